What follows belongs to an exercise in optimizing a design on an open flow for small area, a short achievable clock period and few clock cycles; a production flow would make more cautious choices. Function was checked by simulation only, so behaviour that the tests miss may differ from the original. Runs are listed by start time; runs that overlapped did not see each other's results, and the first one shown may already differ from the original design. Some runs may be left out. An edit can pass the tests and still lose a function that they never use. Power and IR drop assume default switching activity.

File: flow/run.sh
#!/bin/bash
# synth_recipe.tcl (not shown) runs the flow's synth.tcl, then flattens the netlist and writes it again
# the make line also repeats each setting of config.mk as NAME=value (left out here)
make -C /OpenROAD-flow-scripts/flow DESIGN_CONFIG=/design/flow/config.mk WORK_HOME=/design/flow/orfs CLKGATE_MAP_FILE= SYNTH_SCRIPT=/design/flow/synth_recipe.tcl finish
File: flow/config.mk
export PLATFORM = sky130hd
export DESIGN_NAME = pmask_rast
export DESIGN_NICKNAME = pmask_rast
export VERILOG_FILES = /design/flow/design.v
export SDC_FILE = /design/flow/constraint.sdc
export NUM_CORES = 4
export LEC_CHECK = 0
export CAP_MARGIN = 20
export CORE_MARGIN = 2
export CORE_UTILIZATION = 40
export SLEW_MARGIN = 20
File: flow/constraint.sdc
create_clock -name core_clock -period 10.0 [get_ports {clk}]
set_input_delay 2.0000 -clock core_clock [delete_from_list [all_inputs] [get_ports {clk}]]
set_output_delay 2.0000 -clock core_clock [all_outputs]
set_load 0.01 [all_outputs]
File: flow/design.v
module pmask_rast (
    input  wire        clk,
    input  wire        rst,
    input  wire        reg_en,
    input  wire        reg_we,
    input  wire [1:0]  reg_size,
    input  wire [11:0] reg_addr,
    input  wire [31:0] reg_wdata,
    output reg  [31:0] reg_rdata,
    output reg         reg_err,
    input  wire        mem_en,
    input  wire        mem_we,
    input  wire [1:0]  mem_size,
    input  wire [31:0] mem_addr,
    input  wire [31:0] mem_wdata,
    output reg  [31:0] mem_rdata,
    output reg         mem_err
);
    localparam MEM_BYTES = 256;
    localparam OP_RASTERIZE = 4'd1;
    localparam OP_CLEAR     = 4'd2;
    localparam OP_DRAW_RECT = 4'd3;
    localparam ERR_NONE     = 2'd0;
    localparam ERR_SIZE     = 2'd1;
    localparam ERR_RECT     = 2'd2;
    localparam ERR_ILLEGAL  = 2'd3;
    localparam S_IDLE   = 3'd0;
    localparam S_START  = 3'd1;
    localparam S_CLEAR  = 3'd2;
    localparam S_DINIT  = 3'd3;
    localparam S_DRAW   = 3'd4;
    localparam S_FINISH = 3'd5;
    reg [15:0] canvas_w, canvas_h, rect_x, rect_y, rect_w, rect_h;
    reg        busy, done, ovr;
    reg [1:0]  err;
    reg [31:0] mem [0:63];
    wire        reg_ok    = (reg_size == 2'd2) && (reg_addr[1:0] == 2'b00);
    wire [9:0]  reg_idx   = reg_addr[11:2];
    wire        reg_wr    = reg_en && reg_we && reg_ok;
    wire        cmd_wr    = reg_wr && (reg_idx == 10'd0);
    wire        status_wr = reg_wr && (reg_idx == 10'd1);
    wire [16:0] cw_plus7  = {1'b0, canvas_w} + 17'd7;
    wire [13:0] cur_pitch = cw_plus7[16:3];
    wire [31:0] status_val = {24'd0, 2'b00, err, 1'b0, ovr, done, busy};
    reg [31:0] reg_read_val;
    always @(*) begin
        case (reg_idx)
            10'd1:   reg_read_val = status_val;
            10'd2:   reg_read_val = {16'd0, canvas_w};
            10'd3:   reg_read_val = {16'd0, canvas_h};
            10'd4:   reg_read_val = {16'd0, rect_x};
            10'd5:   reg_read_val = {16'd0, rect_y};
            10'd6:   reg_read_val = {16'd0, rect_w};
            10'd7:   reg_read_val = {16'd0, rect_h};
            10'd8:   reg_read_val = {18'd0, cur_pitch};
            10'd9:   reg_read_val = MEM_BYTES;
            default: reg_read_val = 32'd0;
        endcase
    end
    wire [3:0]  cmd_op     = reg_wdata[3:0];
    wire        op_legal   = (cmd_op == OP_RASTERIZE) || (cmd_op == OP_CLEAR) ||
                             (cmd_op == OP_DRAW_RECT);
    wire        op_draws   = (cmd_op == OP_RASTERIZE) || (cmd_op == OP_DRAW_RECT);
    wire [29:0] canvas_bytes = cur_pitch * canvas_h;
    wire        too_big      = canvas_bytes > MEM_BYTES;
    wire [16:0] bottom       = {1'b0, rect_y} + {1'b0, rect_h};
    wire signed [17:0] right_x = {{2{rect_x[15]}}, rect_x} + $signed({2'b00, rect_w});
    wire signed [17:0] left_x  = rect_x[15] ? 18'sd0 : $signed({2'b00, rect_x});
    wire        rect_bad     = (rect_h == 16'd0) || (bottom > {1'b0, canvas_h}) ||
                               (right_x > $signed({2'b00, canvas_w}));
    reg [1:0] issue_err;
    always @(*) begin
        if (!op_legal)
            issue_err = ERR_ILLEGAL;
        else if (too_big)
            issue_err = ERR_SIZE;
        else if (op_draws && rect_bad)
            issue_err = ERR_RECT;
        else
            issue_err = ERR_NONE;
    end
    wire issue  = cmd_wr && !busy;
    wire accept = issue && (issue_err == ERR_NONE);
    reg [3:0]  l_op;
    reg [8:0]  l_total;    
    reg [8:0]  l_pitch;
    reg [7:0]  l_y;
    reg [8:0]  l_h;
    reg        l_span;     
    reg [7:0]  l_lbyte;
    reg [2:0]  l_lbo;
    reg [8:0]  l_rbyte;
    reg [2:0]  l_rbr;
    reg [2:0]  state;
    reg [8:0]  addr;       
    reg [8:0]  base;       
    reg [7:0]  col;        
    reg [8:0]  rows_left;
    wire [7:0] last_byte  = (l_rbr != 3'd0) ? l_rbyte[7:0] : (l_rbyte[7:0] - 8'd1);
    wire [7:0] lo_mask    = (col == l_lbyte) ? (8'hFF << l_lbo) : 8'hFF;
    wire [7:0] hi_mask    = ({1'b0, col} == l_rbyte) ? ~(8'hFF << l_rbr) : 8'hFF;
    wire [7:0] span_mask  = lo_mask & hi_mask;
    wire [7:0] draw_addr  = base[7:0] + col;
    wire [31:0] draw_word = mem[draw_addr[7:2]];
    wire [7:0]  draw_old  = draw_word[8*draw_addr[1:0] +: 8];
    reg        eng_we;
    reg [7:0]  eng_addr;
    reg [7:0]  eng_data;
    always @(*) begin
        eng_we   = 1'b0;
        eng_addr = 8'd0;
        eng_data = 8'd0;
        if (state == S_CLEAR) begin
            eng_we   = 1'b1;
            eng_addr = addr[7:0];
            eng_data = 8'd0;
        end else if (state == S_DRAW) begin
            eng_we   = 1'b1;
            eng_addr = draw_addr;
            eng_data = draw_old | span_mask;
        end
    end
    wire mem_ok = !busy &&
                  (((mem_size == 2'd0) && (mem_addr < MEM_BYTES)) ||
                   ((mem_size == 2'd2) && (mem_addr[1:0] == 2'b00) &&
                    (mem_addr <= MEM_BYTES - 4)));
    wire        host_we   = mem_en && mem_we && mem_ok;
    wire [31:0] host_word = mem[mem_addr[7:2]];
    wire [7:0]  host_byte = host_word[8*mem_addr[1:0] +: 8];
    integer k;
    always @(posedge clk) begin
        if (eng_we) begin
            for (k = 0; k < 4; k = k + 1)
                if (eng_addr[1:0] == k[1:0])
                    mem[eng_addr[7:2]][8*k +: 8] <= eng_data;
        end else if (host_we) begin
            if (mem_size == 2'd2)
                mem[mem_addr[7:2]] <= mem_wdata;
            else
                for (k = 0; k < 4; k = k + 1)
                    if (mem_addr[1:0] == k[1:0])
                        mem[mem_addr[7:2]][8*k +: 8] <= mem_wdata[7:0];
        end
    end
    always @(posedge clk) begin
        if (rst) begin
            mem_rdata <= 32'd0;
            mem_err   <= 1'b0;
        end else if (mem_en) begin
            mem_err <= !mem_ok;
            if (!mem_we)
                mem_rdata <= (mem_size == 2'd2) ? host_word : {24'd0, host_byte};
        end
    end
    always @(posedge clk) begin
        if (rst) begin
            canvas_w  <= 16'd0;
            canvas_h  <= 16'd0;
            rect_x    <= 16'd0;
            rect_y    <= 16'd0;
            rect_w    <= 16'd0;
            rect_h    <= 16'd0;
            busy      <= 1'b0;
            done      <= 1'b0;
            ovr       <= 1'b0;
            err       <= ERR_NONE;
            state     <= S_IDLE;
            reg_rdata <= 32'd0;
            reg_err   <= 1'b0;
        end else begin
            if (reg_en) begin
                reg_err <= !reg_ok;
                if (!reg_we)
                    reg_rdata <= reg_read_val;
            end
            if (reg_wr) begin
                case (reg_idx)
                    10'd2: canvas_w <= reg_wdata[15:0];
                    10'd3: canvas_h <= reg_wdata[15:0];
                    10'd4: rect_x   <= reg_wdata[15:0];
                    10'd5: rect_y   <= reg_wdata[15:0];
                    10'd6: rect_w   <= reg_wdata[15:0];
                    10'd7: rect_h   <= reg_wdata[15:0];
                    default: ;
                endcase
            end
            if (status_wr) begin
                if (reg_wdata[1]) done <= 1'b0;
                if (reg_wdata[2]) ovr  <= 1'b0;
            end
            if (cmd_wr && busy)
                ovr <= 1'b1;
            if (issue) begin
                l_op    <= cmd_op;
                l_total <= canvas_bytes[8:0];
                l_pitch <= cur_pitch[8:0];
                l_y     <= rect_y[7:0];
                l_h     <= rect_h[8:0];
                l_span  <= right_x > left_x;
                l_lbyte <= left_x[10:3];
                l_lbo   <= left_x[2:0];
                l_rbyte <= right_x[11:3];
                l_rbr   <= right_x[2:0];
                err     <= issue_err;
                if (accept) begin
                    busy  <= 1'b1;
                    done  <= 1'b0;
                    state <= S_START;
                end else begin
                    done  <= 1'b1;
                end
            end
            case (state)
                S_IDLE: ;
                S_START: begin
                    addr <= 9'd0;
                    if (l_op != OP_DRAW_RECT && l_total != 9'd0)
                        state <= S_CLEAR;
                    else
                        state <= S_DINIT;
                end
                S_CLEAR: begin
                    addr <= addr + 9'd1;
                    if (addr == l_total - 9'd1)
                        state <= S_DINIT;
                end
                S_DINIT: begin
                    rows_left <= l_h;
                    base      <= l_y * l_pitch;
                    col       <= l_lbyte;
                    if (l_op != OP_CLEAR && l_span)
                        state <= S_DRAW;
                    else
                        state <= S_FINISH;
                end
                S_DRAW: begin
                    if (col == last_byte) begin
                        col       <= l_lbyte;
                        base      <= base + l_pitch;
                        rows_left <= rows_left - 9'd1;
                        if (rows_left == 9'd1)
                            state <= S_FINISH;
                    end else begin
                        col <= col + 8'd1;
                    end
                end
                S_FINISH: begin
                    busy  <= 1'b0;
                    done  <= 1'b1;
                    err   <= ERR_NONE;
                    state <= S_IDLE;
                end
                default: state <= S_IDLE;
            endcase
        end
    end
endmodule
==> results.sh, run 1 <==
export IMPL_status="finished clean"
export IMPL_synth_simple_gate_area_frac=0.07244
export IMPL_final_common_cell="edfxtp_1"
export IMPL_synth_compound_area_share=0.09127
export IMPL_fin_ws_ns=1.045
export IMPL_root_buffer="clkbuf_16"
export IMPL_initial_core_util=0.4016
export IMPL_final_util=0.4476
export IMPL_cts_sinks=2298
export IMPL_synthMuxAreaShare=0.1853
export IMPL_dieArea_sq_um=308200
export IMPL_synth_xor_area_frac=0.01052
export IMPL_rsz0062_at_grt="no"
export IMPL_wl_per_cell_um=32.67
export IMPL_fin_area_sq_um=135400
export IMPL_fillCellCount=26440
export IMPL_viasPerCell=6.465
export IMPL_std_cell_rows=202
export IMPL_cts_buffer_depth=4
export IMPL_seq_area_frac_synth=0.5553
export IMPL_worst_slew_margin_rel=0.1049
export IMPL_clk_latency_ns=0.95
export IMPL_grt_ovfl_total=0
export IMPL_irDropWorstVdd_uv=146.8
export IMPL_synth_adder_area_share=0.05155
export IMPL_worst_path_most_repeated_cell="fa_1"
export IMPL_drv_slew=0
export IMPL_routed_wl_um=425500
export IMPL_drc=0
export IMPL_slowest_delay_ns=0.65
export IMPL_grt_pass1_wl_um=600600
export IMPL_clkTransAtPathRegs_ns=0.06
export IMPL_hold_viol=0
export IMPL_worst_path_buf_inv=3
export IMPL_fmax_mhz=111.7
export IMPL_cpLargestDelayFamily="adder cells"
export IMPL_synth_warnings=1
export IMPL_syn_area_per_cell_sq_um=13.65
export IMPL_core_sq_um=302500
export IMPL_area_sequential_sq_um=67460
export IMPL_cellPowerDensity_nw_per_um2=147.7
export IMPL_yosysUniqueCellTypes=96
export IMPL_cts_buffers=245
export IMPL_cp_start_kind="flop"
export IMPL_cts_resized=0
export IMPL_synth_edf_count=2144
export IMPL_finClkSkew_ns=0.08714
export IMPL_synthCells=8903
export IMPL_grt_pass1_vias=82090
export IMPL_gp_congestion=0.9231
export IMPL_cts_tree="built"
export IMPL_drt_first_iter_violations=10800
export IMPL_tns_ns=0
export IMPL_drive_gt1_frac=0.1565
export IMPL_htreeDepth=4
export IMPL_synth_comb_area_leader="multiplexers"
export IMPL_finalSetupViolCount=0
export IMPL_finalPower_mw=20.00
export IMPL_vias=84220
export IMPL_hold_buffers=0
export IMPL_ant_nets=0
export IMPL_leakagePower_nw=45.75
export IMPL_ys_async_sr_fraction=0
export IMPL_endpoint_kind="flop"
export IMPL_multi_input_area_sq_um=50620
export IMPL_synth_cell_area_sq_um=121500
export IMPL_placed_cell_area_sq_um=127600
export IMPL_worst_ep_required_time_ns=10.71
export IMPL_ys_flop_type="edfxtp_1"
export IMPL_grt_max_degree=162
export IMPL_ys_ff_latch=2298
export IMPL_reg2reg_slack_ns=1.04
export IMPL_ioPinCount=184
export IMPL_path_max_fanout=9
export IMPL_die_w_um=555.1
export IMPL_fin_crit_ns=8.955
export IMPL_port_buffers=151
export IMPL_critPathKind="flop to flop"
export IMPL_dp_slack_ns=1.139
export IMPL_dp_hpwl_um=279200
export IMPL_hold_class="flop to flop"
export IMPL_die_y_um=555.1
export IMPL_fin_crit_sh=0.8955
export IMPL_maxCapViolations=0
export IMPL_final_cell_mix="edfxtp_1, nand2_1, mux2i_1"
export IMPL_final_nets=9367
export IMPL_syn2layout_area_growth_pct=11.45
export IMPL_cp_slowest_cell="xnor2_1"
export IMPL_worst_pin_slew_ns=1.338
export IMPL_antenna_found_initial=22
export IMPL_first_pass_iters=7
export IMPL_critPathArrivalTime_ns=9.66
export IMPL_grt_use_total=0.2696
export IMPL_cts_setup_buffers=0
## report_power, final
group          leakage [nW]  total (mW)  switching, mW  internal [mW]
registers              20.0        10.4        0.00384           10.4
clock network          3.73        8.91           3.86           5.05
logic                  22.0       0.739          0.427          0.312
## worst paths after layout
kind	to	depth (start not counted)	from
max	done	29	canvas_w[0]
min reg2reg	reg_rdata[10]	2	reg_rdata[10]
min	reg_rdata[10]	2	reg_rdata[10]
max reg2reg	done	29	canvas_w[0]
## routing by layer
layer  part of all wire  wire (um)  vias to the layer above  GRT usage
met1               0.36     155200                    43060     0.3454
met3               0.11      47880                     1132    0.06288
met4              0.068      28990                       18     0.1606
met5            0.00028        120                        -          0
met2               0.45     193300                     5383     0.4170
li1                   -          -                    34630          -
## synthesized netlist by cell type (all sizes together) (13+ instances only)
cell type	n	area, sq um
edfxtp	2144	64380
nand2	716	2690
mux2i	679	6797
mux4	664	14950
o21ai	462	2312
a21oi	447	2241
nor2	435	1640
clkbuf	400	1501
o22ai	304	1902
inv	287	1077
buf	285	1499
nand3	276	1386
ha	211	2640
fa	181	3623
dfxtp	154	3083
xnor2	95	832.1
and2	86	538.0
nand2b	84	525.5
a22oi	75	563.0
nor3	71	360.3
a211oi	68	510.5
mux2	67	765.7
nor4	62	394.1
and3	55	344.1
nand4	52	325.3
xor2	51	446.7
a21o	38	286.5
a2111o	33	371.6
a31oi	33	206.5
o21a	25	187.7
o211ai	23	172.7
o21bai	21	157.7
nor2b	19	118.9
a2111oi	18	177.7
o2111ai	17	148.9
a211o	15	131.4
a22o	15	131.4
a32oi	14	122.6
o221ai	14	122.6
o31ai	14	115.1
a32o	13	130.1
o22a	13	113.9
o311ai	13	113.9
or4	13	97.59
## flip-flops by register name, summed over array words and instances, names as in the netlist, 9 cells and up
register,flops
canvas_w,16
mem,2048
l_total,9
rows_left,9
reg_rdata,16
rect_w,16
rect_y,16
addr,9
l_h,9
rect_x,16
mem_rdata,32
rect_h,16
l_rbyte,9
canvas_h,16
## worst register-to-register path, delay by kind of cell, from the launching register on
family	cells	cell delay, ns
flops	1	0.46
xor+xnor	1	0.65
compound gates	5	1.51
buf+inv	3	0.33
fa+ha+maj	7	3.31
simple gates	13	2.50
## stage by stage
step,hold slack (ns),cells
final,0.4613,13030
after global routing,0.5047,13020
after CTS,0.4611,13020
after detailed placement,0.4531,12580
after global placement,0.4506,12580
after floorplan,0.4357,8918
## cells by family after synthesis
kind of cell,Yosys count
compound gates,1766
xor+xnor,146
fa+ha+maj,392
buf+inv,973
flops,2298
mux,1410
other cells,1
simple gates,1917
## cell type report
cell class,count,share of cell area
flip-flops and latches,2298,0.4982
well taps,3978,0.03676
clock buffers,293,0.04753
clock inverters,138,0.008815
inverters,288,0.007984
multi-input cells,5647,0.3738
repair buffers,377,0.02671
diodes,7,0.0001294
Testbench counts, summed over its fixed seeds: cycles 100,214.
==> inputs of run 2 (changes only) <==
==> flow/design.v (replaced) <==
module pmask_rast (
    input  wire        clk,
    input  wire        rst,
    input  wire        reg_en,
    input  wire        reg_we,
    input  wire [1:0]  reg_size,
    input  wire [11:0] reg_addr,
    input  wire [31:0] reg_wdata,
    output reg  [31:0] reg_rdata,
    output reg         reg_err,
    input  wire        mem_en,
    input  wire        mem_we,
    input  wire [1:0]  mem_size,
    input  wire [31:0] mem_addr,
    input  wire [31:0] mem_wdata,
    output reg  [31:0] mem_rdata,
    output reg         mem_err
);
    localparam OP_RASTERIZE = 4'd1;
    localparam OP_CLEAR     = 4'd2;
    localparam OP_DRAW_RECT = 4'd3;
    localparam ERR_NONE     = 2'd0;
    localparam ERR_SIZE     = 2'd1;
    localparam ERR_RECT     = 2'd2;
    localparam ERR_ILLEGAL  = 2'd3;
    function [11:0] lanepos;
        input signed [10:0] o;
        input [8:0] p;
        reg signed [3:0] dr;
        reg signed [10:0] c;
        begin
            if (p[8:2] != 7'd0) begin
                if (o < 0) begin
                    dr = -4'sd1; c = o + $signed({2'b00, p});
                end else if (o >= $signed({2'b00, p})) begin
                    dr = 4'sd1; c = o - $signed({2'b00, p});
                end else begin
                    dr = 4'sd0; c = o;
                end
            end else if (p[1:0] == 2'd1) begin
                dr = o[3:0]; c = 11'sd0;
            end else if (p[1:0] == 2'd2) begin
                dr = $signed(o[3:0]) >>> 1; c = {10'd0, o[0]};
            end else begin
                case (o[3:0])
                    4'hD: begin dr = -4'sd1; c = 11'sd0; end    
                    4'hE: begin dr = -4'sd1; c = 11'sd1; end    
                    4'hF: begin dr = -4'sd1; c = 11'sd2; end    
                    4'h0: begin dr = 4'sd0;  c = 11'sd0; end
                    4'h1: begin dr = 4'sd0;  c = 11'sd1; end
                    4'h2: begin dr = 4'sd0;  c = 11'sd2; end
                    4'h3: begin dr = 4'sd1;  c = 11'sd0; end
                    4'h4: begin dr = 4'sd1;  c = 11'sd1; end
                    4'h5: begin dr = 4'sd1;  c = 11'sd2; end
                    default: begin dr = 4'sd2; c = 11'sd0; end   
                endcase
            end
            lanepos = {dr, c[7:0]};
        end
    endfunction
    reg [15:0] canvas_w, canvas_h, rect_x, rect_y, rect_w, rect_h;
    reg        busy, done, ovr;
    reg [1:0]  err;
    reg [2047:0] m;
    wire        reg_ok    = (reg_size == 2'd2) && (reg_addr[1:0] == 2'b00);
    wire [9:0]  reg_idx   = reg_addr[11:2];
    wire        reg_wr    = reg_en && reg_we && reg_ok;
    wire        cmd_wr    = reg_wr && (reg_idx == 10'd0);
    wire        status_wr = reg_wr && (reg_idx == 10'd1);
    wire        opnd_wr   = reg_wr && (reg_idx[9:3] == 7'd0) &&
                            (reg_idx[2:0] >= 3'd2) && (reg_idx[2:0] <= 3'd6);
    wire [16:0] cw_plus7  = {1'b0, canvas_w} + 17'd7;
    wire [13:0] cur_pitch = cw_plus7[16:3];
    wire [31:0] status_val = {24'd0, 2'b00, err, 1'b0, ovr, done, busy};
    reg [31:0] reg_read_val;
    always @(*) begin
        case (reg_idx)
            10'd1:   reg_read_val = status_val;
            10'd2:   reg_read_val = {16'd0, canvas_w};
            10'd3:   reg_read_val = {16'd0, canvas_h};
            10'd4:   reg_read_val = {16'd0, rect_x};
            10'd5:   reg_read_val = {16'd0, rect_y};
            10'd6:   reg_read_val = {16'd0, rect_w};
            10'd7:   reg_read_val = {16'd0, rect_h};
            10'd8:   reg_read_val = {18'd0, cur_pitch};
            10'd9:   reg_read_val = 32'd256;
            default: reg_read_val = 32'd0;
        endcase
    end
    wire [3:0]  cmd_op   = reg_wdata[3:0];
    wire        op_legal = (cmd_op == OP_RASTERIZE) || (cmd_op == OP_CLEAR) ||
                           (cmd_op == OP_DRAW_RECT);
    wire        op_draws = cmd_op[0];
    wire        p_big    = cur_pitch > 14'd256;
    wire        h_big    = canvas_h > 16'd256;
    wire [17:0] small_prod = cur_pitch[8:0] * canvas_h[8:0];
    wire        too_big  = (cur_pitch != 14'd0) && (canvas_h != 16'd0) &&
                           (p_big || h_big || (small_prod > 18'd256));
    wire [16:0] bottom   = {1'b0, rect_y} + {1'b0, rect_h};
    wire signed [17:0] right_x = {{2{rect_x[15]}}, rect_x} + $signed({2'b00, rect_w});
    wire signed [17:0] left_x  = rect_x[15] ? 18'sd0 : $signed({2'b00, rect_x});
    wire        rect_bad = (rect_h == 16'd0) || (bottom > {1'b0, canvas_h}) ||
                           (right_x > $signed({2'b00, canvas_w}));
    reg [1:0] issue_err;
    always @(*) begin
        if (!op_legal)
            issue_err = ERR_ILLEGAL;
        else if (too_big)
            issue_err = ERR_SIZE;
        else if (op_draws && rect_bad)
            issue_err = ERR_RECT;
        else
            issue_err = ERR_NONE;
    end
    wire issue  = cmd_wr && !busy;
    wire accept = issue && (issue_err == ERR_NONE);
    reg        drawing;
    reg        fresh;
    reg [8:0]  p_q;        
    reg [8:0]  tot_q;      
    reg [7:0]  lb_q;       
    reg [7:0]  le_q;       
    reg [2:0]  lob_q;      
    reg [2:0]  hib_q;      
    reg        span_q;     
    reg [8:0]  n0_q;       
    wire [17:0] right_m1 = right_x - 18'sd1;
    wire [8:0]  yp       = rect_y[8:0] * cur_pitch[8:0];
    always @(posedge clk) begin
        if (!drawing) begin
            p_q    <= cur_pitch[8:0];
            tot_q  <= small_prod[8:0];
            lb_q   <= left_x[10:3];
            le_q   <= right_m1[10:3];
            lob_q  <= left_x[2:0];
            hib_q  <= right_m1[2:0];
            span_q <= right_x > left_x;
            n0_q   <= yp + {1'b0, left_x[10:3]};
        end
    end
    reg        st_pend;    
    reg        l_clr, l_drw;
    reg [8:0]  l_h;
    wire go_now   = accept && fresh;
    wire go_late  = st_pend;
    wire go       = go_now || go_late;
    wire g_clr    = go_now ? (cmd_op != OP_DRAW_RECT) : l_clr;
    wire g_drw    = (go_now ? op_draws : l_drw) && span_q;
    wire clr_go   = go && g_clr;
    wire drw_go   = go && g_drw;
    reg [5:0]        w;       
    reg signed [9:0] rel0;    
    reg [7:0]        c0;      
    reg [8:0]        hh;      
    wire [7:0] lomask = 8'hFF << lob_q;
    wire [7:0] himask = 8'hFF >> (3'd7 - hib_q);
    reg [31:0] dmask;
    reg [3:0]  dlane;
    reg [11:0] lp;
    reg signed [9:0] rk;
    reg [7:0]  ck;
    reg [7:0]  mk;
    integer k;
    always @(*) begin
        for (k = 0; k < 4; k = k + 1) begin
            lp = lanepos($signed({3'b000, c0}) + k, p_q);
            rk = rel0 + {{6{lp[11]}}, lp[11:8]};
            ck = lp[7:0];
            if (rk >= 0 && rk < $signed({1'b0, hh}) && ck >= lb_q && ck <= le_q)
                mk = ((ck == lb_q) ? lomask : 8'hFF) & ((ck == le_q) ? himask : 8'hFF);
            else
                mk = 8'h00;
            dmask[8*k +: 8] = mk;
            dlane[k]        = mk != 8'h00;
        end
    end
    wire [11:0]        adv   = lanepos($signed({3'b000, c0}) + 11'sd4, p_q);
    wire signed [9:0]  rel1  = rel0 + {{6{adv[11]}}, adv[11:8]};
    wire [7:0]         c1    = adv[7:0];
    wire               is_past  = c1 > le_q;
    wire               is_bef = c1 < lb_q;
    wire signed [9:0]  trow  = is_past ? rel1 + 10'sd1 : rel1;
    wire [9:0]         dstep  = is_past ? ({1'b0, p_q} - {2'b00, c1} + {2'b00, lb_q}) :
                               is_bef ? ({2'b00, lb_q} - {2'b00, c1}) : 10'd0;
    wire [9:0]         nxt   = {2'b00, w, 2'b00} + 10'd4 + dstep;
    wire [7:0]         ncol  = (is_past || is_bef) ? lb_q : c1;
    wire [11:0]        jmp   = lanepos($signed({3'b000, ncol}) - $signed({9'd0, nxt[1:0]}), p_q);
    wire               fin   = trow >= $signed({1'b0, hh});
    wire [11:0]        st    = lanepos($signed({3'b000, lb_q}) - $signed({9'd0, n0_q[1:0]}), p_q);
    wire mem_ok = !busy &&
                  (((mem_size == 2'd0) && (mem_addr[31:8] == 24'd0)) ||
                   ((mem_size == 2'd2) && (mem_addr[1:0] == 2'b00) &&
                    (mem_addr[31:8] == 24'd0)));
    wire host_we = mem_en && mem_we && mem_ok;
    wire [5:0]  ra    = drawing ? w : mem_addr[7:2];
    wire [31:0] rword = m[32*ra +: 32];
    wire [31:0] wbus  = clr_go  ? 32'd0 :
                        drawing ? (rword | dmask) :
                        (mem_size == 2'd2) ? mem_wdata : {4{mem_wdata[7:0]}};
    wire [3:0]  wlane = drawing ? dlane :
                        (mem_size == 2'd2) ? 4'hF : (4'h1 << mem_addr[1:0]);
    wire        wen   = drawing || host_we;
    wire [4:0] t_hi = tot_q[8:4];
    wire [3:0] t_lo = tot_q[3:0];
    genvar a;
    generate
        for (a = 0; a < 256; a = a + 1) begin : g_byte
            wire clr_b = clr_go && ((a / 16 < t_hi) || ((a / 16 == t_hi) && (a % 16 < t_lo)));
            wire wr_b  = wen && (ra == a / 4) && wlane[a % 4];
            always @(posedge clk)
                if (clr_b || wr_b)
                    m[8*a +: 8] <= wbus[8*(a % 4) +: 8];
        end
    endgenerate
    always @(posedge clk) begin
        mem_err   <= !mem_ok;
        mem_rdata <= (mem_size == 2'd2) ? rword : {24'd0, rword[8*mem_addr[1:0] +: 8]};
    end
    always @(posedge clk) begin
        reg_err   <= !reg_ok;
        reg_rdata <= reg_read_val;
    end
    always @(posedge clk) begin
        if (rst) begin
            canvas_w <= 16'd0;
            canvas_h <= 16'd0;
            rect_x   <= 16'd0;
            rect_y   <= 16'd0;
            rect_w   <= 16'd0;
            rect_h   <= 16'd0;
            busy     <= 1'b0;
            done     <= 1'b0;
            ovr      <= 1'b0;
            err      <= ERR_NONE;
            st_pend  <= 1'b0;
            drawing  <= 1'b0;
            fresh    <= 1'b0;
        end else begin
            fresh <= !drawing && !opnd_wr;
            if (reg_wr) begin
                case (reg_idx)
                    10'd2: canvas_w <= reg_wdata[15:0];
                    10'd3: canvas_h <= reg_wdata[15:0];
                    10'd4: rect_x   <= reg_wdata[15:0];
                    10'd5: rect_y   <= reg_wdata[15:0];
                    10'd6: rect_w   <= reg_wdata[15:0];
                    10'd7: rect_h   <= reg_wdata[15:0];
                    default: ;
                endcase
            end
            if (status_wr) begin
                if (reg_wdata[1]) done <= 1'b0;
                if (reg_wdata[2]) ovr  <= 1'b0;
            end
            if (cmd_wr && busy)
                ovr <= 1'b1;
            if (issue) begin
                err   <= issue_err;
                l_clr <= cmd_op != OP_DRAW_RECT;
                l_drw <= op_draws;
                l_h   <= rect_h[8:0];
                if (accept) begin
                    busy    <= 1'b1;
                    done    <= 1'b0;
                    st_pend <= !fresh;
                end else begin
                    done    <= 1'b1;
                end
            end
            if (go) begin
                st_pend <= 1'b0;
                hh      <= go_now ? rect_h[8:0] : l_h;
                if (g_drw) begin
                    drawing <= 1'b1;
                    w       <= n0_q[7:2];
                    rel0    <= {{6{st[11]}}, st[11:8]};
                    c0      <= st[7:0];
                end else begin
                    busy <= 1'b0;
                    done <= 1'b1;
                end
            end
            if (drawing) begin
                if (fin) begin
                    drawing <= 1'b0;
                    busy    <= 1'b0;
                    done    <= 1'b1;
                end else begin
                    w    <= nxt[7:2];
                    rel0 <= trow + {{6{jmp[11]}}, jmp[11:8]};
                    c0   <= jmp[7:0];
                end
            end
        end
    end
endmodule
==> run 2 against run 1 <==
Against the previous run:
- core utilization grew 1.7 points
- cell area shrank 5.1%
- clock skew grew 0.021 ns
- die area shrank 8.2%
- via count shrank 13%
- maximum frequency shrank 6.7%
- critical path depth grew 2
- synthesized area shrank 8.3%
- clock power grew 0.8%
- non-clock buffer count grew 269
- total power grew 7.8%
- setup slack lost 0.64 ns
==> results.sh, run 2 <==
export IMPL_hold_buffers=0
export IMPL_cts_tree="built"
export IMPL_ys_async_sr_fraction=0
export IMPL_vias=73250
export IMPL_grt_use_total=0.2440
export IMPL_final_cell_mix="edfxtp_1, nand2_1, mux4_2"
export IMPL_fillCellCount=24100
export IMPL_worst_slew_margin_rel=0.1574
export IMPL_drt_first_iter_violations=8403
export IMPL_irDropWorstVdd_uv=184.2
export IMPL_dp_slack_ns=0.3524
export IMPL_reg2reg_slack_ns=0.40
export IMPL_finClkSkew_ns=0.1085
export IMPL_synth_area_leaders="edfxtp_1, mux4_2, ha_1, dfxtp_1, nand2_1"
export IMPL_cp_slowest_cell="o221ai_1"
export IMPL_placed_cell_area_sq_um=120200
export IMPL_crit_path_start="canvas_w[0]"
export IMPL_drv_slew=0
export IMPL_cellPowerDensity_nw_per_um2=167.8
export IMPL_first_pass_iters=8
export IMPL_ys_flop_type="edfxtp_1"
export IMPL_yosys_cell_count_top_type="edfxtp_1"
export IMPL_ioPinCount=184
export IMPL_synth_warnings=1
export IMPL_leakagePower_nw=44.37
export IMPL_dieArea_sq_um=282900
export IMPL_cts_buffers=233
export IMPL_finalPower_mw=21.56
export IMPL_worst_path_buf_inv=6
export IMPL_r2r_start="canvas_w[0]"
export IMPL_initial_core_util=0.4027
export IMPL_fin_crit_ns=9.599
export IMPL_dp_hpwl_um=243400
export IMPL_root_buffer="clkbuf_16"
export IMPL_htreeDepth=4
export IMPL_largest_reg_flops=2048
export IMPL_fin_crit_sh=0.9599
export IMPL_final_common_cell="edfxtp_1"
export IMPL_slowest_delay_ns=0.65
export IMPL_routed_wl_um=352500
export IMPL_synth_largest_area_cell="edfxtp_1"
export IMPL_fin_hold_ws_ns=0.4873
export IMPL_final_nets=8952
export IMPL_r2r_end="m[834]"
export IMPL_finalSetupViolCount=0
export IMPL_critPathArrivalTime_ns=10.16
export IMPL_yosysUniqueCellTypes=90
export IMPL_drc=0
export IMPL_die_w_um=531.8
export IMPL_cts_buffer_depth=3
export IMPL_crit_path_end="m[834]"
export IMPL_clk_latency_ns=0.93
export IMPL_r2r_cells=31
export IMPL_cp_start_kind="flop"
export IMPL_worst_pin_slew_ns=1.259
export IMPL_cpLargestDelayFamily="simple AND/OR/NAND/NOR gates"
export IMPL_ys_ff_latch=2300
export IMPL_cts_sinks=2300
export IMPL_syn2layout_area_growth_pct=15.33
export IMPL_worst_path_most_repeated_cell="nand2_1"
export IMPL_die_y_um=531.8
export IMPL_core_sq_um=276700
export IMPL_path_max_fanout=30
export IMPL_maxCapViolations=0
export IMPL_worst_ep_required_time_ns=10.56
export IMPL_hold_class="flop to flop"
export IMPL_std_cell_rows=193
export IMPL_fin_area_sq_um=128500
export IMPL_synth_top_area_frac=0.5769
export IMPL_wl_per_cell_um=28.81
export IMPL_synthCells=7904
export IMPL_gp_congestion=0.9963
export IMPL_crit_cells=31
export IMPL_synthTopCellsByCount="edfxtp_1, nand2_1, mux4_2"
export IMPL_grt_pass1_wl_um=509000
export IMPL_ant_nets=0
export IMPL_synth_cell_area_sq_um=111400
export IMPL_critPathKind="flop to flop"
export IMPL_drive_gt1_frac=0.1771
export IMPL_clkTransAtPathRegs_ns=0.06
export IMPL_status="finished clean"
export IMPL_grt_ovfl_total=0
export IMPL_port_buffers=151
export IMPL_hold_viol=0
export IMPL_grt_max_degree=111
export IMPL_seq_area_frac_synth=0.6054
export IMPL_antenna_found_initial=13
export IMPL_endpoint_kind="flop"
export IMPL_fin_ws_ns=0.4015
export IMPL_grt_pass1_vias=72280
export IMPL_viasPerCell=5.987
export IMPL_synth_edf_count=2141
export IMPL_syn_area_per_cell_sq_um=14.10
export IMPL_fmax_mhz=104.2
-- run 2: cell types whose count changed in the layout (fill, tap and decap cells not counted), moves of 74 or more --
cell / before / now
mux2i_1: 679 / 47
buf_4: 195 / 453
nand3_1: 272 / 47
o21ai_0: 433 / 210
ha_1: 210 / 419
o22ai_1: 304 / 136
a211oi_1: 63 / 219
mux4_2: 664 / 513
and2_1: 84 / 198
nor2_1: 413 / 313
fa_1: 181 / 93
nand2_1: 708 / 793
o221ai_1: 14 / 88
-- run 2: how the worst min path moves through the flow --
stage / from / end / depth (start not counted)
final: fresh / st_pend / 1
after detailed placement: fresh / st_pend / 1
after global routing: fresh / st_pend / 1
after CTS: fresh / st_pend / 1
after global placement: fresh / st_pend / 1
after floorplan: fresh / st_pend / 1
-- run 2: routing by layer --
layer	up-vias	track usage	share of wire
li1	31590	-	-
met1	37650	0.3282	0.41
met2	3312	0.3926	0.47
met3	683	0.04086	0.076
met4	6	0.1012	0.045
met5	-	0	0.00014
-- run 2: cell families (layout without fill, tap and decap cells) --
kind of cell,Yosys count,after routing,share of synthesized area
and+or+nand+nor,1707,1707,0.07042
buffers and inverters,805,1409,0.02777
other,1,23,0.00003365
xor gates and xnor gates,217,217,0.01705
adders and majority gates,515,515,0.06404
muxes,596,596,0.1116
AOI/OAI and AO/OA,1763,1763,0.1036
DFF,2300,2300,0.6054
-- run 2: final cells by class --
class                           count  area (sq um)  share of cell area
Clock buffer                      291          6213             0.04834
Multi-Input combinational cell   4814         41640              0.3240
Clock inverter                    146          1782             0.01386
Sequential cell                  2300         67480              0.5249
Timing Repair Buffer              646          5547             0.04315
Tap cell                         3705          4636             0.03606
Inverter                          326          1225            0.009530
Antenna cell                        7         17.52           0.0001363
-- run 2: report_power, final --
part / internal [mW] / switching (mW) / leakage, nW
clock network: 5.18 / 3.80 / 3.86
registers: 10.6 / 0.0191 / 20.8
logic: 0.746 / 1.24 / 19.7
total: 16.5 / 5.06 / 44.4
-- run 2: worst reg2reg max path: cells and delay by family (launching register included) --
| family | cells | cell delay [ns] |
|---|---|---|
| compound gates | 6 | 2.13 |
| xor+xnor | 1 | 0.19 |
| flops | 1 | 0.56 |
| buf+inv | 6 | 0.92 |
| simple gates | 12 | 2.64 |
| mux | 1 | 0.61 |
| fa+ha+maj | 5 | 2.27 |
-- run 2: what timing repair did --
action | in CTS | in global routing
endpoints found under the hold margin | 0 | 0
resized for setup | 0 | 48
setup buffers | 0 | 6
setup endpoints to repair | 0 | 803
-- run 2: metrics by stage --
stage / TNS [ns] / util / std cells
5_1_grt: -0.1108 / 0.4644 / 12230
4_1_cts: 0 / 0.4632 / 12220
3_3_place_gp: 0 / 0.4341 / 11770
3_5_place_dp: 0 / 0.4344 / 11780
6_report: 0 / 0.4645 / 12240
2_1_floorplan: -108.62 / - / 7919
Testbench counts for the RTL of run 2, summed over its fixed seeds: cycles 31,487.
==> inputs of run 3 (changes only) <==
--- a/flow/design.v
+++ b/flow/design.v
@@ -25,37 +25,2 @@
     localparam ERR_ILLEGAL  = 2'd3;
-    function [11:0] lanepos;
-        input signed [10:0] o;
-        input [8:0] p;
-        reg signed [3:0] dr;
-        reg signed [10:0] c;
-        begin
-            if (p[8:2] != 7'd0) begin
-                if (o < 0) begin
-                    dr = -4'sd1; c = o + $signed({2'b00, p});
-                end else if (o >= $signed({2'b00, p})) begin
-                    dr = 4'sd1; c = o - $signed({2'b00, p});
-                end else begin
-                    dr = 4'sd0; c = o;
-                end
-            end else if (p[1:0] == 2'd1) begin
-                dr = o[3:0]; c = 11'sd0;
-            end else if (p[1:0] == 2'd2) begin
-                dr = $signed(o[3:0]) >>> 1; c = {10'd0, o[0]};
-            end else begin
-                case (o[3:0])
-                    4'hD: begin dr = -4'sd1; c = 11'sd0; end    
-                    4'hE: begin dr = -4'sd1; c = 11'sd1; end    
-                    4'hF: begin dr = -4'sd1; c = 11'sd2; end    
-                    4'h0: begin dr = 4'sd0;  c = 11'sd0; end
-                    4'h1: begin dr = 4'sd0;  c = 11'sd1; end
-                    4'h2: begin dr = 4'sd0;  c = 11'sd2; end
-                    4'h3: begin dr = 4'sd1;  c = 11'sd0; end
-                    4'h4: begin dr = 4'sd1;  c = 11'sd1; end
-                    4'h5: begin dr = 4'sd1;  c = 11'sd2; end
-                    default: begin dr = 4'sd2; c = 11'sd0; end   
-                endcase
-            end
-            lanepos = {dr, c[7:0]};
-        end
-    endfunction
     reg [15:0] canvas_w, canvas_h, rect_x, rect_y, rect_w, rect_h;
@@ -99,6 +64,6 @@
     wire [16:0] bottom   = {1'b0, rect_y} + {1'b0, rect_h};
+    wire        y_bad    = (rect_h == 16'd0) || (bottom > {1'b0, canvas_h});
     wire signed [17:0] right_x = {{2{rect_x[15]}}, rect_x} + $signed({2'b00, rect_w});
     wire signed [17:0] left_x  = rect_x[15] ? 18'sd0 : $signed({2'b00, rect_x});
-    wire        rect_bad = (rect_h == 16'd0) || (bottom > {1'b0, canvas_h}) ||
-                           (right_x > $signed({2'b00, canvas_w}));
+    wire        x_bad    = right_x > $signed({2'b00, canvas_w});
     reg [1:0] issue_err;
@@ -109,3 +74,3 @@
             issue_err = ERR_SIZE;
-        else if (op_draws && rect_bad)
+        else if (op_draws && (y_bad || x_bad))
             issue_err = ERR_RECT;
@@ -125,5 +90,9 @@
     reg        span_q;     
-    reg [8:0]  n0_q;       
+    reg [7:0]  n0_q;       
+    reg [7:0]  e0_q;       
+    reg [1:0]  ph0_q;      
+    reg        tb_q;       
+    reg        xb_q;       
     wire [17:0] right_m1 = right_x - 18'sd1;
-    wire [8:0]  yp       = rect_y[8:0] * cur_pitch[8:0];
+    wire [7:0]  n0       = rect_y[7:0] * cur_pitch[7:0] + left_x[10:3];
     always @(posedge clk) begin
@@ -137,11 +106,15 @@
             span_q <= right_x > left_x;
-            n0_q   <= yp + {1'b0, left_x[10:3]};
-        end
-    end
-    reg        st_pend;    
+            n0_q   <= n0;
+            e0_q   <= n0 + right_m1[10:3] - left_x[10:3];
+            ph0_q  <= n0[7:2] % 3;
+            tb_q   <= too_big;
+            xb_q   <= x_bad;
+        end
+    end
+    reg        st_pend;
     reg        l_clr, l_drw;
     reg [8:0]  l_h;
-    wire go_now   = accept && fresh;
-    wire go_late  = st_pend;
-    wire go       = go_now || go_late;
+    wire ok_fast  = op_legal && !tb_q && (!op_draws || !(y_bad || xb_q));
+    wire go_now   = issue && fresh && ok_fast;
+    wire go       = go_now || st_pend;
     wire g_clr    = go_now ? (cmd_op != OP_DRAW_RECT) : l_clr;
@@ -149,14 +122,17 @@
     wire clr_go   = go && g_clr;
-    wire drw_go   = go && g_drw;
-    reg [5:0]        w;       
-    reg signed [9:0] rel0;    
-    reg [7:0]        c0;      
-    reg [8:0]        hh;      
+    wire [8:0] g_h = go_now ? rect_h[8:0] : l_h;
+    reg        narrow;     
+    reg [5:0]  w;          
+    reg [7:0]  s_a;        
+    reg [7:0]  e_a;        
+    reg [8:0]  rows;       
+    reg [1:0]  ph;         
     wire [7:0] lomask = 8'hFF << lob_q;
     wire [7:0] himask = 8'hFF >> (3'd7 - hib_q);
+    wire at_s = w == s_a[7:2];
+    wire at_e = w == e_a[7:2];
     reg [31:0] dmask;
     reg [3:0]  dlane;
-    reg [11:0] lp;
-    reg signed [9:0] rk;
-    reg [7:0]  ck;
+    reg [1:0]  col;
+    reg        lo_ok, hi_ok, c_ok, lo_e, hi_e;
     reg [7:0]  mk;
@@ -165,7 +141,21 @@
         for (k = 0; k < 4; k = k + 1) begin
-            lp = lanepos($signed({3'b000, c0}) + k, p_q);
-            rk = rel0 + {{6{lp[11]}}, lp[11:8]};
-            ck = lp[7:0];
-            if (rk >= 0 && rk < $signed({1'b0, hh}) && ck >= lb_q && ck <= le_q)
-                mk = ((ck == lb_q) ? lomask : 8'hFF) & ((ck == le_q) ? himask : 8'hFF);
+            lo_ok = !at_s || (k[1:0] >= s_a[1:0]);
+            hi_ok = !at_e || (k[1:0] <= e_a[1:0]);
+            if (p_q[1:0] == 2'd1)
+                col = 2'd0;
+            else if (p_q[1:0] == 2'd2)
+                col = {1'b0, k[0]};
+            else
+                col = (ph + k[1:0]) % 3;
+            if (narrow) begin
+                c_ok = (col >= lb_q[1:0]) && (col <= le_q[1:0]);
+                lo_e = col == lb_q[1:0];
+                hi_e = col == le_q[1:0];
+            end else begin
+                c_ok = 1'b1;
+                lo_e = at_s && (k[1:0] == s_a[1:0]);
+                hi_e = at_e && (k[1:0] == e_a[1:0]);
+            end
+            if (lo_ok && hi_ok && c_ok)
+                mk = (lo_e ? lomask : 8'hFF) & (hi_e ? himask : 8'hFF);
             else
@@ -176,19 +166,10 @@
     end
-    wire [11:0]        adv   = lanepos($signed({3'b000, c0}) + 11'sd4, p_q);
-    wire signed [9:0]  rel1  = rel0 + {{6{adv[11]}}, adv[11:8]};
-    wire [7:0]         c1    = adv[7:0];
-    wire               is_past  = c1 > le_q;
-    wire               is_bef = c1 < lb_q;
-    wire signed [9:0]  trow  = is_past ? rel1 + 10'sd1 : rel1;
-    wire [9:0]         dstep  = is_past ? ({1'b0, p_q} - {2'b00, c1} + {2'b00, lb_q}) :
-                               is_bef ? ({2'b00, lb_q} - {2'b00, c1}) : 10'd0;
-    wire [9:0]         nxt   = {2'b00, w, 2'b00} + 10'd4 + dstep;
-    wire [7:0]         ncol  = (is_past || is_bef) ? lb_q : c1;
-    wire [11:0]        jmp   = lanepos($signed({3'b000, ncol}) - $signed({9'd0, nxt[1:0]}), p_q);
-    wire               fin   = trow >= $signed({1'b0, hh});
-    wire [11:0]        st    = lanepos($signed({3'b000, lb_q}) - $signed({9'd0, n0_q[1:0]}), p_q);
-    wire mem_ok = !busy &&
-                  (((mem_size == 2'd0) && (mem_addr[31:8] == 24'd0)) ||
-                   ((mem_size == 2'd2) && (mem_addr[1:0] == 2'b00) &&
-                    (mem_addr[31:8] == 24'd0)));
+    wire       last_row = narrow || (rows == 9'd1);
+    wire [7:0] s_nx     = s_a + p_q[7:0];
+    wire [7:0] e_nx     = e_a + p_q[7:0];
+    wire [8:0] ylast    = rect_y[8:0] + g_h - 9'd1;
+    wire [7:0] z_nar    = ((p_q[1:0] == 2'd3) ? {ylast[6:0], 1'b0} + ylast[7:0] :
+                           (p_q[1:0] == 2'd2) ? {ylast[6:0], 1'b0} : ylast[7:0]) + le_q;
+    wire mem_ok = !busy && (mem_addr[31:8] == 24'd0) &&
+                  ((mem_size == 2'd0) || ((mem_size == 2'd2) && (mem_addr[1:0] == 2'b00)));
     wire host_we = mem_en && mem_we && mem_ok;
@@ -202,4 +183,12 @@
     wire        wen   = drawing || host_we;
-    wire [4:0] t_hi = tot_q[8:4];
-    wire [3:0] t_lo = tot_q[3:0];
+    reg [15:0] lt_hi, eq_hi, lt_lo;
+    integer i;
+    always @(*) begin
+        for (i = 0; i < 16; i = i + 1) begin
+            lt_hi[i] = clr_go && (i < tot_q[8:4]);
+            eq_hi[i] = clr_go && (i == tot_q[8:4]);
+            lt_lo[i] = i < tot_q[3:0];
+        end
+    end
+    wire [63:0] wsel = {63'd0, wen} << ra;
     genvar a;
@@ -207,4 +196,4 @@
         for (a = 0; a < 256; a = a + 1) begin : g_byte
-            wire clr_b = clr_go && ((a / 16 < t_hi) || ((a / 16 == t_hi) && (a % 16 < t_lo)));
-            wire wr_b  = wen && (ra == a / 4) && wlane[a % 4];
+            wire clr_b = lt_hi[a / 16] || (eq_hi[a / 16] && lt_lo[a % 16]);
+            wire wr_b  = wsel[a / 4] && wlane[a % 4];
             always @(posedge clk)
@@ -271,8 +260,10 @@
                 st_pend <= 1'b0;
-                hh      <= go_now ? rect_h[8:0] : l_h;
                 if (g_drw) begin
                     drawing <= 1'b1;
+                    narrow  <= p_q[8:2] == 7'd0;
                     w       <= n0_q[7:2];
-                    rel0    <= {{6{st[11]}}, st[11:8]};
-                    c0      <= st[7:0];
+                    s_a     <= n0_q;
+                    e_a     <= (p_q[8:2] == 7'd0) ? z_nar : e0_q;
+                    rows    <= g_h;
+                    ph      <= ph0_q;
                 end else begin
@@ -283,10 +274,16 @@
             if (drawing) begin
-                if (fin) begin
-                    drawing <= 1'b0;
-                    busy    <= 1'b0;
-                    done    <= 1'b1;
+                if (at_e) begin
+                    if (last_row) begin
+                        drawing <= 1'b0;
+                        busy    <= 1'b0;
+                        done    <= 1'b1;
+                    end else begin
+                        w    <= s_nx[7:2];
+                        s_a  <= s_nx;
+                        e_a  <= e_nx;
+                        rows <= rows - 9'd1;
+                    end
                 end else begin
-                    w    <= nxt[7:2];
-                    rel0 <= trow + {{6{jmp[11]}}, jmp[11:8]};
-                    c0   <= jmp[7:0];
+                    w  <= w + 6'd1;
+                    ph <= (ph == 2'd2) ? 2'd0 : ph + 2'd1;
                 end
==> run 3 against run 2 <==
Against the previous run:
- die area shrank 8.0%
- core utilization shrank 0.27 points
- first-iteration DRC count shrank 3.7%
- combinational power shrank about 40%
- synthesized cell count shrank 15%
- sequential share of layout area grew 5.0 points
- non-clock buffer count shrank 154
- hold slack lost 0.039 ns
- largest cell class unchanged
- global-route usage shrank 0.65 points
- setup slack gained 0.44 ns
- clock skew shrank 0.027 ns
- cell area shrank 8.6%
==> results.sh, run 3 <==
export IMPL_synthMuxAreaShare=0.1178
export IMPL_synthTopCellsByCount="edfxtp_1, nand2_1, mux4_2"
export IMPL_hold_buffers=0
export IMPL_syn_area_per_cell_sq_um=15.30
export IMPL_finalSetupViolCount=0
export IMPL_finalPower_mw=20.31
export IMPL_r2r_end="ph0_q[1]"
export IMPL_die_w_um=510.2
export IMPL_synth_top_area_frac=0.6293
export IMPL_rsz0062_at_grt="no"
export IMPL_dieArea_sq_um=260300
export IMPL_irDropWorstVdd_uv=162.1
export IMPL_ys_flop_type="edfxtp_1"
export IMPL_cts_buffers=232
export IMPL_ant_nets=0
export IMPL_dp_hpwl_um=200600
export IMPL_fillCellCount=21890
export IMPL_die_y_um=510.2
export IMPL_drv_slew=0
export IMPL_wl_per_cell_um=29.46
export IMPL_initial_core_util=0.4029
export IMPL_synth_comb_area_leader="multiplexers"
export IMPL_worst_slew_margin_rel=0.1733
export IMPL_worst_ep_required_time_ns=10.59
export IMPL_endpoint_kind="flop"
export IMPL_clkPwrFrac=0.419
export IMPL_ys_ff_latch=2302
export IMPL_hold_end="st_pend"
export IMPL_worst_pin_slew_ns=1.240
export IMPL_path_max_fanout=13
export IMPL_fin_crit_ns=9.156
export IMPL_yosysUniqueCellTypes=83
export IMPL_cp_slowest_cell="xnor2_1"
export IMPL_gp_congestion=0.9061
export IMPL_final_nets=7407
export IMPL_ioPinCount=184
export IMPL_maxCapViolations=0
export IMPL_largest_reg_flops=2048
export IMPL_routed_wl_um=311500
export IMPL_p_seq_frac=0.523
export IMPL_htreeDepth=4
export IMPL_final_common_cell="edfxtp_1"
export IMPL_whs_path_depth=1
export IMPL_finClkSkew_ns=0.08145
export IMPL_fin_crit_sh=0.9156
export IMPL_r2r_cells=35
export IMPL_grt_use_total=0.2375
export IMPL_synth_edf_count=2148
export IMPL_root_buffer="clkbuf_16"
export IMPL_synth_simple_gate_area_frac=0.07370
export IMPL_slowest_delay_ns=0.61
export IMPL_power_frac_comb=0.059
export IMPL_cts_resized=0
export IMPL_reg2reg_slack_ns=0.84
export IMPL_cts_tree="built"
export IMPL_std_cell_rows=185
export IMPL_clk_latency_ns=0.91
export IMPL_r2r_start="canvas_w[0]"
export IMPL_yosys_cell_count_top_type="edfxtp_1"
export IMPL_synth_area_leaders="edfxtp_1, mux4_2, nand2_1, dfxtp_1, ha_1"
export IMPL_worst_path_most_repeated_cell="inv_1"
export IMPL_synth_largest_area_cell="edfxtp_1"
export IMPL_clkTransAtPathRegs_ns=0.06
export IMPL_hold_class="flop to flop"
export IMPL_port_buffers=151
export IMPL_cp_start_kind="flop"
export IMPL_viasPerCell=6.008
export IMPL_final_cell_mix="edfxtp_1, nand2_1, mux4_2"
export IMPL_hp_start="fresh"
export IMPL_synth_adder_area_share=0.04138
export IMPL_synth_warnings=1
export IMPL_synth_cell_area_sq_um=102500
export IMPL_antenna_found_initial=14
export IMPL_vias=63530
export IMPL_ys_async_sr_fraction=0
export IMPL_seq_area_frac_synth=0.6593
export IMPL_cts_buffer_depth=3
export IMPL_drt_first_iter_violations=8088
export IMPL_cellPowerDensity_nw_per_um2=172.9
export IMPL_critPathArrivalTime_ns=9.74
export IMPL_p_sw_mw=4.572
export IMPL_final_util=0.4618
export IMPL_internal_power_mw=15.74
export IMPL_critPathKind="flop to flop"
export IMPL_cts_sinks=2302
export IMPL_status="finished clean"
export IMPL_synthCells=6700
export IMPL_drive_gt1_frac=0.1811
export IMPL_grt_pass1_wl_um=446600
export IMPL_synth_compound_area_share=0.07031
export IMPL_synth_xor_area_frac=0.01144
export IMPL_drc=0
export IMPL_cts_setup_buffers=0
export IMPL_syn2layout_area_growth_pct=14.60
export IMPL_grt_ovfl_total=0
export IMPL_leakagePower_nw=39.63
export IMPL_tns_ns=0
export IMPL_grt_pass1_vias=62490
export IMPL_hold_viol=0
export IMPL_core_sq_um=254400
export IMPL_fmax_mhz=109.2
export IMPL_first_pass_iters=12
export IMPL_swShare=0.2251
export IMPL_fin_hold_ws_ns=0.4488
export IMPL_grt_max_degree=94
## run 3: cells by family after synthesis
logic type      Yosys count
fa+ha+maj               290
other cells               1
mux                     563
xor+xnor                129
simple gates           1701
buf+inv                 683
compound gates         1031
flops                  2302
## run 3: cell type report
cell class | count | area (sq um) | area share
Sequential cell | 2302 | 67590 | 0.5753
Clock buffer | 289 | 6071 | 0.05168
Tap cell | 3366 | 4212 | 0.03585
Inverter | 242 | 909.6 | 0.007743
Clock inverter | 145 | 1379 | 0.01174
Antenna cell | 8 | 20.02 | 0.0001704
Timing Repair Buffer | 492 | 4229 | 0.03600
Multi-Input combinational cell | 3730 | 33060 | 0.2815
## run 3: metrics by stage
stage / cells / setup WS [ns] / cell area (sq um)
after floorplan: 6715 / 1.735 / 102600
after global placement: 10120 / 1.220 / 109700
after detailed placement: 10120 / 0.9746 / 109800
after CTS: 10560 / 0.8430 / 117300
after global routing: 10570 / 0.3435 / 117500
final: 10570 / 0.8444 / 117500
## run 3: critical path: cells and delay by family (launching register included)
kind / cells / cell delay (ns)
xor+xnor: 6 / 2.29
compound gates: 8 / 1.67
flops: 1 / 0.38
mux: 1 / 0.32
buf+inv: 7 / 0.73
simple gates: 6 / 0.97
fa+ha+maj: 7 / 2.46
## run 3: power by group through the flow
stage	clock (mW)	combinational (mW)	sequential, mW
after floorplan	0	0.647	10.8
after global placement	0	1.16	10.8
after detailed placement	0	1.18	10.8
after CTS	8.60	1.18	10.6
after global routing	8.98	1.25	10.6
final	8.50	1.19	10.6
## run 3: per-layer routing
layer,track usage,up-vias,part of all wire
met5,0.003289,-,0.00058
met4,0.1121,12,0.052
met3,0.05608,698,0.098
met2,0.3699,3248,0.46
met1,0.3144,32770,0.39
li1,-,26800,-
## run 3: worst max-delay path by stage
stage	startpoint	to	slack [ns]	depth (start not counted)
6_report	canvas_w[0]	ph0_q[1]	0.84	35
3_3_place_gp	canvas_w[0]	ph0_q[1]	1.22	35
3_5_place_dp	canvas_w[0]	ph0_q[1]	0.97	35
2_1_floorplan	reg_addr[9]	m[1005]	1.73	13
4_1_cts	canvas_w[0]	ph0_q[1]	0.84	35
5_1_grt	canvas_w[0]	ph0_q[1]	0.34	35
Testbench counts for the RTL of run 3, summed over its fixed seeds: cycles 31,719.
==> inputs of run 4 (changes only) <==
--- a/flow/design.v
+++ b/flow/design.v
@@ -36,4 +36,3 @@
                             (reg_idx[2:0] >= 3'd2) && (reg_idx[2:0] <= 3'd6);
-    wire [16:0] cw_plus7  = {1'b0, canvas_w} + 17'd7;
-    wire [13:0] cur_pitch = cw_plus7[16:3];
+    wire [13:0] cur_pitch = canvas_w[15:3] + {13'd0, canvas_w[2:0] != 3'd0};
     wire [31:0] status_val = {24'd0, 2'b00, err, 1'b0, ovr, done, busy};
@@ -54,2 +53,31 @@
     end
+    wire [15:0] cw_n = (reg_wr && reg_idx == 10'd2) ? reg_wdata[15:0] : canvas_w;
+    wire [15:0] ch_n = (reg_wr && reg_idx == 10'd3) ? reg_wdata[15:0] : canvas_h;
+    wire [15:0] x_n  = (reg_wr && reg_idx == 10'd4) ? reg_wdata[15:0] : rect_x;
+    wire [15:0] y_n  = (reg_wr && reg_idx == 10'd5) ? reg_wdata[15:0] : rect_y;
+    wire [15:0] w_n  = (reg_wr && reg_idx == 10'd6) ? reg_wdata[15:0] : rect_w;
+    wire [15:0] h_n  = (reg_wr && reg_idx == 10'd7) ? reg_wdata[15:0] : rect_h;
+    wire [13:0] pitch_n  = cw_n[15:3] + {13'd0, cw_n[2:0] != 3'd0};
+    wire [16:0] bottom_n = {1'b0, y_n} + {1'b0, h_n};
+    wire signed [17:0] right_n = {{2{x_n[15]}}, x_n} + $signed({2'b00, w_n});
+    reg [8:0]  px;         
+    reg        pbig;       
+    reg        pz;         
+    reg        y_bad;      
+    reg        x_bad;      
+    always @(posedge clk) begin
+        if (rst) begin
+            px    <= 9'd0;
+            pbig  <= 1'b0;
+            pz    <= 1'b1;
+            y_bad <= 1'b1;
+            x_bad <= 1'b0;
+        end else begin
+            px    <= pitch_n[8:0];
+            pbig  <= pitch_n > 14'd256;
+            pz    <= pitch_n == 14'd0;
+            y_bad <= (h_n == 16'd0) || (bottom_n > {1'b0, ch_n});
+            x_bad <= right_n > $signed({2'b00, cw_n});
+        end
+    end
     wire [3:0]  cmd_op   = reg_wdata[3:0];
@@ -58,12 +86,8 @@
     wire        op_draws = cmd_op[0];
-    wire        p_big    = cur_pitch > 14'd256;
     wire        h_big    = canvas_h > 16'd256;
-    wire [17:0] small_prod = cur_pitch[8:0] * canvas_h[8:0];
-    wire        too_big  = (cur_pitch != 14'd0) && (canvas_h != 16'd0) &&
-                           (p_big || h_big || (small_prod > 18'd256));
-    wire [16:0] bottom   = {1'b0, rect_y} + {1'b0, rect_h};
-    wire        y_bad    = (rect_h == 16'd0) || (bottom > {1'b0, canvas_h});
+    wire [17:0] small_prod = px * canvas_h[8:0];
+    wire        too_big  = !pz && (canvas_h != 16'd0) &&
+                           (pbig || h_big || (small_prod > 18'd256));
     wire signed [17:0] right_x = {{2{rect_x[15]}}, rect_x} + $signed({2'b00, rect_w});
     wire signed [17:0] left_x  = rect_x[15] ? 18'sd0 : $signed({2'b00, rect_x});
-    wire        x_bad    = right_x > $signed({2'b00, canvas_w});
     reg [1:0] issue_err;
@@ -85,2 +109,3 @@
     reg [8:0]  tot_q;      
+    reg        tb_q;       
     reg [7:0]  lb_q;       
@@ -91,12 +116,8 @@
     reg [7:0]  n0_q;       
-    reg [7:0]  e0_q;       
-    reg [1:0]  ph0_q;      
-    reg        tb_q;       
-    reg        xb_q;       
     wire [17:0] right_m1 = right_x - 18'sd1;
-    wire [7:0]  n0       = rect_y[7:0] * cur_pitch[7:0] + left_x[10:3];
     always @(posedge clk) begin
         if (!drawing) begin
-            p_q    <= cur_pitch[8:0];
+            p_q    <= px;
             tot_q  <= small_prod[8:0];
+            tb_q   <= too_big;
             lb_q   <= left_x[10:3];
@@ -106,7 +127,3 @@
             span_q <= right_x > left_x;
-            n0_q   <= n0;
-            e0_q   <= n0 + right_m1[10:3] - left_x[10:3];
-            ph0_q  <= n0[7:2] % 3;
-            tb_q   <= too_big;
-            xb_q   <= x_bad;
+            n0_q   <= rect_y[7:0] * px[7:0] + left_x[10:3];
         end
@@ -116,3 +133,3 @@
     reg [8:0]  l_h;
-    wire ok_fast  = op_legal && !tb_q && (!op_draws || !(y_bad || xb_q));
+    wire ok_fast  = op_legal && !tb_q && (!op_draws || !(y_bad || x_bad));
     wire go_now   = issue && fresh && ok_fast;
@@ -169,5 +186,8 @@
     wire [7:0] e_nx     = e_a + p_q[7:0];
-    wire [8:0] ylast    = rect_y[8:0] + g_h - 9'd1;
-    wire [7:0] z_nar    = ((p_q[1:0] == 2'd3) ? {ylast[6:0], 1'b0} + ylast[7:0] :
-                           (p_q[1:0] == 2'd2) ? {ylast[6:0], 1'b0} : ylast[7:0]) + le_q;
+    wire [7:0] hm1      = g_h[7:0] - 8'd1;
+    wire [7:0] hp       = (p_q[1:0] == 2'd3) ? {hm1[6:0], 1'b0} + hm1 :
+                          (p_q[1:0] == 2'd2) ? {hm1[6:0], 1'b0} : hm1;
+    wire [7:0] e_row0   = n0_q + le_q - lb_q;
+    wire [7:0] z_nar    = e_row0 + hp;
+    wire [1:0] ph0      = n0_q[7:2] % 3;
     wire mem_ok = !busy && (mem_addr[31:8] == 24'd0) &&
@@ -177,4 +197,4 @@
     wire [31:0] rword = m[32*ra +: 32];
-    wire [31:0] wbus  = clr_go  ? 32'd0 :
-                        drawing ? (rword | dmask) :
+    wire [31:0] wbus  = drawing ? (rword | dmask) :
+                        (busy || !mem_en) ? 32'd0 :
                         (mem_size == 2'd2) ? mem_wdata : {4{mem_wdata[7:0]}};
@@ -265,5 +285,5 @@
                     s_a     <= n0_q;
-                    e_a     <= (p_q[8:2] == 7'd0) ? z_nar : e0_q;
+                    e_a     <= (p_q[8:2] == 7'd0) ? z_nar : e_row0;
                     rows    <= g_h;
-                    ph      <= ph0_q;
+                    ph      <= ph0;
                 end else begin
--- a/flow/config.mk
+++ b/flow/config.mk
@@ -10,2 +10,4 @@
 export CORE_UTILIZATION = 40
+export SETUP_SLACK_MARGIN = 5
 export SLEW_MARGIN = 20
+export TNS_END_PERCENT = 5
==> run 4 against run 3 <==
Against the previous run:
- combinational power grew 7%
- non-clock buffer count increased by 87
- synthesized area up 1.6%
- wire length is 4.9% higher
- first-iteration DRC count shrank 5.2%
- clock-buffer cell count up 18
- highest routed layer unchanged
==> results.sh, run 4 <==
export IMPL_status="finished clean"
export IMPL_finClkSkew_ns=0.07201
export IMPL_ant_nets=0
export IMPL_critPathKind="primary input to flop"
export IMPL_gp_congestion=1.002
export IMPL_fmax_mhz=157.9
export IMPL_clkPwrFrac=0.428
export IMPL_whs_path_depth=2
export IMPL_final_util=0.4707
export IMPL_final_common_cell="edfxtp_1"
export IMPL_cts_tree="built"
export IMPL_met2WireLength_um=154600
export IMPL_synth_warnings=1
export IMPL_ys_flop_type="edfxtp_1"
export IMPL_syn_area_per_cell_sq_um=15.37
export IMPL_clk_latency_ns=0.90
export IMPL_viasPerCell=5.981
export IMPL_worst_path_most_repeated_cell="a21o_1"
export IMPL_hp_start="ovr"
export IMPL_final_nets=7626
export IMPL_cellPowerDensity_nw_per_um2=170.1
export IMPL_synthCells=6773
export IMPL_power_frac_comb=0.061
export IMPL_tns_ns=0
export IMPL_finalSetupViolCount=0
export IMPL_clkTransAtPathRegs_ns=0.06
export IMPL_wl_met3_um=26520
export IMPL_cts_buffers=238
export IMPL_fin_ws_ns=3.666
export IMPL_synth_top_area_frac=0.6182
export IMPL_dp_slack_ns=1.774
export IMPL_yosys_cell_count_top_type="edfxtp_1"
export IMPL_endpoint_kind="flop"
export IMPL_hold_viol=0
export IMPL_synth_largest_area_cell="edfxtp_1"
export IMPL_port_buffers=151
export IMPL_cp_start_kind="primary input"
export IMPL_fin_crit_sh=0.6334
export IMPL_largest_reg_flops=2048
export IMPL_hold_class="flop to flop"
export IMPL_reg2reg_slack_ns=4.23
export IMPL_maxUsedRoutingLayer="met5"
export IMPL_grt_pass1_wl_um=461500
export IMPL_hold_buffers=0
export IMPL_vias=64720
export IMPL_critPathArrivalTime_ns=7.09
export IMPL_internal_power_mw=16.08
export IMPL_die_y_um=514.1
export IMPL_routed_wl_um=326900
export IMPL_synth_cell_area_sq_um=104100
export IMPL_dp_cells=10240
export IMPL_std_cell_rows=187
export IMPL_fillCellCount=22280
export IMPL_htreeDepth=4
export IMPL_cts_sinks=2310
export IMPL_dieArea_sq_um=264300
export IMPL_seq_area_frac_synth=0.6503
export IMPL_cts_buffer_depth=3
export IMPL_wl_met1_um=127300
export IMPL_grt_use_total=0.2420
export IMPL_ys_async_sr_fraction=0
export IMPL_slowest_delay_ns=0.57
export IMPL_grt_ovfl_total=0
export IMPL_yosysUniqueCellTypes=88
export IMPL_syn2layout_area_growth_pct=17.22
export IMPL_worst_ep_required_time_ns=10.76
export IMPL_first_pass_iters=6
export IMPL_worst_slew_margin_rel=0.1785
export IMPL_path_max_fanout=3
export IMPL_final_cell_mix="edfxtp_1, nand2_1, mux4_2"
export IMPL_wl_per_cell_um=30.21
export IMPL_r2r_end="m[389]"
export IMPL_leakagePower_nw=42.85
export IMPL_ys_ff_latch=2310
export IMPL_fin_hold_ws_ns=0.5023
export IMPL_drc=0
export IMPL_ioPinCount=184
export IMPL_drv_slew=0
export IMPL_worst_pin_slew_ns=1.208
export IMPL_irDropWorstVdd_uv=177.1
export IMPL_drt_first_iter_violations=7667
export IMPL_stdcell_count=10820
export IMPL_drive_gt1_frac=0.2234
export IMPL_rsz0062_at_grt="yes"
export IMPL_die_w_um=514.1
export IMPL_swShare=0.2253
export IMPL_p_sw_mw=4.676
export IMPL_root_buffer="clkbuf_16"
export IMPL_initial_core_util=0.4015
export IMPL_grt_pass1_vias=63850
export IMPL_fin_crit_ns=6.334
export IMPL_synth_edf_count=2143
export IMPL_r2r_start="w[2]"
export IMPL_cp_slowest_cell="or4b_4"
export IMPL_dp_hpwl_um=214700
export IMPL_antenna_found_initial=12
export IMPL_synthTopCellsByCount="edfxtp_1, nand2_1, mux4_2"
export IMPL_core_sq_um=259200
export IMPL_grt_max_degree=120
export IMPL_synth_area_leaders="edfxtp_1, mux4_2, dfxtp_1, nand2_1, ha_1"
export IMPL_maxCapViolations=0
export IMPL_hold_end="ovr"
export IMPL_r2r_cells=11
export IMPL_p_seq_frac=0.511
==> run 4: cell types whose count changed after synthesis, moves of 48 or more <==
cell,before,now
nand2_1,988,858
mux2i_1,34,141
a21oi_1,266,163
a311oi_1,96,6
nor2_1,134,212
and2_1,74,145
clkbuf_1,324,257
o21ai_0,115,178
buf_2,19,77
mux2_2,14,62
==> run 4: cell families after synthesis <==
| logic type | count (synthesis) | share of synthesized area |
|---|---|---|
| XOR/XNOR | 140 | 0.01178 |
| AO/OA/AOI/OAI | 954 | 0.06475 |
| flip-flops | 2310 | 0.6503 |
| AND/OR/NAND/NOR | 1732 | 0.07587 |
| buffers and inverters | 618 | 0.02391 |
| multiplexers | 717 | 0.1313 |
| adder cells (fa/ha/maj) | 301 | 0.04202 |
| other | 1 | 0.00003603 |
==> run 4: timing repair <==
| action | CTS | global route |
|---|---|---|
| cloned | 9 | 5 |
| setup buffers | 67 | 40 |
| setup endpoints to repair | 4147 | 3978 |
| pin swaps | 56 | 63 |
| resized for setup | 167 | 153 |
==> run 4: worst max-delay path by stage <==
| stage | from | endpoint |
|---|---|---|
| finish | reg_addr[1] | x_bad |
| detailed placement | reg_addr[0] | x_bad |
| global route | reg_addr[1] | x_bad |
| floorplan | reg_addr[0] | x_bad |
| CTS | reg_addr[1] | x_bad |
| global placement | reg_addr[0] | x_bad |
==> run 4: cell type report <==
type | instances | area, sq um | area share
diodes | 5 | 12.51 | 0.0001025
multi-input cells | 3868 | 35970 | 0.2948
clock inverters | 137 | 1513 | 0.01240
clock buffers | 307 | 6370 | 0.05220
flip-flops and latches | 2310 | 67750 | 0.5553
well taps | 3402 | 4257 | 0.03489
inverters | 213 | 800.8 | 0.006563
repair buffers | 579 | 5348 | 0.04383
==> run 4: critical path: cells and delay by family <==
family                   cells  cell delay, ns
XOR/XNOR                     1            0.07
AND/OR/NAND/NOR              7            1.76
multiplexers                 1            0.22
adder cells (fa/ha/maj)      2            0.56
AO/OA/AOI/OAI               11            2.07
buffers and inverters        4            0.41
==> run 4: metal layers <==
| metal | global-route usage | vias up |
|---|---|---|
| li1 | - | 27450 |
| met1 | 0.3164 | 33550 |
| met2 | 0.3904 | 3009 |
| met3 | 0.04403 | 698 |
| met4 | 0.1169 | 12 |
| met5 | 0 | - |
==> run 4: power by group through the flow <==
stage                     logic [mW]  clock network [mW]  registers, mW
after floorplan                0.655                   0           10.8
after global placement          1.19                   0           10.8
after detailed placement        1.21                   0           10.8
after CTS                       1.24                9.01           10.6
after global routing            1.33                9.38           10.6
final                           1.27                8.88           10.6
==> run 4: through the flow <==
| stage | power (mW) | area (sq um) |
|---|---|---|
| 2_1_floorplan | 11.48 | 104500 |
| 3_3_place_gp | 12.00 | 111600 |
| 3_5_place_dp | 12.02 | 111700 |
| 4_1_cts | 20.86 | 121000 |
| 5_1_grt | 21.31 | 122000 |
| 6_report | 20.75 | 122000 |
Testbench counts for the RTL of run 4, summed over its fixed seeds: cycles 31,719.
==> inputs of run 5 (changes only) <==
--- a/flow/design.v
+++ b/flow/design.v
@@ -54,10 +54,2 @@
     wire [15:0] cw_n = (reg_wr && reg_idx == 10'd2) ? reg_wdata[15:0] : canvas_w;
-    wire [15:0] ch_n = (reg_wr && reg_idx == 10'd3) ? reg_wdata[15:0] : canvas_h;
-    wire [15:0] x_n  = (reg_wr && reg_idx == 10'd4) ? reg_wdata[15:0] : rect_x;
-    wire [15:0] y_n  = (reg_wr && reg_idx == 10'd5) ? reg_wdata[15:0] : rect_y;
-    wire [15:0] w_n  = (reg_wr && reg_idx == 10'd6) ? reg_wdata[15:0] : rect_w;
-    wire [15:0] h_n  = (reg_wr && reg_idx == 10'd7) ? reg_wdata[15:0] : rect_h;
-    wire [13:0] pitch_n  = cw_n[15:3] + {13'd0, cw_n[2:0] != 3'd0};
-    wire [16:0] bottom_n = {1'b0, y_n} + {1'b0, h_n};
-    wire signed [17:0] right_n = {{2{x_n[15]}}, x_n} + $signed({2'b00, w_n});
     reg [8:0]  px;         
@@ -65,4 +57,2 @@
     reg        pz;         
-    reg        y_bad;      
-    reg        x_bad;      
     always @(posedge clk) begin
@@ -72,10 +62,6 @@
             pz    <= 1'b1;
-            y_bad <= 1'b1;
-            x_bad <= 1'b0;
         end else begin
-            px    <= pitch_n[8:0];
-            pbig  <= pitch_n > 14'd256;
-            pz    <= pitch_n == 14'd0;
-            y_bad <= (h_n == 16'd0) || (bottom_n > {1'b0, ch_n});
-            x_bad <= right_n > $signed({2'b00, cw_n});
+            px    <= cw_n[11:3] + {8'd0, cw_n[2:0] != 3'd0};
+            pbig  <= cw_n > 16'd2048;
+            pz    <= cw_n == 16'd0;
         end
@@ -92,2 +78,5 @@
     wire signed [17:0] left_x  = rect_x[15] ? 18'sd0 : $signed({2'b00, rect_x});
+    wire [16:0] bottom   = {1'b0, rect_y} + {1'b0, rect_h};
+    wire        y_bad    = (rect_h == 16'd0) || (bottom > {1'b0, canvas_h});
+    wire        x_bad    = right_x > $signed({2'b00, canvas_w});
     reg [1:0] issue_err;
@@ -116,2 +105,4 @@
     reg [7:0]  n0_q;       
+    reg        xb_q;       
+    reg [16:0] lim_q;      
     wire [17:0] right_m1 = right_x - 18'sd1;
@@ -128,2 +119,4 @@
             n0_q   <= rect_y[7:0] * px[7:0] + left_x[10:3];
+            xb_q   <= x_bad;
+            lim_q  <= {1'b0, canvas_h} - {1'b0, rect_y};
         end
@@ -133,3 +126,4 @@
     reg [8:0]  l_h;
-    wire ok_fast  = op_legal && !tb_q && (!op_draws || !(y_bad || x_bad));
+    wire yb_fast  = (rect_h == 16'd0) || lim_q[16] || (rect_h > lim_q[15:0]);
+    wire ok_fast  = op_legal && !tb_q && (!op_draws || !(yb_fast || xb_q));
     wire go_now   = issue && fresh && ok_fast;
==> run 5 against run 4 <==
Against the previous run:
- via count is 3.1% higher
- still clean on timing, DRC and antenna
- core utilization rose by 0.69 points
- die area rose by 0.67%
==> results.sh, run 5 <==
export IMPL_worst_path_most_repeated_cell="a21oi_2"
export IMPL_leakagePower_nw=42.92
export IMPL_cts_buffers=227
export IMPL_clkTransAtPathRegs_ns=0.06
export IMPL_cp_slowest_cell="or4_4"
export IMPL_ys_async_sr_fraction=0
export IMPL_cp_start_kind="primary input"
export IMPL_initial_core_util=0.4028
export IMPL_slowest_delay_ns=0.65
export IMPL_cts_sinks=2326
export IMPL_core_sq_um=260200
export IMPL_grt_use_total=0.2451
export IMPL_reg2reg_slack_ns=4.12
export IMPL_endpoint_kind="flop"
export IMPL_synth_top_area_frac=0.6192
export IMPL_synth_warnings=1
export IMPL_multi_input_area_sq_um=37650
export IMPL_root_buffer="clkbuf_16"
export IMPL_whs_path_depth=1
export IMPL_yosys_cell_count_top_type="edfxtp_1"
export IMPL_worst_ep_required_time_ns=10.58
export IMPL_fin_area_sq_um=124300
export IMPL_synth_largest_area_cell="edfxtp_1"
export IMPL_maxCapViolations=0
export IMPL_worst_pin_slew_ns=1.286
export IMPL_grt_max_degree=109
export IMPL_cts_tree="built"
export IMPL_finClkSkew_ns=0.09914
export IMPL_ys_flop_type="edfxtp_1"
export IMPL_status="finished clean"
export IMPL_fin_crit_ns=6.174
export IMPL_first_pass_iters=9
export IMPL_placed_cell_area_sq_um=111200
export IMPL_fin_crit_sh=0.6174
export IMPL_synthTopCellsByCount="edfxtp_1, nand2_1, mux4_2"
export IMPL_std_cell_rows=187
export IMPL_drv_slew=0
export IMPL_hold_buffers=0
export IMPL_worst_slew_margin_rel=0.1425
export IMPL_viasPerCell=6.056
export IMPL_synth_area_leaders="edfxtp_1, mux4_2, nand2_1, dfxtp_1, ha_1"
export IMPL_yosysUniqueCellTypes=87
export IMPL_path_max_fanout=8
export IMPL_grt_ovfl_total=0
export IMPL_cts_buffer_depth=3
export IMPL_hold_end="st_pend"
export IMPL_finalSetupViolCount=0
export IMPL_seq_area_frac_synth=0.6508
export IMPL_stdcell_count=11020
export IMPL_path_cells="clkdlybuf4s15_1, nor2_2, nand4_1, or4_4, a2111oi_4, o21ai_4, buf_4, mux2i_2, xor2_2, ha_4, nor2b_2, o31a_1, a211oi_2, a21oi_2, a21oi_2, ha_1, inv_2, o21bai_1, a21oi_2, xnor2_1, mux2i_1, o2bb2ai_1"
export IMPL_r2r_cells=12
export IMPL_drive_gt1_frac=0.2336
export IMPL_grt_pass1_wl_um=469700
export IMPL_clk_latency_ns=0.91
export IMPL_dp_hpwl_um=213900
export IMPL_tns_ns=0
export IMPL_irDropWorstVdd_uv=175.9
export IMPL_cellPowerDensity_nw_per_um2=164.2
export IMPL_drc=0
export IMPL_final_cell_mix="edfxtp_1, nand2_1, mux4_2"
export IMPL_wl_per_cell_um=30.73
export IMPL_routed_wl_um=338800
export IMPL_ant_nets=0
export IMPL_grt_pass1_vias=65380
export IMPL_die_y_um=515.8
export IMPL_largest_reg_flops=2048
export IMPL_syn_area_per_cell_sq_um=15.01
export IMPL_fin_hold_ws_ns=0.4350
export IMPL_port_buffers=151
export IMPL_drt_first_iter_violations=8288
export IMPL_syn2layout_area_growth_pct=18.58
export IMPL_rsz0062_at_grt="yes"
export IMPL_synthCells=6980
export IMPL_hp_start="fresh"
export IMPL_antenna_found_initial=14
export IMPL_ioPinCount=184
export IMPL_r2r_end="m[282]"
export IMPL_r2r_start="w[0]"
export IMPL_crit_path_start="reg_addr[6]"
export IMPL_final_nets=7761
export IMPL_ys_ff_latch=2326
export IMPL_dieArea_sq_um=266100
export IMPL_critPathKind="primary input to flop"
export IMPL_vias=66750
export IMPL_hold_class="flop to flop"
export IMPL_dp_cells=10400
export IMPL_hold_viol=0
export IMPL_final_common_cell="edfxtp_1"
export IMPL_gp_congestion=0.9494
export IMPL_fillCellCount=22060
export IMPL_area_sequential_sq_um=68270
export IMPL_critPathArrivalTime_ns=6.76
export IMPL_htreeDepth=4
export IMPL_synth_cell_area_sq_um=104800
export IMPL_die_w_um=515.8
export IMPL_synth_edf_count=2161
export IMPL_fmax_mhz=162.0
-- run 5: cell count changes in the layout (fill, tap and decap cells not counted), moves of 42 or more --
| cell | before | now |
|---|---|---|
| o221ai_1 | 147 | 24 |
| a21oi_1 | 152 | 265 |
| mux2i_1 | 127 | 40 |
| a311oi_1 | 5 | 85 |
| nand2_1 | 844 | 924 |
| o221ai_2 | 64 | 137 |
| buf_4 | 354 | 290 |
| inv_1 | 203 | 259 |
| mux2_2 | 56 | 5 |
| and2_1 | 142 | 100 |
-- run 5: through the flow --
stage          power (mW)  setup WS (ns)    util
6_report            20.40          3.826  0.4776
5_1_grt             20.88          3.705  0.4776
4_1_cts             20.40          3.740  0.4709
3_5_place_dp        12.02          1.777  0.4274
3_3_place_gp        12.00          1.798  0.4267
2_1_floorplan       11.51          3.319       -
-- run 5: routing by layer --
layer / wire length [um] / part of all wire / track usage / up-vias
met1: 126900 / 0.37 / 0.3180 / 34300
li1: - / - / - / 27910
met2: 153200 / 0.45 / 0.3739 / 3679
met4: 22640 / 0.067 / 0.1361 / 11
met5: 279 / 0.00082 / 0.006393 / -
met3: 35790 / 0.11 / 0.06432 / 844
-- run 5: cell families (layout without fill, tap and decap cells) --
logic type                 after synthesis  in the layout  share of synthesized area
DFF                                   2326           2326                     0.6508
and+or+nand+nor                       1787           1787                    0.07681
AOI/OAI and AO/OA                     1114           1115                    0.07203
buffers and inverters                  712           1238                    0.02732
muxes                                  578            582                     0.1173
adders and majority gates              315            315                    0.04346
xor gates and xnor gates               147            147                    0.01229
other                                    1             17                 0.00003578
-- run 5: power breakdown --
group	switching, mW	internal, mW	leakage [nW]
logic	0.843	0.408	17.1
clock network	3.85	4.62	3.55
registers	0.0218	10.7	22.3
-- run 5: final cells by class --
cell class,instances,area share
diodes,1,0.00002014
clock buffers,269,0.04714
clock inverters,157,0.01173
inverters,271,0.008206
multi-input cells,3962,0.3030
flip-flops and latches,2326,0.5494
well taps,3496,0.03520
repair buffers,541,0.04533
-- run 5: what timing repair did --
| item | in CTS | in global routing |
|---|---|---|
| pin swaps | 74 | 70 |
| endpoints found under the setup margin | 4142 | 4142 |
| gates resized for setup | 496 | 188 |
| hold endpoints to repair | 0 | 0 |
| cloned | 5 | 12 |
| setup buffers | 100 | 79 |
-- run 5: worst max-delay path by stage --
stage                   to  slack (ns)  cells past startpoint
finish              e_a[7]        3.83                     22
detailed placement  m[824]        1.78                      9
global route        e_a[7]        3.71                     24
global placement    m[280]        1.80                      9
CTS                 e_a[7]        3.74                     25
floorplan           e_a[7]        3.32                     22
-- run 5: worst max-delay path: cells and delay by family --
| family | cells | cell delay, ns |
|---|---|---|
| adder cells (fa/ha/maj) | 2 | 0.52 |
| AO/OA/AOI/OAI | 9 | 1.66 |
| multiplexers | 2 | 0.46 |
| buffers and inverters | 3 | 0.47 |
| AND/OR/NAND/NOR | 4 | 1.16 |
| XOR/XNOR | 2 | 0.46 |
Testbench counts for the RTL of run 5, summed over its fixed seeds: cycles 31,719.
==> inputs of run 6 (changes only) <==
--- a/flow/design.v
+++ b/flow/design.v
@@ -15,3 +15,3 @@
     input  wire [31:0] mem_wdata,
-    output reg  [31:0] mem_rdata,
+    output wire [31:0] mem_rdata,
     output reg         mem_err
@@ -25,2 +25,266 @@
     localparam ERR_ILLEGAL  = 2'd3;
+    function [8:0] div256;
+        input [8:0] v;
+        begin
+            case (v)
+            9'd1: div256 = 9'd256;
+            9'd2: div256 = 9'd128;
+            9'd3: div256 = 9'd85;
+            9'd4: div256 = 9'd64;
+            9'd5: div256 = 9'd51;
+            9'd6: div256 = 9'd42;
+            9'd7: div256 = 9'd36;
+            9'd8: div256 = 9'd32;
+            9'd9: div256 = 9'd28;
+            9'd10: div256 = 9'd25;
+            9'd11: div256 = 9'd23;
+            9'd12: div256 = 9'd21;
+            9'd13: div256 = 9'd19;
+            9'd14: div256 = 9'd18;
+            9'd15: div256 = 9'd17;
+            9'd16: div256 = 9'd16;
+            9'd17: div256 = 9'd15;
+            9'd18: div256 = 9'd14;
+            9'd19: div256 = 9'd13;
+            9'd20: div256 = 9'd12;
+            9'd21: div256 = 9'd12;
+            9'd22: div256 = 9'd11;
+            9'd23: div256 = 9'd11;
+            9'd24: div256 = 9'd10;
+            9'd25: div256 = 9'd10;
+            9'd26: div256 = 9'd9;
+            9'd27: div256 = 9'd9;
+            9'd28: div256 = 9'd9;
+            9'd29: div256 = 9'd8;
+            9'd30: div256 = 9'd8;
+            9'd31: div256 = 9'd8;
+            9'd32: div256 = 9'd8;
+            9'd33: div256 = 9'd7;
+            9'd34: div256 = 9'd7;
+            9'd35: div256 = 9'd7;
+            9'd36: div256 = 9'd7;
+            9'd37: div256 = 9'd6;
+            9'd38: div256 = 9'd6;
+            9'd39: div256 = 9'd6;
+            9'd40: div256 = 9'd6;
+            9'd41: div256 = 9'd6;
+            9'd42: div256 = 9'd6;
+            9'd43: div256 = 9'd5;
+            9'd44: div256 = 9'd5;
+            9'd45: div256 = 9'd5;
+            9'd46: div256 = 9'd5;
+            9'd47: div256 = 9'd5;
+            9'd48: div256 = 9'd5;
+            9'd49: div256 = 9'd5;
+            9'd50: div256 = 9'd5;
+            9'd51: div256 = 9'd5;
+            9'd52: div256 = 9'd4;
+            9'd53: div256 = 9'd4;
+            9'd54: div256 = 9'd4;
+            9'd55: div256 = 9'd4;
+            9'd56: div256 = 9'd4;
+            9'd57: div256 = 9'd4;
+            9'd58: div256 = 9'd4;
+            9'd59: div256 = 9'd4;
+            9'd60: div256 = 9'd4;
+            9'd61: div256 = 9'd4;
+            9'd62: div256 = 9'd4;
+            9'd63: div256 = 9'd4;
+            9'd64: div256 = 9'd4;
+            9'd65: div256 = 9'd3;
+            9'd66: div256 = 9'd3;
+            9'd67: div256 = 9'd3;
+            9'd68: div256 = 9'd3;
+            9'd69: div256 = 9'd3;
+            9'd70: div256 = 9'd3;
+            9'd71: div256 = 9'd3;
+            9'd72: div256 = 9'd3;
+            9'd73: div256 = 9'd3;
+            9'd74: div256 = 9'd3;
+            9'd75: div256 = 9'd3;
+            9'd76: div256 = 9'd3;
+            9'd77: div256 = 9'd3;
+            9'd78: div256 = 9'd3;
+            9'd79: div256 = 9'd3;
+            9'd80: div256 = 9'd3;
+            9'd81: div256 = 9'd3;
+            9'd82: div256 = 9'd3;
+            9'd83: div256 = 9'd3;
+            9'd84: div256 = 9'd3;
+            9'd85: div256 = 9'd3;
+            9'd86: div256 = 9'd2;
+            9'd87: div256 = 9'd2;
+            9'd88: div256 = 9'd2;
+            9'd89: div256 = 9'd2;
+            9'd90: div256 = 9'd2;
+            9'd91: div256 = 9'd2;
+            9'd92: div256 = 9'd2;
+            9'd93: div256 = 9'd2;
+            9'd94: div256 = 9'd2;
+            9'd95: div256 = 9'd2;
+            9'd96: div256 = 9'd2;
+            9'd97: div256 = 9'd2;
+            9'd98: div256 = 9'd2;
+            9'd99: div256 = 9'd2;
+            9'd100: div256 = 9'd2;
+            9'd101: div256 = 9'd2;
+            9'd102: div256 = 9'd2;
+            9'd103: div256 = 9'd2;
+            9'd104: div256 = 9'd2;
+            9'd105: div256 = 9'd2;
+            9'd106: div256 = 9'd2;
+            9'd107: div256 = 9'd2;
+            9'd108: div256 = 9'd2;
+            9'd109: div256 = 9'd2;
+            9'd110: div256 = 9'd2;
+            9'd111: div256 = 9'd2;
+            9'd112: div256 = 9'd2;
+            9'd113: div256 = 9'd2;
+            9'd114: div256 = 9'd2;
+            9'd115: div256 = 9'd2;
+            9'd116: div256 = 9'd2;
+            9'd117: div256 = 9'd2;
+            9'd118: div256 = 9'd2;
+            9'd119: div256 = 9'd2;
+            9'd120: div256 = 9'd2;
+            9'd121: div256 = 9'd2;
+            9'd122: div256 = 9'd2;
+            9'd123: div256 = 9'd2;
+            9'd124: div256 = 9'd2;
+            9'd125: div256 = 9'd2;
+            9'd126: div256 = 9'd2;
+            9'd127: div256 = 9'd2;
+            9'd128: div256 = 9'd2;
+            9'd129: div256 = 9'd1;
+            9'd130: div256 = 9'd1;
+            9'd131: div256 = 9'd1;
+            9'd132: div256 = 9'd1;
+            9'd133: div256 = 9'd1;
+            9'd134: div256 = 9'd1;
+            9'd135: div256 = 9'd1;
+            9'd136: div256 = 9'd1;
+            9'd137: div256 = 9'd1;
+            9'd138: div256 = 9'd1;
+            9'd139: div256 = 9'd1;
+            9'd140: div256 = 9'd1;
+            9'd141: div256 = 9'd1;
+            9'd142: div256 = 9'd1;
+            9'd143: div256 = 9'd1;
+            9'd144: div256 = 9'd1;
+            9'd145: div256 = 9'd1;
+            9'd146: div256 = 9'd1;
+            9'd147: div256 = 9'd1;
+            9'd148: div256 = 9'd1;
+            9'd149: div256 = 9'd1;
+            9'd150: div256 = 9'd1;
+            9'd151: div256 = 9'd1;
+            9'd152: div256 = 9'd1;
+            9'd153: div256 = 9'd1;
+            9'd154: div256 = 9'd1;
+            9'd155: div256 = 9'd1;
+            9'd156: div256 = 9'd1;
+            9'd157: div256 = 9'd1;
+            9'd158: div256 = 9'd1;
+            9'd159: div256 = 9'd1;
+            9'd160: div256 = 9'd1;
+            9'd161: div256 = 9'd1;
+            9'd162: div256 = 9'd1;
+            9'd163: div256 = 9'd1;
+            9'd164: div256 = 9'd1;
+            9'd165: div256 = 9'd1;
+            9'd166: div256 = 9'd1;
+            9'd167: div256 = 9'd1;
+            9'd168: div256 = 9'd1;
+            9'd169: div256 = 9'd1;
+            9'd170: div256 = 9'd1;
+            9'd171: div256 = 9'd1;
+            9'd172: div256 = 9'd1;
+            9'd173: div256 = 9'd1;
+            9'd174: div256 = 9'd1;
+            9'd175: div256 = 9'd1;
+            9'd176: div256 = 9'd1;
+            9'd177: div256 = 9'd1;
+            9'd178: div256 = 9'd1;
+            9'd179: div256 = 9'd1;
+            9'd180: div256 = 9'd1;
+            9'd181: div256 = 9'd1;
+            9'd182: div256 = 9'd1;
+            9'd183: div256 = 9'd1;
+            9'd184: div256 = 9'd1;
+            9'd185: div256 = 9'd1;
+            9'd186: div256 = 9'd1;
+            9'd187: div256 = 9'd1;
+            9'd188: div256 = 9'd1;
+            9'd189: div256 = 9'd1;
+            9'd190: div256 = 9'd1;
+            9'd191: div256 = 9'd1;
+            9'd192: div256 = 9'd1;
+            9'd193: div256 = 9'd1;
+            9'd194: div256 = 9'd1;
+            9'd195: div256 = 9'd1;
+            9'd196: div256 = 9'd1;
+            9'd197: div256 = 9'd1;
+            9'd198: div256 = 9'd1;
+            9'd199: div256 = 9'd1;
+            9'd200: div256 = 9'd1;
+            9'd201: div256 = 9'd1;
+            9'd202: div256 = 9'd1;
+            9'd203: div256 = 9'd1;
+            9'd204: div256 = 9'd1;
+            9'd205: div256 = 9'd1;
+            9'd206: div256 = 9'd1;
+            9'd207: div256 = 9'd1;
+            9'd208: div256 = 9'd1;
+            9'd209: div256 = 9'd1;
+            9'd210: div256 = 9'd1;
+            9'd211: div256 = 9'd1;
+            9'd212: div256 = 9'd1;
+            9'd213: div256 = 9'd1;
+            9'd214: div256 = 9'd1;
+            9'd215: div256 = 9'd1;
+            9'd216: div256 = 9'd1;
+            9'd217: div256 = 9'd1;
+            9'd218: div256 = 9'd1;
+            9'd219: div256 = 9'd1;
+            9'd220: div256 = 9'd1;
+            9'd221: div256 = 9'd1;
+            9'd222: div256 = 9'd1;
+            9'd223: div256 = 9'd1;
+            9'd224: div256 = 9'd1;
+            9'd225: div256 = 9'd1;
+            9'd226: div256 = 9'd1;
+            9'd227: div256 = 9'd1;
+            9'd228: div256 = 9'd1;
+            9'd229: div256 = 9'd1;
+            9'd230: div256 = 9'd1;
+            9'd231: div256 = 9'd1;
+            9'd232: div256 = 9'd1;
+            9'd233: div256 = 9'd1;
+            9'd234: div256 = 9'd1;
+            9'd235: div256 = 9'd1;
+            9'd236: div256 = 9'd1;
+            9'd237: div256 = 9'd1;
+            9'd238: div256 = 9'd1;
+            9'd239: div256 = 9'd1;
+            9'd240: div256 = 9'd1;
+            9'd241: div256 = 9'd1;
+            9'd242: div256 = 9'd1;
+            9'd243: div256 = 9'd1;
+            9'd244: div256 = 9'd1;
+            9'd245: div256 = 9'd1;
+            9'd246: div256 = 9'd1;
+            9'd247: div256 = 9'd1;
+            9'd248: div256 = 9'd1;
+            9'd249: div256 = 9'd1;
+            9'd250: div256 = 9'd1;
+            9'd251: div256 = 9'd1;
+            9'd252: div256 = 9'd1;
+            9'd253: div256 = 9'd1;
+            9'd254: div256 = 9'd1;
+            9'd255: div256 = 9'd1;
+            9'd256: div256 = 9'd1;
+            default: div256 = 9'd0;
+            endcase
+        end
+    endfunction
     reg [15:0] canvas_w, canvas_h, rect_x, rect_y, rect_w, rect_h;
@@ -72,6 +336,14 @@
     wire        op_draws = cmd_op[0];
+    reg        cw_wr1;     
+    reg [8:0]  qp_q;       
+    reg [8:0]  qh_q;       
+    always @(posedge clk) begin
+        cw_wr1 <= reg_wr && (reg_idx == 10'd2);
+        qp_q   <= div256(px);
+        qh_q   <= div256(canvas_h[8:0]);
+    end
     wire        h_big    = canvas_h > 16'd256;
-    wire [17:0] small_prod = px * canvas_h[8:0];
-    wire        too_big  = !pz && (canvas_h != 16'd0) &&
-                           (pbig || h_big || (small_prod > 18'd256));
+    wire        prod_big = cw_wr1 ? (px > qh_q) : (canvas_h[8:0] > qp_q);
+    wire        too_big  = !pz && (canvas_h != 16'd0) && (pbig || h_big || prod_big);
+    wire [8:0]  small_prod = px * canvas_h[8:0];
     wire signed [17:0] right_x = {{2{rect_x[15]}}, rect_x} + $signed({2'b00, rect_w});
@@ -98,3 +370,2 @@
     reg [8:0]  tot_q;      
-    reg        tb_q;       
     reg [7:0]  lb_q;       
@@ -105,4 +376,2 @@
     reg [7:0]  n0_q;       
-    reg        xb_q;       
-    reg [16:0] lim_q;      
     wire [17:0] right_m1 = right_x - 18'sd1;
@@ -112,3 +381,2 @@
             tot_q  <= small_prod[8:0];
-            tb_q   <= too_big;
             lb_q   <= left_x[10:3];
@@ -119,4 +387,2 @@
             n0_q   <= rect_y[7:0] * px[7:0] + left_x[10:3];
-            xb_q   <= x_bad;
-            lim_q  <= {1'b0, canvas_h} - {1'b0, rect_y};
         end
@@ -126,4 +392,3 @@
     reg [8:0]  l_h;
-    wire yb_fast  = (rect_h == 16'd0) || lim_q[16] || (rect_h > lim_q[15:0]);
-    wire ok_fast  = op_legal && !tb_q && (!op_draws || !(yb_fast || xb_q));
+    wire ok_fast  = op_legal && !too_big && (!op_draws || !(y_bad || x_bad));
     wire go_now   = issue && fresh && ok_fast;
@@ -133,3 +398,3 @@
     wire clr_go   = go && g_clr;
-    wire [8:0] g_h = go_now ? rect_h[8:0] : l_h;
+    wire [8:0] g_h = st_pend ? l_h : rect_h[8:0];
     reg        narrow;     
@@ -189,3 +454,6 @@
     wire host_we = mem_en && mem_we && mem_ok;
-    wire [5:0]  ra    = drawing ? w : mem_addr[7:2];
+    reg  [7:0]  ha_q;
+    reg         hsz_q;
+    wire [5:0]  ra    = drawing ? w : ha_q[7:2];
+    wire [5:0]  wa    = drawing ? w : mem_addr[7:2];
     wire [31:0] rword = m[32*ra +: 32];
@@ -206,3 +474,3 @@
     end
-    wire [63:0] wsel = {63'd0, wen} << ra;
+    wire [63:0] wsel = {63'd0, wen} << wa;
     genvar a;
@@ -217,5 +485,7 @@
     endgenerate
+    assign mem_rdata = hsz_q ? rword : {24'd0, rword[8*ha_q[1:0] +: 8]};
     always @(posedge clk) begin
         mem_err   <= !mem_ok;
-        mem_rdata <= (mem_size == 2'd2) ? rword : {24'd0, rword[8*mem_addr[1:0] +: 8]};
+        ha_q      <= mem_addr[7:0];
+        hsz_q     <= mem_size == 2'd2;
     end
--- a/flow/config.mk
+++ b/flow/config.mk
@@ -9,3 +9,3 @@
 export CORE_MARGIN = 2
-export CORE_UTILIZATION = 40
+export CORE_UTILIZATION = 55
 export SETUP_SLACK_MARGIN = 5
==> run 6 against run 5 <==
Against the previous run:
- the run now fails in synthesis
==> results.sh, run 6 <==
export IMPL_status="stopped before the end"
export IMPL_lastStage="synthesis"
export IMPL_stop_error="ERROR: TCL interpreter returned an error: Source files actually used in the design:"
export IMPL_synth_warnings=1
Testbench counts for the RTL of run 6, summed over its fixed seeds: cycles 31,719.
==> inputs of run 7 (changes only) <==
==> flow/flow/run.sh (new file) <==
#!/bin/bash
set -euo pipefail
bash standard.sh MATCH_CELL_FOOTPRINT=0 finish > make_finish.log 2>&1
==> flow/standard.sh (new file) <==
#!/bin/bash
# synth_recipe.tcl (not shown) runs the flow's synth.tcl, then flattens the netlist and writes it again
# the make line also repeats each setting of config.mk as NAME=value (left out here)
make -C /OpenROAD-flow-scripts/flow DESIGN_CONFIG=/design/flow/config.mk WORK_HOME=/design/flow/orfs CLKGATE_MAP_FILE= SYNTH_SCRIPT=/design/flow/synth_recipe.tcl "${@:-finish}"
--- a/flow/config.mk
+++ b/flow/config.mk
@@ -9,3 +9,3 @@
 export CORE_MARGIN = 2
-export CORE_UTILIZATION = 55
+export CORE_UTILIZATION = 40
 export SETUP_SLACK_MARGIN = 5
removed: flow/run.sh
==> run 7 against run 6 <==
Against the previous run:
- the run again fails in synthesis
==> results.sh, run 7 <==
export IMPL_synth_warnings=1
export IMPL_status="stopped before the end"
export IMPL_stop_error="ERROR: TCL interpreter returned an error: Source files actually used in the design:"
export IMPL_lastStage="synthesis"
==> inputs of run 8 (changes only) <==
--- a/flow/design.v
+++ b/flow/design.v
@@ -15,3 +15,3 @@
     input  wire [31:0] mem_wdata,
-    output wire [31:0] mem_rdata,
+    output reg  [31:0] mem_rdata,
     output reg         mem_err
@@ -28,261 +28,35 @@
         begin
-            case (v)
-            9'd1: div256 = 9'd256;
-            9'd2: div256 = 9'd128;
-            9'd3: div256 = 9'd85;
-            9'd4: div256 = 9'd64;
-            9'd5: div256 = 9'd51;
-            9'd6: div256 = 9'd42;
-            9'd7: div256 = 9'd36;
-            9'd8: div256 = 9'd32;
-            9'd9: div256 = 9'd28;
-            9'd10: div256 = 9'd25;
-            9'd11: div256 = 9'd23;
-            9'd12: div256 = 9'd21;
-            9'd13: div256 = 9'd19;
-            9'd14: div256 = 9'd18;
-            9'd15: div256 = 9'd17;
-            9'd16: div256 = 9'd16;
-            9'd17: div256 = 9'd15;
-            9'd18: div256 = 9'd14;
-            9'd19: div256 = 9'd13;
-            9'd20: div256 = 9'd12;
-            9'd21: div256 = 9'd12;
-            9'd22: div256 = 9'd11;
-            9'd23: div256 = 9'd11;
-            9'd24: div256 = 9'd10;
-            9'd25: div256 = 9'd10;
-            9'd26: div256 = 9'd9;
-            9'd27: div256 = 9'd9;
-            9'd28: div256 = 9'd9;
-            9'd29: div256 = 9'd8;
-            9'd30: div256 = 9'd8;
-            9'd31: div256 = 9'd8;
-            9'd32: div256 = 9'd8;
-            9'd33: div256 = 9'd7;
-            9'd34: div256 = 9'd7;
-            9'd35: div256 = 9'd7;
-            9'd36: div256 = 9'd7;
-            9'd37: div256 = 9'd6;
-            9'd38: div256 = 9'd6;
-            9'd39: div256 = 9'd6;
-            9'd40: div256 = 9'd6;
-            9'd41: div256 = 9'd6;
-            9'd42: div256 = 9'd6;
-            9'd43: div256 = 9'd5;
-            9'd44: div256 = 9'd5;
-            9'd45: div256 = 9'd5;
-            9'd46: div256 = 9'd5;
-            9'd47: div256 = 9'd5;
-            9'd48: div256 = 9'd5;
-            9'd49: div256 = 9'd5;
-            9'd50: div256 = 9'd5;
-            9'd51: div256 = 9'd5;
-            9'd52: div256 = 9'd4;
-            9'd53: div256 = 9'd4;
-            9'd54: div256 = 9'd4;
-            9'd55: div256 = 9'd4;
-            9'd56: div256 = 9'd4;
-            9'd57: div256 = 9'd4;
-            9'd58: div256 = 9'd4;
-            9'd59: div256 = 9'd4;
-            9'd60: div256 = 9'd4;
-            9'd61: div256 = 9'd4;
-            9'd62: div256 = 9'd4;
-            9'd63: div256 = 9'd4;
-            9'd64: div256 = 9'd4;
-            9'd65: div256 = 9'd3;
-            9'd66: div256 = 9'd3;
-            9'd67: div256 = 9'd3;
-            9'd68: div256 = 9'd3;
-            9'd69: div256 = 9'd3;
-            9'd70: div256 = 9'd3;
-            9'd71: div256 = 9'd3;
-            9'd72: div256 = 9'd3;
-            9'd73: div256 = 9'd3;
-            9'd74: div256 = 9'd3;
-            9'd75: div256 = 9'd3;
-            9'd76: div256 = 9'd3;
-            9'd77: div256 = 9'd3;
-            9'd78: div256 = 9'd3;
-            9'd79: div256 = 9'd3;
-            9'd80: div256 = 9'd3;
-            9'd81: div256 = 9'd3;
-            9'd82: div256 = 9'd3;
-            9'd83: div256 = 9'd3;
-            9'd84: div256 = 9'd3;
-            9'd85: div256 = 9'd3;
-            9'd86: div256 = 9'd2;
-            9'd87: div256 = 9'd2;
-            9'd88: div256 = 9'd2;
-            9'd89: div256 = 9'd2;
-            9'd90: div256 = 9'd2;
-            9'd91: div256 = 9'd2;
-            9'd92: div256 = 9'd2;
-            9'd93: div256 = 9'd2;
-            9'd94: div256 = 9'd2;
-            9'd95: div256 = 9'd2;
-            9'd96: div256 = 9'd2;
-            9'd97: div256 = 9'd2;
-            9'd98: div256 = 9'd2;
-            9'd99: div256 = 9'd2;
-            9'd100: div256 = 9'd2;
-            9'd101: div256 = 9'd2;
-            9'd102: div256 = 9'd2;
-            9'd103: div256 = 9'd2;
-            9'd104: div256 = 9'd2;
-            9'd105: div256 = 9'd2;
-            9'd106: div256 = 9'd2;
-            9'd107: div256 = 9'd2;
-            9'd108: div256 = 9'd2;
-            9'd109: div256 = 9'd2;
-            9'd110: div256 = 9'd2;
-            9'd111: div256 = 9'd2;
-            9'd112: div256 = 9'd2;
-            9'd113: div256 = 9'd2;
-            9'd114: div256 = 9'd2;
-            9'd115: div256 = 9'd2;
-            9'd116: div256 = 9'd2;
-            9'd117: div256 = 9'd2;
-            9'd118: div256 = 9'd2;
-            9'd119: div256 = 9'd2;
-            9'd120: div256 = 9'd2;
-            9'd121: div256 = 9'd2;
-            9'd122: div256 = 9'd2;
-            9'd123: div256 = 9'd2;
-            9'd124: div256 = 9'd2;
-            9'd125: div256 = 9'd2;
-            9'd126: div256 = 9'd2;
-            9'd127: div256 = 9'd2;
-            9'd128: div256 = 9'd2;
-            9'd129: div256 = 9'd1;
-            9'd130: div256 = 9'd1;
-            9'd131: div256 = 9'd1;
-            9'd132: div256 = 9'd1;
-            9'd133: div256 = 9'd1;
-            9'd134: div256 = 9'd1;
-            9'd135: div256 = 9'd1;
-            9'd136: div256 = 9'd1;
-            9'd137: div256 = 9'd1;
-            9'd138: div256 = 9'd1;
-            9'd139: div256 = 9'd1;
-            9'd140: div256 = 9'd1;
-            9'd141: div256 = 9'd1;
-            9'd142: div256 = 9'd1;
-            9'd143: div256 = 9'd1;
-            9'd144: div256 = 9'd1;
-            9'd145: div256 = 9'd1;
-            9'd146: div256 = 9'd1;
-            9'd147: div256 = 9'd1;
-            9'd148: div256 = 9'd1;
-            9'd149: div256 = 9'd1;
-            9'd150: div256 = 9'd1;
-            9'd151: div256 = 9'd1;
-            9'd152: div256 = 9'd1;
-            9'd153: div256 = 9'd1;
-            9'd154: div256 = 9'd1;
-            9'd155: div256 = 9'd1;
-            9'd156: div256 = 9'd1;
-            9'd157: div256 = 9'd1;
-            9'd158: div256 = 9'd1;
-            9'd159: div256 = 9'd1;
-            9'd160: div256 = 9'd1;
-            9'd161: div256 = 9'd1;
-            9'd162: div256 = 9'd1;
-            9'd163: div256 = 9'd1;
-            9'd164: div256 = 9'd1;
-            9'd165: div256 = 9'd1;
-            9'd166: div256 = 9'd1;
-            9'd167: div256 = 9'd1;
-            9'd168: div256 = 9'd1;
-            9'd169: div256 = 9'd1;
-            9'd170: div256 = 9'd1;
-            9'd171: div256 = 9'd1;
-            9'd172: div256 = 9'd1;
-            9'd173: div256 = 9'd1;
-            9'd174: div256 = 9'd1;
-            9'd175: div256 = 9'd1;
-            9'd176: div256 = 9'd1;
-            9'd177: div256 = 9'd1;
-            9'd178: div256 = 9'd1;
-            9'd179: div256 = 9'd1;
-            9'd180: div256 = 9'd1;
-            9'd181: div256 = 9'd1;
-            9'd182: div256 = 9'd1;
-            9'd183: div256 = 9'd1;
-            9'd184: div256 = 9'd1;
-            9'd185: div256 = 9'd1;
-            9'd186: div256 = 9'd1;
-            9'd187: div256 = 9'd1;
-            9'd188: div256 = 9'd1;
-            9'd189: div256 = 9'd1;
-            9'd190: div256 = 9'd1;
-            9'd191: div256 = 9'd1;
-            9'd192: div256 = 9'd1;
-            9'd193: div256 = 9'd1;
-            9'd194: div256 = 9'd1;
-            9'd195: div256 = 9'd1;
-            9'd196: div256 = 9'd1;
-            9'd197: div256 = 9'd1;
-            9'd198: div256 = 9'd1;
-            9'd199: div256 = 9'd1;
-            9'd200: div256 = 9'd1;
-            9'd201: div256 = 9'd1;
-            9'd202: div256 = 9'd1;
-            9'd203: div256 = 9'd1;
-            9'd204: div256 = 9'd1;
-            9'd205: div256 = 9'd1;
-            9'd206: div256 = 9'd1;
-            9'd207: div256 = 9'd1;
-            9'd208: div256 = 9'd1;
-            9'd209: div256 = 9'd1;
-            9'd210: div256 = 9'd1;
-            9'd211: div256 = 9'd1;
-            9'd212: div256 = 9'd1;
-            9'd213: div256 = 9'd1;
-            9'd214: div256 = 9'd1;
-            9'd215: div256 = 9'd1;
-            9'd216: div256 = 9'd1;
-            9'd217: div256 = 9'd1;
-            9'd218: div256 = 9'd1;
-            9'd219: div256 = 9'd1;
-            9'd220: div256 = 9'd1;
-            9'd221: div256 = 9'd1;
-            9'd222: div256 = 9'd1;
-            9'd223: div256 = 9'd1;
-            9'd224: div256 = 9'd1;
-            9'd225: div256 = 9'd1;
-            9'd226: div256 = 9'd1;
-            9'd227: div256 = 9'd1;
-            9'd228: div256 = 9'd1;
-            9'd229: div256 = 9'd1;
-            9'd230: div256 = 9'd1;
-            9'd231: div256 = 9'd1;
-            9'd232: div256 = 9'd1;
-            9'd233: div256 = 9'd1;
-            9'd234: div256 = 9'd1;
-            9'd235: div256 = 9'd1;
-            9'd236: div256 = 9'd1;
-            9'd237: div256 = 9'd1;
-            9'd238: div256 = 9'd1;
-            9'd239: div256 = 9'd1;
-            9'd240: div256 = 9'd1;
-            9'd241: div256 = 9'd1;
-            9'd242: div256 = 9'd1;
-            9'd243: div256 = 9'd1;
-            9'd244: div256 = 9'd1;
-            9'd245: div256 = 9'd1;
-            9'd246: div256 = 9'd1;
-            9'd247: div256 = 9'd1;
-            9'd248: div256 = 9'd1;
-            9'd249: div256 = 9'd1;
-            9'd250: div256 = 9'd1;
-            9'd251: div256 = 9'd1;
-            9'd252: div256 = 9'd1;
-            9'd253: div256 = 9'd1;
-            9'd254: div256 = 9'd1;
-            9'd255: div256 = 9'd1;
-            9'd256: div256 = 9'd1;
-            default: div256 = 9'd0;
-            endcase
+            div256 = (v == 9'd0) ? 9'd0 :
+                     (v <= 9'd1) ? 9'd256 :
+                     (v <= 9'd2) ? 9'd128 :
+                     (v <= 9'd3) ? 9'd85 :
+                     (v <= 9'd4) ? 9'd64 :
+                     (v <= 9'd5) ? 9'd51 :
+                     (v <= 9'd6) ? 9'd42 :
+                     (v <= 9'd7) ? 9'd36 :
+                     (v <= 9'd8) ? 9'd32 :
+                     (v <= 9'd9) ? 9'd28 :
+                     (v <= 9'd10) ? 9'd25 :
+                     (v <= 9'd11) ? 9'd23 :
+                     (v <= 9'd12) ? 9'd21 :
+                     (v <= 9'd13) ? 9'd19 :
+                     (v <= 9'd14) ? 9'd18 :
+                     (v <= 9'd15) ? 9'd17 :
+                     (v <= 9'd16) ? 9'd16 :
+                     (v <= 9'd17) ? 9'd15 :
+                     (v <= 9'd18) ? 9'd14 :
+                     (v <= 9'd19) ? 9'd13 :
+                     (v <= 9'd21) ? 9'd12 :
+                     (v <= 9'd23) ? 9'd11 :
+                     (v <= 9'd25) ? 9'd10 :
+                     (v <= 9'd28) ? 9'd9 :
+                     (v <= 9'd32) ? 9'd8 :
+                     (v <= 9'd36) ? 9'd7 :
+                     (v <= 9'd42) ? 9'd6 :
+                     (v <= 9'd51) ? 9'd5 :
+                     (v <= 9'd64) ? 9'd4 :
+                     (v <= 9'd85) ? 9'd3 :
+                     (v <= 9'd128) ? 9'd2 :
+                     (v <= 9'd256) ? 9'd1 :
+                     9'd0;
         end
@@ -454,13 +228,16 @@
     wire host_we = mem_en && mem_we && mem_ok;
-    reg  [7:0]  ha_q;
-    reg         hsz_q;
-    wire [5:0]  ra    = drawing ? w : ha_q[7:2];
-    wire [5:0]  wa    = drawing ? w : mem_addr[7:2];
+    reg         wv_q;      
+    reg  [5:0]  ww_q;      
+    reg  [31:0] wm_q;      
+    reg  [3:0]  wl_q;      
+    wire [5:0]  ra    = drawing ? w : mem_addr[7:2];
     wire [31:0] rword = m[32*ra +: 32];
-    wire [31:0] wbus  = drawing ? (rword | dmask) :
+    wire [31:0] eng_d = mem_rdata | wm_q;
+    wire [31:0] wbus  = wv_q ? eng_d :
                         (busy || !mem_en) ? 32'd0 :
                         (mem_size == 2'd2) ? mem_wdata : {4{mem_wdata[7:0]}};
-    wire [3:0]  wlane = drawing ? dlane :
+    wire [3:0]  wlane = wv_q ? wl_q :
                         (mem_size == 2'd2) ? 4'hF : (4'h1 << mem_addr[1:0]);
-    wire        wen   = drawing || host_we;
+    wire [5:0]  wa    = wv_q ? ww_q : mem_addr[7:2];
+    wire        wen   = wv_q || host_we;
     reg [15:0] lt_hi, eq_hi, lt_lo;
@@ -485,7 +262,17 @@
     endgenerate
-    assign mem_rdata = hsz_q ? rword : {24'd0, rword[8*ha_q[1:0] +: 8]};
     always @(posedge clk) begin
-        mem_err   <= !mem_ok;
-        ha_q      <= mem_addr[7:0];
-        hsz_q     <= mem_size == 2'd2;
+        mem_err <= !mem_ok;
+        if (drawing)
+            mem_rdata <= rword;
+        else
+            mem_rdata <= (mem_size == 2'd2) ? rword : {24'd0, rword[8*mem_addr[1:0] +: 8]};
+    end
+    always @(posedge clk) begin
+        ww_q <= w;
+        wm_q <= dmask;
+        wl_q <= dlane;
+        if (rst)
+            wv_q <= 1'b0;
+        else
+            wv_q <= drawing;
     end
@@ -557,2 +344,6 @@
             end
+            if (wv_q && !drawing) begin
+                busy <= 1'b0;
+                done <= 1'b1;
+            end
             if (drawing) begin
@@ -561,4 +352,2 @@
                         drawing <= 1'b0;
-                        busy    <= 1'b0;
-                        done    <= 1'b1;
                     end else begin
==> flow/run.sh (new file) <==
#!/bin/bash
# synth_recipe.tcl (not shown) runs the flow's synth.tcl, then flattens the netlist and writes it again
# the make line also repeats each setting of config.mk as NAME=value (left out here)
make -C /OpenROAD-flow-scripts/flow DESIGN_CONFIG=/design/flow/config.mk WORK_HOME=/design/flow/orfs CLKGATE_MAP_FILE= SYNTH_SCRIPT=/design/flow/synth_recipe.tcl finish
--- a/flow/config.mk
+++ b/flow/config.mk
@@ -9,3 +9,3 @@
 export CORE_MARGIN = 2
-export CORE_UTILIZATION = 40
+export CORE_UTILIZATION = 55
 export SETUP_SLACK_MARGIN = 5
removed: flow/flow/run.sh
removed: flow/standard.sh
==> run 8 against run 7 <==
Against the previous run:
- now clean on timing, DRC and antenna
==> results.sh, run 8 <==
export IMPL_synth_largest_area_cell="edfxtp_1"
export IMPL_cellPowerDensity_nw_per_um2=167.8
export IMPL_grt_pass1_vias=66430
export IMPL_placed_cell_area_sq_um=110500
export IMPL_clk_latency_ns=0.91
export IMPL_die_w_um=442.4
export IMPL_cts_tree="built"
export IMPL_ys_ff_latch=2369
export IMPL_maxCapViolations=0
export IMPL_synth_edf_count=2142
export IMPL_routed_wl_um=337000
export IMPL_ys_flop_type="edfxtp_1"
export IMPL_gp_congestion=0.9402
export IMPL_fillCellCount=13800
export IMPL_synth_top_area_frac=0.6086
export IMPL_drv_slew=0
export IMPL_fin_crit_ns=5.547
export IMPL_cp_slowest_cell="clkdlybuf4s50_1"
export IMPL_drc=0
export IMPL_irDropWorstVdd_uv=145.5
export IMPL_internal_power_mw=16.04
export IMPL_final_common_cell="edfxtp_1"
export IMPL_hold_viol=0
export IMPL_leakagePower_nw=41.09
export IMPL_tns_ns=0
export IMPL_finalSetupViolCount=0
export IMPL_syn2layout_area_growth_pct=16.62
export IMPL_worst_pin_slew_ns=1.281
export IMPL_cp_start_kind="primary input"
export IMPL_endpoint_kind="flop"
export IMPL_antenna_found_initial=17
export IMPL_worst_path_most_repeated_cell="buf_4"
export IMPL_cts_buffers=236
export IMPL_htreeDepth=4
export IMPL_ys_async_sr_fraction=0
export IMPL_fmax_mhz=180.3
export IMPL_path_max_fanout=13
export IMPL_drive_gt1_frac=0.2067
export IMPL_power_frac_comb=0.059
export IMPL_ioPinCount=184
export IMPL_wl_per_cell_um=33.04
export IMPL_clkTransAtPathRegs_ns=0.06
export IMPL_initial_core_util=0.5546
export IMPL_worst_slew_margin_rel=0.1458
export IMPL_port_buffers=151
export IMPL_cts_buffer_depth=3
export IMPL_first_pass_iters=7
export IMPL_final_util=0.6468
export IMPL_std_cell_rows=160
export IMPL_p_sw_mw=4.648
export IMPL_die_y_um=442.4
export IMPL_grt_use_total=0.3423
export IMPL_p_seq_frac=0.525
export IMPL_syn_area_per_cell_sq_um=14.66
export IMPL_swShare=0.2247
export IMPL_synthCells=7212
export IMPL_clkPwrFrac=0.416
export IMPL_final_nets=7826
export IMPL_synth_cell_area_sq_um=105700
export IMPL_drt_first_iter_violations=8442
export IMPL_ant_nets=0
export IMPL_fin_ws_ns=4.453
export IMPL_path_cells="clkdlybuf4s50_1, or2_2, a2111oi_4, a31o_2, and2_2, buf_4, nand2_2, o22ai_1, buf_4"
export IMPL_synth_area_leaders="edfxtp_1, mux4_2, dfxtp_1, nand2_1, ha_1"
export IMPL_fin_crit_sh=0.5547
export IMPL_critPathKind="primary input to flop"
export IMPL_rsz0062_at_grt="yes"
export IMPL_hold_buffers=0
export IMPL_core_sq_um=190600
export IMPL_synthTopCellsByCount="edfxtp_1, nand2_1, mux4_2"
export IMPL_vias=67750
export IMPL_grt_pass1_wl_um=478200
export IMPL_status="finished clean"
export IMPL_yosys_cell_count_top_type="edfxtp_1"
export IMPL_fin_hold_ws_ns=0.4781
export IMPL_root_buffer="clkbuf_16"
export IMPL_hold_class="flop to flop"
export IMPL_largest_reg_flops=2048
export IMPL_viasPerCell=6.644
export IMPL_critPathArrivalTime_ns=6.12
export IMPL_dieArea_sq_um=195700
export IMPL_seq_area_frac_synth=0.6516
export IMPL_grt_ovfl_total=0
export IMPL_slowest_delay_ns=0.64
export IMPL_cts_sinks=2369
export IMPL_final_cell_mix="edfxtp_1, nand2_1, mux4_2"
export IMPL_worst_ep_required_time_ns=10.57
export IMPL_finClkSkew_ns=0.05063
export IMPL_grt_max_degree=99
export IMPL_dp_hpwl_um=213800
export IMPL_synth_warnings=1
export IMPL_fin_area_sq_um=123300
export IMPL_yosysUniqueCellTypes=95
export IMPL_dp_slack_ns=2.271
==> run 8: area by class of cell <==
| type | instances | area, sq um | area share |
|---|---|---|---|
| Sequential cell | 2369 | 68890 | 0.5589 |
| Clock buffer | 301 | 6350 | 0.05151 |
| Timing Repair Buffer | 489 | 5202 | 0.04221 |
| Clock inverter | 137 | 1107 | 0.008983 |
| Antenna cell | 24 | 60.06 | 0.0004872 |
| Tap cell | 2511 | 3142 | 0.02549 |
| Multi-Input combinational cell | 4144 | 37670 | 0.3056 |
| Inverter | 223 | 837.1 | 0.006791 |
==> run 8: what timing repair did <==
| action | CTS | global route |
|---|---|---|
| cloned | 10 | 4 |
| gates resized for setup | 495 | 28 |
| setup buffers | 124 | 15 |
| setup endpoints to repair | 2123 | 2120 |
| pin swaps | 109 | 20 |
==> run 8: per-stage QoR <==
stage / total power [mW] / std cells
CTS: 20.75 / 10150
detailed placement: 12.25 / 9582
floorplan: 11.72 / 7227
global route: 21.19 / 10190
finish: 20.68 / 10200
global placement: 12.24 / 9580
==> run 8: critical path, delay by kind of cell <==
kind / cells / cell delay, ns
AND/OR/NAND/NOR: 3 / 1.45
buffers and inverters: 3 / 1.21
AO/OA/AOI/OAI: 3 / 1.44
==> run 8: power by group through the flow <==
stage	clock network, mW	registers, mW	logic (mW)
after detailed placement	0	11.1	1.18
after global routing	9.06	10.9	1.27
after global placement	0	11.1	1.16
after CTS	8.68	10.9	1.21
after floorplan	0	11.1	0.643
final	8.60	10.9	1.22
==> run 8: per-layer routing <==
metal,global-route usage,share of wire,vias to the layer above
met5,0.003663,0.00085,-
met4,0.2009,0.067,8
met3,0.08848,0.11,901
met2,0.5180,0.46,3838
met1,0.4499,0.37,34420
li1,-,-,28580
==> run 8: logic make-up after synthesis <==
family,count (synthesis),share of synthesized area
flops,2369,0.6516
simple gates,1830,0.07840
compound gates,1272,0.07726
buf+inv,714,0.02719
mux,631,0.1206
fa+ha+maj,247,0.03267
xor+xnor,148,0.01226
other cells,1,0.00003548
==> run 8: worst paths after layout <==
kind / start / endpoint / slack, ns / depth (start not counted)
setup / recovery: mem_addr[1] / m[618] / 4.45 / 9
hold / removal: rect_w[13] / rect_w[13] / 0.48 / 2
setup reg to reg: rect_x[0] / m[284] / 4.53 / 23
hold reg to reg: rect_w[13] / rect_w[13] / 0.48 / 2
Testbench counts for the RTL of run 8, summed over its fixed seeds: cycles 32,090.
==> inputs of run 9 (changes only) <==
==> flow/flow/run.sh (new file) <==
#!/bin/bash
set -euo pipefail
bash standard.sh MATCH_CELL_FOOTPRINT=0 finish > make_finish.log 2>&1
==> flow/standard.sh (new file) <==
#!/bin/bash
# synth_recipe.tcl (not shown) runs the flow's synth.tcl, then flattens the netlist and writes it again
# the make line also repeats each setting of config.mk as NAME=value (left out here)
make -C /OpenROAD-flow-scripts/flow DESIGN_CONFIG=/design/flow/config.mk WORK_HOME=/design/flow/orfs CLKGATE_MAP_FILE= SYNTH_SCRIPT=/design/flow/synth_recipe.tcl "${@:-finish}"
removed: flow/run.sh
==> run 9 against run 8 <==
Against the previous run:
- critical endpoint unchanged
- cell count is essentially flat
- setup slack improved by 0.052 ns
- still clean
- maximum frequency is 0.94% higher
- critical path type unchanged
- via count is 0.62% higher
- highest routed layer unchanged
==> results.sh, run 9 <==
export IMPL_final_nets=7839
export IMPL_cts_sinks=2369
export IMPL_clk_latency_ns=0.92
export IMPL_grt_ovfl_total=0
export IMPL_finClkSkew_ns=0.05536
export IMPL_cpLargestDelayFamily="simple AND/OR/NAND/NOR gates"
export IMPL_power_frac_comb=0.060
export IMPL_path_max_fanout=13
export IMPL_seq_area_frac_synth=0.6516
export IMPL_drv_slew=0
export IMPL_r2r_start="rect_h[1]"
export IMPL_ys_flop_type="edfxtp_1"
export IMPL_std_cell_rows=160
export IMPL_hold_class="flop to flop"
export IMPL_placed_cell_area_sq_um=110500
export IMPL_synth_top_area_frac=0.6086
export IMPL_irDropWorstVdd_uv=147.0
export IMPL_first_pass_iters=8
export IMPL_gp_congestion=0.9402
export IMPL_die_y_um=442.4
export IMPL_worst_pin_slew_ns=1.274
export IMPL_internal_power_mw=16.04
export IMPL_worst_path_most_repeated_cell="buf_4"
export IMPL_die_w_um=442.4
export IMPL_p_sw_mw=4.659
export IMPL_ys_ff_latch=2369
export IMPL_synth_edf_count=2142
export IMPL_cp_slowest_cell="clkdlybuf4s50_1"
export IMPL_htreeDepth=4
export IMPL_p_seq_frac=0.525
export IMPL_vias=68170
export IMPL_yosys_cell_count_top_type="edfxtp_1"
export IMPL_grt_use_total=0.3391
export IMPL_drt_first_iter_violations=8542
export IMPL_fin_crit_sh=0.5495
export IMPL_dp_hpwl_um=213800
export IMPL_tns_ns=0
export IMPL_critPathArrivalTime_ns=6.08
export IMPL_grt_pass1_vias=65810
export IMPL_rsz0062_at_grt="yes"
export IMPL_cp_start_kind="primary input"
export IMPL_synth_warnings=1
export IMPL_dieArea_sq_um=195700
export IMPL_cts_buffer_depth=3
export IMPL_synth_area_leaders="edfxtp_1, mux4_2, dfxtp_1, nand2_1, ha_1"
export IMPL_final_common_cell="edfxtp_1"
export IMPL_fin_crit_ns=5.495
export IMPL_slowest_delay_ns=0.85
export IMPL_drive_gt1_frac=0.2090
export IMPL_synthTopCellsByCount="edfxtp_1, nand2_1, mux4_2"
export IMPL_viasPerCell=6.681
export IMPL_root_buffer="clkbuf_16"
export IMPL_synth_largest_area_cell="edfxtp_1"
export IMPL_final_cell_mix="edfxtp_1, nand2_1, mux4_2"
export IMPL_syn2layout_area_growth_pct=17.01
export IMPL_crit_path_start="mem_size[0]"
export IMPL_synth_cell_area_sq_um=105700
export IMPL_critPathKind="primary input to flop"
export IMPL_maxCapViolations=0
export IMPL_finalSetupViolCount=0
export IMPL_initial_core_util=0.5546
export IMPL_wl_per_cell_um=33.23
export IMPL_clkTransAtPathRegs_ns=0.06
export IMPL_ys_async_sr_fraction=0
export IMPL_hold_viol=0
export IMPL_syn_area_per_cell_sq_um=14.66
export IMPL_drc=0
export IMPL_grt_max_degree=103
export IMPL_routed_wl_um=339100
export IMPL_swShare=0.2251
export IMPL_path_cells="clkdlybuf4s50_1, nor4_1, nand4_1, a2111oi_4, a31o_2, and2_2, buf_4, nand2_2, o22ai_2, buf_4"
export IMPL_cts_buffers=236
export IMPL_fin_area_sq_um=123700
export IMPL_worst_path_buf_inv=3
export IMPL_synthCells=7212
export IMPL_fin_hold_ws_ns=0.4779
export IMPL_core_sq_um=190600
export IMPL_fmax_mhz=182.0
export IMPL_yosysUniqueCellTypes=95
export IMPL_ant_nets=0
export IMPL_leakagePower_nw=41.30
export IMPL_antenna_found_initial=15
export IMPL_cellPowerDensity_nw_per_um2=167.4
export IMPL_cts_tree="built"
export IMPL_grt_pass1_wl_um=474100
export IMPL_worst_slew_margin_rel=0.1489
export IMPL_port_buffers=151
export IMPL_hp_start="rect_w[13]"
export IMPL_clkPwrFrac=0.416
export IMPL_hold_buffers=0
export IMPL_status="finished clean"
export IMPL_ioPinCount=184
export IMPL_endpoint_kind="flop"
export IMPL_largest_reg_flops=2048
export IMPL_worst_ep_required_time_ns=10.58
==> run 9: worst min-delay path: cells and delay by family (launching register included) <==
| family | cells | cell delay, ns |
|---|---|---|
| compound gates | 1 | 0.05 |
| flops | 1 | 0.32 |
| simple gates | 1 | 0.06 |
==> run 9: cell families after synthesis <==
family / share of synthesized area
muxes: 0.1206
other: 0.00003548
xor gates and xnor gates: 0.01226
adders and majority gates: 0.03267
and+or+nand+nor: 0.07840
AOI/OAI and AO/OA: 0.07726
buffers and inverters: 0.02719
DFF: 0.6516
==> run 9: final timing paths <==
| check | endpoint | slack [ns] | depth (start not counted) |
|---|---|---|---|
| worst max-delay path | m[618] | 4.50 | 10 |
| worst min-delay path | rect_w[13] | 0.48 | 2 |
| worst max register to register | m[2020] | 4.54 | 24 |
| worst min register to register | rect_w[13] | 0.48 | 2 |
==> run 9: repair_timing <==
action | CTS | global route
gates resized for setup | 409 | 157
gates cloned | 8 | 15
pin swaps | 80 | 64
setup buffers | 88 | 54
setup endpoints to repair | 2123 | 2121
==> run 9: routing by layer <==
layer | part of all wire | GRT usage
met1 | 0.37 | 0.4481
met2 | 0.46 | 0.5147
met3 | 0.11 | 0.08423
met4 | 0.064 | 0.1967
met5 | 0.00052 | 0
==> run 9: layout make-up <==
cell class	instances	area [sq um]
fill	13770	66910
timing repair buffer	502	5564
antenna	17	42.54
tap	2511	3142
multi-input combinational	4144	37740
sequential	2369	68900
inverter	223	837.1
clock buffer	301	6350
clock inverter	137	1107
==> run 9: through the flow <==
step | power [mW] | std cells | setup WS (ns) | utilization
detailed placement | 12.25 | 9582 | 2.271 | 0.5797
CTS | 20.74 | 10120 | 4.421 | 0.6371
finish | 20.70 | 10200 | 4.505 | 0.6489
global placement | 12.24 | 9580 | 2.304 | 0.5794
floorplan | 11.72 | 7227 | 3.959 | -
global route | 21.20 | 10200 | 4.420 | 0.6488
==> run 9: power by group through the flow <==
stage | clock network (mW) | registers [mW] | logic (mW)
final | 8.61 | 10.9 | 1.23
after global routing | 9.06 | 10.9 | 1.28
after CTS | 8.68 | 10.9 | 1.20
after detailed placement | 0 | 11.1 | 1.18
after global placement | 0 | 11.1 | 1.16
after floorplan | 0 | 11.1 | 0.643
==> inputs of run 10 (changes only) <==
==> flow/run.sh (new file) <==
#!/bin/bash
# synth_recipe.tcl (not shown) runs the flow's synth.tcl, then flattens the netlist and writes it again
# the make line also repeats each setting of config.mk as NAME=value (left out here)
make -C /OpenROAD-flow-scripts/flow DESIGN_CONFIG=/design/flow/config.mk WORK_HOME=/design/flow/orfs CLKGATE_MAP_FILE= SYNTH_SCRIPT=/design/flow/synth_recipe.tcl finish
--- a/flow/config.mk
+++ b/flow/config.mk
@@ -9,3 +9,5 @@
 export CORE_MARGIN = 2
-export CORE_UTILIZATION = 55
+export CORE_UTILIZATION = 65
+export CTS_CLUSTER_DIAMETER = 100
+export CTS_CLUSTER_SIZE = 28
 export SETUP_SLACK_MARGIN = 5
removed: flow/flow/run.sh
removed: flow/standard.sh
==> run 10 against run 9 <==
Against the previous run:
- still clean
- synthesized area unchanged
- wire length down 2.4%
- setup slack worse by 0.66 ns
- cell count down 6.5%
- via count up 0.77%
- cell area down 5.1%
- combinational power about the same
- critical path type unchanged
- critical endpoint is now m[437]
- largest power group unchanged
==> results.sh, run 10 <==
export IMPL_drive_gt1_frac=0.1852
export IMPL_hp_start="canvas_w[13]"
export IMPL_seq_area_frac_synth=0.6516
export IMPL_critPathKind="primary input to flop"
export IMPL_ys_ff_latch=2369
export IMPL_fin_crit_sh=0.6152
export IMPL_gp_congestion=0.9826
export IMPL_cp_slowest_cell="nand2_1"
export IMPL_yosys_cell_count_top_type="edfxtp_1"
export IMPL_clkTransAtPathRegs_ns=0.11
export IMPL_worst_pin_slew_ns=1.388
export IMPL_finalPower_mw=17.02
export IMPL_stdcell_count=9541
export IMPL_ys_async_sr_fraction=0
export IMPL_synthTopCellsByCount="edfxtp_1, nand2_1, mux4_2"
export IMPL_syn2layout_area_growth_pct=11.05
export IMPL_dp_hpwl_um=209800
export IMPL_internal_power_mw=13.10
export IMPL_initial_core_util=0.6567
export IMPL_p_seq_frac=0.638
export IMPL_core_sq_um=160900
export IMPL_fin_hold_ws_ns=0.4792
export IMPL_critPathArrivalTime_ns=6.57
export IMPL_first_pass_iters=12
export IMPL_clkPwrFrac=0.288
export IMPL_largest_reg_flops=2048
export IMPL_placed_cell_area_sq_um=110100
export IMPL_vias=68700
export IMPL_tns_ns=0
export IMPL_synth_warnings=1
export IMPL_yosysUniqueCellTypes=95
export IMPL_grt_pass1_wl_um=461000
export IMPL_port_buffers=151
export IMPL_cpLargestDelayFamily="compound AO/OA/AOI/OAI gates"
export IMPL_slowest_delay_ns=0.83
export IMPL_p_sw_mw=3.912
export IMPL_wl_per_cell_um=34.67
export IMPL_final_common_cell="edfxtp_1"
export IMPL_hold_end="canvas_w[13]"
export IMPL_r2r_end="m[273]"
export IMPL_ant_nets=0
export IMPL_clk_latency_ns=0.80
export IMPL_cts_tree="built"
export IMPL_path_cells="clkdlybuf4s50_1, or4_1, a2111oi_4, a31o_2, and2_1, buf_4, nand2_1, o22ai_2"
export IMPL_endpoint_kind="flop"
export IMPL_drt_first_iter_violations=11310
export IMPL_grt_use_total=0.3868
export IMPL_worst_ep_required_time_ns=10.41
export IMPL_reg2reg_slack_ns=4.26
export IMPL_synth_area_leaders="edfxtp_1, mux4_2, dfxtp_1, nand2_1, ha_1"
export IMPL_cts_buffer_depth=3
export IMPL_antenna_found_initial=23
export IMPL_path_max_fanout=20
export IMPL_ioPinCount=184
export IMPL_synth_top_area_frac=0.6086
export IMPL_synthCells=7212
export IMPL_worst_slew_margin_rel=0.07128
export IMPL_fin_area_sq_um=117400
export IMPL_hold_class="flop to flop"
export IMPL_final_cell_mix="edfxtp_1, nand2_1, mux4_2"
export IMPL_swShare=0.2299
export IMPL_worst_path_buf_inv=2
export IMPL_synth_edf_count=2142
export IMPL_grt_pass1_vias=65440
export IMPL_viasPerCell=7.200
export IMPL_die_w_um=407.2
export IMPL_htreeDepth=3
export IMPL_status="finished clean"
export IMPL_dp_cells=9239
export IMPL_r2r_start="rect_x[0]"
export IMPL_fillCellCount=10220
export IMPL_fin_crit_ns=6.152
export IMPL_synth_largest_area_cell="edfxtp_1"
export IMPL_cp_start_kind="primary input"
export IMPL_grt_ovfl_total=0
export IMPL_cellPowerDensity_nw_per_um2=145.0
export IMPL_dieArea_sq_um=165800
export IMPL_maxCapViolations=0
export IMPL_whs_path_depth=2
export IMPL_ys_flop_type="edfxtp_1"
export IMPL_rsz0062_at_grt="yes"
export IMPL_fmax_mhz=162.6
export IMPL_finalSetupViolCount=0
export IMPL_leakagePower_nw=38.75
export IMPL_drc=0
export IMPL_power_frac_comb=0.074
export IMPL_cts_sinks=2369
export IMPL_grt_max_degree=141
export IMPL_drv_slew=0
export IMPL_irDropWorstVdd_uv=182.6
export IMPL_r2r_cells=22
export IMPL_final_nets=7678
export IMPL_routed_wl_um=330800
export IMPL_std_cell_rows=147
export IMPL_hold_viol=0
export IMPL_cts_buffers=96
export IMPL_finClkSkew_ns=0.05217
export IMPL_die_y_um=407.2
export IMPL_synth_cell_area_sq_um=105700
export IMPL_syn_area_per_cell_sq_um=14.66
export IMPL_root_buffer="clkbuf_16"
## run 10: cell counts after synthesis
No cell type changed its count.
## run 10: metal layers
layer	up-vias	routed length [um]	global-route usage
met3	1035	47210	0.1169
met2	5153	144900	0.5652
met5	-	365	0.006609
met1	34460	117500	0.5356
met4	31	20800	0.1895
li1	28020	-	-
## run 10: layout make-up
class | count | area, sq um | area share
flip-flops and latches | 2369 | 68890 | 0.5870
multi-input cells | 4144 | 36950 | 0.3148
repair buffers | 481 | 5149 | 0.04387
well taps | 2160 | 2703 | 0.02303
clock buffers | 145 | 2608 | 0.02222
inverters | 223 | 840.8 | 0.007164
clock inverters | 12 | 210.2 | 0.001791
diodes | 7 | 17.52 | 0.0001492
## run 10: how the worst max path moves through the flow
stage | endpoint | start | cells after the start
finish | m[437] | mem_addr[23] | 8
detailed placement | m[1996] | mem_addr[23] | 7
floorplan | m[1001] | mem_size[1] | 5
global placement | m[1921] | mem_addr[23] | 7
CTS | m[763] | mem_addr[23] | 7
global route | m[437] | mem_addr[23] | 8
## run 10: per-stage QoR
step	setup WS (ns)	utilization
CTS	3.997	0.7195
finish	3.848	0.7293
global placement	2.183	0.6835
floorplan	3.959	-
detailed placement	2.099	0.6839
global route	4.036	0.7292
## run 10: kinds of logic (layout without fill, tap and decap cells)
| group | after synthesis | count (layout) | share of synthesized area |
|---|---|---|---|
| simple gates | 1830 | 1830 | 0.07840 |
| compound gates | 1272 | 1272 | 0.07726 |
| xor+xnor | 148 | 148 | 0.01226 |
| other cells | 1 | 23 | 0.00003548 |
| buf+inv | 714 | 861 | 0.02719 |
| fa+ha+maj | 247 | 247 | 0.03267 |
| flops | 2369 | 2369 | 0.6516 |
| mux | 631 | 631 | 0.1206 |
## run 10: power groups by stage
stage                     clock [mW]  combinational, mW  sequential, mW
final                           4.90               1.25            10.9
after global routing            5.21               1.29            10.9
after CTS                       4.89               1.16            10.9
after detailed placement           0               1.15            11.1
after global placement             0               1.12            11.1
after floorplan                    0              0.643            11.1
## run 10: timing repair
item / in CTS / in global routing
hold buffers: 0 / 0
pin swaps: 69 / 21
setup buffers: 78 / 36
endpoints found under the setup margin: 2129 / 2134
gates resized for setup: 346 / 132
gates cloned: 4 / 14
## run 10: worst register-to-register path: stages (launching register included)
cell       delay, ns
dfxtp_2         0.35
ha_2            0.21
fa_2            0.37
a211oi_2        0.28
o211ai_1        0.16
a21oi_1         0.24
o21bai_1        0.09
a21oi_1         0.23
xnor2_2         0.17
ha_1            0.22
a21o_1          0.17
a21o_1          0.17
a211oi_1        0.23
o21bai_1        0.15
o21a_1          0.20
a221o_2         0.42
nor3_4          0.26
buf_6           0.14
buf_12          0.12
buf_6           0.11
o2111ai_4       0.42
o211ai_1        0.43
buf_4           0.29
==> inputs of run 11 (changes only) <==
--- a/flow/design.v
+++ b/flow/design.v
@@ -15,3 +15,3 @@
     input  wire [31:0] mem_wdata,
-    output reg  [31:0] mem_rdata,
+    output wire [31:0] mem_rdata,
     output reg         mem_err
@@ -149,3 +149,5 @@
     reg        span_q;     
-    reg [7:0]  n0_q;       
+    reg [7:0]  yp_q;       
+    reg        xb_q;       
+    reg [16:0] lim_q;      
     wire [17:0] right_m1 = right_x - 18'sd1;
@@ -160,3 +162,5 @@
             span_q <= right_x > left_x;
-            n0_q   <= rect_y[7:0] * px[7:0] + left_x[10:3];
+            yp_q   <= rect_y[7:0] * px[7:0];
+            xb_q   <= x_bad;
+            lim_q  <= {1'b0, canvas_h} - {1'b0, rect_y};
         end
@@ -166,3 +170,4 @@
     reg [8:0]  l_h;
-    wire ok_fast  = op_legal && !too_big && (!op_draws || !(y_bad || x_bad));
+    wire yb_fast  = (rect_h == 16'd0) || lim_q[16] || (rect_h > lim_q[15:0]);
+    wire ok_fast  = op_legal && !too_big && (!op_draws || !(yb_fast || xb_q));
     wire go_now   = issue && fresh && ok_fast;
@@ -222,3 +227,4 @@
                           (p_q[1:0] == 2'd2) ? {hm1[6:0], 1'b0} : hm1;
-    wire [7:0] e_row0   = n0_q + le_q - lb_q;
+    wire [7:0] n0_q     = yp_q + lb_q;    
+    wire [7:0] e_row0   = yp_q + le_q;    
     wire [7:0] z_nar    = e_row0 + hp;
@@ -234,3 +240,6 @@
     wire [31:0] rword = m[32*ra +: 32];
-    wire [31:0] eng_d = mem_rdata | wm_q;
+    reg  [31:0] rd_q;      
+    reg         hsz_q;     
+    reg  [1:0]  hof_q;     
+    wire [31:0] eng_d = rd_q | wm_q;
     wire [31:0] wbus  = wv_q ? eng_d :
@@ -251,3 +260,4 @@
     end
-    wire [63:0] wsel = {63'd0, wen} << wa;
+    wire [63:0] wsel = 64'd1 << wa;
+    wire [3:0]  wl_e = wlane & {4{wen}};
     genvar a;
@@ -256,3 +266,3 @@
             wire clr_b = lt_hi[a / 16] || (eq_hi[a / 16] && lt_lo[a % 16]);
-            wire wr_b  = wsel[a / 4] && wlane[a % 4];
+            wire wr_b  = wsel[a / 4] && wl_e[a % 4];
             always @(posedge clk)
@@ -264,7 +274,7 @@
         mem_err <= !mem_ok;
-        if (drawing)
-            mem_rdata <= rword;
-        else
-            mem_rdata <= (mem_size == 2'd2) ? rword : {24'd0, rword[8*mem_addr[1:0] +: 8]};
+        rd_q    <= rword;
+        hsz_q   <= mem_size == 2'd2;
+        hof_q   <= mem_addr[1:0];
     end
+    assign mem_rdata = hsz_q ? rd_q : {24'd0, rd_q[8*hof_q +: 8]};
     always @(posedge clk) begin
==> flow/flow/run.sh (new file) <==
#!/bin/bash
set -euo pipefail
bash standard.sh MATCH_CELL_FOOTPRINT=0 \
    "BUFFER_PORTS_ARGS=-buffer_cell sky130_fd_sc_hd__buf_4" \
    finish > make_finish.log 2>&1
==> flow/standard.sh (new file) <==
#!/bin/bash
# synth_recipe.tcl (not shown) runs the flow's synth.tcl, then flattens the netlist and writes it again
# the make line also repeats each setting of config.mk as NAME=value (left out here)
make -C /OpenROAD-flow-scripts/flow DESIGN_CONFIG=/design/flow/config.mk WORK_HOME=/design/flow/orfs CLKGATE_MAP_FILE= SYNTH_SCRIPT=/design/flow/synth_recipe.tcl "${@:-finish}"
--- a/flow/config.mk
+++ b/flow/config.mk
@@ -9,5 +9,3 @@
 export CORE_MARGIN = 2
-export CORE_UTILIZATION = 65
-export CTS_CLUSTER_DIAMETER = 100
-export CTS_CLUSTER_SIZE = 28
+export CORE_UTILIZATION = 55
 export SETUP_SLACK_MARGIN = 5
removed: flow/run.sh
==> run 11 against run 10 <==
Against the previous run:
- sequential share of layout area is 1.6 points lower
- first-iteration DRC count decreased by 29%
- still clean
- wire length fell by 0.86%
- clock-buffer cell count rose by 146
- core utilization decreased by 9.5 points
- non-clock buffer count down 84
- clock skew grew 0.019 ns
- sequential power barely moved
- largest power group unchanged
==> results.sh, run 11 <==
export IMPL_ys_flop_type="edfxtp_1"
export IMPL_rsz0062_at_grt="yes"
export IMPL_cp_start_kind="primary input"
export IMPL_largest_reg_flops=2048
export IMPL_worst_ep_required_time_ns=10.51
export IMPL_ioPinCount=184
export IMPL_fillCellCount=13950
export IMPL_first_pass_iters=11
export IMPL_final_nets=7609
export IMPL_area_sequential_sq_um=69480
export IMPL_initial_core_util=0.5523
export IMPL_hold_viol=0
export IMPL_path_max_fanout=64
export IMPL_cts_buffers=236
export IMPL_drc=0
export IMPL_yosysUniqueCellTypes=98
export IMPL_wl_per_cell_um=32.92
export IMPL_synth_warnings=1
export IMPL_dieArea_sq_um=196300
export IMPL_critPathArrivalTime_ns=5.82
export IMPL_synthTopCellsByCount="edfxtp_1, nand2_1, mux4_2"
export IMPL_clk_latency_ns=0.91
export IMPL_worst_pin_slew_ns=1.336
export IMPL_synth_edf_count=2160
export IMPL_die_w_um=443.1
export IMPL_routed_wl_um=327900
export IMPL_fmax_mhz=188.4
export IMPL_final_common_cell="edfxtp_1"
export IMPL_status="finished clean"
export IMPL_final_cell_mix="edfxtp_1, nand2_1, mux4_2"
export IMPL_finalPower_mw=21.05
export IMPL_maxCapViolations=0
export IMPL_syn_area_per_cell_sq_um=15.06
export IMPL_finalSetupViolCount=0
export IMPL_synth_top_area_frac=0.6118
export IMPL_hold_buffers=0
export IMPL_die_y_um=443.1
export IMPL_fin_crit_sh=0.5307
export IMPL_core_sq_um=192000
export IMPL_ant_nets=0
export IMPL_finClkSkew_ns=0.07159
export IMPL_gp_congestion=0.9760
export IMPL_hold_class="flop to flop"
export IMPL_grt_pass1_vias=63490
export IMPL_grt_pass1_wl_um=461000
export IMPL_htreeDepth=4
export IMPL_ys_ff_latch=2390
export IMPL_synth_cell_area_sq_um=106000
export IMPL_port_buffers=151
export IMPL_grt_use_total=0.3313
export IMPL_clkTransAtPathRegs_ns=0.06
export IMPL_cts_buffer_depth=3
export IMPL_multi_input_area_sq_um=36810
export IMPL_drive_gt1_frac=0.2141
export IMPL_cellPowerDensity_nw_per_um2=173.0
export IMPL_seq_area_frac_synth=0.6552
export IMPL_fin_crit_ns=5.307
export IMPL_irDropWorstVdd_uv=160.5
export IMPL_path_cells="buf_4, or4_1, nor3_1, nand4b_1, o21bai_1, buf_4, o311ai_4, buf_6, o22ai_1"
export IMPL_cp_slowest_cell="o22ai_1"
export IMPL_synthCells=7039
export IMPL_endpoint_kind="flop"
export IMPL_drv_slew=0
export IMPL_tns_ns=0
export IMPL_worst_slew_margin_rel=0.1069
export IMPL_cts_tree="built"
export IMPL_antenna_found_initial=17
export IMPL_viasPerCell=6.597
export IMPL_critPathKind="primary input to flop"
export IMPL_synth_largest_area_cell="edfxtp_1"
export IMPL_std_cell_rows=161
export IMPL_grt_ovfl_total=0
export IMPL_root_buffer="clkbuf_16"
export IMPL_syn2layout_area_growth_pct=14.78
export IMPL_worst_path_most_repeated_cell="buf_4"
export IMPL_dp_hpwl_um=207800
export IMPL_drt_first_iter_violations=7983
export IMPL_yosys_cell_count_top_type="edfxtp_1"
export IMPL_grt_max_degree=141
export IMPL_cts_sinks=2390
export IMPL_synth_area_leaders="edfxtp_1, mux4_2, dfxtp_1, ha_1, nand2_1"
export IMPL_vias=65720
export IMPL_leakagePower_nw=41.81
export IMPL_ys_async_sr_fraction=0
export IMPL_slowest_delay_ns=1.03
-- run 11: changes by cell type after synthesis, sizes merged, moves of 41 or more --
| cell | delta |
|---|---|
| a211oi | +153 |
| mux2i | -68 |
| nand2 | -168 |
| and2 | +137 |
| buf | -41 |
| o221ai | +163 |
| nand3 | -211 |
| o22ai | -141 |
-- run 11: per-layer routing --
layer	vias up	track usage	wire [um]	part of all wire
li1	28060	-	-	-
met2	3375	0.5028	149700	0.46
met4	26	0.1748	20480	0.062
met3	810	0.09136	32780	0.10
met5	-	0.004884	683	0.0021
met1	33450	0.4383	124300	0.38
-- run 11: area by class of cell --
cell class / count / area share
sequential: 2390 / 0.5709
multi-input combinational: 3962 / 0.3025
clock buffer: 291 / 0.05141
timing repair buffer: 397 / 0.02914
tap: 2526 / 0.02597
clock inverter: 156 / 0.01271
inverter: 232 / 0.007176
antenna: 9 / 0.0001851
-- run 11: where the power goes --
part	internal (mW)	total (mW)	leakage [nW]	switching (mW)
registers	10.9	11.0	23.0	0.0637
clock network	5.07	8.98	3.80	3.91
logic	0.351	1.07	15.0	0.720
total	16.4	21.0	41.8	4.69
-- run 11: cells by family after synthesis --
group | synth area share
flip-flops | 0.6552
AND/OR/NAND/NOR | 0.06717
AO/OA/AOI/OAI | 0.08972
buffers and inverters | 0.02665
multiplexers | 0.1134
adder cells (fa/ha/maj) | 0.03505
XOR/XNOR | 0.01280
other | 0.00003537
-- run 11: final timing paths --
path	startpoint	to	slack [ns]	depth (start not counted)
hold / removal	fresh	st_pend	0.43	1
setup reg to reg	rect_x[0]	st_pend	4.95	19
hold reg to reg	fresh	st_pend	0.43	1
setup / recovery	mem_addr[14]	m[902]	4.69	9
-- run 11: timing repair --
item	4_1_cts	5_1_grt
setup buffers	30	35
endpoints found under the setup margin	1892	1921
gates resized for setup	279	70
pin swaps	25	26
gates cloned	0	2
-- run 11: metrics by stage --
stage                 util  hold slack [ns]  cell area, sq um  std cells  setup slack [ns]
floorplan                -           0.3462            106100       7054             3.995
global placement    0.5751           0.4433            110400       9434             2.412
detailed placement  0.5753           0.4479            110400       9436             2.309
CTS                 0.6279           0.4314            120500       9913             4.735
global route        0.6338           0.4647            121700       9957             4.682
finish              0.6339           0.4320            121700       9963             4.693
-- run 11: worst max-delay path: cells and delay by family --
kind | cells | cell delay (ns)
simple gates | 3 | 1.36
buf+inv | 3 | 0.71
compound gates | 3 | 1.54
Testbench counts for the RTL of run 11, summed over its fixed seeds: cycles 32,090.
==> inputs of run 12 (changes only) <==
--- a/flow/design.v
+++ b/flow/design.v
@@ -93,15 +93,10 @@
     reg [8:0]  px;         
-    reg        pbig;       
-    reg        pz;         
     always @(posedge clk) begin
-        if (rst) begin
-            px    <= 9'd0;
-            pbig  <= 1'b0;
-            pz    <= 1'b1;
-        end else begin
-            px    <= cw_n[11:3] + {8'd0, cw_n[2:0] != 3'd0};
-            pbig  <= cw_n > 16'd2048;
-            pz    <= cw_n == 16'd0;
-        end
+        if (rst)
+            px <= 9'd0;
+        else
+            px <= cw_n[11:3] + {8'd0, cw_n[2:0] != 3'd0};
     end
+    wire       pbig = canvas_w > 16'd2048;    
+    wire       pz   = canvas_w == 16'd0;      
     wire [3:0]  cmd_op   = reg_wdata[3:0];
@@ -183,3 +178,3 @@
     reg [8:0]  rows;       
-    reg [1:0]  ph;         
+    wire [1:0] ph = w % 3;   
     wire [7:0] lomask = 8'hFF << lob_q;
@@ -230,3 +225,2 @@
     wire [7:0] z_nar    = e_row0 + hp;
-    wire [1:0] ph0      = n0_q[7:2] % 3;
     wire mem_ok = !busy && (mem_addr[31:8] == 24'd0) &&
@@ -348,3 +342,2 @@
                     rows    <= g_h;
-                    ph      <= ph0;
                 end else begin
@@ -370,3 +363,2 @@
                     w  <= w + 6'd1;
-                    ph <= (ph == 2'd2) ? 2'd0 : ph + 2'd1;
                 end
==> flow/run.sh (new file) <==
#!/bin/bash
# synth_recipe.tcl (not shown) runs the flow's synth.tcl, then flattens the netlist and writes it again
# the make line also repeats each setting of config.mk as NAME=value (left out here)
make -C /OpenROAD-flow-scripts/flow DESIGN_CONFIG=/design/flow/config.mk WORK_HOME=/design/flow/orfs CLKGATE_MAP_FILE= SYNTH_SCRIPT=/design/flow/synth_recipe.tcl finish
removed: flow/flow/run.sh
removed: flow/standard.sh
==> run 12 against run 11 <==
Against the previous run:
- total power is 0.48% higher
- register-to-register slack worse by 1.2 ns
- core utilization is 0.42 points lower
- non-clock buffer count is 16 higher
- cell area is 0.45% lower
- sequential power hardly changed
- hold slack better by 0.063 ns
- flip-flop and latch count is 4 lower
- wire length is 0.37% higher
- combinational power is 16% higher
- maximum frequency is 15% lower
- highest routed layer unchanged
==> results.sh, run 12 <==
export IMPL_cts_sinks=2386
export IMPL_endpoint_kind="flop"
export IMPL_largest_reg_flops=2048
export IMPL_path_max_fanout=7
export IMPL_first_pass_iters=6
export IMPL_initial_core_util=0.5526
export IMPL_hold_class="flop to flop"
export IMPL_r2r_start="w[4]"
export IMPL_stdcell_count=10110
export IMPL_final_cell_mix="edfxtp_1, nand2_1, mux4_2"
export IMPL_synth_edf_count=2158
export IMPL_drv_slew=0
export IMPL_seq_area_frac_synth=0.6525
export IMPL_synthTopCellsByCount="edfxtp_1, nand2_1, mux4_2"
export IMPL_vias=66600
export IMPL_std_cell_rows=161
export IMPL_grt_use_total=0.3329
export IMPL_reg2reg_slack_ns=3.74
export IMPL_ant_nets=0
export IMPL_ys_ff_latch=2386
export IMPL_grt_pass1_vias=65300
export IMPL_final_common_cell="edfxtp_1"
export IMPL_drive_gt1_frac=0.1890
export IMPL_syn_area_per_cell_sq_um=14.93
export IMPL_slowest_delay_ns=0.54
export IMPL_yosys_cell_count_top_type="edfxtp_1"
export IMPL_irDropWorstVdd_uv=154.5
export IMPL_grt_max_degree=112
export IMPL_synth_warnings=1
export IMPL_fmax_mhz=159.8
export IMPL_cts_tree="built"
export IMPL_r2r_end="wl_q[1]"
export IMPL_status="finished clean"
export IMPL_wl_per_cell_um=32.57
export IMPL_fin_crit_ns=6.258
export IMPL_final_nets=7723
export IMPL_rsz0062_at_grt="yes"
export IMPL_worst_pin_slew_ns=1.259
export IMPL_drc=0
export IMPL_finalSetupViolCount=0
export IMPL_worst_path_most_repeated_cell="ha_4"
export IMPL_wl_met1_um=124600
export IMPL_hold_end="rect_w[3]"
export IMPL_dp_hpwl_um=211600
export IMPL_die_y_um=443.6
export IMPL_cp_slowest_cell="edfxtp_1"
export IMPL_synthCells=7121
export IMPL_clkTransAtPathRegs_ns=0.06
export IMPL_hold_viol=0
export IMPL_synth_area_leaders="edfxtp_1, mux4_2, dfxtp_1, nand2_1, ha_1"
export IMPL_maxUsedRoutingLayer="met5"
export IMPL_finClkSkew_ns=0.06534
export IMPL_antenna_found_initial=18
export IMPL_ys_async_sr_fraction=0
export IMPL_fin_hold_ws_ns=0.4953
export IMPL_viasPerCell=6.590
export IMPL_htreeDepth=4
export IMPL_core_sq_um=192400
export IMPL_finalPower_mw=21.15
export IMPL_dp_cells=9562
export IMPL_die_w_um=443.6
export IMPL_whs_path_depth=2
export IMPL_hp_start="rect_w[3]"
export IMPL_gp_congestion=0.9384
export IMPL_fin_crit_sh=0.6258
export IMPL_met2WireLength_um=156600
export IMPL_cts_buffer_depth=3
export IMPL_ioPinCount=184
export IMPL_grt_ovfl_total=0
export IMPL_synth_cell_area_sq_um=106300
export IMPL_yosysUniqueCellTypes=99
export IMPL_ys_flop_type="edfxtp_1"
export IMPL_cts_buffers=239
export IMPL_syn2layout_area_growth_pct=13.96
export IMPL_leakagePower_nw=41.05
export IMPL_wl_met3_um=28390
export IMPL_clk_latency_ns=0.90
export IMPL_cp_start_kind="flop"
export IMPL_tns_ns=0
export IMPL_worst_slew_margin_rel=0.1584
export IMPL_worst_ep_required_time_ns=10.75
export IMPL_synth_top_area_frac=0.6096
export IMPL_grt_pass1_wl_um=466500
export IMPL_root_buffer="clkbuf_16"
export IMPL_critPathKind="flop to flop"
export IMPL_cellPowerDensity_nw_per_um2=174.6
export IMPL_dieArea_sq_um=196800
export IMPL_routed_wl_um=329200
export IMPL_critPathArrivalTime_ns=7.01
export IMPL_r2r_cells=31
export IMPL_synth_largest_area_cell="edfxtp_1"
export IMPL_fillCellCount=14160
export IMPL_drt_first_iter_violations=7622
export IMPL_maxCapViolations=0
export IMPL_port_buffers=151
[run 12: how the worst max path moves through the flow]
stage	from	end	slack (ns)	cells past startpoint
after floorplan	w[5]	wl_q[1]	3.98	30
after global placement	reg_size[0]	m[684]	2.58	10
after detailed placement	reg_size[0]	m[684]	2.55	10
after CTS	w[5]	wl_q[1]	3.82	29
after global routing	w[5]	wl_q[1]	3.51	31
final	w[4]	wl_q[1]	3.74	31
[run 12: stage by stage]
stage          area, sq um  setup slack [ns]  utilization
2_1_floorplan       106600             3.983            -
3_3_place_gp        111500             2.581       0.5795
3_5_place_dp        111500             2.554       0.5798
4_1_cts             120500             3.816       0.6265
5_1_grt             121100             3.508       0.6296
6_report            121100             3.742       0.6297
[run 12: layout make-up]
type	instances	area, sq um	area share
antenna	40	100.1	0.0008263
clock buffer	301	6294	0.05195
clock inverter	151	1476	0.01219
inverter	220	827.0	0.006827
multi-input combinational	4070	36180	0.2987
sequential	2386	69370	0.5726
tap	2526	3161	0.02609
timing repair buffer	413	3735	0.03083
[run 12: cell families after synthesis]
| logic type | after synthesis | share of synthesized area |
|---|---|---|
| other cells | 1 | 0.00003528 |
| flops | 2386 | 0.6525 |
| compound gates | 1234 | 0.07915 |
| simple gates | 1778 | 0.07618 |
| fa+ha+maj | 276 | 0.03522 |
| buf+inv | 680 | 0.02615 |
| mux | 602 | 0.1172 |
| xor+xnor | 164 | 0.01351 |
[run 12: timing repair]
item | 4_1_cts | 5_1_grt
pin swaps | 31 | 9
resized for setup | 139 | 39
setup buffers | 40 | 8
endpoints found under the setup margin | 1787 | 1902
hold buffers | 0 | 0
gates cloned | 0 | 0
[run 12: routing by layer]
layer / vias up / global-route usage
met1: 34110 / 0.4328
met5: - / 0
met3: 780 / 0.06728
met2: 3322 / 0.5307
met4: 4 / 0.1800
li1: 28390 / -
[run 12: power breakdown]
part | internal, mW | switching, mW
registers | 10.9 | 0.0537
logic | 0.435 | 0.802
clock network | 5.05 | 3.88
total | 16.4 | 4.74
[run 12: worst max-delay path: cells and delay by family, from the launching register on]
kind	cells	cell delay, ns
flip-flops	1	0.54
XOR/XNOR	1	0.13
AO/OA/AOI/OAI	10	1.22
buffers and inverters	5	0.62
AND/OR/NAND/NOR	9	2.28
adder cells (fa/ha/maj)	6	1.37
Testbench counts for the RTL of run 12, summed over its fixed seeds: cycles 32,090.

[separate check: timing with driven ports]
In the flow no input, the clock included, has a driving cell. The finished layouts below were timed again as built, in two steps. Step 1 sets driving cells, clkbuf_16 on the clock port and buf_2 on the other inputs (assumed; they add their load-dependent delay and slew). Step 2 also shifts input and output timing later by t, the mid clock arrival at the registers, as if the neighbouring blocks saw the same clock. Slacks: ideal / step 1 / step 2; pairs: ideal / step 1.
run	t, ns	setup slack, ns	latest minus earliest clock arrival (ns)
run 1	0.996	1.045 / 1.045 / 1.045	0.088 / 0.088
run 2	0.970	0.401 / 0.401 / 0.401	0.109 / 0.109
run 3	0.963	0.844 / 0.844 / 0.844	0.084 / 0.084
run 4	0.976	3.666 / 3.736 / 2.760	0.094 / 0.094
run 5	0.975	3.826 / 3.914 / 2.939	0.099 / 0.099
run 8	0.964	4.453 / 4.473 / 3.510	0.050 / 0.051
run 9	0.973	4.505 / 4.540 / 3.593	0.056 / 0.055
run 10	0.871	3.848 / 3.912 / 3.041	0.053 / 0.053
run 11	0.975	4.693 / 4.760 / 3.790	0.074 / 0.075
run 12	0.966	3.742 / 3.742 / 3.226	0.067 / 0.067
After both steps every run listed still meets setup and hold. For run 8, which loses most, drivers alone change the setup slack by +0.020 ns; drivers and shift together by -0.943 ns.
